What follows belongs to an exercise in optimizing a design on an open flow for small area; a production flow would make more cautious choices. RTL that was checked went through simulation tests only; none was proved equivalent to the original. The runs stand in the order in which they began. Some may have run side by side, so a run need not build on the results above it, and the first need not be the original design. Some runs may be left out. An edit can pass the tests and still lose a function that they never use. For runs 2, 8 and 10, only the layout was checked, not whether the RTL still works.

**design.v**
```verilog
module saes_sbox (
    input  wire [3:0] x,
    output reg  [3:0] y
);
    always @(*) begin
        case (x)
            4'h0: y = 4'h9; 4'h1: y = 4'h4; 4'h2: y = 4'hA; 4'h3: y = 4'hB;
            4'h4: y = 4'hD; 4'h5: y = 4'h1; 4'h6: y = 4'h8; 4'h7: y = 4'h5;
            4'h8: y = 4'h6; 4'h9: y = 4'h2; 4'hA: y = 4'h0; 4'hB: y = 4'h3;
            4'hC: y = 4'hC; 4'hD: y = 4'hE; 4'hE: y = 4'hF; default: y = 4'h7;
        endcase
    end
endmodule
module saes_rk12 (
    input  wire [15:0] key,
    output wire [15:0] rk1,
    output wire [15:0] rk2
);
    wire [7:0] w0 = key[15:8];
    wire [7:0] w1 = key[7:0];
    wire [7:0] t1, t2;
    wire [7:0] w2, w3, w4, w5;
    saes_sbox s1h (.x(w1[3:0]), .y(t1[7:4]));
    saes_sbox s1l (.x(w1[7:4]), .y(t1[3:0]));
    assign w2 = w0 ^ t1 ^ 8'h80;
    assign w3 = w1 ^ w2;
    saes_sbox s2h (.x(w3[3:0]), .y(t2[7:4]));
    saes_sbox s2l (.x(w3[7:4]), .y(t2[3:0]));
    assign w4 = w2 ^ t2 ^ 8'h30;
    assign w5 = w3 ^ w4;
    assign rk1 = {w2, w3};
    assign rk2 = {w4, w5};
endmodule
module saes_core (
    input  wire        clk,
    input  wire        rst,      
    input  wire        req,
    input  wire        we,
    input  wire [3:0]  addr,
    input  wire [15:0] wdata,
    output reg         ack,
    output wire [15:0] rdata
);
    localparam [3:0] I_DIN = 4'd0, I_K1 = 4'd1, I_IV = 4'd4, I_DOUT = 4'd5,
                     I_R1I = 4'd6, I_CHAIN = 4'd7, I_RK0 = 4'd8;
    localparam [3:0] OP_GMUL = 4'h1, OP_SUBN = 4'h2, OP_ISUBN = 4'h3, OP_SHROW = 4'h4,
                     OP_MIXC = 4'h5, OP_IMIXC = 4'h6, OP_KEXP = 4'h7, OP_ENC = 4'h8,
                     OP_DEC  = 4'h9, OP_CBCI = 4'hA, OP_CBCE = 4'hB, OP_CBCD = 4'hC;
    localparam [3:0] S_IDLE = 4'd0, S_CLR = 4'd1, S_LD = 4'd2, S_LX = 4'd3,
                     S_SWAIT = 4'd4, S_SRUN = 4'd5, S_XC = 4'd6, S_W1 = 4'd7,
                     S_LD2 = 4'd8, S_W2 = 4'd9;
    localparam [2:0] F_S = 3'd0, F_Z = 3'd1, F_SB = 3'd2, F_MC = 3'd3, F_IMC = 3'd4;
    localparam [3:0] X_0 = 4'd0, X_P = 4'd1, X_RK1 = 4'd2, X_RK2 = 4'd3, X_SRP = 4'd4,
                     X_GM = 4'd5, X_WD = 4'd6, X_CMD = 4'd7, X_ST = 4'd8;
    reg  [143:0] ring;
    wire [15:0]  P = ring[143:128];
    reg  [3:0]   ph;
    reg  [15:0]  S;
    reg  [7:0]   cmd_code;
    reg          cv, eany;
    reg          kv;        
    reg  [1:0]   ecode;
    reg  [3:0]   st;
    reg  [5:0]   tc;
    reg  [1:0]   stg;
    reg          wl;
    assign rdata = S;
    wire [3:0] opc = cmd_code[7:4];
    wire [1:0] vv  = cmd_code[3:2];
    wire [3:0] sn3, sn2, sn1, sn0;
    saes_sbox u_s3 (.x(S[15:12]), .y(sn3));
    saes_sbox u_s2 (.x(S[11:8]),  .y(sn2));
    saes_sbox u_s1 (.x(S[7:4]),   .y(sn1));
    saes_sbox u_s0 (.x(S[3:0]),   .y(sn0));
    wire [15:0] sb_s = {sn3, sn2, sn0, sn1};            
    function [3:0] mul4(input [3:0] v);
        mul4 = {v[1], v[0] ^ v[3], v[3] ^ v[2], v[2]};
    endfunction
    function [3:0] mul9(input [3:0] m);
        mul9 = {m[0], m[3], m[2], m[1] ^ m[0]};
    endfunction
    wire [15:0] mc_s = {S[15:12] ^ mul4(S[7:4]), S[11:8] ^ mul4(S[3:0]),
                        mul4(S[15:12]) ^ S[7:4], mul4(S[11:8]) ^ S[3:0]};
    wire [15:0] imc_s = {mul9(mc_s[15:12]), mul9(mc_s[11:8]), mul9(mc_s[7:4]), mul9(mc_s[3:0])};
    wire [15:0] rk1_p, rk2_p;
    saes_rk12 u_rk (.key(P), .rk1(rk1_p), .rk2(rk2_p));
    reg [2:0]  fsel;
    reg [3:0]  xsel;
    reg        pw;
    reg [15:0] fv, xv;
    wire gm_bit = P[3'd7 - {1'b0, tc[4:3]}];
    always @(*) begin
        case (fsel)
            F_S:     fv = S;
            F_Z:     fv = 16'h0000;
            F_SB:    fv = sb_s;
            F_MC:    fv = mc_s;
            default: fv = imc_s;
        endcase
        case (xsel)
            X_P:     xv = P;
            X_RK1:   xv = rk1_p;
            X_RK2:   xv = rk2_p;
            X_SRP:   xv = {P[15:8], P[3:0], P[7:4]};
            X_GM:    xv = {12'h000, P[3:0] & {4{gm_bit}}};
            X_WD:    xv = wdata;
            X_CMD:   xv = {8'h00, cmd_code};
            X_ST:    xv = {12'h000, eany, ecode, cv};
            default: xv = 16'h0000;
        endcase
    end
    wire [15:0] port_in = pw ? S : P;
    wire [7:0] code = wdata[7:0];
    reg legal;
    always @(*) begin
        legal = 1'b0;
        if (code[1:0] == 2'b00) begin
            case (code[7:4])
                4'h0, 4'h1, 4'h2, 4'h3, 4'h4, 4'h5, 4'h6, 4'h7, 4'hA:
                    legal = (code[3:2] == 2'b00);
                4'h8, 4'h9, 4'hB, 4'hC:
                    legal = (code[3:2] != 2'b11);
                default:
                    legal = 1'b0;
            endcase
        end
    end
    wire needs_chain = (code[7:4] == OP_CBCE) || (code[7:4] == OP_CBCD);
    reg [3:0] aid;         
    always @(*) begin
        case (addr)
            4'h7:    aid = I_DOUT;
            4'h8:    aid = I_R1I;
            4'h9:    aid = I_CHAIN;
            4'hA, 4'hB, 4'hC: aid = I_RK0;
            default: aid = addr;
        endcase
    end
    wire a_ring = (addr <= 4'h4) || ((addr >= 4'h7) && (addr <= 4'hC));
    wire       enc_t = (opc == OP_ENC) || (opc == OP_CBCE);
    wire [1:0] kidx  = enc_t ? (stg + 2'd1) : (vv + 2'd1 - stg);
    wire       mid3  = (vv == 2'd2) && (stg == 2'd1);
    wire       dstg  = enc_t ? mid3 : !mid3;
    wire       prim  = (opc <= OP_IMIXC);
    wire [3:0] swid  = prim ? I_DIN : {2'b00, kidx};
    reg [3:0] st_n;
    reg [5:0] tc_n;
    reg [1:0] stg_n;
    reg       ack_n, wl_n;
    reg       sdone;
    task stage_op;
        begin
            sdone = 1'b0;
            if (prim) begin
                case (opc)
                    OP_GMUL: begin
                        if (tc == 6'd0 || tc == 6'd9 || tc == 6'd18 || tc == 6'd27) begin
                            fsel = (tc == 6'd0) ? F_Z : F_S;
                            xsel = X_GM;
                        end else if (tc == 6'd1 || tc == 6'd2 || tc == 6'd10 || tc == 6'd11 ||
                                     tc == 6'd19 || tc == 6'd20)
                            fsel = F_MC;
                        sdone = (tc == 6'd27);
                    end
                    OP_SUBN: begin
                        if (tc == 6'd0) begin fsel = F_Z; xsel = X_SRP; end
                        else fsel = F_SB;
                        sdone = (tc == 6'd1);
                    end
                    OP_ISUBN: begin
                        if (tc == 6'd0) begin fsel = F_Z; xsel = X_SRP; end
                        else fsel = F_SB;
                        sdone = (tc == 6'd27);
                    end
                    OP_SHROW: begin
                        fsel = F_Z; xsel = X_SRP;
                        sdone = 1'b1;
                    end
                    OP_MIXC: begin
                        if (tc == 6'd0) begin fsel = F_Z; xsel = X_P; end
                        else fsel = F_MC;
                        sdone = (tc == 6'd1);
                    end
                    default: begin  
                        if (tc == 6'd0) begin fsel = F_Z; xsel = X_P; end
                        else fsel = F_IMC;
                        sdone = (tc == 6'd1);
                    end
                endcase
            end else if (!dstg) begin
                case (tc)
                    6'd0:  xsel = X_P;
                    6'd1:  fsel = F_SB;
                    6'd9:  begin fsel = F_MC; xsel = X_RK1; end
                    6'd18: begin fsel = F_SB; xsel = X_RK2; end
                    default: ;
                endcase
                sdone = (tc == 6'd18);
                if (opc == OP_ENC && vv == 2'd0 && ph == I_R1I && tc > 6'd9 && tc < 6'd18)
                    pw = 1'b1;
            end else begin
                if (tc == 6'd0) xsel = X_RK2;
                else if (tc <= 6'd27) begin
                    fsel = F_SB;
                    if (tc == 6'd27) xsel = X_RK1;
                end else if (tc == 6'd28) fsel = F_IMC;
                else if (tc >= 6'd37) begin
                    fsel = F_SB;
                    if (tc == 6'd63) xsel = X_P;
                end
                sdone = (tc == 6'd63);
            end
        end
    endtask
    task stage_next;
        begin
            tc_n = tc + 6'd1;
            st_n = S_SRUN;
            if (sdone) begin
                tc_n = 6'd0;
                if (prim) st_n = S_W1;
                else if (stg == vv) st_n = (opc == OP_CBCD) ? S_XC : S_W1;
                else begin
                    stg_n = stg + 2'd1;
                    st_n  = S_SWAIT;
                end
            end
        end
    endtask
    always @(*) begin
        fsel  = F_S;
        xsel  = X_0;
        pw    = 1'b0;
        st_n  = st;
        tc_n  = tc;
        stg_n = stg;
        ack_n = 1'b0;
        wl_n  = wl;
        sdone = 1'b0;
        case (st)
            S_IDLE: begin
                if (req && !ack) begin
                    if (we) begin
                        if (addr <= 4'h4) begin
                            if (!wl) begin
                                fsel = F_Z; xsel = X_WD; wl_n = 1'b1;
                            end else if (ph == aid) begin
                                pw = 1'b1; ack_n = 1'b1; wl_n = 1'b0;
                            end
                        end else begin
                            ack_n = 1'b1;
                            if (addr == 4'h5 && legal && !(needs_chain && !cv)) begin
                                tc_n  = 6'd0;
                                stg_n = 2'd0;
                                case (code[7:4])
                                    4'h0:    st_n = S_IDLE;
                                    4'h1, 4'h2, 4'h3, 4'h4, 4'h5, 4'h6:
                                             st_n = S_SWAIT;
                                    default: st_n = S_LD;
                                endcase
                            end
                        end
                    end else begin
                        if (a_ring) begin
                            if (ph == aid) begin
                                fsel = F_Z; ack_n = 1'b1;
                                xsel = (addr == 4'hB) ? (kv ? X_RK1 : X_0) :
                                       (addr == 4'hC) ? (kv ? X_RK2 : X_0) : X_P;
                            end
                        end else begin
                            fsel = F_Z; ack_n = 1'b1;
                            xsel = (addr == 4'h5) ? X_CMD : (addr == 4'h6) ? X_ST : X_0;
                        end
                    end
                end
            end
            S_CLR: begin
                pw = 1'b1;
                if (ph == 4'd8) st_n = S_IDLE;
            end
            S_LD: begin
                if (ph == ((opc == OP_KEXP) ? I_K1 : (opc == OP_CBCI) ? I_IV : I_DIN)) begin
                    fsel = F_Z; xsel = X_P;
                    if (opc == OP_KEXP || opc == OP_CBCI) st_n = S_W1;
                    else if (opc == OP_CBCE) st_n = S_LX;
                    else st_n = S_SWAIT;
                end
            end
            S_LX: begin
                if (ph == I_CHAIN) begin
                    xsel = X_P; st_n = S_SWAIT;
                end
            end
            S_SWAIT: begin
                if (ph == swid) begin
                    stage_op;
                    stage_next;
                end
            end
            S_SRUN: begin
                stage_op;
                stage_next;
            end
            S_XC: begin
                if (ph == I_CHAIN) begin
                    xsel = X_P; st_n = S_W1;
                end
            end
            S_W1: begin
                if (ph == ((opc == OP_KEXP) ? I_RK0 : (opc == OP_CBCI) ? I_CHAIN : I_DOUT)) begin
                    pw = 1'b1;
                    st_n = (opc == OP_CBCE) ? S_W2 : (opc == OP_CBCD) ? S_LD2 : S_IDLE;
                end
            end
            S_LD2: begin
                if (ph == I_DIN) begin
                    fsel = F_Z; xsel = X_P; st_n = S_W2;
                end
            end
            S_W2: begin
                if (ph == I_CHAIN) begin
                    pw = 1'b1; st_n = S_IDLE;
                end
            end
            default: st_n = S_IDLE;
        endcase
        if (rst) begin
            fsel = F_Z; xsel = X_0;
        end
    end
    always @(posedge clk) begin
        ring <= {ring[127:0], port_in};
        S    <= fv ^ xv;
        tc   <= tc_n;
        stg  <= stg_n;
        if (rst) begin
            ph       <= 4'd0;
            st       <= S_CLR;
            ack      <= 1'b0;
            wl       <= 1'b0;
            cmd_code <= 8'h00;
            cv       <= 1'b0;
            kv       <= 1'b0;
            ecode    <= 2'b00;
            eany     <= 1'b0;
        end else begin
            ph  <= (ph == 4'd8) ? 4'd0 : ph + 4'd1;
            st  <= st_n;
            ack <= ack_n;
            wl  <= wl_n;
            if (st == S_IDLE && req && !ack && we && addr == 4'h5) begin
                cmd_code <= code;
                if (!legal) begin
                    ecode <= 2'b01;
                    eany  <= 1'b1;
                end else if (needs_chain && !cv) begin
                    ecode <= 2'b10;
                    eany  <= 1'b1;
                end else begin
                    ecode <= 2'b00;
                    if (code[7:4] == OP_CBCI) cv <= 1'b1;
                    if (code[7:4] == OP_KEXP) kv <= 1'b1;
                end
            end
        end
    end
endmodule
```
**run.sh**
```bash
#!/bin/bash
# synth_recipe.tcl (not shown) runs the flow's synth.tcl, then flattens the netlist and writes it again
# the make line also repeats each setting of config.mk as NAME=value (left out here)
make -C /OpenROAD-flow-scripts/flow DESIGN_CONFIG=/design/flow/config.mk WORK_HOME=/design/flow/orfs CLKGATE_MAP_FILE= SYNTH_SCRIPT=/design/flow/synth_recipe.tcl finish
```
**config.mk**
```make
export PLATFORM = sky130hd
export DESIGN_NAME = saes_core
export DESIGN_NICKNAME = saes_core
export VERILOG_FILES = /design/flow/design.v
export SDC_FILE = /design/flow/constraint.sdc
export NUM_CORES = 4
export LEC_CHECK = 0
export CAP_MARGIN = 20
export CORE_MARGIN = 2
export CORE_UTILIZATION = 40
export SLEW_MARGIN = 20
```
**constraint.sdc**
```tcl
create_clock -name core_clock -period 20.0 [get_ports {clk}]
set_input_delay 4.0000 -clock core_clock [delete_from_list [all_inputs] [get_ports {clk}]]
set_output_delay 4.0000 -clock core_clock [all_outputs]
set_load 0.01 [all_outputs]
```
==> flow_summary.toml, run 1 <==
[logic_synthesis]
synthMostInstantiatedCell = "dfxtp_1"
avgSynthCellArea_um2 = 9.526
synth.area.top_cells = "dfxtp_1 38%, ha_1 6.9%, mux2_2 3.7%, xnor2_1 3.1%, nand2_1 2.6%"
netlist_instances = 1155
ys_seq_area_frac = 0.3985
synth_nets = 1240
synth_top_area_frac = 0.3766
synth_commonest_cells = "207 x dfxtp_1, 77 x nand2_1, 74 x nor2_1, 61 x ha_1, 60 x inv_1"
synth_area_um2 = 11000
yosysWarnings = 2
ys.flop_type = "dfxtp_1"
ys_types = 95
async_flop_share = 0
synth_edf_count = 8
yosysTopAreaCell = "dfxtp_1"
ys_seq_elements = 215

[layout]
seqCellArea_um2 = 4384
area_growth_pct = 12.37
multi_input_area_um2 = 6115
fillers = 2528
num-nets-final = 1248
drive_above_1_share = 0.1036
final_area_um2 = 12360
antenna_cells = 0

[routing]
ant_nets = 0
via_per_inst = 5.785
drt_iter0_drc = 674
drc = 0
wl_per_cell_um = 18.73
wl_um = 28460
vias = 8788
drtPass1Iterations = 6

[sta]
drv_slew = 0
final.setup.tns_ns = 0
hold_violations = 0
finClkSkew_ns = 0.01746
rsz0062_at_grt = "no"
relSlewSlack = 0.3190
hold-worst-slack_ns = 0.3189
fmax_mhz = 117.2
setup_viol = 0
period_minus_slack_ns = 8.533
tightest_slew_ns = 1.019
setup_slack_ns = 11.47
fin_crit_sh = 0.4267

[critical_path]
path_cells = "clkdlybuf4s50_1, o21ai_0, nand3_1, a211oi_1, a2111oi_2, nand3_1, and2_1, a211o_1, a22oi_1, xor2_1, inv_1, ha_1, inv_1, mux4_2"
crit_arrival_ns = 8.93
rr_endpoint = "sn1[0]"
critPathMaxStageDelay_ns = 0.80
crit_cells = 14
crit_fanout = 17
reg2reg_from = "cmd_code[6]"
rrSetupSlack_ns = 14.70
path_buf_inv = 3
worst-setup-path-type = "primary input to flop"
critPathSlowestCell = "clkdlybuf4s50_1"
start_kind = "primary input"
cp_top_family = "compound AO/OA/AOI/OAI gates"
critPathRequiredTime_ns = 20.40
worstSetupEndpointType = "flop"
reg2reg_depth = 13

[die]
fp.dieH_um = 169.9
fp.dieW_um = 169.9
boundaryPins = 41
core_um2 = 26950
fp.dieArea_um2 = 28850
rows = 60
initial_core_util = 0.4083

[worst_hold_path]
min_from = "ring[93]"
holdPathStages = 0
hold_class = "flop to flop"
hold_end = "ring[109]"

[global_route]
grt_use_total = 0.1966
antenna_found_initial = 1
grt_pass1_vias = 8144
grt_pass1_wl_um = 45420
grt_max_degree = 30
grt.overflow.total = 0

[place]
pre_cts_slack_ns = 11.03
dpl.hpwl_um = 20570
io_buffer_count = 40
place_congestion = 0.9170
dpl-instance-area_um2 = 11600

[clocking]
holdBufCountCts = 0
post_cts_resized = 0
htreeDepth = 1
clk-insertion-delay-late_ns = 0.53
cts_tree = "done"
path_clk_slew_ns = 0.06
cts_buffers = 23
clk_path_buf_depth = 3
cts_setup_buffers = 0
cts_sinks = 215
cts-root-buf = "clkbuf_16"

[run_status]
status = "timing/DRC/antenna clean"

[job]
drv_cap = 0
-- registers in the layout, indices dropped and copies added, names as in the netlist --
| signal | cells |
|---|---|
| ph | 4 |
| ecode | 2 |
| ring | 144 |
| st | 4 |
| sn1 | 4 |
| tc | 6 |
| u_rk.s1h.y | 4 |
| stg | 2 |
| ack | 1 |
| wl | 1 |
| sn0 | 4 |
| cmd_code | 8 |
| sn2 | 4 |
| sn3 | 4 |
| S | 16 |
| kv | 1 |
| cv | 1 |
| eany | 1 |
| u_rk.s1l.y | 4 |
-- worst max path at each step --
stage / from / to / slack [ns]
6_report: addr[2] / sn1[0] / 11.47
2_1_floorplan: addr[2] / sn1[0] / 12.33
4_1_cts: addr[3] / sn2[0] / 11.57
3_5_place_dp: addr[2] / sn1[0] / 11.03
5_1_grt: addr[2] / sn1[0] / 11.16
3_3_place_gp: addr[2] / sn1[0] / 11.12
-- cell usage in the layout, fill, tap and decap left out, drive strengths merged, types with 12 or more instances in the layout --
cell type,count
a31oi,22
nor2,75
mux2,38
o21ai,50
nor3,30
xor2,29
a211oi,18
nand2,77
nor2b,15
xnor2,41
mux2i,27
or3,13
nand3,28
o211ai,12
clkdlybuf4s50,40
a21oi,38
dfxtp,207
nand2b,18
ha,61
inv,64
clkbuf,24
-- area by class of cell --
class | count | area share
sequential | 215 | 0.3546
clock buffer | 24 | 0.04685
tap | 341 | 0.03451
multi-input combinational | 815 | 0.4945
timing repair buffer | 47 | 0.03663
clock inverter | 16 | 0.01437
inverter | 61 | 0.01852
-- cells by family (layout without fill, tap and decap cells) --
logic type | Yosys count | after routing | synth area share
AO/OA/AOI/OAI | 268 | 268 | 0.1768
XOR/XNOR | 71 | 71 | 0.06084
adder cells (fa/ha/maj) | 62 | 62 | 0.07028
buffers and inverters | 125 | 148 | 0.04662
flip-flops | 215 | 215 | 0.3985
multiplexers | 72 | 72 | 0.07778
AND/OR/NAND/NOR | 342 | 342 | 0.1692
-- worst register-to-register path: stages, from the launching register on --
cell	delay, ns
dfxtp_1	0.93
nand4b_1	0.29
o2111ai_1	0.22
a31oi_1	0.17
a2111oi_2	0.59
nand3_1	0.67
and2_1	0.39
a211o_1	0.30
a22oi_1	0.24
xor2_1	0.42
inv_1	0.16
ha_1	0.30
inv_1	0.05
mux4_2	0.44
-- stage by stage --
step / cells / utilization
2_1_floorplan: 1155 / -
3_3_place_gp: 1479 / 0.4305
3_5_place_dp: 1479 / 0.4305
4_1_cts: 1519 / 0.4586
5_1_grt: 1519 / 0.4588
6_report: 1519 / 0.4588
-- metal layers --
layer  up-vias  share of wire  track usage
li1       4201              -            -
met2       307           0.44       0.3043
met4         0          0.030      0.06243
met5         -              0            0
met3        50          0.059      0.02791
met1      4230           0.47       0.2827
Power of run 1 is not shown: the default activity estimate is doubtful for this run.
==> inputs of run 2 (changes only) <==
--- a/design.v
+++ b/design.v
@@ -1,15 +1,12 @@
 module saes_sbox (
     input  wire [3:0] x,
-    output reg  [3:0] y
+    output wire [3:0] y
 );
-    always @(*) begin
-        case (x)
-            4'h0: y = 4'h9; 4'h1: y = 4'h4; 4'h2: y = 4'hA; 4'h3: y = 4'hB;
-            4'h4: y = 4'hD; 4'h5: y = 4'h1; 4'h6: y = 4'h8; 4'h7: y = 4'h5;
-            4'h8: y = 4'h6; 4'h9: y = 4'h2; 4'hA: y = 4'h0; 4'hB: y = 4'h3;
-            4'hC: y = 4'hC; 4'hD: y = 4'hE; 4'hE: y = 4'hF; default: y = 4'h7;
-        endcase
-    end
+    assign y[0] = (~x[3] & x[2] & ~x[1]) | (~x[3] & ~x[1] & ~x[0]) | (x[3] & x[2] & x[1]) | (x[1] & x[0]);
+    assign y[1] = (~x[3] & ~x[2] & x[1]) | (x[3] & ~x[2] & ~x[1]) | (x[3] & x[2] & x[1]) | (x[3] & x[0]);
+    assign y[2] = (~x[3] & ~x[2] & ~x[1] & x[0]) | (x[3] & x[2]) | (x[3] & ~x[1] & ~x[0]) |
+                  (x[2] & ~x[1] & ~x[0]) | (x[2] & x[1] & x[0]);
+    assign y[3] = (~x[3] & ~x[2] & x[1]) | (~x[3] & ~x[0]) | (x[3] & x[2] & ~x[1]) | (x[2] & ~x[0]);
 endmodule
 module saes_rk12 (
     input  wire [15:0] key,
--- a/config.mk
+++ b/config.mk
@@ -5,7 +5,11 @@
 export SDC_FILE = /design/flow/constraint.sdc
 export NUM_CORES = 4
 export LEC_CHECK = 0
+export ABC_AREA = 1
 export CAP_MARGIN = 20
 export CORE_MARGIN = 2
 export CORE_UTILIZATION = 40
+export CTS_BUF_LIST = sky130_fd_sc_hd__clkbuf_4 sky130_fd_sc_hd__clkbuf_8
+export CTS_CLUSTER_DIAMETER = 100
+export CTS_CLUSTER_SIZE = 30
 export SLEW_MARGIN = 20
==> flow_summary.toml, run 2 <==
[global_route]
grt.overflow.total = 0
grt_pass1_vias = 7993
grt_use_total = 0.2125
antenna_found_initial = 0
grt_max_degree = 33
grt_pass1_wl_um = 42350

[place]
place_congestion = 0.9466
placedCellCount = 1693
dpl.hpwl_um = 20440
io_buffer_count = 40

[critical_path]
crit_fanout = 21
worstSetupStartpoint = "rst"
critPathSlowestCell = "clkdlybuf4s50_1"
rrSetupSlack_ns = 16.71
worstSetupEndpointType = "flop"
start_kind = "primary input"
cp_top_family = "buffers and inverters"
rr_endpoint = "S[8]"
path_buf_inv = 3
critPathMaxStageDelay_ns = 0.67
crit_arrival_ns = 6.99
worst-setup-path-type = "primary input to flop"
reg2reg_depth = 15
path_cells = "clkdlybuf4s50_1, inv_1, o21ai_0, nor2_1, nand4_1, nor2_2, inv_2, nor2_4, nand2_1, o211ai_1, nor2_1, o21ai_1, nand2_1"
critPathRequiredTime_ns = 20.37
reg2reg_from = "cmd_code[6]"

[sta]
hold_violations = 0
rsz0062_at_grt = "no"
fin_crit_sh = 0.3309
drv_slew = 0
final.setup.tns_ns = 0
finClkSkew_ns = 0.01942
relSlewSlack = 0.5219
period_minus_slack_ns = 6.619
setup_viol = 0
tightest_slew_ns = 0.7145
fmax_mhz = 151.1

[routing]
via_per_inst = 5.140
drtPass1Iterations = 6
wl_per_cell_um = 15.57
drt_iter0_drc = 734
vias = 8866
ant_nets = 0
drc = 0
wl_um = 26870

[logic_synthesis]
synth_nets = 1414
synth_commonest_cells = "399 x nand2_1, 183 x dfxtp_1, 153 x inv_1, 128 x nand3_1, 109 x nor2_1"
synth_area_um2 = 9590
synth.area.top_cells = "dfxtp_1 38%, nand2_1 16%, nand3_1 6.7%, inv_1 6.0%, ha_1 4.4%"
ys.flop_type = "dfxtp_1"
ys_seq_area_frac = 0.4070
synthMostInstantiatedCell = "nand2_1"
avgSynthCellArea_um2 = 7.073
netlist_instances = 1356
ys_seq_elements = 191
ys_types = 47
yosysTopAreaCell = "dfxtp_1"
synth_edf_count = 8
synth_top_area_frac = 0.3820
async_flop_share = 0
yosysWarnings = 1

[run_status]
status = "timing/DRC/antenna clean"

[clocking]
htreeDepth = 4
cts_setup_buffers = 0
cts-root-buf = "clkbuf_8"
holdBufCountCts = 0
cts_sinks = 191
post_cts_resized = 0
cts_tree = "done"
cts_buffers = 17
clk-insertion-delay-late_ns = 0.48
path_clk_slew_ns = 0.11
clk_path_buf_depth = 2

[worst_hold_path]
min_from = "ring[71]"
hold_end = "ring[87]"
hold_class = "flop to flop"
holdPathStages = 0

[layout]
top_register = "ring"
instances_no_fill = 1725
mostFrequentLayoutCell = "nand2_1"
drive_above_1_share = 0.06188
reg.largest.list = "ring: 144 flops, S: 16 flops, cmd_code: 8 flops"
antenna_cells = 0
largest_register_ffs = 144
num-nets-final = 1451
final_cell_mix = "399 x nand2_1, 183 x dfxtp_1, 153 x inv_1"
area_growth_pct = 11.90

[die]
fp.dieW_um = 158.8
rows = 56
fp.dieArea_um2 = 25230
boundaryPins = 41
core_um2 = 23470
fp.dieH_um = 158.8
initial_core_util = 0.4086

[job]
drv_cap = 0
[run 2: cell families after synthesis]
family	synth area share
AND/OR/NAND/NOR	0.3335
buffers and inverters	0.07749
flip-flops	0.4070
AO/OA/AOI/OAI	0.1033
adder cells (fa/ha/maj)	0.04436
XOR/XNOR	0.03431
[run 2: worst register-to-register path: stages, from the launching register on]
cell	delay [ns]
dfxtp_1	0.59
inv_2	0.12
o21ai_2	0.51
nand3_1	0.15
nand2_1	0.08
nand3_1	0.15
o21bai_2	0.21
nand2_1	0.11
inv_1	0.10
nand2_2	0.13
nor2_1	0.58
nand2_1	0.13
nand4_1	0.17
inv_1	0.05
nand2_1	0.06
nand2_1	0.04
[run 2: worst max-delay path by stage]
stage	endpoint	slack, ns	cells after the start
finish	S[13]	13.38	13
global route	S[13]	13.06	13
CTS	S[13]	13.43	13
detailed placement	S[13]	12.92	13
global placement	S[13]	13.01	13
floorplan	S[7]	14.17	16
[run 2: per-stage QoR]
step	worst slack (ns)	util	cell area (µm²)	hold slack [ns]
6_report	13.38	0.4572	10730	0.3273
5_1_grt	13.06	0.4572	10730	0.3297
4_1_cts	13.43	0.4572	10730	0.3293
3_5_place_dp	12.92	0.4386	10290	0.3121
3_3_place_gp	13.01	0.4386	10290	0.3098
2_1_floorplan	14.17	-	9590	0.3096
[run 2: final cells by class]
cell class,instances,area (µm²)
clock inverter,15,202.7
clock buffer,17,234.0
fill,2420,12740
inverter,169,634.4
timing repair buffer,41,407.9
tap,319,399.1
multi-input combinational,973,4950
sequential,191,3904
[run 2: per-layer routing]
layer  wire length, µm  global-route usage  vias to the layer above
met2             11200              0.3130                      327
met4               641             0.07173                        0
met3              1805             0.04519                       43
li1                  -                   -                     4467
met1             13210              0.3069                     4029
met5                 0                   0                        -
Power of run 2 is not shown: the default activity estimate is doubtful for this run.
==> inputs of run 3 (changes only) <==
==> design.v (replaced) <==
module saes_sbox (
    input  wire [3:0] x,
    output wire [3:0] y
);
    assign y[0] = (~x[3] & x[2] & ~x[1]) | (~x[3] & ~x[1] & ~x[0]) | (x[3] & x[2] & x[1]) | (x[1] & x[0]);
    assign y[1] = (~x[3] & ~x[2] & x[1]) | (x[3] & ~x[2] & ~x[1]) | (x[3] & x[2] & x[1]) | (x[3] & x[0]);
    assign y[2] = (~x[3] & ~x[2] & ~x[1] & x[0]) | (x[3] & x[2]) | (x[3] & ~x[1] & ~x[0]) |
                  (x[2] & ~x[1] & ~x[0]) | (x[2] & x[1] & x[0]);
    assign y[3] = (~x[3] & ~x[2] & x[1]) | (~x[3] & ~x[0]) | (x[3] & x[2] & ~x[1]) | (x[2] & ~x[0]);
endmodule
module saes_affinv (
    input  wire [3:0] y,
    output wire [3:0] x
);
    assign x = {~(y[1] ^ y[3]), ~(y[0] ^ y[2]), y[2], ~y[3]};
endmodule
module saes_core (
    input  wire        clk,
    input  wire        rst,      
    input  wire        req,
    input  wire        we,
    input  wire [3:0]  addr,
    input  wire [15:0] wdata,
    output reg         ack,
    output wire [15:0] rdata
);
    localparam [3:0] I_DOUT = 4'd0, I_R1I = 4'd1, I_K1 = 4'd2, I_IV = 4'd5,
                     I_CHAIN = 4'd6, I_DIN = 4'd7, I_RK0 = 4'd8;
    localparam [3:0] OP_GMUL = 4'h1, OP_SUBN = 4'h2, OP_ISUBN = 4'h3, OP_SHROW = 4'h4,
                     OP_MIXC = 4'h5, OP_IMIXC = 4'h6, OP_KEXP = 4'h7, OP_ENC = 4'h8,
                     OP_DEC  = 4'h9, OP_CBCI = 4'hA, OP_CBCE = 4'hB, OP_CBCD = 4'hC;
    localparam [1:0] S_IDLE = 2'd0, S_CLR = 2'd1, S_WAIT = 2'd2, S_RUN = 2'd3;
    localparam [2:0] F_S = 3'd0, F_Z = 3'd1, F_SB = 3'd2, F_MC = 3'd3, F_IMC = 3'd4,
                     F_AF = 3'd5, F_KS = 3'd6;
    localparam [2:0] X_0 = 3'd0, X_P = 3'd1, X_SRP = 3'd2, X_GM = 3'd3, X_WD = 3'd4,
                     X_CMD = 3'd5, X_ST = 3'd6;
    reg  [143:0] ring;
    wire [15:0]  P = ring[143:128];
    reg  [3:0]   ph;
    reg  [15:0]  S;
    reg  [7:0]   cmd_code;
    reg          cv, eany;
    reg          kv;        
    reg  [1:0]   ecode;
    reg  [1:0]   st;
    reg  [2:0]   rv;        
    reg  [1:0]   stg;       
    reg          wl;        
    assign rdata = S;
    wire [3:0] opc = cmd_code[7:4];
    wire [1:0] vv  = cmd_code[3:2];
    wire [3:0] sn3, sn2, sn1, sn0;
    saes_sbox u_s3 (.x(S[15:12]), .y(sn3));
    saes_sbox u_s2 (.x(S[11:8]),  .y(sn2));
    saes_sbox u_s1 (.x(S[7:4]),   .y(sn1));
    saes_sbox u_s0 (.x(S[3:0]),   .y(sn0));
    wire [15:0] sb_s = {sn3, sn2, sn0, sn1};            
    wire [15:0] af_s;
    saes_affinv u_a3 (.y(S[15:12]), .x(af_s[15:12]));
    saes_affinv u_a2 (.y(S[11:8]),  .x(af_s[11:8]));
    saes_affinv u_a1 (.y(S[7:4]),   .x(af_s[7:4]));
    saes_affinv u_a0 (.y(S[3:0]),   .x(af_s[3:0]));
    function [3:0] mul4(input [3:0] v);
        mul4 = {v[1], v[0] ^ v[3], v[3] ^ v[2], v[2]};
    endfunction
    function [3:0] mul9(input [3:0] m);
        mul9 = {m[0], m[3], m[2], m[1] ^ m[0]};
    endfunction
    wire [15:0] mc_s = {S[15:12] ^ mul4(S[7:4]), S[11:8] ^ mul4(S[3:0]),
                        mul4(S[15:12]) ^ S[7:4], mul4(S[11:8]) ^ S[3:0]};
    wire [15:0] imc_s = {mul9(mc_s[15:12]), mul9(mc_s[11:8]), mul9(mc_s[7:4]), mul9(mc_s[3:0])};
    reg         rc2;        
    wire [7:0]  ks_hi = S[15:8] ^ sb_s[7:0] ^ (rc2 ? 8'h30 : 8'h80);
    wire [15:0] ks_s  = {ks_hi, S[7:0] ^ ks_hi};
    reg [2:0]  fsel;
    reg [2:0]  xsel;
    reg        pw;
    reg [15:0] fv, xv;
    wire gm_bit = P[3'd7 - {1'b0, rv[1:0]}];
    always @(*) begin
        case (fsel)
            F_S:     fv = S;
            F_Z:     fv = 16'h0000;
            F_SB:    fv = sb_s;
            F_MC:    fv = mc_s;
            F_IMC:   fv = imc_s;
            F_AF:    fv = af_s;
            default: fv = ks_s;
        endcase
        case (xsel)
            X_P:     xv = P;
            X_SRP:   xv = {P[15:8], P[3:0], P[7:4]};
            X_GM:    xv = {12'h000, P[3:0] & {4{gm_bit}}};
            X_WD:    xv = wdata;
            X_CMD:   xv = {8'h00, cmd_code};
            X_ST:    xv = {12'h000, eany, ecode, cv};
            default: xv = 16'h0000;
        endcase
    end
    wire [15:0] s_next  = fv ^ xv;
    wire [15:0] port_in = pw ? s_next : P;
    wire [7:0] code = wdata[7:0];
    reg legal;
    always @(*) begin
        legal = 1'b0;
        if (code[1:0] == 2'b00) begin
            case (code[7:4])
                4'h0, 4'h1, 4'h2, 4'h3, 4'h4, 4'h5, 4'h6, 4'h7, 4'hA:
                    legal = (code[3:2] == 2'b00);
                4'h8, 4'h9, 4'hB, 4'hC:
                    legal = (code[3:2] != 2'b11);
                default:
                    legal = 1'b0;
            endcase
        end
    end
    wire needs_chain = (code[7:4] == OP_CBCE) || (code[7:4] == OP_CBCD);
    reg [3:0] aid;         
    always @(*) begin
        case (addr)
            4'h0:    aid = I_DIN;
            4'h1:    aid = 4'd2;
            4'h2:    aid = 4'd3;
            4'h3:    aid = 4'd4;
            4'h4:    aid = I_IV;
            4'h7:    aid = I_DOUT;
            4'h8:    aid = I_R1I;
            4'h9:    aid = I_CHAIN;
            default: aid = I_RK0;
        endcase
    end
    wire a_ring = (addr <= 4'h4) || ((addr >= 4'h7) && (addr <= 4'hC));
    wire a_rk12 = (addr == 4'hB) || (addr == 4'hC);
    wire       enc_t = (opc == OP_ENC) || (opc == OP_CBCE);
    wire [1:0] kidx  = enc_t ? stg : (vv - stg);           
    wire [3:0] kslot = {2'b00, kidx} + 4'd2;
    wire       mid3  = (vv == 2'd2) && (stg == 2'd1);
    wire       dstg  = enc_t ? mid3 : !mid3;
    wire       first = (stg == 2'd0);
    wire       last  = (stg == vv);
    wire       tail  = (stg == vv + 2'd1);
    wire [1:0] nstep = (rv == 3'd2) ? 2'd1 : ((rv == 3'd0) ^ dstg) ? 2'd0 : 2'd2;
    reg [1:0] st_n;
    reg [2:0] rv_n;
    reg [1:0] stg_n;
    reg       ack_n, wl_n;
    reg       endrev;     
    always @(*) begin
        fsel   = F_S;
        xsel   = X_0;
        pw     = 1'b0;
        rc2    = 1'b0;
        st_n   = st;
        rv_n   = rv;
        stg_n  = stg;
        ack_n  = 1'b0;
        wl_n   = wl;
        endrev = 1'b0;
        case (st)
            S_IDLE: begin
                if (req && !ack) begin
                    if (we) begin
                        if (addr <= 4'h4) begin
                            if (!wl) begin
                                fsel = F_Z; xsel = X_WD; wl_n = 1'b1;
                            end else if (ph == aid) begin
                                pw = 1'b1; ack_n = 1'b1; wl_n = 1'b0;
                            end
                        end else begin
                            ack_n = 1'b1;
                            if (addr == 4'h5 && legal && !(needs_chain && !cv) && code[7:4] != 4'h0)
                                st_n = S_WAIT;
                        end
                    end else if (a_ring) begin
                        if (ph == aid && !wl) begin
                            fsel = F_Z;
                            if (a_rk12 && !kv) xsel = X_0;
                            else xsel = X_P;
                            if (a_rk12 && kv) wl_n = 1'b1;
                            else ack_n = 1'b1;
                        end else if (wl && ph == 4'd0) begin
                            fsel = F_KS;                      
                            if (addr == 4'hB) begin ack_n = 1'b1; wl_n = 1'b0; end
                        end else if (wl && ph == 4'd1) begin
                            fsel = F_KS; rc2 = 1'b1;          
                            ack_n = 1'b1; wl_n = 1'b0;
                        end
                    end else begin
                        fsel = F_Z; ack_n = 1'b1;
                        xsel = (addr == 4'h5) ? X_CMD : (addr == 4'h6) ? X_ST : X_0;
                    end
                end
            end
            S_CLR: begin
                fsel = F_Z; pw = 1'b1;
                if (ph == 4'd8) st_n = S_IDLE;
            end
            S_WAIT: begin
                rv_n = 3'd0; stg_n = 2'd0;
                if (ph == 4'd0) st_n = S_RUN;
            end
            default: begin  
                if (opc == OP_KEXP) begin
                    if (ph == I_K1) begin fsel = F_Z; xsel = X_P; end
                    if (ph == I_RK0) pw = 1'b1;
                    endrev = 1'b1;
                end else if (opc == OP_CBCI) begin
                    if (ph == I_IV) begin fsel = F_Z; xsel = X_P; end
                    if (ph == I_CHAIN) pw = 1'b1;
                    endrev = 1'b1;
                end else if (opc == OP_GMUL) begin
                    if (ph == I_DIN) begin
                        fsel = (rv == 3'd0) ? F_Z : F_S; xsel = X_GM;
                    end
                    if ((ph == 4'd8 || ph == 4'd0) && rv != 3'd3) fsel = F_MC;
                    if (ph == 4'd0 && rv == 3'd3) pw = 1'b1;
                    endrev = (rv == 3'd3);
                end else if (opc <= OP_IMIXC) begin
                    if (rv == 3'd0) begin
                        if (ph == I_DIN) begin
                            fsel = F_Z;
                            xsel = (opc == OP_MIXC || opc == OP_IMIXC) ? X_P : X_SRP;
                        end
                    end else begin
                        case (opc)
                            OP_SUBN:  if (ph == 4'd1) fsel = F_SB;
                            OP_ISUBN: if (ph == 4'd1 || ph == 4'd3) fsel = F_AF;
                                      else if (ph == 4'd2) fsel = F_SB;
                            OP_MIXC:  if (ph == 4'd1) fsel = F_MC;
                            OP_IMIXC: if (ph == 4'd1) fsel = F_IMC;
                            default: ;
                        endcase
                        if (ph == 4'd0) pw = 1'b1;
                        endrev = 1'b1;
                    end
                end else if (tail) begin
                    if (opc == OP_CBCD && rv == 3'd0) begin
                        if (ph == I_DIN) begin fsel = F_Z; xsel = X_P; end
                    end else begin
                        if (ph == I_CHAIN) pw = 1'b1;
                        endrev = 1'b1;
                    end
                end else if (!rv[0]) begin
                    if (ph == kslot) begin
                        fsel = F_Z; xsel = X_P;
                    end else if (ph == kslot + 4'd1 && nstep != 2'd0) begin
                        fsel = F_KS;
                    end else if (ph == kslot + 4'd2 && nstep == 2'd2) begin
                        fsel = F_KS; rc2 = 1'b1;
                    end else if (ph == I_CHAIN) begin
                        if ((first && rv == 3'd0 && opc == OP_CBCE) ||
                            (last && rv == 3'd4 && opc == OP_CBCD))
                            xsel = X_P;
                    end else if (ph == I_DIN) begin
                        if (first && rv == 3'd0) xsel = X_P;
                    end else if (ph == I_DOUT) begin
                        if (!(first && rv == 3'd0)) xsel = X_P;
                        if (rv == 3'd4) pw = 1'b1;           
                    end
                    if (rv == 3'd4 && last && opc != OP_CBCE && opc != OP_CBCD)
                        endrev = 1'b1;
                end else begin
                    if (!dstg) begin
                        if (rv == 3'd1) begin
                            if (ph == 4'd1) fsel = F_SB;
                            else if (ph == 4'd2) fsel = F_MC;
                        end else begin
                            if (ph == I_R1I && opc == OP_ENC && vv == 2'd0) pw = 1'b1;
                            else if (ph == 4'd2) fsel = F_SB;
                        end
                    end else begin
                        if (rv == 3'd1) begin
                            if (ph == 4'd1 || ph == 4'd3) fsel = F_AF;
                            else if (ph == 4'd2) fsel = F_SB;
                        end else begin
                            if (ph == 4'd1) fsel = F_IMC;
                            else if (ph == 4'd2 || ph == 4'd4) fsel = F_AF;
                            else if (ph == 4'd3) fsel = F_SB;
                        end
                    end
                    if (ph == I_DOUT) pw = 1'b1;
                end
                if (ph == 4'd0) begin
                    if (endrev) st_n = S_IDLE;
                    else if (!(opc >= OP_ENC) || tail || rv != 3'd4) rv_n = rv + 3'd1;
                    else begin
                        rv_n  = 3'd0;
                        stg_n = stg + 2'd1;
                    end
                end
            end
        endcase
        if (rst) begin
            fsel = F_Z; xsel = X_0;
        end
    end
    always @(posedge clk) begin
        ring <= {ring[127:0], port_in};
        S    <= s_next;
        rv   <= rv_n;
        stg  <= stg_n;
        if (rst) begin
            ph       <= 4'd0;
            st       <= S_CLR;
            ack      <= 1'b0;
            wl       <= 1'b0;
            cmd_code <= 8'h00;
            cv       <= 1'b0;
            kv       <= 1'b0;
            ecode    <= 2'b00;
            eany     <= 1'b0;
        end else begin
            ph  <= (ph == 4'd8) ? 4'd0 : ph + 4'd1;
            st  <= st_n;
            ack <= ack_n;
            wl  <= wl_n;
            if (st == S_IDLE && req && !ack && we && addr == 4'h5) begin
                cmd_code <= code;
                if (!legal) begin
                    ecode <= 2'b01;
                    eany  <= 1'b1;
                end else if (needs_chain && !cv) begin
                    ecode <= 2'b10;
                    eany  <= 1'b1;
                end else begin
                    ecode <= 2'b00;
                    if (code[7:4] == OP_CBCI) cv <= 1'b1;
                    if (code[7:4] == OP_KEXP) kv <= 1'b1;
                end
            end
        end
    end
endmodule
--- a/config.mk
+++ b/config.mk
@@ -9,7 +9,7 @@
 export CAP_MARGIN = 20
 export CORE_MARGIN = 2
 export CORE_UTILIZATION = 40
-export CTS_BUF_LIST = sky130_fd_sc_hd__clkbuf_4 sky130_fd_sc_hd__clkbuf_8
+export CTS_BUF_LIST = sky130_fd_sc_hd__clkbuf_8
 export CTS_CLUSTER_DIAMETER = 100
-export CTS_CLUSTER_SIZE = 30
+export CTS_CLUSTER_SIZE = 20
 export SLEW_MARGIN = 20
==> flow_summary.toml, run 3 <==
[routing]
via_per_inst = 5.113
drc = 0
wl_um = 26950
ant_nets = 0
drt_iter0_drc = 799
wl_per_cell_um = 16.10
drtPass1Iterations = 6
vias = 8559

[die]
fp.dieArea_um2 = 25230
fp.dieH_um = 158.8
initial_core_util = 0.4086
boundaryPins = 41
rows = 56
fp.dieW_um = 158.8
core_um2 = 23470

[layout]
final_cell_mix = "332 x nand2_1, 181 x dfxtp_1, 159 x inv_1"
antenna_cells = 0
area_growth_pct = 11.15
top_register = "ring"
num-nets-final = 1425
drive_above_1_share = 0.06421
largest_register_ffs = 144
mostFrequentLayoutCell = "nand2_1"
fillers = 2423
reg.largest.list = "ring: 144 flops, S: 16 flops, cmd_code: 8 flops"

[logic_synthesis]
ys.flop_type = "dfxtp_1"
avgSynthCellArea_um2 = 7.321
synth_area_um2 = 9590
synth_edf_count = 5
synth_top_area_frac = 0.3778
ys_seq_area_frac = 0.3935
synth.area.top_cells = "dfxtp_1 38%, nand2_1 13%, ha_1 7.7%, nand3_1 6.7%, inv_1 6.2%"
yosysTopAreaCell = "dfxtp_1"
synth_nets = 1393
ys_types = 50
ys_seq_elements = 186
async_flop_share = 0
synthMostInstantiatedCell = "nand2_1"
synth_commonest_cells = "332 x nand2_1, 181 x dfxtp_1, 159 x inv_1, 128 x nand3_1, 119 x nor2_1"
yosysWarnings = 1
netlist_instances = 1310

[sta]
fmax_mhz = 138.7
rsz0062_at_grt = "no"
drv_slew = 0
final.setup.tns_ns = 0
period_minus_slack_ns = 7.208
tightest_slew_ns = 0.8791
finClkSkew_ns = 0.02622
fin_crit_sh = 0.3604
relSlewSlack = 0.4085
setup_viol = 0
hold_violations = 0

[clocking]
cts_buffers = 17
cts-root-buf = "clkbuf_8"
cts_setup_buffers = 0
holdBufCountCts = 0
clk_path_buf_depth = 2
cts_sinks = 186
post_cts_resized = 0
clk-insertion-delay-late_ns = 0.47
path_clk_slew_ns = 0.12
htreeDepth = 4
cts_tree = "done"

[critical_path]
crit_arrival_ns = 7.58
worstSetupEndpointType = "flop"
critPathRequiredTime_ns = 20.38
crit_fanout = 19
start_kind = "primary input"
worst-setup-path-type = "primary input to flop"

[global_route]
grt_pass1_vias = 8191
grt.overflow.total = 0
grt_max_degree = 30
grt_pass1_wl_um = 43160
grt_use_total = 0.2141
antenna_found_initial = 0

[job]
drv_cap = 0

[place]
place_congestion = 0.9395
io_buffer_count = 40
dpl.hpwl_um = 20520

[worst_hold_path]
hold_class = "flop to flop"

[run_status]
status = "timing/DRC/antenna clean"
## run 3: cell types whose count changed in the layout (fill, tap and decap cells not counted), sizes merged, moves of 5 or more
| cell | delta |
|---|---|
| and2 | +15 |
| ha | +25 |
| nand2 | -54 |
| nand3b | +6 |
| o211ai | -7 |
| o21ai | -25 |
| o22ai | -6 |
| o31ai | -5 |
| xor2 | +7 |
## run 3: final timing paths
| path | slack, ns | from | endpoint | depth (start not counted) |
|---|---|---|---|---|
| worst max-delay path | 12.79 | addr[0] | S[11] | 22 |
| worst min-delay path | 0.33 | ring[30] | ring[46] | 0 |
| worst min register to register | 0.33 | ring[30] | ring[46] | 0 |
| worst max register to register | 15.82 | rv[0] | S[11] | 19 |
## run 3: worst max-delay path, stage by stage
cell and delay (ns):
clkdlybuf4s50_1 0.52, inv_1 0.08, ha_1 0.24, nor2_2 0.16
inv_1 0.07, nand2_1 0.10, nand2_1 0.07, o21ai_0 0.07
nand2_1 0.06, nand2_1 0.06, nor2_1 0.05, nand3_1 0.20
nand3_1 0.10, nand2_1 0.09, a21oi_1 0.07, a21oi_2 0.59
nand3_4 0.37, o21ai_0 0.27, inv_1 0.06, nand2_1 0.08
nand3_1 0.08, and2_1 0.18
## run 3: per-layer routing
| layer | vias up | routed length, µm | track usage |
|---|---|---|---|
| li1 | 4291 | - | - |
| met1 | 3939 | 12530 | 0.2882 |
| met2 | 291 | 12370 | 0.3509 |
| met3 | 38 | 1385 | 0.03083 |
| met4 | 0 | 666 | 0.07381 |
| met5 | - | 0 | 0 |
## run 3: area by class of cell
type | count | area, µm² | area share
Clock buffer | 17 | 234.0 | 0.02195
Inverter | 168 | 630.6 | 0.05916
Multi-Input combinational cell | 929 | 5029 | 0.4717
Sequential cell | 186 | 3774 | 0.3540
Clock inverter | 15 | 193.9 | 0.01819
Timing Repair Buffer | 40 | 400.4 | 0.03756
Tap cell | 319 | 399.1 | 0.03744
## run 3: through the flow
stage	util	worst slack [ns]	hold slack (ns)	std cells	instance area, µm²
global placement	0.4359	12.44	0.3099	1642	10230
CTS	0.4542	12.84	0.3301	1674	10660
finish	0.4542	12.79	0.3264	1674	10660
global route	0.4542	12.34	0.3233	1674	10660
floorplan	-	13.74	0.3096	1310	9590
detailed placement	0.4359	12.34	0.3121	1642	10230
## run 3: cell families (layout without fill, tap and decap cells)
family | count (synthesis) | in the layout | synth area share
AOI/OAI and AO/OA | 134 | 134 | 0.08037
xor gates and xnor gates | 36 | 36 | 0.03288
adders and majority gates | 59 | 59 | 0.07697
buffers and inverters | 195 | 240 | 0.08219
DFF | 186 | 186 | 0.3935
and+or+nand+nor | 700 | 700 | 0.3341
Power of run 3 is not shown: the default activity estimate is doubtful for this run.
==> inputs of run 4 (changes only) <==
==> flow/run.sh (new file) <==
#!/bin/bash
# Own layout flow: the standard flow, except that synthesis maps the logic
# with an area-oriented ABC script (flow/abc_area.script) and without Yosys's
# adder extraction, and the port buffers are the smallest buffer. The
# registers, their names and cell types are those of the standard synthesis.
set -euo pipefail
WORK=$(pwd)

# ORFS scripts with our ABC script in place of abc_area.script
rm -rf "$WORK/scripts_area"
cp -r "$FLOW_HOME/scripts" "$WORK/scripts_area"
cp "$WORK/flow/abc_area.script" "$WORK/scripts_area/abc_area.script"

bash standard.sh synth SCRIPTS_DIR="$WORK/scripts_area" ADDER_MAP_FILE= \
    > "$WORK/synth.log" 2>&1
bash standard.sh finish "BUFFER_PORTS_ARGS=-buffer_cell sky130_fd_sc_hd__buf_1" \
    > "$WORK/layout.log" 2>&1
test -f "$WORK/out/final.def"
==> flow/abc_area.script (new file) <==
strash
&get -n
&deepsyn -T 60
&put
dch
map -a
topo
==> standard.sh (new file) <==
#!/bin/bash
# synth_recipe.tcl (not shown) runs the flow's synth.tcl, then flattens the netlist and writes it again
# the make line also repeats each setting of config.mk as NAME=value (left out here)
make -C /OpenROAD-flow-scripts/flow DESIGN_CONFIG=/design/flow/config.mk WORK_HOME=/design/flow/orfs CLKGATE_MAP_FILE= SYNTH_SCRIPT=/design/flow/synth_recipe.tcl "${@:-finish}"
removed: run.sh
==> flow_summary.toml, run 4 <==
[run_status]
status = "timing/DRC/antenna clean"

[layout]
mostFrequentLayoutCell = "dfxtp_1"
drive_above_1_share = 0.03863
seqCellArea_um2 = 3774
num-nets-final = 943
multi_input_area_um2 = 2928
largest_register_ffs = 144
fillers = 1731
final_cell_mix = "181 x dfxtp_1, 138 x nand2_1, 113 x clkinv_1"
reg.largest.list = "ring: 144 flops, S: 16 flops, cmd_code: 8 flops"
fin_util = 0.4591
top_register = "ring"
antenna_cells = 0
area_growth_pct = 11.82

[logic_synthesis]
ys.flop_type = "dfxtp_1"
synth_edf_count = 5
synth_top_area_frac = 0.5085
netlist_instances = 859
synth_commonest_cells = "181 x dfxtp_1, 138 x nand2_1, 113 x clkinv_1, 101 x nor2_1, 71 x o21ai_0"
synth_nets = 883
avgSynthCellArea_um2 = 8.295
async_flop_share = 0
synth.area.top_cells = "dfxtp_1 51%, nand2_1 7.3%, clkinv_1 6.0%, nor2_1 5.3%, o21ai_0 5.0%"
ys_seq_elements = 186
ys_types = 36
synthMostInstantiatedCell = "dfxtp_1"
ys_seq_area_frac = 0.5296
yosysWarnings = 1
synth_area_um2 = 7126
yosysTopAreaCell = "dfxtp_1"

[sta]
fin_crit_sh = 0.3894
rsz0062_at_grt = "no"
finClkSkew_ns = 0.01681
fmax_mhz = 128.4
relSlewSlack = 0.3394
period_minus_slack_ns = 7.787
tightest_slew_ns = 0.9834
setup_viol = 0
hold_violations = 0
drv_slew = 0
final.setup.tns_ns = 0

[job]
drv_cap = 0

[die]
initial_core_util = 0.4105
fp.dieH_um = 137.5
fp.dieArea_um2 = 18900
boundaryPins = 41
rows = 48
fp.dieW_um = 137.5
core_um2 = 17360

[clocking]
cts_setup_buffers = 0
path_clk_slew_ns = 0.10
clk_path_buf_depth = 2
cts_tree = "done"
cts_sinks = 186
htreeDepth = 4
clk-insertion-delay-late_ns = 0.46
cts_buffers = 17
cts-root-buf = "clkbuf_8"
holdBufCountCts = 0
post_cts_resized = 0

[routing]
ant_nets = 0
drc = 0
via_per_inst = 5.373
drtPass1Iterations = 6
wl_um = 18880
wl_per_cell_um = 16.32
vias = 6217
drt_iter0_drc = 568

[worst_hold_path]
hold_end = "ring[124]"
hold_class = "flop to flop"
min_from = "ring[108]"
holdPathStages = 0

[critical_path]
rrSetupSlack_ns = 14.28
path_cells = "buf_1, clkinv_1, nand2_1, nand2_1, clkinv_1, nor2_1, clkinv_1, o311ai_0, nand2_1, clkinv_1, a21oi_1, clkinv_1, a31oi_1, a21oi_1, nor2_1, nor2_1, clkinv_1, nor2_1, nor3_1, a221oi_1, o21ai_0, a32o_1, nand2_1, nand2_1"
reg2reg_from = "cmd_code[5]"
path_common_cell = "clkinv_1"
rr_endpoint = "ring[7]"
worst-setup-path-type = "primary input to flop"
critPathMaxStageDelay_ns = 0.74
path_buf_inv = 7
critPathRequiredTime_ns = 20.33
crit_arrival_ns = 8.12
crit_fanout = 12
cp_top_family = "simple AND/OR/NAND/NOR gates"
critPathSlowestCell = "nor2_1"
worstSetupEndpointType = "flop"
start_kind = "primary input"
reg2reg_depth = 27

[place]
dpl.hpwl_um = 14040
place_congestion = 0.9893
io_buffer_count = 40

[global_route]
grt.overflow.total = 0
grt_pass1_wl_um = 29880
grt_use_total = 0.2081
antenna_found_initial = 0
grt_max_degree = 20
grt_pass1_vias = 5735
## run 4: cell count changes after synthesis, moves of 16 or more
cell,previous run,this run
nand2_1,332,138
clkinv_1,0,113
and2_1,16,0
inv_1,159,0
nand4_1,37,3
nor2_1,119,101
o22ai_1,1,21
nand2_2,17,0
o21ai_0,48,71
nand3_1,128,25
ha_1,59,0
## run 4: area by class of cell
cell class	instances	area share
Sequential cell	186	0.4736
Clock buffer	18	0.03109
Tap cell	225	0.03533
Clock inverter	14	0.01947
Inverter	113	0.05323
Timing Repair Buffer	41	0.01979
Multi-Input combinational cell	560	0.3675
## run 4: cells by family (layout without fill, tap and decap cells)
family	after synthesis	in the layout	synth area share
compound gates	210	210	0.1814
buf+inv	113	186	0.05953
xor+xnor	42	42	0.05162
simple gates	307	307	0.1763
mux	1	1	0.001580
flops	186	186	0.5296
## run 4: worst max-delay path by stage
stage,startpoint,endpoint,slack [ns],cells after the start
after floorplan,addr[1],ring[7],12.95,23
after global placement,addr[1],ring[7],11.61,24
after detailed placement,addr[1],ring[7],11.78,24
after CTS,addr[1],ring[7],12.26,24
after global routing,addr[3],ring[8],11.66,23
final,addr[1],ring[7],12.21,24
## run 4: per-stage QoR
step | hold WS, ns | worst slack [ns] | cell area, µm² | cells
final | 0.3246 | 12.21 | 7968 | 1157
after global routing | 0.3305 | 11.66 | 7968 | 1157
after CTS | 0.3270 | 12.26 | 7968 | 1157
after detailed placement | 0.3121 | 11.78 | 7565 | 1125
after global placement | 0.3100 | 11.61 | 7565 | 1125
after floorplan | 0.3096 | 12.95 | 7126 | 859
## run 4: routing by layer
metal | share of wire | GRT usage
met1 | 0.47 | 0.2829
met2 | 0.44 | 0.3209
met3 | 0.067 | 0.04783
met4 | 0.025 | 0.08076
met5 | 0 | 0
## run 4: worst register-to-register path: stages, from the launching register on
cell and delay [ns]:
dfxtp_1 0.53, clkinv_1 0.30, nor2_1 0.15, nor2_1 0.07, nor2_1 0.23, clkinv_1 0.16
nand2_1 0.09, a21oi_1 0.09, xor2_1 0.16, a211oi_1 0.33, o311ai_0 0.19, a21boi_0 0.31
o21ai_0 0.17, nand2_1 0.12, nand2_1 0.07, nand2_1 0.07, nand2_1 0.07, nor2_1 0.10
clkinv_1 0.09, nor2_1 0.69, clkinv_1 0.47, nor2_1 0.25, nor3_1 0.08, a221oi_1 0.29
o21ai_0 0.15, a32o_1 0.26, nand2_1 0.06, nand2_1 0.10
Power of run 4 is not shown: the default activity estimate is doubtful for this run.
==> inputs of run 5 (changes only) <==
--- a/flow/run.sh
+++ b/flow/run.sh
@@ -13,6 +13,8 @@
 
 bash standard.sh synth SCRIPTS_DIR="$WORK/scripts_area" ADDER_MAP_FILE= \
     > "$WORK/synth.log" 2>&1
-bash standard.sh finish "BUFFER_PORTS_ARGS=-buffer_cell sky130_fd_sc_hd__buf_1" \
+CTS="-sink_clustering_enable -repair_clock_nets -sink_clustering_size 20"
+CTS="$CTS -sink_clustering_max_diameter 100 -buf_list sky130_fd_sc_hd__clkbuf_8 -dont_use_dummy_load"
+bash standard.sh finish "BUFFER_PORTS_ARGS=-buffer_cell sky130_fd_sc_hd__buf_1" "CTS_ARGS=$CTS" \
     > "$WORK/layout.log" 2>&1
 test -f "$WORK/out/final.def"
==> flow_summary.toml, run 5 <==
[worst_hold_path]
min_from = "ring[112]"
holdPathStages = 0
hold_class = "flop to flop"

[die]
fp.dieW_um = 137.5
initial_core_util = 0.4105
rows = 48
boundaryPins = 41
fp.dieArea_um2 = 18900
fp.dieH_um = 137.5
core_um2 = 17360

[layout]
top_register = "ring"
area_growth_pct = 9.447
mostFrequentLayoutCell = "dfxtp_1"
drive_above_1_share = 0.02399
fillers = 1742
num-nets-final = 943
antenna_cells = 0
final_cell_mix = "181 x dfxtp_1, 138 x nand2_1, 113 x clkinv_1"
final_area_um2 = 7799
reg.largest.list = "ring: 144 flops, S: 16 flops, cmd_code: 8 flops"
largest_register_ffs = 144

[logic_synthesis]
synth.area.top_cells = "dfxtp_1 51%, nand2_1 7.3%, clkinv_1 6.0%, nor2_1 5.3%, o21ai_0 5.0%"
synth_area_um2 = 7126
synth_top_area_frac = 0.5085
avgSynthCellArea_um2 = 8.295
netlist_instances = 859
yosysTopAreaCell = "dfxtp_1"
synthMostInstantiatedCell = "dfxtp_1"
synth_nets = 883
yosysWarnings = 1
synth_commonest_cells = "181 x dfxtp_1, 138 x nand2_1, 113 x clkinv_1, 101 x nor2_1, 71 x o21ai_0"
ys_types = 36
ys_seq_elements = 186
async_flop_share = 0
synth_edf_count = 5
ys_seq_area_frac = 0.5296
ys.flop_type = "dfxtp_1"

[clocking]
htreeDepth = 4
cts_buffers = 17
path_clk_slew_ns = 0.09
holdBufCountCts = 0
cts-root-buf = "clkbuf_8"
clk-insertion-delay-late_ns = 0.45
cts_setup_buffers = 0
post_cts_resized = 0
clk_path_buf_depth = 2
cts_sinks = 186
cts_tree = "done"

[critical_path]
reg2reg_from = "cmd_code[5]"
critPathRequiredTime_ns = 20.31
critPathMaxStageDelay_ns = 0.75
worst-setup-path-type = "primary input to flop"
start_kind = "primary input"
crit_arrival_ns = 8.17
critPathSlowestCell = "nor2_1"
worstSetupStartpoint = "addr[1]"
path_cells = "buf_1, clkinv_1, nand2_1, nand2_1, clkinv_1, nor2_1, clkinv_1, o311ai_0, nand2_1, clkinv_1, a21oi_1, clkinv_1, a31oi_1, a21oi_1, nor2_1, nor2_1, clkinv_1, nor2_1, nor3_1, a221oi_1, o21ai_0, a32o_1, nand2_1, nand2_1"
crit_fanout = 12
path_common_cell = "clkinv_1"
worstSetupEndpointType = "flop"
reg2reg_depth = 27

[run_status]
status = "timing/DRC/antenna clean"

[global_route]
grt_use_total = 0.2071
grt.overflow.total = 0
antenna_found_initial = 0
grt_max_degree = 20
grtUsageMet1 = 0.2839
use_met2 = 0.3181
use_met3 = 0.04525
grt_pass1_vias = 5669
top_usage_layer = "met2"
grt_pass1_wl_um = 29700

[sta]
period_minus_slack_ns = 7.863
hold_violations = 0
drv_slew = 0
setup_viol = 0
final.setup.tns_ns = 0
setup_slack_ns = 12.14
finClkSkew_ns = 0.03111
relSlewSlack = 0.3321
fin_crit_sh = 0.3931
fmax_mhz = 127.2
tightest_slew_ns = 0.9982
rsz0062_at_grt = "no"

[routing]
wl_um = 18710
ant_nets = 0
wl_per_cell_um = 16.38
drtPass1Iterations = 5
drt_iter0_drc = 571
drc = 0
via_per_inst = 5.374
vias = 6137

[place]
place_congestion = 0.9893
io_buffer_count = 40
dpl.hpwl_um = 14040
pre_cts_slack_ns = 11.78
dpl-instance-area_um2 = 7565

[job]
drv_cap = 0
## run 5: kinds of logic after synthesis
kind of cell,synth area share
compound gates,0.1814
xor+xnor,0.05162
buf+inv,0.05953
flops,0.5296
mux,0.001580
simple gates,0.1763
## run 5: through the flow
step                std cells  hold WS, ns    util
floorplan                 859       0.3096       -
global placement         1125       0.3100  0.4358
detailed placement       1125       0.3121  0.4358
CTS                      1142       0.3017  0.4493
global route             1142       0.3048  0.4493
finish                   1142       0.3073  0.4493
## run 5: per-layer routing
layer	up-vias	share of wire
met5	-	0
met4	0	0.020
met3	31	0.059
met2	231	0.45
met1	2830	0.47
li1	3045	-
## run 5: layout make-up
cell class              count  area (µm²)  area share
clock buffers              17       234.0     0.03000
inverters                 113       424.2     0.05439
multi-input cells         560        2928      0.3754
flip-flops and latches    186        3774      0.4839
well taps                 225       281.5     0.03610
repair buffers             41       157.7     0.02021
## run 5: final timing paths
kind                            slack [ns]   endpoint
worst max-delay path                 12.14    ring[7]
worst min-delay path                  0.31  ring[128]
worst max register to register       14.25    ring[7]
worst min register to register        0.31  ring[128]
## run 5: worst max-delay path, delay by kind of cell
family                 cells  cell delay (ns)
AND/OR/NAND/NOR           10             1.78
AO/OA/AOI/OAI              7             1.32
buffers and inverters      7             1.06
Power of run 5 is not shown: the default activity estimate is doubtful for this run.
==> inputs of run 6 (changes only) <==
--- a/flow/run.sh
+++ b/flow/run.sh
@@ -13,8 +13,8 @@
 
 bash standard.sh synth SCRIPTS_DIR="$WORK/scripts_area" ADDER_MAP_FILE= \
     > "$WORK/synth.log" 2>&1
-CTS="-sink_clustering_enable -repair_clock_nets -sink_clustering_size 20"
-CTS="$CTS -sink_clustering_max_diameter 100 -buf_list sky130_fd_sc_hd__clkbuf_8 -dont_use_dummy_load"
+CTS="-sink_clustering_enable -repair_clock_nets -sink_clustering_size 45"
+CTS="$CTS -sink_clustering_max_diameter 200 -buf_list sky130_fd_sc_hd__clkbuf_8 -dont_use_dummy_load"
 bash standard.sh finish "BUFFER_PORTS_ARGS=-buffer_cell sky130_fd_sc_hd__buf_1" "CTS_ARGS=$CTS" \
     > "$WORK/layout.log" 2>&1
 test -f "$WORK/out/final.def"
==> flow_summary.toml, run 6 <==
[logic_synthesis]
synth_edf_count = 5
yosysWarnings = 1
synth.area.top_cells = "dfxtp_1 51%, nand2_1 7.3%, clkinv_1 6.0%, nor2_1 5.3%, o21ai_0 5.0%"
netlist_instances = 859
async_flop_share = 0
synthMostInstantiatedCell = "dfxtp_1"
ys_types = 36
synth_commonest_cells = "181 x dfxtp_1, 138 x nand2_1, 113 x clkinv_1, 101 x nor2_1, 71 x o21ai_0"
synth_nets = 883
yosysTopAreaCell = "dfxtp_1"
ys.flop_type = "dfxtp_1"
ys_seq_area_frac = 0.5296
avgSynthCellArea_um2 = 8.295
ys_seq_elements = 186
synth_area_um2 = 7126
synth_top_area_frac = 0.5085

[critical_path]
crit_fanout = 12
reg2reg_depth = 27
crit_arrival_ns = 8.17
start_kind = "primary input"
path_common_cell = "clkinv_1"
critPathSlowestCell = "nor2_1"
worst-setup-path-type = "primary input to flop"
path_cells = "buf_1, clkinv_1, nand2_1, nand2_1, clkinv_1, nor2_1, clkinv_1, o311ai_0, nand2_1, clkinv_1, a21oi_1, clkinv_1, a31oi_1, a21oi_1, nor2_1, nor2_1, clkinv_1, nor2_1, nor3_1, a221oi_1, o21ai_0, a32o_1, nand2_1, nand2_1"
worstSetupEndpointType = "flop"
critPathMaxStageDelay_ns = 0.75
path_buf_inv = 7
crit_cells = 24
cp_top_family = "simple AND/OR/NAND/NOR gates"
critPathRequiredTime_ns = 20.31

[clocking]
clk-insertion-delay-late_ns = 0.45
path_clk_slew_ns = 0.09
cts_tree = "done"
clk_path_buf_depth = 2
post_cts_resized = 0
htreeDepth = 4
cts-root-buf = "clkbuf_8"
cts_buffers = 17
holdBufCountCts = 0
cts_sinks = 186
cts_setup_buffers = 0

[sta]
period_minus_slack_ns = 7.863
relSlewSlack = 0.3321
hold_violations = 0
final.setup.tns_ns = 0
setup_viol = 0
fmax_mhz = 127.2
drv_slew = 0
tightest_slew_ns = 0.9982
fin_crit_sh = 0.3931
finClkSkew_ns = 0.03111
rsz0062_at_grt = "no"

[global_route]
grt_pass1_vias = 5669
grt_pass1_wl_um = 29700
grt.overflow.total = 0
grt_use_total = 0.2071
grt_max_degree = 20
antenna_found_initial = 0

[worst_hold_path]
holdPathStages = 0
hold_class = "flop to flop"

[die]
fp.dieW_um = 137.5
fp.dieH_um = 137.5
fp.dieArea_um2 = 18900
rows = 48
initial_core_util = 0.4105
boundaryPins = 41
core_um2 = 17360

[place]
dpl.hpwl_um = 14040
place_congestion = 0.9893
io_buffer_count = 40
placedCellCount = 1125

[job]
drv_cap = 0

[layout]
final_cell_mix = "181 x dfxtp_1, 138 x nand2_1, 113 x clkinv_1"
antenna_cells = 0
largest_register_ffs = 144
instances_no_fill = 1142
drive_above_1_share = 0.02399
area_growth_pct = 9.447
fillers = 1742
mostFrequentLayoutCell = "dfxtp_1"
fin_util = 0.4493
top_register = "ring"
num-nets-final = 943
reg.largest.list = "ring: 144 flops, S: 16 flops, cmd_code: 8 flops"

[routing]
vias = 6137
drc = 0
via_per_inst = 5.374
drtPass1Iterations = 5
drt_iter0_drc = 571
ant_nets = 0
wl_per_cell_um = 16.38
wl_um = 18710

[run_status]
status = "timing/DRC/antenna clean"
-- run 6: worst register-to-register path, delay by kind of cell, from the launching register on --
| family | cells | cell delay, ns |
|---|---|---|
| xor+xnor | 1 | 0.16 |
| compound gates | 8 | 1.78 |
| buf+inv | 4 | 1.04 |
| flops | 1 | 0.53 |
| simple gates | 14 | 2.14 |
-- run 6: cells by family after synthesis --
group	after synthesis	synth area share
XOR/XNOR	42	0.05162
flip-flops	186	0.5296
multiplexers	1	0.001580
AO/OA/AOI/OAI	210	0.1814
buffers and inverters	113	0.05953
AND/OR/NAND/NOR	307	0.1763
-- run 6: cell type report --
class | instances | area [µm²] | area share
clock buffers | 17 | 234.0 | 0.03000
inverters | 113 | 424.2 | 0.05439
flip-flops and latches | 186 | 3774 | 0.4839
repair buffers | 41 | 157.7 | 0.02021
well taps | 225 | 281.5 | 0.03610
multi-input cells | 560 | 2928 | 0.3754
-- run 6: final timing paths --
| path | slack [ns] | from | end |
|---|---|---|---|
| hold reg to reg | 0.31 | ring[112] | ring[128] |
| setup / recovery | 12.14 | addr[1] | ring[7] |
| hold / removal | 0.31 | ring[112] | ring[128] |
| setup reg to reg | 14.25 | cmd_code[5] | ring[7] |
-- run 6: routing by layer --
metal | share of wire | vias up | track usage
met4 | 0.020 | 0 | 0.08076
met5 | 0 | - | 0
met2 | 0.45 | 231 | 0.3181
met1 | 0.47 | 2830 | 0.2839
li1 | - | 3045 | -
met3 | 0.059 | 31 | 0.04525
-- run 6: through the flow --
stage          cell area [µm²]  hold WS (ns)  worst slack (ns)
2_1_floorplan             7126        0.3096             12.95
3_3_place_gp              7565        0.3100             11.61
6_report                  7799        0.3073             12.14
3_5_place_dp              7565        0.3121             11.78
4_1_cts                   7799        0.3017             12.24
5_1_grt                   7799        0.3048             11.64
Power of run 6 is not shown: the default activity estimate is doubtful for this run.
==> inputs of run 7 (changes only) <==
--- a/flow/run.sh
+++ b/flow/run.sh
@@ -13,8 +13,8 @@
 
 bash standard.sh synth SCRIPTS_DIR="$WORK/scripts_area" ADDER_MAP_FILE= \
     > "$WORK/synth.log" 2>&1
-CTS="-sink_clustering_enable -repair_clock_nets -sink_clustering_size 45"
-CTS="$CTS -sink_clustering_max_diameter 200 -buf_list sky130_fd_sc_hd__clkbuf_8 -dont_use_dummy_load"
+CTS="-sink_clustering_enable -repair_clock_nets -sink_clustering_size 30"
+CTS="$CTS -sink_clustering_max_diameter 150 -buf_list sky130_fd_sc_hd__clkbuf_8 -dont_use_dummy_load"
 bash standard.sh finish "BUFFER_PORTS_ARGS=-buffer_cell sky130_fd_sc_hd__buf_1" "CTS_ARGS=$CTS" \
     > "$WORK/layout.log" 2>&1
 test -f "$WORK/out/final.def"
==> flow_summary.toml, run 7 <==
[clocking]
path_clk_slew_ns = 0.09
cts_tree = "done"
cts_buffers = 17
clk-insertion-delay-late_ns = 0.45
cts_setup_buffers = 0
htreeDepth = 4
clk_path_buf_depth = 2
cts-root-buf = "clkbuf_8"
post_cts_resized = 0
holdBufCountCts = 0
cts_sinks = 186

[global_route]
grt_max_degree = 20
grt_pass1_vias = 5669
grt.overflow.total = 0
grt_use_total = 0.2071
antenna_found_initial = 0
grt_pass1_wl_um = 29700

[critical_path]
worstSetupStartpoint = "addr[1]"
rrSetupSlack_ns = 14.25
crit_cells = 24
critical_path.endpoint = "ring[7]"
crit_arrival_ns = 8.17
critPathMaxStageDelay_ns = 0.75
worst-setup-path-type = "primary input to flop"
path_common_cell = "clkinv_1"
crit_fanout = 12
rr_endpoint = "ring[7]"
path_buf_inv = 7
cp_top_family = "simple AND/OR/NAND/NOR gates"
critPathRequiredTime_ns = 20.31
critPathSlowestCell = "nor2_1"
path_cells = "buf_1, clkinv_1, nand2_1, nand2_1, clkinv_1, nor2_1, clkinv_1, o311ai_0, nand2_1, clkinv_1, a21oi_1, clkinv_1, a31oi_1, a21oi_1, nor2_1, nor2_1, clkinv_1, nor2_1, nor3_1, a221oi_1, o21ai_0, a32o_1, nand2_1, nand2_1"
start_kind = "primary input"
reg2reg_from = "cmd_code[5]"
reg2reg_depth = 27
worstSetupEndpointType = "flop"

[place]
place_congestion = 0.9893
dpl.hpwl_um = 14040
pre_cts_slack_ns = 11.78
dpl-instance-area_um2 = 7565
io_buffer_count = 40

[logic_synthesis]
synth_comb_area_leader = "compound AO/OA/AOI/OAI gates"
synth.area.top_cells = "dfxtp_1 51%, nand2_1 7.3%, clkinv_1 6.0%, nor2_1 5.3%, o21ai_0 5.0%"
synthAdderAreaFrac = 0
synth_simple_gate_area_frac = 0.1763
synth_compound_area_frac = 0.1814
yosysWarnings = 1
synthXorXnorAreaFrac = 0.05162
yosysTopAreaCell = "dfxtp_1"
ys_seq_area_frac = 0.5296
synth_nets = 883
synth_commonest_cells = "181 x dfxtp_1, 138 x nand2_1, 113 x clkinv_1, 101 x nor2_1, 71 x o21ai_0"
avgSynthCellArea_um2 = 8.295
ys_types = 36
synth.area.mux_share = 0.001580
synthMostInstantiatedCell = "dfxtp_1"
async_flop_share = 0
ys.flop_type = "dfxtp_1"
synth_top_area_frac = 0.5085
netlist_instances = 859
synth_edf_count = 5
synth_area_um2 = 7126
ys_seq_elements = 186

[sta]
drv_slew = 0
final.setup.tns_ns = 0
setup_slack_ns = 12.14
setup_viol = 0
finClkSkew_ns = 0.03111
rsz0062_at_grt = "no"
hold_violations = 0
tightest_slew_ns = 0.9982
fmax_mhz = 127.2
relSlewSlack = 0.3321
period_minus_slack_ns = 7.863
fin_crit_sh = 0.3931

[routing]
vias = 6137
via_per_inst = 5.374
wl_per_cell_um = 16.38
drc = 0
ant_nets = 0
wl_um = 18710
drtPass1Iterations = 5
drt_iter0_drc = 571

[layout]
mostFrequentLayoutCell = "dfxtp_1"
drive_above_1_share = 0.02399
num-nets-final = 943
largest_register_ffs = 144
antenna_cells = 0
reg.largest.list = "ring: 144 flops, S: 16 flops, cmd_code: 8 flops"
top_register = "ring"
area_growth_pct = 9.447
final_cell_mix = "181 x dfxtp_1, 138 x nand2_1, 113 x clkinv_1"
final_area_um2 = 7799

[die]
fp.dieH_um = 137.5
fp.dieArea_um2 = 18900
core_um2 = 17360
initial_core_util = 0.4105
rows = 48
fp.dieW_um = 137.5
boundaryPins = 41

[worst_hold_path]
hold_class = "flop to flop"

[run_status]
status = "timing/DRC/antenna clean"

[job]
drv_cap = 0
==> run 7: kinds of logic (layout without fill, tap and decap cells) <==
family	count (synthesis)	count (layout)
AO/OA/AOI/OAI	210	210
XOR/XNOR	42	42
multiplexers	1	1
flip-flops	186	186
buffers and inverters	113	171
AND/OR/NAND/NOR	307	307
==> run 7: how the worst min path moves through the flow <==
stage | slack [ns] | depth (start not counted) | to | start
floorplan | 0.31 | 0 | ring[100] | ring[84]
global placement | 0.31 | 0 | ring[124] | ring[108]
detailed placement | 0.31 | 0 | ring[123] | ring[107]
CTS | 0.30 | 0 | ring[19] | ring[3]
global route | 0.30 | 0 | ring[19] | ring[3]
finish | 0.31 | 0 | ring[128] | ring[112]
==> run 7: layer usage <==
metal,global-route usage,wire length [µm]
met2,0.3181,8348
met1,0.2839,8880
met3,0.04525,1103
met4,0.08076,377
met5,0,0
==> run 7: area by class of cell <==
class	instances	area (µm²)
clock buffer	17	234.0
fill	1742	9558
inverter	113	424.2
multi-input combinational	560	2928
sequential	186	3774
tap	225	281.5
timing repair buffer	41	157.7
==> run 7: through the flow <==
stage / utilization / hold WS [ns] / std cells
floorplan: - / 0.3096 / 859
global placement: 0.4358 / 0.3100 / 1125
detailed placement: 0.4358 / 0.3121 / 1125
CTS: 0.4493 / 0.3017 / 1142
global route: 0.4493 / 0.3048 / 1142
finish: 0.4493 / 0.3073 / 1142
Power of run 7 is not shown: the default activity estimate is doubtful for this run.
==> inputs of run 8 (changes only) <==
--- a/design.v
+++ b/design.v
@@ -30,7 +30,7 @@
                      OP_MIXC = 4'h5, OP_IMIXC = 4'h6, OP_KEXP = 4'h7, OP_ENC = 4'h8,
                      OP_DEC  = 4'h9, OP_CBCI = 4'hA, OP_CBCE = 4'hB, OP_CBCD = 4'hC;
     localparam [1:0] S_IDLE = 2'd0, S_CLR = 2'd1, S_WAIT = 2'd2, S_RUN = 2'd3;
-    localparam [2:0] F_S = 3'd0, F_Z = 3'd1, F_SB = 3'd2, F_MC = 3'd3, F_IMC = 3'd4,
+    localparam [2:0] F_S = 3'd0, F_Z = 3'd1, F_SB = 3'd2, F_MC = 3'd3,
                      F_AF = 3'd5, F_KS = 3'd6;
     localparam [2:0] X_0 = 3'd0, X_P = 3'd1, X_SRP = 3'd2, X_GM = 3'd3, X_WD = 3'd4,
                      X_CMD = 3'd5, X_ST = 3'd6;
@@ -63,12 +63,8 @@
     function [3:0] mul4(input [3:0] v);
         mul4 = {v[1], v[0] ^ v[3], v[3] ^ v[2], v[2]};
     endfunction
-    function [3:0] mul9(input [3:0] m);
-        mul9 = {m[0], m[3], m[2], m[1] ^ m[0]};
-    endfunction
     wire [15:0] mc_s = {S[15:12] ^ mul4(S[7:4]), S[11:8] ^ mul4(S[3:0]),
                         mul4(S[15:12]) ^ S[7:4], mul4(S[11:8]) ^ S[3:0]};
-    wire [15:0] imc_s = {mul9(mc_s[15:12]), mul9(mc_s[11:8]), mul9(mc_s[7:4]), mul9(mc_s[3:0])};
     reg         rc2;        
     wire [7:0]  ks_hi = S[15:8] ^ sb_s[7:0] ^ (rc2 ? 8'h30 : 8'h80);
     wire [15:0] ks_s  = {ks_hi, S[7:0] ^ ks_hi};
@@ -83,7 +79,6 @@
             F_Z:     fv = 16'h0000;
             F_SB:    fv = sb_s;
             F_MC:    fv = mc_s;
-            F_IMC:   fv = imc_s;
             F_AF:    fv = af_s;
             default: fv = ks_s;
         endcase
@@ -139,6 +134,8 @@
     wire       first = (stg == 2'd0);
     wire       last  = (stg == vv);
     wire       tail  = (stg == vv + 2'd1);
+    wire       slast = (rv == (dstg ? 3'd7 : 3'd4));
+    wire       keyrv = (rv == 3'd0) || (rv == 3'd2) || slast;
     wire [1:0] nstep = (rv == 3'd2) ? 2'd1 : ((rv == 3'd0) ^ dstg) ? 2'd0 : 2'd2;
     reg [1:0] st_n;
     reg [2:0] rv_n;
@@ -227,11 +224,13 @@
                             OP_ISUBN: if (ph == 4'd1 || ph == 4'd3) fsel = F_AF;
                                       else if (ph == 4'd2) fsel = F_SB;
                             OP_MIXC:  if (ph == 4'd1) fsel = F_MC;
-                            OP_IMIXC: if (ph == 4'd1) fsel = F_IMC;
+                            OP_IMIXC: if (rv != 3'd4 || ph == 4'd1 || ph == 4'd2) fsel = F_MC;
                             default: ;
                         endcase
-                        if (ph == 4'd0) pw = 1'b1;
-                        endrev = 1'b1;
+                        if (opc != OP_IMIXC || rv == 3'd4) begin
+                            if (ph == 4'd0) pw = 1'b1;
+                            endrev = 1'b1;
+                        end
                     end
                 end else if (tail) begin
                     if (opc == OP_CBCD && rv == 3'd0) begin
@@ -240,7 +239,7 @@
                         if (ph == I_CHAIN) pw = 1'b1;
                         endrev = 1'b1;
                     end
-                end else if (!rv[0]) begin
+                end else if (keyrv) begin
                     if (ph == kslot) begin
                         fsel = F_Z; xsel = X_P;
                     end else if (ph == kslot + 4'd1 && nstep != 2'd0) begin
@@ -249,15 +248,15 @@
                         fsel = F_KS; rc2 = 1'b1;
                     end else if (ph == I_CHAIN) begin
                         if ((first && rv == 3'd0 && opc == OP_CBCE) ||
-                            (last && rv == 3'd4 && opc == OP_CBCD))
+                            (last && slast && opc == OP_CBCD))
                             xsel = X_P;
                     end else if (ph == I_DIN) begin
                         if (first && rv == 3'd0) xsel = X_P;
                     end else if (ph == I_DOUT) begin
                         if (!(first && rv == 3'd0)) xsel = X_P;
-                        if (rv == 3'd4) pw = 1'b1;           
+                        if (slast) pw = 1'b1;                
                     end
-                    if (rv == 3'd4 && last && opc != OP_CBCE && opc != OP_CBCD)
+                    if (slast && last && opc != OP_CBCE && opc != OP_CBCD)
                         endrev = 1'b1;
                 end else begin
                     if (!dstg) begin
@@ -272,17 +271,19 @@
                         if (rv == 3'd1) begin
                             if (ph == 4'd1 || ph == 4'd3) fsel = F_AF;
                             else if (ph == 4'd2) fsel = F_SB;
+                        end else if (rv != 3'd6) begin
+                            fsel = F_MC;                      
                         end else begin
-                            if (ph == 4'd1) fsel = F_IMC;
-                            else if (ph == 4'd2 || ph == 4'd4) fsel = F_AF;
-                            else if (ph == 4'd3) fsel = F_SB;
+                            if (ph == 4'd1 || ph == 4'd2) fsel = F_MC;
+                            else if (ph == 4'd3 || ph == 4'd5) fsel = F_AF;
+                            else if (ph == 4'd4) fsel = F_SB;
                         end
                     end
-                    if (ph == I_DOUT) pw = 1'b1;
+                    if (ph == I_DOUT && !(dstg && (rv == 3'd3 || rv == 3'd4 || rv == 3'd5))) pw = 1'b1;
                 end
                 if (ph == 4'd0) begin
                     if (endrev) st_n = S_IDLE;
-                    else if (!(opc >= OP_ENC) || tail || rv != 3'd4) rv_n = rv + 3'd1;
+                    else if (!(opc >= OP_ENC) || tail || !slast) rv_n = rv + 3'd1;
                     else begin
                         rv_n  = 3'd0;
                         stg_n = stg + 2'd1;
--- a/flow/run.sh
+++ b/flow/run.sh
@@ -13,8 +13,8 @@
 
 bash standard.sh synth SCRIPTS_DIR="$WORK/scripts_area" ADDER_MAP_FILE= \
     > "$WORK/synth.log" 2>&1
-CTS="-sink_clustering_enable -repair_clock_nets -sink_clustering_size 30"
-CTS="$CTS -sink_clustering_max_diameter 150 -buf_list sky130_fd_sc_hd__clkbuf_8 -dont_use_dummy_load"
+CTS="-sink_clustering_enable -repair_clock_nets -sink_clustering_size 20"
+CTS="$CTS -sink_clustering_max_diameter 100 -buf_list sky130_fd_sc_hd__clkbuf_8 -dont_use_dummy_load"
 bash standard.sh finish "BUFFER_PORTS_ARGS=-buffer_cell sky130_fd_sc_hd__buf_1" "CTS_ARGS=$CTS" \
     > "$WORK/layout.log" 2>&1
 test -f "$WORK/out/final.def"
==> flow/abc_area.script (replaced) <==
strash
&get -n
&deepsyn -T 90
&dch
&nf -R 1000
&put
topo
==> flow_summary.toml, run 8 <==
[routing]
via_per_inst = 5.615
wl_um = 18150
drtPass1Iterations = 8
drc = 0
ant_nets = 0
wl_per_cell_um = 18.64
drt_iter0_drc = 487
vias = 5469

[die]
fp.dieH_um = 134.8
fp.dieW_um = 134.8
core_um2 = 16640
rows = 47
fp.dieArea_um2 = 18170
boundaryPins = 41
initial_core_util = 0.4112

[logic_synthesis]
synth_nets = 717
synth_top_area_frac = 0.5294
avgSynthCellArea_um2 = 9.876
synth_edf_count = 5
synth.area.top_cells = "dfxtp_1 53%, xnor2_1 4.6%, nand2_1 3.7%, nor2_1 3.6%, a21oi_1 3.1%"
yosysWarnings = 1
ys_types = 52
async_flop_share = 0
synthMostInstantiatedCell = "dfxtp_1"
synth_area_um2 = 6844
netlist_instances = 693
ys_seq_elements = 186
ys_seq_area_frac = 0.5514
synth_commonest_cells = "181 x dfxtp_1, 68 x nand2_1, 66 x nor2_1, 43 x a21oi_1, 37 x o21ai_0"
ys.flop_type = "dfxtp_1"
yosysTopAreaCell = "dfxtp_1"

[worst_hold_path]
hold_class = "flop to flop"
holdPathStages = 0

[global_route]
grt_pass1_wl_um = 29190
grt_use_total = 0.2073
use_met2 = 0.3209
use_met3 = 0.04242
grtUsageMet1 = 0.2811
grt_pass1_vias = 5331
grt_max_degree = 25
grt.overflow.total = 0
antenna_found_initial = 0
top_usage_layer = "met2"

[layout]
fillers = 1628
area_growth_pct = 10.33
reg.largest.list = "ring: 144 flops, S: 16 flops, cmd_code: 8 flops"
mostFrequentLayoutCell = "dfxtp_1"
num-nets-final = 780
top_register = "ring"
largest_register_ffs = 144
final_cell_mix = "181 x dfxtp_1, 68 x nand2_1, 66 x nor2_1"
antenna_cells = 0
drive_above_1_share = 0.03183

[place]
place_congestion = 0.9280
io_buffer_count = 40
dpl.hpwl_um = 12870

[sta]
relSlewSlack = 0.3843
setup_viol = 0
finClkSkew_ns = 0.02907
hold_violations = 0
period_minus_slack_ns = 8.209
drv_slew = 0
fin_crit_sh = 0.4104
rsz0062_at_grt = "no"
tightest_slew_ns = 0.9164
final.setup.tns_ns = 0
fmax_mhz = 121.8

[critical_path]
worst-setup-path-type = "primary input to flop"
worstSetupEndpointType = "flop"
path_buf_inv = 2
crit_fanout = 10
critPathMaxStageDelay_ns = 0.51
cp_top_family = "simple AND/OR/NAND/NOR gates"
crit_arrival_ns = 8.54
critPathSlowestCell = "a2111oi_0"
start_kind = "primary input"
path_cells = "buf_1, o21ai_0, and2_0, a211oi_1, a41oi_1, o21ai_0, o211ai_1, nand3_1, and3b_1, o32a_1, nor2_1, or2_0, clkinv_1, nor2_1, a21oi_1, o21a_1, a2111oi_0, xor2_1, mux2_1"
reg2reg_depth = 20
critPathRequiredTime_ns = 20.33
crit_cells = 19

[clocking]
holdBufCountCts = 0
cts_tree = "done"
cts_buffers = 17
cts_sinks = 186
clk_path_buf_depth = 2
post_cts_resized = 0
clk-insertion-delay-late_ns = 0.45
cts-root-buf = "clkbuf_8"
path_clk_slew_ns = 0.09
cts_setup_buffers = 0
htreeDepth = 4

[job]
drv_cap = 0

[run_status]
status = "timing/DRC/antenna clean"
-- run 8: cell count changes in the layout (fill, tap and decap cells not counted), sizes merged, moves of 9 or more --
cell / delta
nor2: -35
mux2: +15
a31oi: +9
nand2: -70
nor3: -11
o21ai: -34
clkinv: -94
xnor2: +20
nor2b: +16
o22ai: -9
-- run 8: routing by layer --
layer,vias up,wire [µm]
met4,0,538
met2,189,8190
met1,2615,8485
li1,2620,-
met5,-,0
met3,45,937
-- run 8: path summary, 6_finish.rpt --
kind | startpoint | endpoint | slack [ns]
worst min-delay path | ring[117] | ring[133] | 0.31
worst max-delay path | addr[0] | ring[13] | 11.79
worst max register to register | cmd_code[5] | ring[13] | 13.75
worst min register to register | ring[117] | ring[133] | 0.31
-- run 8: layout make-up --
class / count / area, µm² / share of cell area
Tap cell: 220 / 275.3 / 0.03645
Multi-Input combinational cell: 488 / 3017 / 0.3995
Clock buffer: 17 / 234.0 / 0.03099
Sequential cell: 186 / 3774 / 0.4998
Timing Repair Buffer: 44 / 180.2 / 0.02386
Inverter: 19 / 71.32 / 0.009445
-- run 8: through the flow --
| step | cells | hold slack [ns] | setup slack, ns | instance area [µm²] | util |
|---|---|---|---|---|---|
| 2_1_floorplan | 693 | 0.3096 | 12.54 | 6844 | - |
| 3_3_place_gp | 957 | 0.3112 | 11.76 | 7311 | 0.4393 |
| 3_5_place_dp | 957 | 0.3121 | 11.43 | 7317 | 0.4397 |
| 4_1_cts | 974 | 0.3105 | 11.89 | 7551 | 0.4537 |
| 5_1_grt | 974 | 0.3091 | 11.39 | 7551 | 0.4537 |
| 6_report | 974 | 0.3069 | 11.79 | 7551 | 0.4537 |
-- run 8: cells by family (layout without fill, tap and decap cells) --
group | after synthesis | count (layout) | synth area share
simple gates | 227 | 227 | 0.1550
flops | 186 | 186 | 0.5514
xor+xnor | 57 | 57 | 0.07294
mux | 20 | 20 | 0.03218
compound gates | 184 | 184 | 0.1781
buf+inv | 19 | 80 | 0.01042
-- run 8: worst reg2reg max path, delay by kind of cell (launching register included) --
kind / cells / cell delay, ns
AO/OA/AOI/OAI: 10 / 2.65
XOR/XNOR: 2 / 0.69
buffers and inverters: 2 / 0.44
flip-flops: 1 / 0.56
multiplexers: 1 / 0.32
AND/OR/NAND/NOR: 5 / 1.48
Power of run 8 is not shown: the default activity estimate is doubtful for this run.
==> inputs of run 9 (changes only) <==
--- a/design.v
+++ b/design.v
@@ -63,11 +63,10 @@
     function [3:0] mul4(input [3:0] v);
         mul4 = {v[1], v[0] ^ v[3], v[3] ^ v[2], v[2]};
     endfunction
-    wire [15:0] mc_s = {S[15:12] ^ mul4(S[7:4]), S[11:8] ^ mul4(S[3:0]),
-                        mul4(S[15:12]) ^ S[7:4], mul4(S[11:8]) ^ S[3:0]};
+    wire [15:0] mc_x = {mul4(S[7:4]), mul4(S[3:0]), mul4(S[15:12]), mul4(S[11:8])};
     reg         rc2;        
-    wire [7:0]  ks_hi = S[15:8] ^ sb_s[7:0] ^ (rc2 ? 8'h30 : 8'h80);
-    wire [15:0] ks_s  = {ks_hi, S[7:0] ^ ks_hi};
+    wire [7:0]  ks_t = sb_s[7:0] ^ (rc2 ? 8'h30 : 8'h80);
+    wire [15:0] ks_x = {ks_t, S[15:8] ^ ks_t};
     reg [2:0]  fsel;
     reg [2:0]  xsel;
     reg        pw;
@@ -75,12 +74,10 @@
     wire gm_bit = P[3'd7 - {1'b0, rv[1:0]}];
     always @(*) begin
         case (fsel)
-            F_S:     fv = S;
             F_Z:     fv = 16'h0000;
             F_SB:    fv = sb_s;
-            F_MC:    fv = mc_s;
             F_AF:    fv = af_s;
-            default: fv = ks_s;
+            default: fv = S;
         endcase
         case (xsel)
             X_P:     xv = P;
@@ -91,6 +88,8 @@
             X_ST:    xv = {12'h000, eany, ecode, cv};
             default: xv = 16'h0000;
         endcase
+        if (fsel == F_MC) xv = mc_x;
+        if (fsel == F_KS) xv = ks_x;
     end
     wire [15:0] s_next  = fv ^ xv;
     wire [15:0] port_in = pw ? s_next : P;
==> flow_summary.toml, run 9 <==
[sta]
final.setup.tns_ns = 0
tightest_slew_ns = 1.012
hold_violations = 0
fin_crit_sh = 0.3825
rsz0062_at_grt = "no"
finClkSkew_ns = 0.03225
drv_slew = 0
fmax_mhz = 130.7
relSlewSlack = 0.3079
period_minus_slack_ns = 7.651
setup_viol = 0

[critical_path]
critPathRequiredTime_ns = 20.32
critPathMaxStageDelay_ns = 0.48
path_buf_inv = 2
rrSetupSlack_ns = 14.33
critPathSlowestCell = "buf_1"
worstSetupStartpoint = "addr[3]"
worst-setup-path-type = "primary input to flop"
worstSetupEndpointType = "flop"
crit_arrival_ns = 7.97
crit_fanout = 13
reg2reg_from = "cmd_code[4]"
path_common_cell = "a21oi_1"
path_cells = "buf_1, a21oi_1, o31a_1, a21oi_1, a31oi_1, a311oi_1, a21o_1, a21oi_1, or3_1, or2_0, nor2b_1, nor2b_1, buf_4, a222oi_1, nand3_1, a21oi_1, o21ai_0, mux2_1"
start_kind = "primary input"
cp_top_family = "compound AO/OA/AOI/OAI gates"

[logic_synthesis]
ys_types = 51
synth.area.mux_share = 0.02974
async_flop_share = 0
ys.flop_type = "dfxtp_1"
netlist_instances = 669
synth_edf_count = 5
ys_seq_area_frac = 0.5606
synth_simple_gate_area_frac = 0.1617
synthMostInstantiatedCell = "dfxtp_1"
synthAdderAreaFrac = 0
ys_seq_elements = 186
synth_commonest_cells = "181 x dfxtp_1, 61 x nand2_1, 47 x nor2_1, 45 x o21ai_0, 35 x a21oi_1"
synthXorXnorAreaFrac = 0.05204
yosysTopAreaCell = "dfxtp_1"
synth_top_area_frac = 0.5383
synth_nets = 693
synth_comb_area_leader = "compound AO/OA/AOI/OAI gates"
synth_area_um2 = 6731
avgSynthCellArea_um2 = 10.06
yosysWarnings = 1
synth_compound_area_frac = 0.1864
synth.area.top_cells = "dfxtp_1 54%, nand2_1 3.4%, o21ai_0 3.3%, xnor2_1 3.0%, mux2_1 2.7%"

[place]
dpl.hpwl_um = 12600
place_congestion = 0.9497
io_buffer_count = 40
placedCellCount = 935

[global_route]
antenna_found_initial = 0
grt_use_total = 0.2038
grt_pass1_wl_um = 28270
grt_pass1_vias = 5280
grt_max_degree = 20
grt.overflow.total = 0

[layout]
fillers = 1617
top_register = "ring"
reg.largest.list = "ring: 144 flops, S: 16 flops, cmd_code: 8 flops"
final_cell_mix = "181 x dfxtp_1, 61 x nand2_1, 47 x nor2_1"
antenna_cells = 0
largest_register_ffs = 144
area_growth_pct = 10.56
num-nets-final = 758
mostFrequentLayoutCell = "dfxtp_1"
drive_above_1_share = 0.03279
instances_no_fill = 952

[clocking]
clk-insertion-delay-late_ns = 0.46
cts_sinks = 186
holdBufCountCts = 0
htreeDepth = 4
path_clk_slew_ns = 0.08
cts_tree = "done"
post_cts_resized = 0
clk_path_buf_depth = 2
cts-root-buf = "clkbuf_8"
cts_setup_buffers = 0
cts_buffers = 17

[worst_hold_path]
hold_class = "flop to flop"
min_from = "ring[98]"

[routing]
drt_iter0_drc = 549
wl_per_cell_um = 18.42
drc = 0
wl_um = 17540
via_per_inst = 5.687
drtPass1Iterations = 5
vias = 5414
ant_nets = 0

[die]
fp.dieH_um = 133.7
fp.dieArea_um2 = 17880
rows = 47
initial_core_util = 0.4074
fp.dieW_um = 133.7
core_um2 = 16520
boundaryPins = 41

[run_status]
status = "timing/DRC/antenna clean"

[job]
drv_cap = 0
==> run 9: kinds of logic (layout without fill, tap and decap cells) <==
kind of cell	Yosys count	count (layout)
buffers and inverters	17	80
AOI/OAI and AO/OA	185	185
and+or+nand+nor	223	223
muxes	18	18
xor gates and xnor gates	40	40
DFF	186	186
==> run 9: layout make-up <==
class	instances	area (µm²)	share of cell area
Inverter	17	63.81	0.008574
Sequential cell	186	3774	0.5071
Multi-Input combinational cell	466	2900	0.3897
Tap cell	220	275.3	0.03699
Timing Repair Buffer	46	195.2	0.02623
Clock buffer	17	234.0	0.03144
==> run 9: per-stage QoR <==
stage | instance area [µm²] | utilization | hold slack, ns | worst slack, ns
after floorplan | 6731 | - | 0.3096 | 12.46
after global placement | 7208 | 0.4362 | 0.3100 | 12.15
after detailed placement | 7208 | 0.4362 | 0.3121 | 12.01
after CTS | 7442 | 0.4504 | 0.3140 | 12.46
after global routing | 7442 | 0.4504 | 0.3145 | 12.06
final | 7442 | 0.4504 | 0.3120 | 12.35
==> run 9: path summary, 6_finish.rpt <==
check | endpoint | cells after the start
max | ring[2] | 18
min | ring[114] | 0
max reg2reg | ring[15] | 18
min reg2reg | ring[114] | 0
==> run 9: metal layers <==
| metal | vias up | global-route usage | wire length [µm] |
|---|---|---|---|
| met5 | - | 0 | 0 |
| met4 | 0 | 0.09811 | 554 |
| met3 | 39 | 0.04224 | 946 |
| met2 | 190 | 0.3214 | 8169 |
| met1 | 2596 | 0.2671 | 7867 |
| li1 | 2589 | - | - |
Power of run 9 is not shown: the default activity estimate is doubtful for this run.
==> inputs of run 10 (changes only) <==
--- a/design.v
+++ b/design.v
@@ -63,10 +63,11 @@
     function [3:0] mul4(input [3:0] v);
         mul4 = {v[1], v[0] ^ v[3], v[3] ^ v[2], v[2]};
     endfunction
-    wire [15:0] mc_x = {mul4(S[7:4]), mul4(S[3:0]), mul4(S[15:12]), mul4(S[11:8])};
+    wire [15:0] mc_s = {S[15:12] ^ mul4(S[7:4]), S[11:8] ^ mul4(S[3:0]),
+                        mul4(S[15:12]) ^ S[7:4], mul4(S[11:8]) ^ S[3:0]};
     reg         rc2;        
-    wire [7:0]  ks_t = sb_s[7:0] ^ (rc2 ? 8'h30 : 8'h80);
-    wire [15:0] ks_x = {ks_t, S[15:8] ^ ks_t};
+    wire [7:0]  ks_hi = S[15:8] ^ sb_s[7:0] ^ (rc2 ? 8'h30 : 8'h80);
+    wire [15:0] ks_s  = {ks_hi, S[7:0] ^ ks_hi};
     reg [2:0]  fsel;
     reg [2:0]  xsel;
     reg        pw;
@@ -74,10 +75,12 @@
     wire gm_bit = P[3'd7 - {1'b0, rv[1:0]}];
     always @(*) begin
         case (fsel)
+            F_S:     fv = S;
             F_Z:     fv = 16'h0000;
             F_SB:    fv = sb_s;
+            F_MC:    fv = mc_s;
             F_AF:    fv = af_s;
-            default: fv = S;
+            default: fv = ks_s;
         endcase
         case (xsel)
             X_P:     xv = P;
@@ -88,8 +91,6 @@
             X_ST:    xv = {12'h000, eany, ecode, cv};
             default: xv = 16'h0000;
         endcase
-        if (fsel == F_MC) xv = mc_x;
-        if (fsel == F_KS) xv = ks_x;
     end
     wire [15:0] s_next  = fv ^ xv;
     wire [15:0] port_in = pw ? s_next : P;
--- a/flow/run.sh
+++ b/flow/run.sh
@@ -14,7 +14,7 @@
 bash standard.sh synth SCRIPTS_DIR="$WORK/scripts_area" ADDER_MAP_FILE= \
     > "$WORK/synth.log" 2>&1
 CTS="-sink_clustering_enable -repair_clock_nets -sink_clustering_size 20"
-CTS="$CTS -sink_clustering_max_diameter 100 -buf_list sky130_fd_sc_hd__clkbuf_8 -dont_use_dummy_load"
+CTS="$CTS -sink_clustering_max_diameter 100 -buf_list sky130_fd_sc_hd__clkbuf_8 -dont_use_dummy_load -sink_buffer_max_cap_derate 0.05"
 bash standard.sh finish "BUFFER_PORTS_ARGS=-buffer_cell sky130_fd_sc_hd__buf_1" "CTS_ARGS=$CTS" \
     > "$WORK/layout.log" 2>&1
 test -f "$WORK/out/final.def"
==> flow_summary.toml, run 10 <==
[run_status]
status = "timing/DRC/antenna clean"

[logic_synthesis]
synth_nets = 717
netlist_instances = 693
yosysWarnings = 1
synth_commonest_cells = "181 x dfxtp_1, 68 x nand2_1, 66 x nor2_1, 43 x a21oi_1, 37 x o21ai_0"
async_flop_share = 0
avgSynthCellArea_um2 = 9.876
ys_seq_elements = 186
synth_top_area_frac = 0.5294
synth_edf_count = 5
ys.flop_type = "dfxtp_1"
ys_types = 52
yosysTopAreaCell = "dfxtp_1"
synth_area_um2 = 6844
synth.area.top_cells = "dfxtp_1 53%, xnor2_1 4.6%, nand2_1 3.7%, nor2_1 3.6%, a21oi_1 3.1%"
synthMostInstantiatedCell = "dfxtp_1"
ys_seq_area_frac = 0.5514

[sta]
setup_viol = 0
drv_slew = 0
hold-worst-slack_ns = 0.3069
relSlewSlack = 0.3843
tightest_slew_ns = 0.9164
hold_violations = 0
finClkSkew_ns = 0.02907
fmax_mhz = 121.8
fin_crit_sh = 0.4104
final.setup.tns_ns = 0
rsz0062_at_grt = "no"
period_minus_slack_ns = 8.209

[routing]
drt_iter0_drc = 487
wl_um = 18150
ant_nets = 0
vias = 5469
drc = 0
wl_per_cell_um = 18.64
via_per_inst = 5.615
drtPass1Iterations = 8

[global_route]
grt_use_total = 0.2073
grt_pass1_wl_um = 29190
grt_max_degree = 25
antenna_found_initial = 0
grt_pass1_vias = 5331
grt.overflow.total = 0

[critical_path]
worst-setup-path-type = "primary input to flop"
critPathRequiredTime_ns = 20.33
rrSetupSlack_ns = 13.75
crit_fanout = 10
start_kind = "primary input"
crit_arrival_ns = 8.54
worstSetupEndpointType = "flop"

[layout]
top_register = "ring"
drive_above_1_share = 0.03183
final_cell_mix = "181 x dfxtp_1, 68 x nand2_1, 66 x nor2_1"
antenna_cells = 0
num-nets-final = 780
largest_register_ffs = 144
mostFrequentLayoutCell = "dfxtp_1"
reg.largest.list = "ring: 144 flops, S: 16 flops, cmd_code: 8 flops"
area_growth_pct = 10.33

[clocking]
holdBufCountCts = 0
post_cts_resized = 0
cts_buffers = 17
htreeDepth = 4
clk_path_buf_depth = 2
clk-insertion-delay-late_ns = 0.45
cts_tree = "done"
cts_setup_buffers = 0
cts-root-buf = "clkbuf_8"
cts_sinks = 186
path_clk_slew_ns = 0.09

[die]
rows = 47
core_um2 = 16640
fp.dieH_um = 134.8
initial_core_util = 0.4112
fp.dieArea_um2 = 18170
fp.dieW_um = 134.8
boundaryPins = 41

[place]
dpl.hpwl_um = 12870
place_congestion = 0.9280
io_buffer_count = 40

[job]
drv_cap = 0

[worst_hold_path]
hold_class = "flop to flop"
[run 10: cell types whose count changed in the layout (fill, tap and decap cells not counted), sizes merged, moves of 9 or more]
cell   previous run  this run
a22oi            22        10
nor2             47        66
a31oi             5        14
o22ai             3        12
xnor2            23        36
[run 10: cell families after synthesis]
group                     Yosys count  synth area share
AOI/OAI and AO/OA                 184            0.1781
muxes                              20           0.03218
buffers and inverters              19           0.01042
DFF                               186            0.5514
and+or+nand+nor                   227            0.1550
xor gates and xnor gates           57           0.07294
[run 10: layer usage]
metal | vias to the layer above | share of wire | GRT usage
met2 | 189 | 0.45 | 0.3209
met5 | - | 0 | 0
met1 | 2615 | 0.47 | 0.2811
met3 | 45 | 0.052 | 0.04242
met4 | 0 | 0.030 | 0.09006
li1 | 2620 | - | -
[run 10: critical path, stage by stage]
cell and delay [ns]:
buf_1 0.18, o21ai_0 0.26, and2_0 0.21, a211oi_1 0.07, a41oi_1 0.18, o21ai_0 0.15
o211ai_1 0.17, nand3_1 0.13, and3b_1 0.20, o32a_1 0.21, nor2_1 0.36, or2_0 0.46
clkinv_1 0.34, nor2_1 0.43, a21oi_1 0.08, o21a_1 0.13, a2111oi_0 0.51, xor2_1 0.15
mux2_1 0.32
[run 10: worst paths after layout]
path / startpoint / end / cells past startpoint
min reg2reg: ring[117] / ring[133] / 0
max reg2reg: cmd_code[5] / ring[13] / 20
min: ring[117] / ring[133] / 0
max: addr[0] / ring[13] / 19
[run 10: cell type report]
cell class                      count  area [µm²]
Timing Repair Buffer               44       180.2
Clock buffer                       17       234.0
Fill cell                        1628        9091
Sequential cell                   186        3774
Inverter                           19       71.32
Multi-Input combinational cell    488        3017
Tap cell                          220       275.3
[run 10: stage by stage]
stage               utilization  area, µm²  cells  worst slack (ns)
finish                   0.4537       7551    974             11.79
global route             0.4537       7551    974             11.39
CTS                      0.4537       7551    974             11.89
detailed placement       0.4397       7317    957             11.43
global placement         0.4393       7311    957             11.76
floorplan                     -       6844    693             12.54
Power of run 10 is not shown: the default activity estimate is doubtful for this run.
==> inputs of run 11 (changes only) <==
--- a/design.v
+++ b/design.v
@@ -63,11 +63,10 @@
     function [3:0] mul4(input [3:0] v);
         mul4 = {v[1], v[0] ^ v[3], v[3] ^ v[2], v[2]};
     endfunction
-    wire [15:0] mc_s = {S[15:12] ^ mul4(S[7:4]), S[11:8] ^ mul4(S[3:0]),
-                        mul4(S[15:12]) ^ S[7:4], mul4(S[11:8]) ^ S[3:0]};
+    wire [15:0] mc_x = {mul4(S[7:4]), mul4(S[3:0]), mul4(S[15:12]), mul4(S[11:8])};
     reg         rc2;        
-    wire [7:0]  ks_hi = S[15:8] ^ sb_s[7:0] ^ (rc2 ? 8'h30 : 8'h80);
-    wire [15:0] ks_s  = {ks_hi, S[7:0] ^ ks_hi};
+    wire [7:0]  ks_t = sb_s[7:0] ^ (rc2 ? 8'h30 : 8'h80);
+    wire [15:0] ks_x = {ks_t, S[15:8] ^ ks_t};
     reg [2:0]  fsel;
     reg [2:0]  xsel;
     reg        pw;
@@ -75,12 +74,10 @@
     wire gm_bit = P[3'd7 - {1'b0, rv[1:0]}];
     always @(*) begin
         case (fsel)
-            F_S:     fv = S;
             F_Z:     fv = 16'h0000;
             F_SB:    fv = sb_s;
-            F_MC:    fv = mc_s;
             F_AF:    fv = af_s;
-            default: fv = ks_s;
+            default: fv = S;
         endcase
         case (xsel)
             X_P:     xv = P;
@@ -91,6 +88,8 @@
             X_ST:    xv = {12'h000, eany, ecode, cv};
             default: xv = 16'h0000;
         endcase
+        if (fsel == F_MC) xv = mc_x;
+        if (fsel == F_KS) xv = ks_x;
     end
     wire [15:0] s_next  = fv ^ xv;
     wire [15:0] port_in = pw ? s_next : P;
@@ -158,10 +157,8 @@
                 if (req && !ack) begin
                     if (we) begin
                         if (addr <= 4'h4) begin
-                            if (!wl) begin
-                                fsel = F_Z; xsel = X_WD; wl_n = 1'b1;
-                            end else if (ph == aid) begin
-                                pw = 1'b1; ack_n = 1'b1; wl_n = 1'b0;
+                            if (ph == aid) begin
+                                fsel = F_Z; xsel = X_WD; pw = 1'b1; ack_n = 1'b1;
                             end
                         end else begin
                             ack_n = 1'b1;
==> flow/run.sh (replaced) <==
#!/bin/bash
# Own layout flow: the standard flow, except that
#  - synthesis maps the logic with an area-oriented ABC script
#    (flow/abc_area.script), as the best of several seeds (flow/abc_multi.tcl),
#    and without Yosys's adder extraction;
#  - the port buffers are the smallest buffer;
#  - clock tree synthesis inserts no dummy loads.
# The registers, their names and cell types are those of the standard synthesis.
set -euo pipefail
WORK=$(pwd)

# ORFS scripts with our ABC step in place of the single ABC call
rm -rf "$WORK/scripts_area"
cp -r "$FLOW_HOME/scripts" "$WORK/scripts_area"
python3 - "$WORK/scripts_area/synth.tcl" "$WORK/flow/abc_multi.tcl" <<'PY'
import sys
path, multi = sys.argv[1], sys.argv[2]
s = open(path).read()
old = "  log_cmd abc {*}$abc_args\n"
assert s.count(old) == 1
s = s.replace(old, "  source %s\n" % multi)
open(path, "w").write(s)
PY
export FLOW_ABC_TEMPLATE="$WORK/flow/abc_area.script"

bash standard.sh synth SCRIPTS_DIR="$WORK/scripts_area" ADDER_MAP_FILE= \
    > "$WORK/synth.log" 2>&1
CTS="-sink_clustering_enable -repair_clock_nets -sink_clustering_size 20"
CTS="$CTS -sink_clustering_max_diameter 100 -buf_list sky130_fd_sc_hd__clkbuf_8 -dont_use_dummy_load"
bash standard.sh finish "BUFFER_PORTS_ARGS=-buffer_cell sky130_fd_sc_hd__buf_1" "CTS_ARGS=$CTS" \
    > "$WORK/layout.log" 2>&1
test -f "$WORK/out/final.def"
==> flow/abc_area.script (replaced) <==
strash
&get -n
&deepsyn -S @SEED@ -T 60
&dch
&nf -R 1000
&put
topo
==> flow/abc_multi.tcl (new file) <==
# Sourced by synthesis in place of its single ABC call: map the logic several
# times with flow/abc_area.script, each time with another deepsyn seed
# (@SEED@), and keep the mapping with the smallest area.
set abc_tries 4
design -save abc_pre
set best_area ""
set best_i -1
for {set i 0} {$i < $abc_tries} {incr i} {
  design -load abc_pre
  set in [open $::env(FLOW_ABC_TEMPLATE) r]
  set txt [read $in]
  close $in
  set sc $::env(OBJECTS_DIR)/abc_try_$i.script
  set out [open $sc w]
  puts -nonewline $out [string map [list @SEED@ $i] $txt]
  close $out
  set try_args $abc_args
  lset try_args [expr {[lsearch -exact $try_args -script] + 1}] $sc
  log_cmd abc {*}$try_args
  set rpt $::env(OBJECTS_DIR)/abc_try_$i.stat
  tee -q -o $rpt stat {*}$lib_args
  set fh [open $rpt r]
  set st [read $fh]
  close $fh
  regexp {Chip area for module '[^']*': ([0-9.]+)} $st -> area
  puts "ABC try $i: area $area"
  if { $best_area eq "" || $area < $best_area } {
    set best_area $area
    set best_i $i
    design -save abc_best
  }
}
design -load abc_best
puts "ABC best try $best_i: area $best_area"
==> flow_summary.toml, run 11 <==
[critical_path]
path_cells = "buf_1, o21ai_0, a221oi_1, o2111ai_1, nor2_1, nor2_1, nor2_1, nor2_1, o21ai_0, nand2_1, a21oi_1, clkinv_1, o21ai_0, a21oi_1, o31ai_1, xor2_1, mux2_1"
path_common_cell = "nor2_1"
critPathMaxStageDelay_ns = 0.85
path_buf_inv = 2
crit_cells = 17
reg2reg_depth = 19
critPathRequiredTime_ns = 20.31
start_kind = "primary input"
critPathSlowestCell = "a21oi_1"
cp_top_family = "compound AO/OA/AOI/OAI gates"
crit_arrival_ns = 8.51
worstSetupEndpointType = "flop"
crit_fanout = 12
worst-setup-path-type = "primary input to flop"

[place]
place_congestion = 0.9475
placedCellCount = 931
io_buffer_count = 40
dpl.hpwl_um = 12330

[clocking]
cts_tree = "done"
cts_sinks = 186
htreeDepth = 4
clk_path_buf_depth = 2
post_cts_resized = 0
cts-root-buf = "clkbuf_8"
cts_setup_buffers = 0
holdBufCountCts = 0
cts_buffers = 17
path_clk_slew_ns = 0.09
clk-insertion-delay-late_ns = 0.44

[logic_synthesis]
ys.flop_type = "dfxtp_1"
synth_edf_count = 5
synth_area_um2 = 6696
yosysTopAreaCell = "dfxtp_1"
synth_commonest_cells = "181 x dfxtp_1, 80 x nand2_1, 62 x nor2_1, 37 x o21ai_0, 34 x a21oi_1"
yosysWarnings = 1
synthMostInstantiatedCell = "dfxtp_1"
avgSynthCellArea_um2 = 10.02
synth.area.top_cells = "dfxtp_1 54%, nand2_1 4.5%, xor2_1 3.8%, nor2_1 3.5%, a222oi_1 3.3%"
ys_seq_area_frac = 0.5635
synth_top_area_frac = 0.5411
async_flop_share = 0
netlist_instances = 668
ys_types = 54
synth_nets = 692
ys_seq_elements = 186

[sta]
hold_violations = 0
fin_crit_sh = 0.4099
relSlewSlack = 0.3173
final.setup.tns_ns = 0
fmax_mhz = 122.0
period_minus_slack_ns = 8.198
setup_viol = 0
finClkSkew_ns = 0.03608
tightest_slew_ns = 1.024
drv_slew = 0
rsz0062_at_grt = "no"

[layout]
area_growth_pct = 10.52
num-nets-final = 754
antenna_cells = 0
largest_register_ffs = 144
mostFrequentLayoutCell = "dfxtp_1"
top_register = "ring"
fillers = 1604
final_cell_mix = "181 x dfxtp_1, 80 x nand2_1, 62 x nor2_1"
drive_above_1_share = 0.03297
instances_no_fill = 948
reg.largest.list = "ring: 144 flops, S: 16 flops, cmd_code: 8 flops"

[routing]
wl_um = 17350
wl_per_cell_um = 18.30
drtPass1Iterations = 6
vias = 5299
drt_iter0_drc = 649
ant_nets = 0
drc = 0
via_per_inst = 5.590

[worst_hold_path]
hold_class = "flop to flop"
holdPathStages = 0

[die]
initial_core_util = 0.4067
fp.dieH_um = 133.4
rows = 47
boundaryPins = 41
fp.dieW_um = 133.4
fp.dieArea_um2 = 17790
core_um2 = 16470

[global_route]
grt.overflow.total = 0
grt_use_total = 0.2019
grt_pass1_vias = 5090
antenna_found_initial = 0
grt_pass1_wl_um = 27880
grt_max_degree = 19

[run_status]
status = "timing/DRC/antenna clean"

[job]
drv_cap = 0
## run 11: changes by cell type in the layout (fill, tap and decap cells not counted), sizes merged, moves of 8 or more
cell,delta
a31oi,-8
a222oi,+15
xor2,+8
nand2b,+8
nand2,+12
xnor2,-19
o22ai,-9
a21oi,-9
## run 11: cell type report
class | count | area [µm²] | share of cell area
clock buffers | 17 | 234.0 | 0.03161
inverters | 13 | 48.80 | 0.006593
multi-input cells | 469 | 2897 | 0.3914
flip-flops and latches | 186 | 3774 | 0.5099
well taps | 220 | 275.3 | 0.03719
repair buffers | 43 | 172.7 | 0.02333
## run 11: worst reg2reg max path: cells and delay by family, from the launching register on
family	cells	cell delay, ns
flip-flops	1	0.48
AO/OA/AOI/OAI	9	3.11
multiplexers	1	0.32
XOR/XNOR	1	0.13
buffers and inverters	1	0.36
AND/OR/NAND/NOR	7	1.75
## run 11: worst paths after layout
path	slack, ns	from	to
hold / removal	0.30	ring[35]	ring[51]
setup reg to reg	13.74	cmd_code[4]	ring[8]
hold reg to reg	0.30	ring[35]	ring[51]
setup / recovery	11.80	addr[3]	ring[8]
## run 11: kinds of logic after synthesis
group                     synth area share
AOI/OAI and AO/OA                   0.1726
xor gates and xnor gates           0.06016
buffers and inverters             0.007287
DFF                                 0.5635
muxes                              0.02840
and+or+nand+nor                     0.1680
## run 11: stage by stage
| step | utilization | cell area (µm²) | hold slack [ns] | setup slack, ns |
|---|---|---|---|---|
| after floorplan | - | 6696 | 0.3096 | 12.56 |
| after global placement | 0.4347 | 7157 | 0.3096 | 11.86 |
| after detailed placement | 0.4347 | 7157 | 0.3121 | 11.61 |
| after CTS | 0.4489 | 7391 | 0.3032 | 12.06 |
| after global routing | 0.4495 | 7401 | 0.3022 | 11.33 |
| final | 0.4495 | 7401 | 0.3000 | 11.80 |
## run 11: metal layers
metal	part of all wire	GRT usage	up-vias
li1	-	-	2555
met1	0.45	0.2688	2529
met2	0.47	0.3250	189
met3	0.057	0.04376	26
met4	0.020	0.07210	0
met5	0	0	-
Power of run 11 is not shown: the default activity estimate is doubtful for this run.
==> inputs of run 12 (changes only) <==
--- a/design.v
+++ b/design.v
@@ -25,7 +25,7 @@
     output wire [15:0] rdata
 );
     localparam [3:0] I_DOUT = 4'd0, I_R1I = 4'd1, I_K1 = 4'd2, I_IV = 4'd5,
-                     I_CHAIN = 4'd6, I_DIN = 4'd7, I_RK0 = 4'd8;
+                     I_RK0 = 4'd6, I_CHAIN = 4'd7, I_DIN = 4'd8;
     localparam [3:0] OP_GMUL = 4'h1, OP_SUBN = 4'h2, OP_ISUBN = 4'h3, OP_SHROW = 4'h4,
                      OP_MIXC = 4'h5, OP_IMIXC = 4'h6, OP_KEXP = 4'h7, OP_ENC = 4'h8,
                      OP_DEC  = 4'h9, OP_CBCI = 4'hA, OP_CBCE = 4'hB, OP_CBCD = 4'hC;
@@ -45,7 +45,6 @@
     reg  [1:0]   st;
     reg  [2:0]   rv;        
     reg  [1:0]   stg;       
-    reg          wl;        
     assign rdata = S;
     wire [3:0] opc = cmd_code[7:4];
     wire [1:0] vv  = cmd_code[3:2];
@@ -112,7 +111,6 @@
     reg [3:0] aid;         
     always @(*) begin
         case (addr)
-            4'h0:    aid = I_DIN;
             4'h1:    aid = 4'd2;
             4'h2:    aid = 4'd3;
             4'h3:    aid = 4'd4;
@@ -120,11 +118,11 @@
             4'h7:    aid = I_DOUT;
             4'h8:    aid = I_R1I;
             4'h9:    aid = I_CHAIN;
+            4'h0:    aid = I_DIN;
             default: aid = I_RK0;
         endcase
     end
     wire a_ring = (addr <= 4'h4) || ((addr >= 4'h7) && (addr <= 4'hC));
-    wire a_rk12 = (addr == 4'hB) || (addr == 4'hC);
     wire       enc_t = (opc == OP_ENC) || (opc == OP_CBCE);
     wire [1:0] kidx  = enc_t ? stg : (vv - stg);           
     wire [3:0] kslot = {2'b00, kidx} + 4'd2;
@@ -139,7 +137,7 @@
     reg [1:0] st_n;
     reg [2:0] rv_n;
     reg [1:0] stg_n;
-    reg       ack_n, wl_n;
+    reg       ack_n;
     reg       endrev;     
     always @(*) begin
         fsel   = F_S;
@@ -150,10 +148,16 @@
         rv_n   = rv;
         stg_n  = stg;
         ack_n  = 1'b0;
-        wl_n   = wl;
         endrev = 1'b0;
         case (st)
             S_IDLE: begin
+                if (ph == I_RK0) begin
+                    fsel = F_Z; xsel = X_P;
+                end else if (ph == I_RK0 + 4'd1 && kv) begin
+                    fsel = F_KS;
+                end else if (ph == I_RK0 + 4'd2 && kv) begin
+                    fsel = F_KS; rc2 = 1'b1;
+                end
                 if (req && !ack) begin
                     if (we) begin
                         if (addr <= 4'h4) begin
@@ -165,19 +169,11 @@
                             if (addr == 4'h5 && legal && !(needs_chain && !cv) && code[7:4] != 4'h0)
                                 st_n = S_WAIT;
                         end
+                    end else if (addr >= 4'hA && addr <= 4'hC) begin
+                        if (ph == I_RK0 + addr - 4'hA) ack_n = 1'b1;
                     end else if (a_ring) begin
-                        if (ph == aid && !wl) begin
-                            fsel = F_Z;
-                            if (a_rk12 && !kv) xsel = X_0;
-                            else xsel = X_P;
-                            if (a_rk12 && kv) wl_n = 1'b1;
-                            else ack_n = 1'b1;
-                        end else if (wl && ph == 4'd0) begin
-                            fsel = F_KS;                      
-                            if (addr == 4'hB) begin ack_n = 1'b1; wl_n = 1'b0; end
-                        end else if (wl && ph == 4'd1) begin
-                            fsel = F_KS; rc2 = 1'b1;          
-                            ack_n = 1'b1; wl_n = 1'b0;
+                        if (ph == aid) begin
+                            fsel = F_Z; xsel = X_P; ack_n = 1'b1;
                         end
                     end else begin
                         fsel = F_Z; ack_n = 1'b1;
@@ -206,7 +202,7 @@
                     if (ph == I_DIN) begin
                         fsel = (rv == 3'd0) ? F_Z : F_S; xsel = X_GM;
                     end
-                    if ((ph == 4'd8 || ph == 4'd0) && rv != 3'd3) fsel = F_MC;
+                    if ((ph == 4'd0 && rv != 3'd3) || (ph == 4'd1 && rv != 3'd0)) fsel = F_MC;
                     if (ph == 4'd0 && rv == 3'd3) pw = 1'b1;
                     endrev = (rv == 3'd3);
                 end else if (opc <= OP_IMIXC) begin
@@ -288,9 +284,6 @@
                 end
             end
         endcase
-        if (rst) begin
-            fsel = F_Z; xsel = X_0;
-        end
     end
     always @(posedge clk) begin
         ring <= {ring[127:0], port_in};
@@ -301,7 +294,6 @@
             ph       <= 4'd0;
             st       <= S_CLR;
             ack      <= 1'b0;
-            wl       <= 1'b0;
             cmd_code <= 8'h00;
             cv       <= 1'b0;
             kv       <= 1'b0;
@@ -311,7 +303,6 @@
             ph  <= (ph == 4'd8) ? 4'd0 : ph + 4'd1;
             st  <= st_n;
             ack <= ack_n;
-            wl  <= wl_n;
             if (st == S_IDLE && req && !ack && we && addr == 4'h5) begin
                 cmd_code <= code;
                 if (!legal) begin
==> flow_summary.toml, run 12 <==
[critical_path]
critPathMaxStageDelay_ns = 0.65
path_cells = "buf_1, xnor2_1, nor4b_1, o21ai_0, o32ai_1, a21oi_1, nor2_1, a21boi_0, a21oi_1, nor3_1, and3_1, clkinv_1, o21ai_0, a21oi_1, a211oi_1, xnor2_1, mux2_1"
critPathRequiredTime_ns = 20.33
crit_arrival_ns = 7.92
start_kind = "primary input"
critPathSlowestCell = "and3_1"
crit_fanout = 17
worst-setup-path-type = "primary input to flop"
path_common_cell = "a21oi_1"
worstSetupEndpointType = "flop"

[clocking]
cts-root-buf = "clkbuf_8"
holdBufCountCts = 0
htreeDepth = 4
cts_setup_buffers = 0
cts_sinks = 185
post_cts_resized = 0
cts_tree = "done"
clk-insertion-delay-late_ns = 0.45
clk_path_buf_depth = 2
cts_buffers = 17
path_clk_slew_ns = 0.09

[logic_synthesis]
synth_edf_count = 5
synth_commonest_cells = "180 x dfxtp_1, 50 x o21ai_0, 48 x nand2_1, 48 x nor2_1, 33 x xnor2_1"
synth_nets = 659
async_flop_share = 0
synthMostInstantiatedCell = "dfxtp_1"
ys_seq_elements = 185
synth.area.top_cells = "dfxtp_1 55%, xnor2_1 4.4%, o21ai_0 3.8%, a222oi_1 3.5%, mux2_1 2.7%"
ys_types = 51
netlist_instances = 635
yosysWarnings = 1
ys.flop_type = "dfxtp_1"
synth_top_area_frac = 0.5473
yosysTopAreaCell = "dfxtp_1"
synth_area_um2 = 6584
avgSynthCellArea_um2 = 10.37
ys_seq_area_frac = 0.5701

[die]
rows = 46
initial_core_util = 0.4115
core_um2 = 16000
fp.dieH_um = 132.3
fp.dieW_um = 132.3
fp.dieArea_um2 = 17500
boundaryPins = 41

[layout]
num-nets-final = 721
mostFrequentLayoutCell = "dfxtp_1"
largest_register_ffs = 144
area_growth_pct = 10.28
antenna_cells = 0
fin_util = 0.4538
instances_no_fill = 911
reg.largest.list = "ring: 144 flops, S: 16 flops, cmd_code: 8 flops"
top_register = "ring"
final_cell_mix = "180 x dfxtp_1, 49 x o21ai_0, 48 x nor2_1, 48 x nand2_1, 40 x buf_1"
drive_above_1_share = 0.03022

[sta]
hold_violations = 0
final.setup.tns_ns = 0
tightest_slew_ns = 0.9647
finClkSkew_ns = 0.03037
period_minus_slack_ns = 7.593
fmax_mhz = 131.7
setup_viol = 0
hold-worst-slack_ns = 0.3146
fin_crit_sh = 0.3796
relSlewSlack = 0.3545
rsz0062_at_grt = "no"
drv_slew = 0

[global_route]
antenna_found_initial = 0
grt_use_total = 0.1944
grt.overflow.total = 0
grt_pass1_wl_um = 26820
grt_pass1_vias = 4993
grt_max_degree = 18

[routing]
drc = 0
wl_um = 16470
via_per_inst = 5.604
ant_nets = 0
drt_iter0_drc = 486
drtPass1Iterations = 5
vias = 5105
wl_per_cell_um = 18.08

[place]
placedCellCount = 894
dpl.hpwl_um = 11680
io_buffer_count = 40
place_congestion = 0.9535

[worst_hold_path]
hold_class = "flop to flop"

[run_status]
status = "timing/DRC/antenna clean"

[job]
drv_cap = 0
## run 12: changes by cell type in the layout (fill, tap and decap cells not counted), moves of 8 or more
cell | previous run | this run
a22oi_1 | 5 | 13
nand2_1 | 80 | 48
nor2_1 | 62 | 48
xor2_1 | 29 | 17
xnor2_1 | 17 | 33
clkinv_1 | 13 | 22
o21ai_0 | 37 | 49
## run 12: critical path: cells and delay by family
family,cells,cell delay (ns)
XOR/XNOR,2,0.31
multiplexers,1,0.29
AO/OA/AOI/OAI,8,1.45
buffers and inverters,2,0.66
AND/OR/NAND/NOR,4,1.20
## run 12: final timing paths
kind,start,slack (ns),end,cells past startpoint
hold / removal,ring[40],0.31,ring[56],0
setup reg to reg,cmd_code[5],14.66,ring[14],18
setup / recovery,addr[1],12.41,ring[14],17
hold reg to reg,ring[40],0.31,ring[56],0
## run 12: cells by family (layout without fill, tap and decap cells)
kind of cell	after synthesis	count (layout)	synth area share
buffers and inverters	22	82	0.01254
multiplexers	19	19	0.03383
XOR/XNOR	50	50	0.06651
flip-flops	185	185	0.5701
AND/OR/NAND/NOR	183	183	0.1345
AO/OA/AOI/OAI	176	176	0.1824
## run 12: final cells by class
type,instances,area [µm²]
clock buffer,17,234.0
tap,216,270.3
timing repair buffer,43,172.7
inverter,22,82.58
sequential,185,3754
multi-input combinational,428,2748
fill,1578,8740
## run 12: metrics by stage
stage | cell area, µm² | setup slack, ns
floorplan | 6584 | 12.91
global route | 7261 | 12.06
global placement | 7027 | 12.19
CTS | 7261 | 12.49
finish | 7261 | 12.41
detailed placement | 7027 | 12.02
## run 12: routing by layer
layer | vias up | GRT usage | wire length, µm
li1 | 2458 | - | -
met1 | 2449 | 0.2640 | 7729
met2 | 177 | 0.2980 | 7581
met3 | 21 | 0.05306 | 915
met4 | 0 | 0.06989 | 242
met5 | - | 0 | 0
Power of run 12 is not shown: the default activity estimate is doubtful for this run.
==> inputs of run 13 (changes only) <==
--- a/design.v
+++ b/design.v
@@ -30,7 +30,7 @@
                      OP_MIXC = 4'h5, OP_IMIXC = 4'h6, OP_KEXP = 4'h7, OP_ENC = 4'h8,
                      OP_DEC  = 4'h9, OP_CBCI = 4'hA, OP_CBCE = 4'hB, OP_CBCD = 4'hC;
     localparam [1:0] S_IDLE = 2'd0, S_CLR = 2'd1, S_WAIT = 2'd2, S_RUN = 2'd3;
-    localparam [2:0] F_S = 3'd0, F_Z = 3'd1, F_SB = 3'd2, F_MC = 3'd3,
+    localparam [2:0] F_S = 3'd0, F_Z = 3'd1, F_SBA = 3'd2, F_MC = 3'd3, F_SBB = 3'd4,
                      F_AF = 3'd5, F_KS = 3'd6;
     localparam [2:0] X_0 = 3'd0, X_P = 3'd1, X_SRP = 3'd2, X_GM = 3'd3, X_WD = 3'd4,
                      X_CMD = 3'd5, X_ST = 3'd6;
@@ -48,23 +48,21 @@
     assign rdata = S;
     wire [3:0] opc = cmd_code[7:4];
     wire [1:0] vv  = cmd_code[3:2];
-    wire [3:0] sn3, sn2, sn1, sn0;
-    saes_sbox u_s3 (.x(S[15:12]), .y(sn3));
-    saes_sbox u_s2 (.x(S[11:8]),  .y(sn2));
+    wire [3:0] sn1, sn0;
     saes_sbox u_s1 (.x(S[7:4]),   .y(sn1));
     saes_sbox u_s0 (.x(S[3:0]),   .y(sn0));
-    wire [15:0] sb_s = {sn3, sn2, sn0, sn1};            
-    wire [15:0] af_s;
-    saes_affinv u_a3 (.y(S[15:12]), .x(af_s[15:12]));
-    saes_affinv u_a2 (.y(S[11:8]),  .x(af_s[11:8]));
-    saes_affinv u_a1 (.y(S[7:4]),   .x(af_s[7:4]));
-    saes_affinv u_a0 (.y(S[3:0]),   .x(af_s[3:0]));
+    wire [15:0] sba_s = {sn0, sn1, S[15:8]};
+    wire [15:0] sbb_s = {sn1, sn0, S[15:8]};
+    wire [3:0] an1, an0;
+    saes_affinv u_a1 (.y(S[7:4]),   .x(an1));
+    saes_affinv u_a0 (.y(S[3:0]),   .x(an0));
+    wire [15:0] af_s = {an1, an0, S[15:8]};
     function [3:0] mul4(input [3:0] v);
         mul4 = {v[1], v[0] ^ v[3], v[3] ^ v[2], v[2]};
     endfunction
     wire [15:0] mc_x = {mul4(S[7:4]), mul4(S[3:0]), mul4(S[15:12]), mul4(S[11:8])};
     reg         rc2;        
-    wire [7:0]  ks_t = sb_s[7:0] ^ (rc2 ? 8'h30 : 8'h80);
+    wire [7:0]  ks_t = {sn0, sn1} ^ (rc2 ? 8'h30 : 8'h80);
     wire [15:0] ks_x = {ks_t, S[15:8] ^ ks_t};
     reg [2:0]  fsel;
     reg [2:0]  xsel;
@@ -74,7 +72,8 @@
     always @(*) begin
         case (fsel)
             F_Z:     fv = 16'h0000;
-            F_SB:    fv = sb_s;
+            F_SBA:   fv = sba_s;
+            F_SBB:   fv = sbb_s;
             F_AF:    fv = af_s;
             default: fv = S;
         endcase
@@ -213,9 +212,11 @@
                         end
                     end else begin
                         case (opc)
-                            OP_SUBN:  if (ph == 4'd1) fsel = F_SB;
-                            OP_ISUBN: if (ph == 4'd1 || ph == 4'd3) fsel = F_AF;
-                                      else if (ph == 4'd2) fsel = F_SB;
+                            OP_SUBN:  if (ph == 4'd1) fsel = F_SBA;
+                                      else if (ph == 4'd2) fsel = F_SBB;
+                            OP_ISUBN: if (ph == 4'd1 || ph == 4'd2 || ph == 4'd5 || ph == 4'd6) fsel = F_AF;
+                                      else if (ph == 4'd3) fsel = F_SBA;
+                                      else if (ph == 4'd4) fsel = F_SBB;
                             OP_MIXC:  if (ph == 4'd1) fsel = F_MC;
                             OP_IMIXC: if (rv != 3'd4 || ph == 4'd1 || ph == 4'd2) fsel = F_MC;
                             default: ;
@@ -254,22 +255,26 @@
                 end else begin
                     if (!dstg) begin
                         if (rv == 3'd1) begin
-                            if (ph == 4'd1) fsel = F_SB;
-                            else if (ph == 4'd2) fsel = F_MC;
+                            if (ph == 4'd1) fsel = F_SBA;
+                            else if (ph == 4'd2) fsel = F_SBB;
+                            else if (ph == 4'd3) fsel = F_MC;
                         end else begin
                             if (ph == I_R1I && opc == OP_ENC && vv == 2'd0) pw = 1'b1;
-                            else if (ph == 4'd2) fsel = F_SB;
+                            else if (ph == 4'd2) fsel = F_SBA;
+                            else if (ph == 4'd3) fsel = F_SBB;
                         end
                     end else begin
                         if (rv == 3'd1) begin
-                            if (ph == 4'd1 || ph == 4'd3) fsel = F_AF;
-                            else if (ph == 4'd2) fsel = F_SB;
+                            if (ph == 4'd1 || ph == 4'd2 || ph == 4'd5 || ph == 4'd6) fsel = F_AF;
+                            else if (ph == 4'd3) fsel = F_SBA;
+                            else if (ph == 4'd4) fsel = F_SBB;
                         end else if (rv != 3'd6) begin
                             fsel = F_MC;                      
                         end else begin
                             if (ph == 4'd1 || ph == 4'd2) fsel = F_MC;
-                            else if (ph == 4'd3 || ph == 4'd5) fsel = F_AF;
-                            else if (ph == 4'd4) fsel = F_SB;
+                            else if (ph == 4'd3 || ph == 4'd4 || ph == 4'd7 || ph == 4'd8) fsel = F_AF;
+                            else if (ph == 4'd5) fsel = F_SBA;
+                            else if (ph == 4'd6) fsel = F_SBB;
                         end
                     end
                     if (ph == I_DOUT && !(dstg && (rv == 3'd3 || rv == 3'd4 || rv == 3'd5))) pw = 1'b1;
==> flow_summary.toml, run 13 <==
[run_status]
status = "timing/DRC/antenna clean"

[clocking]
cts-root-buf = "clkbuf_8"
cts_buffers = 17
htreeDepth = 4
post_cts_resized = 0
holdBufCountCts = 0
cts_tree = "done"
clk-insertion-delay-late_ns = 0.46
clk_path_buf_depth = 2
path_clk_slew_ns = 0.08
cts_setup_buffers = 0
cts_sinks = 185

[logic_synthesis]
synth_edf_count = 5
synth.area.top_cells = "dfxtp_1 55%, o21ai_0 3.1%, nor2_1 3.1%, xor2_1 3.1%, xnor2_1 2.9%"
ys_seq_elements = 185
avgSynthCellArea_um2 = 10.35
yosysTopAreaCell = "dfxtp_1"
yosysWarnings = 1
ys_types = 50
ys.flop_type = "dfxtp_1"
synth_nets = 655
synth_area_um2 = 6533
synthMostInstantiatedCell = "dfxtp_1"
synth_top_area_frac = 0.5516
async_flop_share = 0
ys_seq_area_frac = 0.5746
netlist_instances = 631
synth_commonest_cells = "180 x dfxtp_1, 54 x nor2_1, 51 x nand2_1, 41 x o21ai_0, 36 x a21oi_1"

[job]
drv_cap = 0

[layout]
fillers = 1525
final_cell_mix = "180 x dfxtp_1, 51 x nor2_1, 51 x nand2_1"
reg.largest.list = "ring: 144 flops, S: 16 flops, cmd_code: 8 flops"
antenna_cells = 0
drive_above_1_share = 0.03333
largest_register_ffs = 144
num-nets-final = 716
instances_no_fill = 906
area_growth_pct = 10.44
seqCellArea_um2 = 3754
fin_util = 0.4525
mostFrequentLayoutCell = "dfxtp_1"
top_register = "ring"
multi_input_area_um2 = 2731

[sta]
setup_viol = 0
final.setup.tns_ns = 0
drv_slew = 0
fin_crit_sh = 0.4040
relSlewSlack = 0.4149
hold_violations = 0
tightest_slew_ns = 0.8777
period_minus_slack_ns = 8.081
rsz0062_at_grt = "no"
fmax_mhz = 123.8
finClkSkew_ns = 0.04278

[routing]
via_per_inst = 5.619
drc = 0
vias = 5091
wl_um = 16980
ant_nets = 0
drt_iter0_drc = 521
drtPass1Iterations = 5
wl_per_cell_um = 18.74

[critical_path]
critPathMaxStageDelay_ns = 0.69
start_kind = "primary input"
path_cells = "buf_1, nor2_1, nor2_1, o21ai_0, a21oi_1, a311oi_1, nor2_1, a21boi_0, or3b_1, and3_1, a21oi_1, a211oi_1, nand3_1, nand2_1, nor2_2, a21oi_1, mux2_1, mux2_1"
crit_arrival_ns = 8.40
crit_fanout = 19
worstSetupEndpointType = "flop"
worst-setup-path-type = "primary input to flop"
critPathRequiredTime_ns = 20.32
critPathSlowestCell = "a211oi_1"

[global_route]
grt_max_degree = 23
grt_pass1_wl_um = 27140
grt_pass1_vias = 4962
grt.overflow.total = 0
grt_use_total = 0.1972
antenna_found_initial = 0

[worst_hold_path]
hold_class = "flop to flop"

[die]
fp.dieArea_um2 = 17370
initial_core_util = 0.4097
fp.dieH_um = 131.8
rows = 46
boundaryPins = 41
core_um2 = 15940
fp.dieW_um = 131.8

[place]
io_buffer_count = 40
place_congestion = 0.8964
placedCellCount = 889
dpl.hpwl_um = 11970
[run 13: layout make-up]
type	count	area share
clock buffers	17	0.03243
inverters	16	0.008325
multi-input cells	430	0.3786
flip-flops and latches	185	0.5203
well taps	216	0.03746
repair buffers	42	0.02289
[run 13: logic make-up after synthesis]
| kind of cell | Yosys count | synth area share |
|---|---|---|
| and+or+nand+nor | 188 | 0.1360 |
| AOI/OAI and AO/OA | 176 | 0.1845 |
| muxes | 21 | 0.03543 |
| buffers and inverters | 16 | 0.009194 |
| xor gates and xnor gates | 45 | 0.06033 |
| DFF | 185 | 0.5746 |
[run 13: stage by stage]
stage / hold slack (ns) / setup slack, ns / instance area [µm²]
final: 0.3149 / 11.92 / 7214
after global routing: 0.3136 / 11.51 / 7214
after CTS: 0.3175 / 12.06 / 7204
after detailed placement: 0.3121 / 11.57 / 6970
after global placement: 0.3101 / 11.55 / 6968
after floorplan: 0.3096 / 12.40 / 6533
[run 13: final timing paths]
check,startpoint,endpoint,slack (ns),cells past startpoint
setup / recovery,addr[3],ring[15],11.92,18
hold / removal,ring[84],ring[100],0.31,0
setup reg to reg,cmd_code[4],ring[15],14.19,18
hold reg to reg,ring[84],ring[100],0.31,0
[run 13: critical path: cells and delay by family]
kind	cells	cell delay (ns)
AND/OR/NAND/NOR	8	1.90
multiplexers	2	0.62
buffers and inverters	1	0.18
AO/OA/AOI/OAI	7	1.70
[run 13: metal layers]
layer	GRT usage	routed length, µm	up-vias
met2	0.3266	7928	191
met4	0.06582	291	0
met5	0	0	-
li1	-	-	2438
met3	0.04152	829	25
met1	0.2575	7927	2437
Power of run 13 is not shown: the default activity estimate is doubtful for this run.
==> inputs of run 14 (changes only) <==
--- a/design.v
+++ b/design.v
@@ -32,7 +32,7 @@
     localparam [1:0] S_IDLE = 2'd0, S_CLR = 2'd1, S_WAIT = 2'd2, S_RUN = 2'd3;
     localparam [2:0] F_S = 3'd0, F_Z = 3'd1, F_SBA = 3'd2, F_MC = 3'd3, F_SBB = 3'd4,
                      F_AF = 3'd5, F_KS = 3'd6;
-    localparam [2:0] X_0 = 3'd0, X_P = 3'd1, X_SRP = 3'd2, X_GM = 3'd3, X_WD = 3'd4,
+    localparam [2:0] X_0 = 3'd0, X_P = 3'd1, X_GM = 3'd3, X_WD = 3'd4,
                      X_CMD = 3'd5, X_ST = 3'd6;
     reg  [143:0] ring;
     wire [15:0]  P = ring[143:128];
@@ -79,7 +79,6 @@
         endcase
         case (xsel)
             X_P:     xv = P;
-            X_SRP:   xv = {P[15:8], P[3:0], P[7:4]};
             X_GM:    xv = {12'h000, P[3:0] & {4{gm_bit}}};
             X_WD:    xv = wdata;
             X_CMD:   xv = {8'h00, cmd_code};
@@ -207,16 +206,16 @@
                 end else if (opc <= OP_IMIXC) begin
                     if (rv == 3'd0) begin
                         if (ph == I_DIN) begin
-                            fsel = F_Z;
-                            xsel = (opc == OP_MIXC || opc == OP_IMIXC) ? X_P : X_SRP;
+                            fsel = F_Z; xsel = X_P;
                         end
                     end else begin
                         case (opc)
-                            OP_SUBN:  if (ph == 4'd1) fsel = F_SBA;
-                                      else if (ph == 4'd2) fsel = F_SBB;
+                            OP_SUBN:  if (ph == 4'd1 || ph == 4'd2) fsel = F_SBB;
                             OP_ISUBN: if (ph == 4'd1 || ph == 4'd2 || ph == 4'd5 || ph == 4'd6) fsel = F_AF;
-                                      else if (ph == 4'd3) fsel = F_SBA;
-                                      else if (ph == 4'd4) fsel = F_SBB;
+                                      else if (ph == 4'd3 || ph == 4'd4) fsel = F_SBB;
+                            OP_SHROW: if (ph == 4'd1) fsel = F_SBA;
+                                      else if (ph == 4'd3 || ph == 4'd4 || ph == 4'd7 || ph == 4'd8) fsel = F_AF;
+                                      else if (ph == 4'd2 || ph == 4'd5 || ph == 4'd6) fsel = F_SBB;
                             OP_MIXC:  if (ph == 4'd1) fsel = F_MC;
                             OP_IMIXC: if (rv != 3'd4 || ph == 4'd1 || ph == 4'd2) fsel = F_MC;
                             default: ;
==> flow_summary.toml, run 14 <==
[critical_path]
path_buf_inv = 3
worstSetupEndpointType = "flop"
path_cells = "buf_1, or2_0, a21oi_1, o21ai_0, nand2_1, and3_1, and3_1, and2_0, buf_4, o31ai_1, and3_1, clkinv_1, nand2b_1, a21oi_2, a221oi_1, xnor2_1, mux2_1"
start_kind = "primary input"
critPathRequiredTime_ns = 20.32
worst-setup-path-type = "primary input to flop"
path_common_cell = "and3_1"
cp_top_family = "simple AND/OR/NAND/NOR gates"
crit_fanout = 18
critPathSlowestCell = "o31ai_1"
crit_arrival_ns = 8.07
critPathMaxStageDelay_ns = 0.57

[logic_synthesis]
ys.flop_type = "dfxtp_1"
synth_area_um2 = 6406
yosysTopAreaCell = "dfxtp_1"
synth_edf_count = 5
synth_commonest_cells = "180 x dfxtp_1, 59 x nand2_1, 48 x nor2_1, 36 x xnor2_1, 33 x o21ai_0"
synth.area.top_cells = "dfxtp_1 56%, xnor2_1 4.9%, nand2_1 3.5%, mux2_1 3.0%, nor2_1 2.8%"
synth_nets = 626
ys_seq_area_frac = 0.5859
synth_top_area_frac = 0.5625
ys_seq_elements = 185
ys_types = 48
avgSynthCellArea_um2 = 10.64
synthMostInstantiatedCell = "dfxtp_1"
yosysWarnings = 1
netlist_instances = 602
async_flop_share = 0

[die]
core_um2 = 15770
fp.dieArea_um2 = 17040
fp.dieH_um = 130.6
boundaryPins = 41
fp.dieW_um = 130.6
rows = 46
initial_core_util = 0.4062

[sta]
hold_violations = 0
setup_viol = 0
relSlewSlack = 0.2569
period_minus_slack_ns = 7.752
drv_slew = 0
fmax_mhz = 129.0
tightest_slew_ns = 1.110
final.setup.tns_ns = 0
rsz0062_at_grt = "no"
fin_crit_sh = 0.3876
finClkSkew_ns = 0.05072

[clocking]
clk-insertion-delay-late_ns = 0.44
htreeDepth = 4
post_cts_resized = 0
cts_buffers = 17
cts_setup_buffers = 0
cts_tree = "done"
holdBufCountCts = 0
clk_path_buf_depth = 2
cts-root-buf = "clkbuf_8"
cts_sinks = 185
path_clk_slew_ns = 0.08

[global_route]
grt_use_total = 0.1960
grt_max_degree = 20
grt.overflow.total = 0
grt_pass1_wl_um = 25650
antenna_found_initial = 0
grt_pass1_vias = 4764

[worst_hold_path]
hold_class = "flop to flop"

[run_status]
status = "timing/DRC/antenna clean"

[routing]
vias = 4753
via_per_inst = 5.420
drt_iter0_drc = 313
wl_um = 15690
drtPass1Iterations = 6
ant_nets = 0
wl_per_cell_um = 17.89
drc = 0

[place]
dpl.hpwl_um = 11340
place_congestion = 0.9054
io_buffer_count = 40

[layout]
drive_above_1_share = 0.03177
num-nets-final = 687
final_cell_mix = "180 x dfxtp_1, 59 x nand2_1, 48 x nor2_1"
mostFrequentLayoutCell = "dfxtp_1"
area_growth_pct = 10.51
reg.largest.list = "ring: 144 flops, S: 16 flops, cmd_code: 8 flops"
largest_register_ffs = 144
antenna_cells = 0
top_register = "ring"

[job]
drv_cap = 0
## run 14: cell types whose count changed in the layout (fill, tap and decap cells not counted), sizes merged, moves of 6 or more
cell   previous run  this run
nand2            51        59
xor2             23        17
o21ai            41        33
a21oi            36        25
nor2             54        48
xnor2            22        36
## run 14: layout make-up
cell class              instances  area (µm²)
clock buffers                  17       234.0
inverters                      12       45.04
fillers                      1514        8691
flip-flops and latches        185        3754
multi-input cells             405        2611
well taps                     216       270.3
repair buffers                 42       165.2
## run 14: final timing paths
kind                            depth (start not counted)        to  slack (ns)         from
worst min register to register                          0  ring[44]        0.32     ring[28]
worst min-delay path                                    0  ring[44]        0.32     ring[28]
worst max register to register                         19   ring[8]       14.67  cmd_code[4]
worst max-delay path                                   17   ring[8]       12.25      addr[1]
## run 14: through the flow
| stage | hold WS, ns | util | cells | worst slack [ns] | area, µm² |
|---|---|---|---|---|---|
| floorplan | 0.3096 | - | 602 | 12.52 | 6406 |
| global placement | 0.3096 | 0.4338 | 860 | 11.91 | 6842 |
| detailed placement | 0.3121 | 0.4338 | 860 | 11.71 | 6842 |
| CTS | 0.3129 | 0.4487 | 877 | 12.15 | 7076 |
| global route | 0.3154 | 0.4489 | 877 | 11.88 | 7079 |
| finish | 0.3154 | 0.4489 | 877 | 12.25 | 7079 |
## run 14: per-layer routing
| layer | part of all wire | wire [µm] | track usage | up-vias |
|---|---|---|---|---|
| met1 | 0.46 | 7219 | 0.2583 | 2289 |
| met5 | 0 | 0 | 0 | - |
| met4 | 0.013 | 208 | 0.05444 | 0 |
| met3 | 0.038 | 594 | 0.03827 | 16 |
| met2 | 0.49 | 7666 | 0.3303 | 134 |
| li1 | - | - | - | 2314 |
## run 14: cells by family after synthesis
| kind of cell | count (synthesis) | share of synthesized area |
|---|---|---|
| buf+inv | 12 | 0.007031 |
| flops | 185 | 0.5859 |
| mux | 18 | 0.03340 |
| compound gates | 155 | 0.1711 |
| xor+xnor | 53 | 0.07246 |
| simple gates | 179 | 0.1301 |
Power of run 14 is not shown: the default activity estimate is doubtful for this run.
==> inputs of run 15 (changes only) <==
--- a/design.v
+++ b/design.v
@@ -132,6 +132,34 @@
     wire       slast = (rv == (dstg ? 3'd7 : 3'd4));
     wire       keyrv = (rv == 3'd0) || (rv == 3'd2) || slast;
     wire [1:0] nstep = (rv == 3'd2) ? 2'd1 : ((rv == 3'd0) ^ dstg) ? 2'd0 : 2'd2;
+    wire cst    = (opc >= OP_ENC);                     
+    wire u_e1   = cst && !dstg && rv == 3'd1;
+    wire u_e3   = cst && !dstg && rv == 3'd3;
+    wire u_d1   = cst && dstg && rv == 3'd1;
+    wire u_d6   = cst && dstg && rv == 3'd6;
+    wire u_mcall = (cst && dstg && (rv == 3'd3 || rv == 3'd4 || rv == 3'd5)) ||
+                   (opc == OP_IMIXC && rv != 3'd4);
+    wire u_mc12 = u_d6 || (opc == OP_IMIXC && rv == 3'd4);
+    wire u_shr  = (opc == OP_SHROW);
+    wire u_af   = u_d1 || u_d6 || opc == OP_ISUBN || u_shr;
+    wire u_sb   = u_e1 || u_e3 || u_d1 || u_d6;
+    wire u_sn   = (opc == OP_SUBN) || (opc == OP_ISUBN) || u_shr;
+    wire u_mc7  = u_e1 || (opc == OP_MIXC);
+    task round_ops;
+        begin
+            if (u_mcall) fsel = F_MC;
+            else case (ph)
+                4'd1:    if (u_mc12) fsel = F_MC; else if (u_shr) fsel = F_SBA;
+                4'd2:    if (u_mc12) fsel = F_MC; else if (u_shr) fsel = F_SBB;
+                4'd3, 4'd4, 4'd8:
+                         if (u_af) fsel = F_AF;
+                4'd7:    if (u_af) fsel = F_AF; else if (u_mc7) fsel = F_MC;
+                4'd5:    if (u_sb) fsel = F_SBA; else if (u_sn) fsel = F_SBB;
+                4'd6:    if (u_sb || u_sn) fsel = F_SBB;
+                default: ;
+            endcase
+        end
+    endtask
     reg [1:0] st_n;
     reg [2:0] rv_n;
     reg [1:0] stg_n;
@@ -209,17 +237,7 @@
                             fsel = F_Z; xsel = X_P;
                         end
                     end else begin
-                        case (opc)
-                            OP_SUBN:  if (ph == 4'd1 || ph == 4'd2) fsel = F_SBB;
-                            OP_ISUBN: if (ph == 4'd1 || ph == 4'd2 || ph == 4'd5 || ph == 4'd6) fsel = F_AF;
-                                      else if (ph == 4'd3 || ph == 4'd4) fsel = F_SBB;
-                            OP_SHROW: if (ph == 4'd1) fsel = F_SBA;
-                                      else if (ph == 4'd3 || ph == 4'd4 || ph == 4'd7 || ph == 4'd8) fsel = F_AF;
-                                      else if (ph == 4'd2 || ph == 4'd5 || ph == 4'd6) fsel = F_SBB;
-                            OP_MIXC:  if (ph == 4'd1) fsel = F_MC;
-                            OP_IMIXC: if (rv != 3'd4 || ph == 4'd1 || ph == 4'd2) fsel = F_MC;
-                            default: ;
-                        endcase
+                        round_ops;
                         if (opc != OP_IMIXC || rv == 3'd4) begin
                             if (ph == 4'd0) pw = 1'b1;
                             endrev = 1'b1;
@@ -252,30 +270,8 @@
                     if (slast && last && opc != OP_CBCE && opc != OP_CBCD)
                         endrev = 1'b1;
                 end else begin
-                    if (!dstg) begin
-                        if (rv == 3'd1) begin
-                            if (ph == 4'd1) fsel = F_SBA;
-                            else if (ph == 4'd2) fsel = F_SBB;
-                            else if (ph == 4'd3) fsel = F_MC;
-                        end else begin
-                            if (ph == I_R1I && opc == OP_ENC && vv == 2'd0) pw = 1'b1;
-                            else if (ph == 4'd2) fsel = F_SBA;
-                            else if (ph == 4'd3) fsel = F_SBB;
-                        end
-                    end else begin
-                        if (rv == 3'd1) begin
-                            if (ph == 4'd1 || ph == 4'd2 || ph == 4'd5 || ph == 4'd6) fsel = F_AF;
-                            else if (ph == 4'd3) fsel = F_SBA;
-                            else if (ph == 4'd4) fsel = F_SBB;
-                        end else if (rv != 3'd6) begin
-                            fsel = F_MC;                      
-                        end else begin
-                            if (ph == 4'd1 || ph == 4'd2) fsel = F_MC;
-                            else if (ph == 4'd3 || ph == 4'd4 || ph == 4'd7 || ph == 4'd8) fsel = F_AF;
-                            else if (ph == 4'd5) fsel = F_SBA;
-                            else if (ph == 4'd6) fsel = F_SBB;
-                        end
-                    end
+                    if (ph == I_R1I && opc == OP_ENC && vv == 2'd0 && !dstg && rv == 3'd3) pw = 1'b1;
+                    round_ops;
                     if (ph == I_DOUT && !(dstg && (rv == 3'd3 || rv == 3'd4 || rv == 3'd5))) pw = 1'b1;
                 end
                 if (ph == 4'd0) begin
--- a/flow/abc_multi.tcl
+++ b/flow/abc_multi.tcl
@@ -1,7 +1,7 @@
 # Sourced by synthesis in place of its single ABC call: map the logic several
 # times with flow/abc_area.script, each time with another deepsyn seed
 # (@SEED@), and keep the mapping with the smallest area.
-set abc_tries 4
+set abc_tries 6
 design -save abc_pre
 set best_area ""
 set best_i -1
==> flow_summary.toml, run 15 <==
[die]
boundaryPins = 41
core_um2 = 15710
fp.dieW_um = 130.3
rows = 46
fp.dieH_um = 130.3
initial_core_util = 0.4058
fp.dieArea_um2 = 16970

[logic_synthesis]
synth_nets = 628
synth_area_um2 = 6376
async_flop_share = 0
netlist_instances = 604
synth_edf_count = 5
synthMostInstantiatedCell = "dfxtp_1"
avgSynthCellArea_um2 = 10.56
synth_commonest_cells = "180 x dfxtp_1, 50 x nand2_1, 42 x o21ai_0, 36 x a21oi_1, 36 x nor2_1"
synth.area.top_cells = "dfxtp_1 57%, xor2_1 4.0%, o21ai_0 3.3%, nand2_1 2.9%, a21oi_1 2.8%"
ys_types = 51
ys_seq_elements = 185
yosysTopAreaCell = "dfxtp_1"
ys.flop_type = "dfxtp_1"
ys_seq_area_frac = 0.5887
yosysWarnings = 1
synth_top_area_frac = 0.5651

[routing]
via_per_inst = 5.500
drt_iter0_drc = 516
drtPass1Iterations = 5
wl_um = 16330
wl_per_cell_um = 18.55
drc = 0
ant_nets = 0
vias = 4840

[layout]
final_cell_mix = "180 x dfxtp_1, 50 x nand2_1, 42 x o21ai_0"
seqCellArea_um2 = 3754
antenna_cells = 0
fillers = 1499
final_area_um2 = 7061
num-nets-final = 690
mostFrequentLayoutCell = "dfxtp_1"
largest_register_ffs = 144
instances_no_fill = 880
multi_input_area_um2 = 2540
top_register = "ring"
drive_above_1_share = 0.03313
reg.largest.list = "ring: 144 flops, S: 16 flops, cmd_code: 8 flops"
area_growth_pct = 10.73

[sta]
relSlewSlack = 0.3799
period_minus_slack_ns = 8.442
hold-worst-slack_ns = 0.3071
finClkSkew_ns = 0.04209
setup_viol = 0
rsz0062_at_grt = "no"
tightest_slew_ns = 0.9173
fin_crit_sh = 0.4221
final.setup.tns_ns = 0
drv_slew = 0
fmax_mhz = 118.5
hold_violations = 0

[clocking]
post_cts_resized = 0
clk_path_buf_depth = 2
cts-root-buf = "clkbuf_8"
path_clk_slew_ns = 0.09
clk-insertion-delay-late_ns = 0.46
cts_setup_buffers = 0
cts_tree = "done"
htreeDepth = 4
cts_buffers = 17
cts_sinks = 185
holdBufCountCts = 0

[global_route]
grt_max_degree = 20
grt_pass1_vias = 4726
grt.overflow.total = 0
grt_pass1_wl_um = 25430
grt_use_total = 0.1992
antenna_found_initial = 0

[critical_path]
critPathSlowestCell = "a222oi_1"
critPathRequiredTime_ns = 20.32
crit_fanout = 16
reg2reg_from = "cmd_code[5]"
critPathMaxStageDelay_ns = 0.46
crit_arrival_ns = 8.76
worst-setup-path-type = "primary input to flop"
path_common_cell = "o21ai_0"
worstSetupEndpointType = "flop"
start_kind = "primary input"
path_cells = "buf_1, nand2b_1, o21ai_0, o22ai_1, nand3_1, a311oi_1, o21ai_0, nand2_1, a311o_1, nor2_1, nor3_1, o221a_1, clkinv_1, a2111oi_1, buf_4, or2_0, a21oi_2, a222oi_1, xnor2_1, mux2_1"
worstSetupStartpoint = "addr[0]"

[job]
drv_cap = 0

[worst_hold_path]
hold_class = "flop to flop"
min_from = "ring[112]"

[place]
dpl-instance-area_um2 = 6820
placedCellCount = 863
place_congestion = 0.8754
io_buffer_count = 40
dpl.hpwl_um = 11750

[run_status]
status = "timing/DRC/antenna clean"
## run 15: final cells by class
type	count	area share
tap	216	0.03828
sequential	185	0.5316
clock buffer	17	0.03314
inverter	24	0.01276
multi-input combinational	395	0.3597
timing repair buffer	43	0.02446
## run 15: routing by layer
layer  global-route usage  wire, µm
met1               0.2597      7449
met2               0.3225      7693
met3              0.04797       807
met4              0.07400       375
met5                    0         0
## run 15: path summary, 6_finish.rpt
kind	cells past startpoint	slack, ns	endpoint
setup / recovery	20	11.56	ring[11]
hold / removal	0	0.31	ring[128]
setup reg to reg	19	13.87	ring[11]
hold reg to reg	0	0.31	ring[128]
## run 15: cell families after synthesis
logic type             synth area share
flip-flops                       0.5887
AO/OA/AOI/OAI                    0.1823
AND/OR/NAND/NOR                  0.1221
XOR/XNOR                        0.06456
buffers and inverters           0.01413
multiplexers                    0.02826
## run 15: per-stage QoR
step / worst slack (ns) / util
after floorplan: 11.62 / -
after global placement: 11.44 / 0.4341
after detailed placement: 11.22 / 0.4341
after CTS: 11.64 / 0.4490
after global routing: 11.16 / 0.4494
final: 11.56 / 0.4494
## run 15: critical path: cells and delay by family
family	cells	cell delay, ns
multiplexers	1	0.29
AND/OR/NAND/NOR	6	1.15
buffers and inverters	3	0.68
AO/OA/AOI/OAI	9	2.50
XOR/XNOR	1	0.13
Power of run 15 is not shown: the default activity estimate is doubtful for this run.
==> inputs of run 16 (changes only) <==
--- a/design.v
+++ b/design.v
@@ -138,8 +138,8 @@
     wire u_d1   = cst && dstg && rv == 3'd1;
     wire u_d6   = cst && dstg && rv == 3'd6;
     wire u_mcall = (cst && dstg && (rv == 3'd3 || rv == 3'd4 || rv == 3'd5)) ||
-                   (opc == OP_IMIXC && rv != 3'd4);
-    wire u_mc12 = u_d6 || (opc == OP_IMIXC && rv == 3'd4);
+                   (opc == OP_IMIXC && rv != 3'd4 && rv != 3'd0);
+    wire u_mc12 = u_d6 || (opc == OP_IMIXC && rv == 3'd4) || (opc == OP_GMUL && rv != 3'd0);
     wire u_shr  = (opc == OP_SHROW);
     wire u_af   = u_d1 || u_d6 || opc == OP_ISUBN || u_shr;
     wire u_sb   = u_e1 || u_e3 || u_d1 || u_d6;
@@ -228,7 +228,7 @@
                     if (ph == I_DIN) begin
                         fsel = (rv == 3'd0) ? F_Z : F_S; xsel = X_GM;
                     end
-                    if ((ph == 4'd0 && rv != 3'd3) || (ph == 4'd1 && rv != 3'd0)) fsel = F_MC;
+                    round_ops;                          
                     if (ph == 4'd0 && rv == 3'd3) pw = 1'b1;
                     endrev = (rv == 3'd3);
                 end else if (opc <= OP_IMIXC) begin
@@ -253,9 +253,9 @@
                 end else if (keyrv) begin
                     if (ph == kslot) begin
                         fsel = F_Z; xsel = X_P;
-                    end else if (ph == kslot + 4'd1 && nstep != 2'd0) begin
-                        fsel = F_KS;
-                    end else if (ph == kslot + 4'd2 && nstep == 2'd2) begin
+                    end else if (ph == 4'd5 && nstep != 2'd0) begin
+                        fsel = F_KS;                         
+                    end else if (ph == 4'd6 && nstep == 2'd2) begin
                         fsel = F_KS; rc2 = 1'b1;
                     end else if (ph == I_CHAIN) begin
                         if ((first && rv == 3'd0 && opc == OP_CBCE) ||
==> flow_summary.toml, run 16 <==
[place]
pre_cts_slack_ns = 11.44
place_congestion = 0.8826
io_buffer_count = 40
placedCellCount = 841
dpl.hpwl_um = 11060

[logic_synthesis]
synth_nets = 609
ys.flop_type = "dfxtp_1"
synth_top_area_frac = 0.5695
yosysWarnings = 1
synth_commonest_cells = "180 x dfxtp_1, 60 x nand2_1, 42 x nor2_1, 25 x o21ai_0, 25 x xor2_1"
async_flop_share = 0
ys_seq_area_frac = 0.5932
netlist_instances = 585
synth.area.top_cells = "dfxtp_1 57%, nand2_1 3.6%, xor2_1 3.5%, mux2_1 2.8%, xnor2_1 2.8%"
ys_types = 50
avgSynthCellArea_um2 = 10.82
ys_seq_elements = 185
synth_edf_count = 5
yosysTopAreaCell = "dfxtp_1"
synth_area_um2 = 6327
synthMostInstantiatedCell = "dfxtp_1"

[die]
fp.dieW_um = 129.8
core_um2 = 15310
initial_core_util = 0.4132
boundaryPins = 41
fp.dieH_um = 129.8
fp.dieArea_um2 = 16840
rows = 45

[sta]
hold-worst-slack_ns = 0.2954
finClkSkew_ns = 0.03656
fmax_mhz = 122.2
tightest_slew_ns = 1.068
rsz0062_at_grt = "no"
period_minus_slack_ns = 8.186
hold_violations = 0
drv_slew = 0
final.setup.tns_ns = 0
setup_viol = 0
setup_slack_ns = 11.81
fin_crit_sh = 0.4093
relSlewSlack = 0.2879

[global_route]
grt.overflow.total = 0
grt_max_degree = 20
antenna_found_initial = 1
grt_pass1_wl_um = 24900
grt_use_total = 0.1948
grt_pass1_vias = 4677

[routing]
wl_um = 15580
via_per_inst = 5.524
wl_per_cell_um = 18.13
drc = 0
drtPass1Iterations = 8
drt_iter0_drc = 483
vias = 4745
ant_nets = 0

[critical_path]
worstSetupStartpoint = "addr[3]"
critical_path.endpoint = "ring[8]"
worstSetupEndpointType = "flop"
rrSetupSlack_ns = 13.90
reg2reg_from = "cmd_code[6]"
reg2reg_depth = 19
worst-setup-path-type = "primary input to flop"
critPathRequiredTime_ns = 20.31
crit_arrival_ns = 8.50
critPathSlowestCell = "nor2_1"
rr_endpoint = "ring[8]"
crit_fanout = 19
start_kind = "primary input"
critPathMaxStageDelay_ns = 0.87
path_cells = "buf_1, xnor2_1, o21a_1, nand3_1, o32ai_1, o21ai_0, o31ai_1, nor3b_2, buf_4, a2111oi_0, buf_4, and2_0, and2_0, clkinv_1, nand2_1, nor2_1, a222oi_1, mux2i_1, mux2_1"

[layout]
num-nets-final = 673
mostFrequentLayoutCell = "dfxtp_1"
largest_register_ffs = 144
final_cell_mix = "180 x dfxtp_1, 60 x nand2_1, 41 x nor2_1"
area_growth_pct = 11.27
reg.largest.list = "ring: 144 flops, S: 16 flops, cmd_code: 8 flops"
top_register = "ring"
instances_no_fill = 859
drive_above_1_share = 0.04173
fillers = 1487

[worst_hold_path]
hold_class = "flop to flop"

[clocking]
cts_setup_buffers = 0
clk-insertion-delay-late_ns = 0.45
cts_tree = "done"
htreeDepth = 4
holdBufCountCts = 0
path_clk_slew_ns = 0.10
cts_sinks = 185
clk_path_buf_depth = 2
cts_buffers = 17
post_cts_resized = 0
cts-root-buf = "clkbuf_8"

[job]
drv_cap = 0

[run_status]
status = "timing/DRC/antenna clean"
## run 16: cell types whose count changed after synthesis, moves of 5 or more
| cell | previous run | this run |
|---|---|---|
| o22ai_1 | 9 | 4 |
| a21oi_1 | 36 | 21 |
| o21ai_0 | 42 | 25 |
| nand2_1 | 50 | 60 |
| a31oi_1 | 2 | 8 |
| nor2_1 | 36 | 42 |
| clkinv_1 | 24 | 11 |
| a22oi_1 | 12 | 21 |
| or2_0 | 7 | 1 |
## run 16: worst min path at each step
stage / start / to / slack (ns) / depth (start not counted)
final: ring[108] / ring[124] / 0.30 / 0
after global routing: ring[108] / ring[124] / 0.30 / 0
after CTS: ring[108] / ring[124] / 0.30 / 0
after detailed placement: ring[110] / ring[126] / 0.31 / 0
after global placement: ring[17] / ring[33] / 0.31 / 0
after floorplan: ring[84] / ring[100] / 0.31 / 0
## run 16: per-stage QoR
step,instance area (µm²),util
6_report,7041,0.4597
5_1_grt,7041,0.4597
4_1_cts,7036,0.4594
3_5_place_dp,6802,0.4441
3_3_place_gp,6790,0.4434
2_1_floorplan,6327,-
## run 16: layout make-up
| type | count | area (µm²) | share of cell area |
|---|---|---|---|
| clock buffer | 17 | 234.0 | 0.03323 |
| inverter | 11 | 41.29 | 0.005865 |
| antenna | 1 | 2.502 | 0.0003554 |
| tap | 211 | 264.0 | 0.03750 |
| sequential | 185 | 3754 | 0.5331 |
| multi-input combinational | 389 | 2554 | 0.3627 |
| timing repair buffer | 45 | 191.4 | 0.02719 |
## run 16: per-layer routing
layer,up-vias,wire [µm],track usage
met5,-,0,0
met2,160,7196,0.3058
met3,36,750,0.04633
met4,0,412,0.07780
li1,2272,-,-
met1,2277,7217,0.2606
## run 16: critical path: cells and delay by family
| kind | cells | cell delay (ns) |
|---|---|---|
| AO/OA/AOI/OAI | 6 | 1.18 |
| XOR/XNOR | 1 | 0.18 |
| buffers and inverters | 4 | 0.80 |
| multiplexers | 2 | 0.46 |
| AND/OR/NAND/NOR | 6 | 1.87 |
## run 16: kinds of logic (layout without fill, tap and decap cells)
| logic type | after synthesis | after routing | share of synthesized area |
|---|---|---|---|
| flip-flops | 185 | 185 | 0.5932 |
| multiplexers | 19 | 19 | 0.03520 |
| other | 0 | 1 | 0 |
| XOR/XNOR | 45 | 45 | 0.06229 |
| AND/OR/NAND/NOR | 174 | 174 | 0.1287 |
| AO/OA/AOI/OAI | 151 | 151 | 0.1740 |
| buffers and inverters | 11 | 73 | 0.006526 |
Power of run 16 is not shown: the default activity estimate is doubtful for this run.
==> inputs of run 17 (changes only) <==
--- a/flow/abc_multi.tcl
+++ b/flow/abc_multi.tcl
@@ -1,7 +1,7 @@
 # Sourced by synthesis in place of its single ABC call: map the logic several
 # times with flow/abc_area.script, each time with another deepsyn seed
 # (@SEED@), and keep the mapping with the smallest area.
-set abc_tries 6
+set abc_tries 1
 design -save abc_pre
 set best_area ""
 set best_i -1
--- a/config.mk
+++ b/config.mk
@@ -12,4 +12,5 @@
 export CTS_BUF_LIST = sky130_fd_sc_hd__clkbuf_8
 export CTS_CLUSTER_DIAMETER = 100
 export CTS_CLUSTER_SIZE = 20
+export GPL_TIMING_DRIVEN = 0
 export SLEW_MARGIN = 20
==> flow_summary.toml, run 17 <==
[layout]
largest_register_ffs = 144
drive_above_1_share = 0.03369
fillers = 1459
top_register = "ring"
multi_input_area_um2 = 2559
mostFrequentLayoutCell = "dfxtp_1"
seqCellArea_um2 = 3754
num-nets-final = 679
final_cell_mix = "180 x dfxtp_1, 50 x nand2_1, 46 x nor2_1"
reg.largest.list = "ring: 144 flops, S: 16 flops, cmd_code: 8 flops"
area_growth_pct = 10.73
antenna_cells = 0

[critical_path]
start_kind = "primary input"
reg2reg_depth = 19
worstSetupStartpoint = "addr[2]"
crit_fanout = 17
worstSetupEndpointType = "flop"
critPathRequiredTime_ns = 20.31
crit_cells = 17
cp_top_family = "compound AO/OA/AOI/OAI gates"
worst-setup-path-type = "primary input to flop"
critPathMaxStageDelay_ns = 0.68
path_buf_inv = 1
reg2reg_from = "cmd_code[5]"
path_cells = "buf_1, xnor2_1, xnor2_1, nand4_1, a221oi_1, nand2_1, a21o_1, nor2_1, nor2_1, a21oi_1, a41oi_1, nand3_1, nand2_1, a21oi_2, a22oi_1, xor2_1, mux2_1"
critPathSlowestCell = "a21oi_2"
critical_path.endpoint = "ring[4]"
rr_endpoint = "ring[5]"
rrSetupSlack_ns = 14.38
crit_arrival_ns = 8.00

[logic_synthesis]
ys_seq_area_frac = 0.5896
ys.flop_type = "dfxtp_1"
ys_types = 53
synth.area.mux_share = 0.03656
synthAdderAreaFrac = 0
synth_simple_gate_area_frac = 0.1236
ys_seq_elements = 185
async_flop_share = 0
synth_nets = 619
synth_edf_count = 5
yosysWarnings = 1
netlist_instances = 595
synth_comb_area_leader = "compound AO/OA/AOI/OAI gates"
synth_area_um2 = 6366
avgSynthCellArea_um2 = 10.70
synthXorXnorAreaFrac = 0.06466
synth.area.top_cells = "dfxtp_1 57%, xnor2_1 3.7%, nand2_1 2.9%, mux2_1 2.8%, nor2_1 2.8%"
synthMostInstantiatedCell = "dfxtp_1"
synth_compound_area_frac = 0.1737
synth_commonest_cells = "180 x dfxtp_1, 50 x nand2_1, 47 x nor2_1, 29 x o21ai_0, 27 x xnor2_1"
yosysTopAreaCell = "dfxtp_1"
synth_top_area_frac = 0.5660

[global_route]
grt.overflow.total = 0
grt_use_total = 0.1887
grt_max_degree = 18
antenna_found_initial = 0
grt_pass1_vias = 4512
grt_pass1_wl_um = 24380

[sta]
period_minus_slack_ns = 7.690
tightest_slew_ns = 1.016
drv_slew = 0
finClkSkew_ns = 0.03871
hold_violations = 0
rsz0062_at_grt = "no"
fin_crit_sh = 0.3845
final.setup.tns_ns = 0
fmax_mhz = 130.0
setup_viol = 0
relSlewSlack = 0.3165

[clocking]
cts_tree = "done"
path_clk_slew_ns = 0.10
clk-insertion-delay-late_ns = 0.46
holdBufCountCts = 0
cts-root-buf = "clkbuf_8"
cts_buffers = 17
clk_path_buf_depth = 2
htreeDepth = 4
cts_sinks = 185
cts_setup_buffers = 0
post_cts_resized = 0

[die]
fp.dieArea_um2 = 16940
fp.dieH_um = 130.2
rows = 46
core_um2 = 15710
fp.dieW_um = 130.2
initial_core_util = 0.4052
boundaryPins = 41

[place]
place_congestion = 0.9263
io_buffer_count = 40
dpl.hpwl_um = 10770

[routing]
drc = 0
drtPass1Iterations = 5
drt_iter0_drc = 456
wl_per_cell_um = 17.49
vias = 4722
wl_um = 15200
via_per_inst = 5.434
ant_nets = 0

[job]
drv_cap = 0

[worst_hold_path]
hold_class = "flop to flop"

[run_status]
status = "timing/DRC/antenna clean"
## run 17: changes by cell type after synthesis, moves of 5 or more
cell | previous run | this run
a22oi_1 | 21 | 13
and2_0 | 7 | 2
clkinv_1 | 11 | 20
nand2_1 | 60 | 50
nor2_1 | 42 | 47
o22ai_1 | 4 | 11
xnor2_1 | 20 | 27
xor2_1 | 25 | 20
## run 17: worst min-delay path by stage
stage	start	to	slack, ns	cells after the start
finish	ring[81]	ring[97]	0.31	0
global route	ring[81]	ring[97]	0.32	0
CTS	ring[81]	ring[97]	0.31	0
detailed placement	ring[97]	ring[113]	0.31	0
floorplan	ring[84]	ring[100]	0.31	0
global placement	ring[1]	ring[17]	0.31	0
## run 17: final cells by class
type,instances,share of cell area
Clock buffer,17,0.03319
Inverter,20,0.01065
Multi-Input combinational cell,390,0.3630
Sequential cell,185,0.5325
Tap cell,216,0.03834
Timing Repair Buffer,41,0.02236
## run 17: metrics by stage
step / worst slack, ns / util / std cells / hold slack, ns / instance area [µm²]
3_5_place_dp: 11.92 / 0.4333 / 851 / 0.3121 / 6808
5_1_grt: 11.98 / 0.4486 / 869 / 0.3176 / 7049
4_1_cts: 12.39 / 0.4482 / 868 / 0.3121 / 7042
6_report: 12.31 / 0.4486 / 869 / 0.3086 / 7049
3_3_place_gp: 11.59 / 0.4319 / 851 / 0.3104 / 6787
2_1_floorplan: 12.67 / - / 595 / 0.3096 / 6366
## run 17: kinds of logic (layout without fill, tap and decap cells)
family          Yosys count  count (layout)
simple gates            166             166
mux                      20              20
compound gates          157             157
flops                   185             185
xor+xnor                 47              47
buf+inv                  20              78
## run 17: worst register-to-register path, cell delays in order (launching register included)
cell and delay (ns):
dfxtp_1 0.58, nor2_1 0.14, clkinv_1 0.06, a21oi_1 0.13, xnor2_1 0.57, or2_0 0.31
o22a_1 0.21, nand3b_1 0.15, nor3_1 0.07, a211o_1 0.26, o21ai_0 0.12, nand3_1 0.13
a31oi_1 0.28, a21oi_1 0.18, nor2_1 0.77, clkinv_1 0.46, o21ai_0 0.41, a221oi_1 0.10
xor2_1 0.19, mux2_1 0.34
## run 17: routing by layer
| layer | vias to the layer above | global-route usage | wire length, µm |
|---|---|---|---|
| met5 | - | 0 | 0 |
| li1 | 2289 | - | - |
| met1 | 2250 | 0.2613 | 7388 |
| met4 | 0 | 0.06768 | 229 |
| met2 | 163 | 0.2849 | 6761 |
| met3 | 20 | 0.05002 | 818 |
Power of run 17 is not shown: the default activity estimate is doubtful for this run.
==> inputs of run 18 (changes only) <==
--- a/flow/abc_multi.tcl
+++ b/flow/abc_multi.tcl
@@ -1,7 +1,7 @@
 # Sourced by synthesis in place of its single ABC call: map the logic several
 # times with flow/abc_area.script, each time with another deepsyn seed
 # (@SEED@), and keep the mapping with the smallest area.
-set abc_tries 1
+set abc_tries 6
 design -save abc_pre
 set best_area ""
 set best_i -1
==> flow_summary.toml, run 18 <==
[job]
drv_cap = 0

[die]
rows = 45
initial_core_util = 0.4132
fp.dieW_um = 129.8
boundaryPins = 41
fp.dieArea_um2 = 16840
core_um2 = 15310
fp.dieH_um = 129.8

[global_route]
grt_use_total = 0.1841
grt.overflow.total = 0
grt_pass1_vias = 4484
grt_pass1_wl_um = 23840
grt_max_degree = 19
antenna_found_initial = 0

[critical_path]
worst-setup-path-type = "primary input to flop"
start_kind = "primary input"
worstSetupStartpoint = "addr[3]"
critPathRequiredTime_ns = 20.30
crit_fanout = 16
path_common_cell = "and2_0"
reg2reg_from = "cmd_code[5]"
critPathMaxStageDelay_ns = 0.86
worstSetupEndpointType = "flop"
crit_arrival_ns = 8.75
critPathSlowestCell = "nor2_1"
path_cells = "buf_1, xnor2_1, o21a_1, nand3_1, o32ai_1, o21ai_0, o31ai_1, nor3b_2, a2111oi_2, and2_0, and2_0, clkinv_1, nand2_1, nor2_1, a222oi_1, mux2i_1, mux2_1"

[logic_synthesis]
ys_types = 50
async_flop_share = 0
ys_seq_elements = 185
synth.area.top_cells = "dfxtp_1 57%, nand2_1 3.6%, xor2_1 3.5%, mux2_1 2.8%, xnor2_1 2.8%"
avgSynthCellArea_um2 = 10.82
synth_top_area_frac = 0.5695
synth_edf_count = 5
yosysWarnings = 1
synthMostInstantiatedCell = "dfxtp_1"
ys.flop_type = "dfxtp_1"
synth_area_um2 = 6327
synth_nets = 609
yosysTopAreaCell = "dfxtp_1"
synth_commonest_cells = "180 x dfxtp_1, 60 x nand2_1, 42 x nor2_1, 25 x o21ai_0, 25 x xor2_1"
ys_seq_area_frac = 0.5932
netlist_instances = 585

[worst_hold_path]
hold_class = "flop to flop"
min_from = "ring[73]"

[clocking]
cts_buffers = 17
clk-insertion-delay-late_ns = 0.44
path_clk_slew_ns = 0.09
htreeDepth = 4
post_cts_resized = 0
clk_path_buf_depth = 2
cts_sinks = 185
cts-root-buf = "clkbuf_8"
cts_tree = "done"
holdBufCountCts = 0
cts_setup_buffers = 0

[routing]
met2_length_um = 6881
m1WireLength_um = 7041
drtPass1Iterations = 5
top_layer = "met4"
met3_wirelength_um = 747
drt_iter0_drc = 455
via_per_inst = 5.559
ant_nets = 0
drc = 0
wl_um = 15030
wl_per_cell_um = 17.54
vias = 4764

[layout]
antenna_cells = 0
final_cell_mix = "180 x dfxtp_1, 60 x nand2_1, 41 x nor2_1"
top_register = "ring"
fin_util = 0.4596
drive_above_1_share = 0.04180
largest_register_ffs = 144
fillers = 1478
area_growth_pct = 11.23
reg.largest.list = "ring: 144 flops, S: 16 flops, cmd_code: 8 flops"
mostFrequentLayoutCell = "dfxtp_1"
num-nets-final = 672

[sta]
tightest_slew_ns = 1.046
fin_crit_sh = 0.4225
setup_slack_ns = 11.55
setup_viol = 0
relSlewSlack = 0.3002
fmax_mhz = 118.3
finClkSkew_ns = 0.02454
hold_violations = 0
period_minus_slack_ns = 8.450
final.setup.tns_ns = 0
drv_slew = 0
rsz0062_at_grt = "no"

[run_status]
status = "timing/DRC/antenna clean"

[place]
dpl.hpwl_um = 10690
io_buffer_count = 40
pre_cts_slack_ns = 11.07
place_congestion = 0.9246
[run 18: changes by cell type after synthesis, sizes merged, moves of 4 or more]
cell / change
a21oi: -4
a22oi: +8
and2: +5
and3: -4
clkinv: -9
nand2: +10
nor2: -5
o21ai: -4
o22ai: -7
xnor2: -7
xor2: +5
[run 18: through the flow]
step                      instance area (µm²)  instances  hold WS (ns)
final                                    7038        857        0.2995
after global routing                     7038        857        0.3020
after CTS                                7023        856        0.2997
after detailed placement                 6789        839        0.3121
after floorplan                          6327        585        0.3096
after global placement                   6741        836        0.3102
[run 18: cells by family (layout without fill, tap and decap cells)]
logic type      after synthesis  count (layout)  synth area share
mux                          19              19           0.03520
simple gates                174             174            0.1287
buf+inv                      11              72          0.006526
compound gates              151             151            0.1740
xor+xnor                     45              45           0.06229
flops                       185             185            0.5932
[run 18: cell type report]
class	instances	area, µm²	share of cell area
Sequential cell	185	3754	0.5333
Inverter	11	41.29	0.005867
Timing Repair Buffer	44	185.2	0.02631
Multi-Input combinational cell	389	2560	0.3637
Clock buffer	17	234.0	0.03324
Tap cell	211	264.0	0.03751
[run 18: final timing paths]
check	to	slack, ns	depth (start not counted)
worst min register to register	ring[89]	0.30	0
worst max register to register	ring[15]	13.98	18
worst min-delay path	ring[89]	0.30	0
worst max-delay path	ring[8]	11.55	17
[run 18: metal layers]
layer | GRT usage | vias up
met3 | 0.03895 | 30
met2 | 0.2901 | 159
met1 | 0.2463 | 2302
met4 | 0.07843 | 0
met5 | 0 | -
li1 | - | 2273
[run 18: critical path: cells and delay by family]
family	cells	cell delay [ns]
XOR/XNOR	1	0.19
multiplexers	2	0.49
AND/OR/NAND/NOR	6	2.42
AO/OA/AOI/OAI	6	1.31
buffers and inverters	2	0.33
Power of run 18 is not shown: the default activity estimate is doubtful for this run.
==> inputs of run 19 (changes only) <==
--- a/flow/run.sh
+++ b/flow/run.sh
@@ -25,8 +25,7 @@
 
 bash standard.sh synth SCRIPTS_DIR="$WORK/scripts_area" ADDER_MAP_FILE= \
     > "$WORK/synth.log" 2>&1
-CTS="-sink_clustering_enable -repair_clock_nets -sink_clustering_size 20"
-CTS="$CTS -sink_clustering_max_diameter 100 -buf_list sky130_fd_sc_hd__clkbuf_8 -dont_use_dummy_load"
+CTS="-repair_clock_nets -buf_list sky130_fd_sc_hd__clkbuf_8 -dont_use_dummy_load"
 bash standard.sh finish "BUFFER_PORTS_ARGS=-buffer_cell sky130_fd_sc_hd__buf_1" "CTS_ARGS=$CTS" \
     > "$WORK/layout.log" 2>&1
 test -f "$WORK/out/final.def"
--- a/flow/abc_multi.tcl
+++ b/flow/abc_multi.tcl
@@ -1,7 +1,7 @@
 # Sourced by synthesis in place of its single ABC call: map the logic several
 # times with flow/abc_area.script, each time with another deepsyn seed
 # (@SEED@), and keep the mapping with the smallest area.
-set abc_tries 6
+set abc_tries 1
 design -save abc_pre
 set best_area ""
 set best_i -1
==> flow_summary.toml, run 19 <==
[run_status]
status = "timing/DRC/antenna clean"

[clocking]
clk-insertion-delay-late_ns = 0.46
cts_tree = "done"
path_clk_slew_ns = 0.10
cts_sinks = 185
htreeDepth = 4
post_cts_resized = 0
cts_setup_buffers = 0
clk_path_buf_depth = 2
holdBufCountCts = 0
cts_buffers = 17
cts-root-buf = "clkbuf_8"

[layout]
final_cell_mix = "180 x dfxtp_1, 50 x nand2_1, 46 x nor2_1"
top_register = "ring"
antenna_cells = 0
num-nets-final = 679
fillers = 1459
area_growth_pct = 10.73
mostFrequentLayoutCell = "dfxtp_1"
reg.largest.list = "ring: 144 flops, S: 16 flops, cmd_code: 8 flops"
seqCellArea_um2 = 3754
multi_input_area_um2 = 2559
largest_register_ffs = 144
drive_above_1_share = 0.03369

[logic_synthesis]
synthMostInstantiatedCell = "dfxtp_1"
synth_area_um2 = 6366
ys.flop_type = "dfxtp_1"
ys_types = 53
netlist_instances = 595
synth_commonest_cells = "180 x dfxtp_1, 50 x nand2_1, 47 x nor2_1, 29 x o21ai_0, 27 x xnor2_1"
synth_edf_count = 5
synth_top_area_frac = 0.5660
synth.area.top_cells = "dfxtp_1 57%, xnor2_1 3.7%, nand2_1 2.9%, mux2_1 2.8%, nor2_1 2.8%"
avgSynthCellArea_um2 = 10.70
ys_seq_area_frac = 0.5896
ys_seq_elements = 185
async_flop_share = 0
yosysTopAreaCell = "dfxtp_1"
yosysWarnings = 1
synth_nets = 619

[sta]
setup_viol = 0
fmax_mhz = 130.0
period_minus_slack_ns = 7.690
drv_slew = 0
finClkSkew_ns = 0.03871
rsz0062_at_grt = "no"
tightest_slew_ns = 1.016
final.setup.tns_ns = 0
relSlewSlack = 0.3165
hold_violations = 0
fin_crit_sh = 0.3845

[routing]
wl_um = 15200
vias = 4722
ant_nets = 0
wl_per_cell_um = 17.49
via_per_inst = 5.434
drt_iter0_drc = 456
drc = 0
drtPass1Iterations = 5

[critical_path]
crit_fanout = 17
worst-setup-path-type = "primary input to flop"
critPathSlowestCell = "a21oi_2"
worstSetupEndpointType = "flop"
start_kind = "primary input"
critPathRequiredTime_ns = 20.31
path_cells = "buf_1, xnor2_1, xnor2_1, nand4_1, a221oi_1, nand2_1, a21o_1, nor2_1, nor2_1, a21oi_1, a41oi_1, nand3_1, nand2_1, a21oi_2, a22oi_1, xor2_1, mux2_1"
crit_arrival_ns = 8.00
critPathMaxStageDelay_ns = 0.68

[global_route]
grt_use_total = 0.1887
grt_max_degree = 18
grt.overflow.total = 0
antenna_found_initial = 0
grt_pass1_wl_um = 24380
grt_pass1_vias = 4512

[die]
fp.dieW_um = 130.2
fp.dieH_um = 130.2
rows = 46
core_um2 = 15710
initial_core_util = 0.4052
fp.dieArea_um2 = 16940
boundaryPins = 41

[place]
place_congestion = 0.9263
dpl.hpwl_um = 10770
io_buffer_count = 40

[job]
drv_cap = 0

[worst_hold_path]
hold_class = "flop to flop"
run 19: cell types whose count changed in the layout (fill, tap and decap cells not counted), sizes merged, moves of 4 or more:
| cell | previous run | this run |
|---|---|---|
| xnor2 | 20 | 27 |
| and3 | 2 | 6 |
| a21oi | 21 | 25 |
| o22ai | 4 | 11 |
| nor2 | 42 | 47 |
| buf | 44 | 40 |
| o21ai | 25 | 29 |
| and2 | 7 | 2 |
| xor2 | 25 | 20 |
| nand2 | 60 | 50 |
| a22oi | 21 | 13 |
| clkinv | 11 | 20 |
run 19: layout make-up:
type | instances | area share
Timing Repair Buffer | 41 | 0.02236
Tap cell | 216 | 0.03834
Sequential cell | 185 | 0.5325
Clock buffer | 17 | 0.03319
Multi-Input combinational cell | 390 | 0.3630
Inverter | 20 | 0.01065
run 19: worst max-delay path, delay by kind of cell:
| kind | cells | cell delay (ns) |
|---|---|---|
| buffers and inverters | 1 | 0.23 |
| AND/OR/NAND/NOR | 6 | 1.18 |
| XOR/XNOR | 3 | 0.59 |
| multiplexers | 1 | 0.35 |
| AO/OA/AOI/OAI | 6 | 1.63 |
run 19: logic make-up after synthesis:
| family | after synthesis | synth area share |
|---|---|---|
| xor gates and xnor gates | 47 | 0.06466 |
| DFF | 185 | 0.5896 |
| buffers and inverters | 20 | 0.01179 |
| AOI/OAI and AO/OA | 157 | 0.1737 |
| and+or+nand+nor | 166 | 0.1236 |
| muxes | 20 | 0.03656 |
run 19: path summary, 6_finish.rpt:
kind	start	end	slack [ns]	cells after the start
min reg2reg	ring[81]	ring[97]	0.31	0
min	ring[81]	ring[97]	0.31	0
max reg2reg	cmd_code[5]	ring[5]	14.38	19
max	addr[2]	ring[4]	12.31	17
run 19: stage by stage:
step,std cells,setup WS (ns),cell area [µm²],hold WS (ns),utilization
after floorplan,595,12.67,6366,0.3096,-
after global placement,851,11.59,6787,0.3104,0.4319
after detailed placement,851,11.92,6808,0.3121,0.4333
after CTS,868,12.39,7042,0.3121,0.4482
after global routing,869,11.98,7049,0.3176,0.4486
final,869,12.31,7049,0.3086,0.4486
run 19: per-layer routing:
layer	vias up	wire length, µm	track usage
met3	20	818	0.05002
met5	-	0	0
li1	2289	-	-
met1	2250	7388	0.2613
met2	163	6761	0.2849
met4	0	229	0.06768
Power of run 19 is not shown: the default activity estimate is doubtful for this run.
==> inputs of run 20 (changes only) <==
--- a/flow/run.sh
+++ b/flow/run.sh
@@ -25,7 +25,8 @@
 
 bash standard.sh synth SCRIPTS_DIR="$WORK/scripts_area" ADDER_MAP_FILE= \
     > "$WORK/synth.log" 2>&1
-CTS="-repair_clock_nets -buf_list sky130_fd_sc_hd__clkbuf_8 -dont_use_dummy_load"
+CTS="-sink_clustering_enable -repair_clock_nets -sink_clustering_size 30 -sink_clustering_levels 1"
+CTS="$CTS -sink_clustering_max_diameter 200 -buf_list sky130_fd_sc_hd__clkbuf_8 -dont_use_dummy_load"
 bash standard.sh finish "BUFFER_PORTS_ARGS=-buffer_cell sky130_fd_sc_hd__buf_1" "CTS_ARGS=$CTS" \
     > "$WORK/layout.log" 2>&1
 test -f "$WORK/out/final.def"
==> flow_summary.toml, run 20 <==
[run_status]
status = "timing/DRC/antenna clean"

[global_route]
grt_pass1_vias = 4512
grt_pass1_wl_um = 24380
grt_use_total = 0.1887
grt_max_degree = 18
grt.overflow.total = 0
antenna_found_initial = 0

[layout]
antenna_cells = 0
reg.largest.list = "ring: 144 flops, S: 16 flops, cmd_code: 8 flops"
drive_above_1_share = 0.03369
area_growth_pct = 10.73
final_cell_mix = "180 x dfxtp_1, 50 x nand2_1, 46 x nor2_1"
mostFrequentLayoutCell = "dfxtp_1"
fillers = 1459
largest_register_ffs = 144
top_register = "ring"
num-nets-final = 679

[clocking]
clk-insertion-delay-late_ns = 0.46
holdBufCountCts = 0
cts-root-buf = "clkbuf_8"
post_cts_resized = 0
cts_setup_buffers = 0
cts_buffers = 17
cts_tree = "done"
htreeDepth = 4
path_clk_slew_ns = 0.10
clk_path_buf_depth = 2
cts_sinks = 185

[critical_path]
crit_fanout = 17
crit_arrival_ns = 8.00
rr_endpoint = "ring[5]"
worst-setup-path-type = "primary input to flop"
reg2reg_from = "cmd_code[5]"
critPathRequiredTime_ns = 20.31
reg2reg_depth = 19
start_kind = "primary input"
worstSetupEndpointType = "flop"
rrSetupSlack_ns = 14.38

[sta]
period_minus_slack_ns = 7.690
relSlewSlack = 0.3165
tightest_slew_ns = 1.016
setup_viol = 0
hold_violations = 0
fin_crit_sh = 0.3845
hold-worst-slack_ns = 0.3086
fmax_mhz = 130.0
rsz0062_at_grt = "no"
finClkSkew_ns = 0.03871
drv_slew = 0
setup_slack_ns = 12.31
final.setup.tns_ns = 0

[die]
boundaryPins = 41
fp.dieW_um = 130.2
fp.dieArea_um2 = 16940
fp.dieH_um = 130.2
initial_core_util = 0.4052
core_um2 = 15710
rows = 46

[logic_synthesis]
synth_simple_gate_area_frac = 0.1236
synth_comb_area_leader = "compound AO/OA/AOI/OAI gates"
synth.area.mux_share = 0.03656
synth_area_um2 = 6366
synth_edf_count = 5
synth.area.top_cells = "dfxtp_1 57%, xnor2_1 3.7%, nand2_1 2.9%, mux2_1 2.8%, nor2_1 2.8%"
ys_types = 53
synth_commonest_cells = "180 x dfxtp_1, 50 x nand2_1, 47 x nor2_1, 29 x o21ai_0, 27 x xnor2_1"
ys_seq_area_frac = 0.5896
async_flop_share = 0
synth_compound_area_frac = 0.1737
synthMostInstantiatedCell = "dfxtp_1"
ys.flop_type = "dfxtp_1"
synth_nets = 619
synthAdderAreaFrac = 0
synthXorXnorAreaFrac = 0.06466
yosysWarnings = 1
synth_top_area_frac = 0.5660
yosysTopAreaCell = "dfxtp_1"
avgSynthCellArea_um2 = 10.70
netlist_instances = 595
ys_seq_elements = 185

[routing]
vias = 4722
ant_nets = 0
wl_um = 15200
drt_iter0_drc = 456
drtPass1Iterations = 5
drc = 0
wl_per_cell_um = 17.49
via_per_inst = 5.434

[worst_hold_path]
min_from = "ring[81]"
hold_class = "flop to flop"
hold_end = "ring[97]"
holdPathStages = 0

[place]
dpl.hpwl_um = 10770
pre_cts_slack_ns = 11.92
place_congestion = 0.9263
io_buffer_count = 40

[job]
drv_cap = 0
-- run 20: cell counts after synthesis --
Identical to the previous run, type by type.
-- run 20: cells by family (layout without fill, tap and decap cells) --
kind of cell | count (synthesis) | in the layout
flip-flops | 185 | 185
XOR/XNOR | 47 | 47
multiplexers | 20 | 20
AO/OA/AOI/OAI | 157 | 157
AND/OR/NAND/NOR | 166 | 166
buffers and inverters | 20 | 78
-- run 20: final cells by class --
cell class,instances,area [µm²],share of cell area
well taps,216,270.3,0.03834
multi-input cells,390,2559,0.3630
repair buffers,41,157.7,0.02236
inverters,20,75.07,0.01065
flip-flops and latches,185,3754,0.5325
clock buffers,17,234.0,0.03319
-- run 20: routing by layer --
layer  vias to the layer above  GRT usage  routed length (µm)  part of all wire
met5                         -          0                   0                 0
met4                         0    0.06768                 229             0.015
met3                        20    0.05002                 818             0.054
met2                       163     0.2849                6761              0.44
met1                      2250     0.2613                7388              0.49
li1                       2289          -                   -                 -
-- run 20: worst max path at each step --
stage / start / cells after the start / slack (ns) / to
floorplan: addr[2] / 16 / 12.67 / ring[10]
global placement: addr[2] / 17 / 11.59 / ring[8]
detailed placement: addr[2] / 17 / 11.92 / ring[4]
CTS: addr[2] / 17 / 12.39 / ring[4]
global route: addr[1] / 17 / 11.98 / ring[8]
finish: addr[2] / 17 / 12.31 / ring[4]
-- run 20: per-stage QoR --
| stage | cells | instance area (µm²) | util |
|---|---|---|---|
| floorplan | 595 | 6366 | - |
| global placement | 851 | 6787 | 0.4319 |
| detailed placement | 851 | 6808 | 0.4333 |
| CTS | 868 | 7042 | 0.4482 |
| global route | 869 | 7049 | 0.4486 |
| finish | 869 | 7049 | 0.4486 |
-- run 20: worst max-delay path, stage by stage --
cell and delay [ns]:
buf_1 0.23, xnor2_1 0.21, xnor2_1 0.16, nand4_1 0.11
a221oi_1 0.34, nand2_1 0.11, a21o_1 0.18, nor2_1 0.16
nor2_1 0.09, a21oi_1 0.14, a41oi_1 0.11, nand3_1 0.40
nand2_1 0.31, a21oi_2 0.68, a22oi_1 0.18, xor2_1 0.22
mux2_1 0.35
Power of run 20 is not shown: the default activity estimate is doubtful for this run.
==> inputs of run 21 (changes only) <==
--- a/design.v
+++ b/design.v
@@ -201,7 +201,7 @@
                         if (ph == aid) begin
                             fsel = F_Z; xsel = X_P; ack_n = 1'b1;
                         end
-                    end else begin
+                    end else if (ph != I_RK0) begin
                         fsel = F_Z; ack_n = 1'b1;
                         xsel = (addr == 4'h5) ? X_CMD : (addr == 4'h6) ? X_ST : X_0;
                     end
--- a/flow/run.sh
+++ b/flow/run.sh
@@ -25,8 +25,8 @@
 
 bash standard.sh synth SCRIPTS_DIR="$WORK/scripts_area" ADDER_MAP_FILE= \
     > "$WORK/synth.log" 2>&1
-CTS="-sink_clustering_enable -repair_clock_nets -sink_clustering_size 30 -sink_clustering_levels 1"
-CTS="$CTS -sink_clustering_max_diameter 200 -buf_list sky130_fd_sc_hd__clkbuf_8 -dont_use_dummy_load"
+CTS="-sink_clustering_enable -repair_clock_nets -sink_clustering_size 20"
+CTS="$CTS -sink_clustering_max_diameter 100 -buf_list sky130_fd_sc_hd__clkbuf_8 -dont_use_dummy_load"
 bash standard.sh finish "BUFFER_PORTS_ARGS=-buffer_cell sky130_fd_sc_hd__buf_1" "CTS_ARGS=$CTS" \
     > "$WORK/layout.log" 2>&1
 test -f "$WORK/out/final.def"
--- a/flow/abc_multi.tcl
+++ b/flow/abc_multi.tcl
@@ -1,7 +1,7 @@
 # Sourced by synthesis in place of its single ABC call: map the logic several
 # times with flow/abc_area.script, each time with another deepsyn seed
 # (@SEED@), and keep the mapping with the smallest area.
-set abc_tries 1
+set abc_tries 6
 design -save abc_pre
 set best_area ""
 set best_i -1
==> flow_summary.toml, run 21 <==
[run_status]
status = "timing/DRC/antenna clean"

[critical_path]
critPathSlowestCell = "nor2_2"
worstSetupStartpoint = "addr[3]"
critical_path.endpoint = "ring[14]"
start_kind = "primary input"
reg2reg_from = "cmd_code[5]"
path_common_cell = "o21ai_0"
worst-setup-path-type = "primary input to flop"
critPathRequiredTime_ns = 20.30
rr_endpoint = "ring[14]"
rrSetupSlack_ns = 14.25
worstSetupEndpointType = "flop"
reg2reg_depth = 20
crit_arrival_ns = 8.97
crit_fanout = 17
path_cells = "buf_1, clkinv_1, a221oi_1, o21ai_0, o21ai_0, nor4bb_1, nand2_1, or3_1, nor2_2, nor2_1, a32o_1, nand2_1, nand2_1, nor2_2, a221oi_1, o21ai_0, o21ai_0, mux2_1"
critPathMaxStageDelay_ns = 0.71

[logic_synthesis]
synthMostInstantiatedCell = "dfxtp_1"
synth.area.top_cells = "dfxtp_1 57%, xor2_1 3.7%, nor2_1 3.2%, a21oi_1 3.1%, nand2_1 2.8%"
ys.flop_type = "dfxtp_1"
avgSynthCellArea_um2 = 10.40
synth_top_area_frac = 0.5663
synth_area_um2 = 6364
async_flop_share = 0
yosysWarnings = 1
synth_nets = 636
yosysTopAreaCell = "dfxtp_1"
synth_commonest_cells = "180 x dfxtp_1, 55 x nor2_1, 47 x nand2_1, 39 x a21oi_1, 35 x o21ai_0"
synth_edf_count = 5
netlist_instances = 612
ys_seq_area_frac = 0.5899
ys_types = 47
ys_seq_elements = 185

[global_route]
grt_pass1_wl_um = 24780
grt_max_degree = 19
use_met2 = 0.3141
top_usage_layer = "met2"
grt.overflow.total = 0
grtUsageMet1 = 0.2380
grt_use_total = 0.1915
grt_pass1_vias = 4786
use_met3 = 0.05781
antenna_found_initial = 0

[die]
fp.dieW_um = 130.1
boundaryPins = 41
core_um2 = 15710
rows = 46
fp.dieH_um = 130.1
initial_core_util = 0.4050
fp.dieArea_um2 = 16930

[clocking]
cts_buffers = 17
post_cts_resized = 0
cts_sinks = 185
holdBufCountCts = 0
cts_tree = "done"
clk-insertion-delay-late_ns = 0.44
cts-root-buf = "clkbuf_8"
htreeDepth = 4
path_clk_slew_ns = 0.09
clk_path_buf_depth = 2
cts_setup_buffers = 0

[place]
dpl.hpwl_um = 11120
io_buffer_count = 40
place_congestion = 0.9803
placedCellCount = 869

[layout]
antenna_cells = 0
mostFrequentLayoutCell = "dfxtp_1"
reg.largest.list = "ring: 144 flops, S: 16 flops, cmd_code: 8 flops"
largest_register_ffs = 144
area_growth_pct = 10.95
instances_no_fill = 886
top_register = "ring"
num-nets-final = 696
drive_above_1_share = 0.03284
fillers = 1509
final_cell_mix = "180 x dfxtp_1, 53 x nor2_1, 47 x nand2_1"

[sta]
rsz0062_at_grt = "no"
fmax_mhz = 115.3
finClkSkew_ns = 0.03547
tightest_slew_ns = 0.9087
drv_slew = 0
final.setup.tns_ns = 0
fin_crit_sh = 0.4337
period_minus_slack_ns = 8.673
relSlewSlack = 0.3933
hold_violations = 0
setup_viol = 0

[worst_hold_path]
hold_class = "flop to flop"

[job]
drv_cap = 0

[routing]
drc = 0
wl_um = 15470
vias = 4794
ant_nets = 0
drtPass1Iterations = 8
via_per_inst = 5.411
drt_iter0_drc = 443
wl_per_cell_um = 17.46
-- run 21: how the worst min path moves through the flow --
stage,from,end,cells after the start
2_1_floorplan,ring[84],ring[100],0
3_3_place_gp,ring[71],ring[87],0
3_5_place_dp,ring[43],ring[59],0
4_1_cts,ring[122],ring[138],0
5_1_grt,ring[122],ring[138],0
6_report,ring[122],ring[138],0
-- run 21: layout make-up --
cell class | instances | area (µm²) | share of cell area
clock buffers | 17 | 234.0 | 0.03314
repair buffers | 41 | 165.2 | 0.02339
inverters | 16 | 60.06 | 0.008506
multi-input cells | 411 | 2577 | 0.3651
well taps | 216 | 270.3 | 0.03828
flip-flops and latches | 185 | 3754 | 0.5316
-- run 21: worst max-delay path: cells and delay by family --
kind | cells | cell delay, ns
buf+inv | 2 | 0.30
compound gates | 7 | 1.27
simple gates | 8 | 3.07
mux | 1 | 0.32
-- run 21: stage by stage --
stage               setup slack [ns]  instance area, µm²  utilization  hold WS [ns]
CTS                            11.09                7058       0.4492        0.3032
global route                   10.86                7061       0.4494        0.3127
floorplan                      12.12                6364            -        0.3096
detailed placement             10.63                6824       0.4343        0.3121
global placement               10.43                6784       0.4318        0.3104
finish                         11.33                7061       0.4494        0.3037
-- run 21: cells by family after synthesis --
kind of cell | Yosys count | synth area share
and+or+nand+nor | 183 | 0.1357
buffers and inverters | 16 | 0.009438
muxes | 16 | 0.02792
AOI/OAI and AO/OA | 171 | 0.1807
xor gates and xnor gates | 41 | 0.05643
DFF | 185 | 0.5899
-- run 21: layer usage --
layer  wire, µm  part of all wire
met3        863             0.056
met1       6958              0.45
met5          0                 0
met2       7390              0.48
met4        257             0.017
Power of run 21 is not shown: the default activity estimate is doubtful for this run.
==> inputs of run 22 (changes only) <==
--- a/flow/run.sh
+++ b/flow/run.sh
@@ -1,8 +1,8 @@
 #!/bin/bash
 # Own layout flow: the standard flow, except that
-#  - synthesis maps the logic with an area-oriented ABC script
-#    (flow/abc_area.script), as the best of several seeds (flow/abc_multi.tcl),
-#    and without Yosys's adder extraction;
+#  - synthesis maps the logic with area-oriented ABC scripts
+#    (flow/abc_area*.script), keeping the best of several scripts and seeds
+#    (flow/abc_multi.tcl), and without Yosys's adder extraction;
 #  - the port buffers are the smallest buffer;
 #  - clock tree synthesis inserts no dummy loads.
 # The registers, their names and cell types are those of the standard synthesis.
@@ -21,7 +21,7 @@
 s = s.replace(old, "  source %s\n" % multi)
 open(path, "w").write(s)
 PY
-export FLOW_ABC_TEMPLATE="$WORK/flow/abc_area.script"
+export FLOW_ABC_DIR="$WORK/flow"
 
 bash standard.sh synth SCRIPTS_DIR="$WORK/scripts_area" ADDER_MAP_FILE= \
     > "$WORK/synth.log" 2>&1
==> flow/abc_area2.script (new file) <==
strash
&get -n
&deepsyn -S @SEED@ -T 60
&put
dch
map -a
amap
topo
==> flow/abc_area3.script (new file) <==
strash
&get -n
&deepsyn -S @SEED@ -T 60
&dch -f
&nf -R 2000
&put
strash
&get -n
&dch
&nf -R 1000
&put
topo
==> flow/abc_multi.tcl (replaced) <==
# Sourced by synthesis in place of its single ABC call: map the logic with
# each of the ABC scripts flow/abc_area*.script, each with several deepsyn
# seeds (@SEED@), and keep the mapping with the smallest area.
set abc_seeds {0 1 2 3}
set abc_templates [lsort [glob $::env(FLOW_ABC_DIR)/abc_area*.script]]
design -save abc_pre
set best_area ""
set best_try ""
set i 0
foreach tpl $abc_templates {
  foreach seed $abc_seeds {
    design -load abc_pre
    set in [open $tpl r]
    set txt [read $in]
    close $in
    set sc $::env(OBJECTS_DIR)/abc_try_$i.script
    set out [open $sc w]
    puts -nonewline $out [string map [list @SEED@ $seed] $txt]
    close $out
    set try_args $abc_args
    lset try_args [expr {[lsearch -exact $try_args -script] + 1}] $sc
    log_cmd abc {*}$try_args
    set rpt $::env(OBJECTS_DIR)/abc_try_$i.stat
    tee -q -o $rpt stat {*}$lib_args
    set fh [open $rpt r]
    set st [read $fh]
    close $fh
    regexp {Chip area for module '[^']*': ([0-9.]+)} $st -> area
    puts "ABC try $i ([file tail $tpl], seed $seed): area $area"
    if { $best_area eq "" || $area < $best_area } {
      set best_area $area
      set best_try $i
      design -save abc_best
    }
    incr i
  }
}
design -load abc_best
puts "ABC best try $best_try: area $best_area"
==> flow_summary.toml, run 22 <==
[clocking]
post_cts_resized = 0
cts-root-buf = "clkbuf_8"
path_clk_slew_ns = 0.11
htreeDepth = 4
holdBufCountCts = 0
cts_setup_buffers = 0
clk-insertion-delay-late_ns = 0.47
clk_path_buf_depth = 2
cts_tree = "done"
cts_sinks = 185
cts_buffers = 17

[critical_path]
start_kind = "primary input"
crit_fanout = 13
reg2reg_depth = 20
crit_arrival_ns = 9.53
critPathRequiredTime_ns = 20.33
worst-setup-path-type = "primary input to flop"
worstSetupEndpointType = "flop"
rrSetupSlack_ns = 12.49
rr_endpoint = "ring[15]"
reg2reg_from = "cmd_code[6]"

[sta]
finClkSkew_ns = 0.04575
fin_crit_sh = 0.4602
drv_slew = 0
final.setup.tns_ns = 0
relSlewSlack = 0.3255
setup_viol = 0
tightest_slew_ns = 1.010
period_minus_slack_ns = 9.205
hold-worst-slack_ns = 0.2923
fmax_mhz = 108.6
rsz0062_at_grt = "no"
hold_violations = 0

[logic_synthesis]
synth_area_um2 = 6332
synthMostInstantiatedCell = "dfxtp_1"
ys.flop_type = "dfxtp_1"
synth_top_area_frac = 0.5691
synth_nets = 675
synth.area.top_cells = "dfxtp_1 57%, clkinv_1 5.0%, nor2_1 4.4%, o21ai_0 4.3%, a222oi_1 3.8%"
synth_edf_count = 5
netlist_instances = 651
yosysWarnings = 1
async_flop_share = 0
synth_commonest_cells = "180 x dfxtp_1, 84 x clkinv_1, 75 x nor2_1, 55 x o21ai_0, 41 x nand2_1"
yosysTopAreaCell = "dfxtp_1"
ys_types = 44
ys_seq_area_frac = 0.5928
ys_seq_elements = 185
avgSynthCellArea_um2 = 9.727

[routing]
drc = 0
wl_um = 16980
drtPass1Iterations = 7
wl_per_cell_um = 18.40
via_per_inst = 5.615
ant_nets = 0
drt_iter0_drc = 735
vias = 5183

[place]
dpl.hpwl_um = 12630
io_buffer_count = 40
place_congestion = 0.9182

[run_status]
status = "timing/DRC/antenna clean"

[die]
boundaryPins = 41
fp.dieW_um = 129.8
fp.dieH_um = 129.8
initial_core_util = 0.4135
fp.dieArea_um2 = 16850
rows = 45
core_um2 = 15310

[global_route]
grt.overflow.total = 0
grt_pass1_vias = 4925
grt_max_degree = 21
grt_pass1_wl_um = 26470
grt_use_total = 0.2087
antenna_found_initial = 1

[layout]
mostFrequentLayoutCell = "dfxtp_1"
top_register = "ring"
final_cell_mix = "180 x dfxtp_1, 84 x clkinv_1, 75 x nor2_1"
num-nets-final = 737
multi_input_area_um2 = 2277
seqCellArea_um2 = 3754
largest_register_ffs = 144
area_growth_pct = 10.97
drive_above_1_share = 0.03235
reg.largest.list = "ring: 144 flops, S: 16 flops, cmd_code: 8 flops"
fillers = 1479

[job]
drv_cap = 0

[worst_hold_path]
hold_end = "ring[37]"
holdPathStages = 0
hold_class = "flop to flop"
min_from = "ring[21]"
==> run 22: cell types whose count changed after synthesis, sizes merged, moves of 17 or more <==
cell / before / now
a222oi: 6 / 24
clkinv: 16 / 84
nor2: 55 / 75
o21ai: 35 / 55
o22ai: 11 / 28
xor2: 27 / 1
==> run 22: area by class of cell <==
class / instances / share of cell area
inverters: 84 / 0.04487
diodes: 1 / 0.0003561
flip-flops and latches: 185 / 0.5342
clock buffers: 17 / 0.03330
repair buffers: 43 / 0.02564
multi-input cells: 382 / 0.3241
well taps: 211 / 0.03757
==> run 22: how the worst max path moves through the flow <==
stage	to	startpoint	cells past startpoint
finish	ring[15]	addr[2]	16
global route	ring[15]	addr[2]	20
CTS	ring[15]	addr[2]	16
detailed placement	ring[15]	addr[2]	16
global placement	ring[15]	we	13
floorplan	ring[15]	we	12
==> run 22: cell families after synthesis <==
| kind of cell | count (synthesis) | synth area share |
|---|---|---|
| XOR/XNOR | 1 | 0.001383 |
| AO/OA/AOI/OAI | 222 | 0.2492 |
| AND/OR/NAND/NOR | 159 | 0.1069 |
| buffers and inverters | 84 | 0.04979 |
| flip-flops | 185 | 0.5928 |
==> run 22: stage by stage <==
step                      area, µm²  setup slack, ns  instances    util
after floorplan                6332            11.70        651       -
after global placement         6746            9.566        902  0.4405
after detailed placement       6790            10.69        905  0.4434
after CTS                      7024            11.15        922  0.4587
after global routing           7024            10.43        922  0.4587
final                          7027            10.80        923  0.4588
==> run 22: routing by layer <==
metal | track usage | up-vias | wire length (µm)
li1 | - | 2522 | -
met1 | 0.2800 | 2435 | 7841
met2 | 0.3194 | 185 | 7594
met3 | 0.05945 | 41 | 1177
met4 | 0.08223 | 0 | 369
met5 | 0 | - | 0
==> run 22: worst max-delay path, stage by stage <==
cell	delay, ns
buf_1	0.16
clkinv_1	0.17
o22ai_1	0.29
o2111ai_1	0.16
o22a_1	0.21
nor3_2	0.64
buf_6	0.25
a2111oi_0	0.10
nor2b_1	0.18
nor3b_1	0.84
nor2_1	0.36
o21ai_0	0.46
clkinv_1	0.64
a222oi_1	0.53
o221ai_1	0.27
a22o_1	0.27
Power of run 22 is not shown: the default activity estimate is doubtful for this run.
==> inputs of run 23 (changes only) <==
--- a/flow/abc_multi.tcl
+++ b/flow/abc_multi.tcl
@@ -1,7 +1,7 @@
 # Sourced by synthesis in place of its single ABC call: map the logic with
 # each of the ABC scripts flow/abc_area*.script, each with several deepsyn
 # seeds (@SEED@), and keep the mapping with the smallest area.
-set abc_seeds {0 1 2 3}
+set abc_seeds {0 1 2 3 4 5 6 7}
 set abc_templates [lsort [glob $::env(FLOW_ABC_DIR)/abc_area*.script]]
 design -save abc_pre
 set best_area ""
==> flow_summary.toml, run 23 <==
[run_status]
status = "timing/DRC/antenna clean"

[clocking]
cts_tree = "done"
cts_buffers = 17
post_cts_resized = 0
clk_path_buf_depth = 2
cts_setup_buffers = 0
holdBufCountCts = 0
path_clk_slew_ns = 0.08
clk-insertion-delay-late_ns = 0.45
htreeDepth = 4
cts-root-buf = "clkbuf_8"
cts_sinks = 185

[sta]
period_minus_slack_ns = 8.691
final.setup.tns_ns = 0
finClkSkew_ns = 0.03512
relSlewSlack = 0.3064
rsz0062_at_grt = "no"
tightest_slew_ns = 1.014
fmax_mhz = 115.1
fin_crit_sh = 0.4346
setup_viol = 0
hold-worst-slack_ns = 0.3048
drv_slew = 0
hold_violations = 0

[logic_synthesis]
yosysTopAreaCell = "dfxtp_1"
synth_edf_count = 5
synth_area_um2 = 6315
netlist_instances = 658
ys_seq_area_frac = 0.5944
synth_nets = 682
avgSynthCellArea_um2 = 9.597
ys_seq_elements = 185
synth.area.top_cells = "dfxtp_1 57%, clkinv_1 5.4%, nor2_1 4.8%, o22ai_1 4.4%, o21ai_0 4.2%"
async_flop_share = 0
yosysWarnings = 1
ys_types = 37
synth_top_area_frac = 0.5706
synthMostInstantiatedCell = "dfxtp_1"
ys.flop_type = "dfxtp_1"
synth_commonest_cells = "180 x dfxtp_1, 91 x clkinv_1, 81 x nor2_1, 53 x o21ai_0, 44 x o22ai_1"

[global_route]
grt_max_degree = 19
antenna_found_initial = 0
grt_use_total = 0.2059
grtUsageMet1 = 0.2651
grt_pass1_wl_um = 26100
grt.overflow.total = 0
use_met2 = 0.3394
top_usage_layer = "met2"
use_met3 = 0.04707
grt_pass1_vias = 4922

[layout]
drive_above_1_share = 0.03068
antenna_cells = 0
mostFrequentLayoutCell = "dfxtp_1"
seqCellArea_um2 = 3754
multi_input_area_um2 = 2231
fin_util = 0.4566
final_cell_mix = "180 x dfxtp_1, 91 x clkinv_1, 79 x nor2_1"
largest_register_ffs = 144
reg.largest.list = "ring: 144 flops, S: 16 flops, cmd_code: 8 flops"
top_register = "ring"
area_growth_pct = 10.74
num-nets-final = 743
fillers = 1520

[die]
initial_core_util = 0.4123
rows = 45
fp.dieArea_um2 = 16810
fp.dieH_um = 129.6
fp.dieW_um = 129.6
core_um2 = 15310
boundaryPins = 41

[routing]
drc = 0
drt_iter0_drc = 543
vias = 5152
wl_per_cell_um = 17.94
ant_nets = 0
wl_um = 16640
via_per_inst = 5.552
drtPass1Iterations = 6

[critical_path]
worstSetupEndpointType = "flop"
crit_arrival_ns = 9.01
worst-setup-path-type = "primary input to flop"
critPathRequiredTime_ns = 20.32
start_kind = "primary input"
crit_fanout = 9

[place]
io_buffer_count = 40
dpl.hpwl_um = 12510
place_congestion = 0.9965

[job]
drv_cap = 0

[worst_hold_path]
hold_class = "flop to flop"
## run 23: path summary, 6_finish.rpt
path                from   endpoint  slack, ns  depth (start not counted)
min            ring[110]  ring[126]       0.30                          0
max              addr[0]    ring[9]      11.31                         20
max reg2reg  cmd_code[6]    ring[9]      13.88                         23
min reg2reg    ring[110]  ring[126]       0.30                          0
## run 23: per-stage QoR
| step | instances | setup WS [ns] | instance area [µm²] |
|---|---|---|---|
| after floorplan | 658 | 12.26 | 6315 |
| after global placement | 909 | 10.87 | 6729 |
| final | 928 | 11.31 | 6993 |
| after CTS | 928 | 11.52 | 6990 |
| after detailed placement | 911 | 11.08 | 6756 |
| after global routing | 928 | 10.90 | 6993 |
## run 23: cell type report
type	instances	share of cell area
timing repair buffer	42	0.02415
clock buffer	17	0.03346
inverter	91	0.04885
tap	211	0.03775
sequential	185	0.5368
multi-input combinational	382	0.3190
## run 23: per-layer routing
metal,part of all wire,routed length (µm)
met1,0.45,7497
met2,0.48,7988
met3,0.056,924
met4,0.014,233
met5,0,0
## run 23: cells by family (layout without fill, tap and decap cells)
| group | Yosys count | after routing | share of synthesized area |
|---|---|---|---|
| buffers and inverters | 91 | 150 | 0.05409 |
| DFF | 185 | 185 | 0.5944 |
| and+or+nand+nor | 156 | 156 | 0.1068 |
| AOI/OAI and AO/OA | 226 | 226 | 0.2447 |
## run 23: critical path, stage by stage
cell	delay [ns]
buf_1	0.16
clkinv_1	0.21
o22ai_1	0.25
nor2_1	0.06
a221oi_1	0.24
nor3_1	0.11
o32ai_1	0.29
or3_1	0.19
nand4_1	0.23
a21o_1	0.26
a31oi_1	0.39
clkinv_1	0.20
nor3_1	0.70
nor2_1	0.39
o21ai_1	0.48
buf_4	0.28
o21ai_0	0.12
nor2_1	0.13
a21oi_1	0.07
a22o_1	0.22
Power of run 23 is not shown: the default activity estimate is doubtful for this run.

-- afterwards: timing with drivers on the ports --
How much do the figures lean on ideal ports? The routed layouts below were timed once more, with nothing changed but the port constraints. Step 1 sets driving cells, clkbuf_16 on the clock port and buf_2 on the other inputs (assumed; they add their load-dependent delay and slew). Step 2 also shifts input and output timing later by t, the mid clock arrival at the registers, as if the neighbouring blocks saw the same clock. Three values: ideal ports, drivers, drivers and shift; two values: the first two.
run	shift t [ns]	slack for setup (ns)	hold slack, ns	clock arrival spread, ns	worst data-port slew with drivers (ns)
run 1	0.569	11.467 / 11.487 / 10.918	0.319 / 0.319 / 0.319	0.017 / 0.018	0.04
run 2	0.520	13.381 / 13.387 / 12.867	0.327 / 0.327 / 0.327	0.019 / 0.019	0.06
run 3	0.495	12.792 / 12.810 / 12.315	0.326 / 0.326 / 0.326	0.028 / 0.028	0.04
run 4	0.492	12.213 / 12.234 / 11.741	0.325 / 0.325 / 0.325	0.017 / 0.017	0.03
run 5	0.476	12.138 / 12.159 / 11.683	0.307 / 0.307 / 0.307	0.031 / 0.031	0.03
run 6	0.476	12.138 / 12.159 / 11.683	0.307 / 0.307 / 0.307	0.031 / 0.031	0.03
run 7	0.476	12.138 / 12.159 / 11.683	0.307 / 0.307 / 0.307	0.031 / 0.031	0.03
run 8	0.469	11.791 / 11.809 / 11.341	0.307 / 0.307 / 0.307	0.037 / 0.037	0.04
run 9	0.481	12.349 / 12.344 / 11.863	0.312 / 0.312 / 0.312	0.033 / 0.034	0.05
run 10	0.469	11.791 / 11.809 / 11.341	0.307 / 0.307 / 0.307	0.037 / 0.037	0.04
run 11	0.463	11.802 / 11.814 / 11.352	0.300 / 0.300 / 0.300	0.036 / 0.037	0.03
run 12	0.472	12.407 / 12.418 / 11.947	0.315 / 0.315 / 0.315	0.031 / 0.031	0.03
run 13	0.478	11.919 / 11.932 / 11.455	0.315 / 0.315 / 0.315	0.049 / 0.049	0.05
run 14	0.456	12.249 / 12.257 / 11.801	0.315 / 0.315 / 0.315	0.052 / 0.052	0.07
run 15	0.473	11.558 / 11.570 / 11.097	0.307 / 0.307 / 0.307	0.043 / 0.042	0.05
run 16	0.468	11.814 / 11.823 / 11.355	0.295 / 0.295 / 0.295	0.040 / 0.040	0.07
run 17	0.474	12.310 / 12.327 / 11.853	0.309 / 0.309 / 0.309	0.038 / 0.039	0.03
run 18	0.467	11.550 / 11.555 / 11.088	0.300 / 0.300 / 0.300	0.028 / 0.028	0.05
run 19	0.474	12.310 / 12.327 / 11.853	0.309 / 0.309 / 0.309	0.038 / 0.039	0.03
run 20	0.474	12.310 / 12.327 / 11.853	0.309 / 0.309 / 0.309	0.038 / 0.039	0.03
run 21	0.465	11.327 / 11.342 / 10.877	0.304 / 0.304 / 0.304	0.036 / 0.036	0.04
run 22	0.484	10.795 / 10.805 / 10.321	0.292 / 0.292 / 0.292	0.046 / 0.046	0.05
run 23	0.470	11.309 / 11.321 / 10.851	0.305 / 0.305 / 0.305	0.035 / 0.035	0.04
After both steps every run listed still meets setup and hold. The setup slack of run 1, which loses most, moves by +0.020 ns with the drivers and by -0.549 ns with both steps.
